Source: an optimization exercise on an open RTL-to-GDS flow (aim: small area, a short achievable clock period and few clock cycles per item). Production flows keep margins and buffers that such runs may drop.
At most, simulation tests tie the RTL to the original design; equivalence was not proved.
Order is by start time. A run may have started before the one above it ended, and the first run may already hold edits.
The series may have gaps, and a smaller design here may also do less where the tests do not look.
No functional check of the RTL was part of runs 2 to 4, 8, 9, 12, 16, 21, 22 and 31.

==> flow/design.v <==
module beep_env_div (
  input             clk,
  input             rst,
  input             start,
  input      [15:0] num,
  input      [7:0]  den,
  output reg        done,
  output reg [15:0] quo
);
  reg [7:0]  rem;
  reg [15:0] nsh;
  reg [7:0]  den_q;
  reg [4:0]  cnt;
  reg        busy;
  wire [8:0] rem_sh = {rem, nsh[15]};
  wire [8:0] diff   = rem_sh - {1'b0, den_q};
  wire       ge     = ~diff[8];
  always @(posedge clk) begin
    if (rst) begin
      busy <= 1'b0;
      done <= 1'b0;
    end else begin
      done <= 1'b0;
      if (start) begin
        busy  <= 1'b1;
        rem   <= 8'd0;
        nsh   <= num;
        den_q <= den;
        quo   <= 16'd0;
        cnt   <= 5'd16;
      end else if (busy) begin
        rem <= ge ? diff[7:0] : rem_sh[7:0];
        nsh <= {nsh[14:0], 1'b0};
        quo <= {quo[14:0], ge};
        cnt <= cnt - 5'd1;
        if (cnt == 5'd1) begin
          busy <= 1'b0;
          done <= 1'b1;
        end
      end
    end
  end
endmodule
module beep_env (
  input             clk,
  input             rst,
  input             start,
  input      [31:0] env,         
  input      [31:0] gain,        
  output            ready,
  output reg        done,
  output reg        lut_we,
  output reg [7:0]  lut_addr,
  output reg [15:0] lut_data
);
  localparam [2:0] S_IDLE = 3'd0,
                   S_SEL  = 3'd1,
                   S_DIV  = 3'd2,
                   S_WR   = 3'd3,
                   S_NEXT = 3'd4;
  localparam [15:0] ENV_MAX = 16'd65535;
  reg [2:0]  state;
  reg [7:0]  atk, dec, sus, rel;
  reg [31:0] g;
  reg [7:0]  i;
  reg [7:0]  raw;
  reg        dec_case;    
  wire [8:0] ae = {1'b0, atk};
  wire [8:0] de = {1'b0, atk} + {1'b0, dec};
  wire [8:0] se = 9'd255 - {1'b0, rel};
  wire [8:0] ix = {1'b0, i};
  reg         div_go;
  reg  [15:0] div_num;
  reg  [7:0]  div_den;
  wire        div_done;
  wire [15:0] div_quo;
  beep_env_div u_div (
    .clk   (clk),
    .rst   (rst),
    .start (div_go),
    .num   (div_num),
    .den   (div_den),
    .done  (div_done),
    .quo   (div_quo)
  );
  wire [39:0] prod    = raw * g;
  wire [31:0] shifted = prod >> 8;
  wire [15:0] entry   = (shifted > {16'd0, ENV_MAX}) ? ENV_MAX : shifted[15:0];
  assign ready = (state == S_IDLE);
  always @(posedge clk) begin
    if (rst) begin
      state  <= S_IDLE;
      done   <= 1'b0;
      lut_we <= 1'b0;
      div_go <= 1'b0;
    end else begin
      done   <= 1'b0;
      lut_we <= 1'b0;
      div_go <= 1'b0;
      case (state)
        S_IDLE: begin
          if (start) begin
            atk   <= env[7:0];
            dec   <= env[15:8];
            sus   <= env[23:16];
            rel   <= env[31:24];
            g     <= gain;
            i     <= 8'd0;
            state <= S_SEL;
          end
        end
        S_SEL: begin
          dec_case <= 1'b0;
          if (ix < ae) begin
            div_num <= i * 8'd255;
            div_den <= atk;
            div_go  <= 1'b1;
            state   <= S_DIV;
          end else if (ix < de) begin
            div_num  <= (8'd255 - sus) * (i - atk);
            div_den  <= dec;
            div_go   <= 1'b1;
            dec_case <= 1'b1;
            state    <= S_DIV;
          end else if (ix < se) begin
            raw   <= sus;
            state <= S_WR;
          end else if (rel != 8'd0) begin
            div_num <= sus * (8'd255 - i);
            div_den <= rel;
            div_go  <= 1'b1;
            state   <= S_DIV;
          end else begin
            raw   <= 8'd0;
            state <= S_WR;
          end
        end
        S_DIV: begin
          if (div_done) begin
            raw   <= dec_case ? (8'd255 - div_quo[7:0]) : div_quo[7:0];
            state <= S_WR;
          end
        end
        S_WR: begin
          lut_we   <= 1'b1;
          lut_addr <= i;
          lut_data <= entry;
          state    <= S_NEXT;
        end
        S_NEXT: begin
          if (i == 8'd255) begin
            done  <= 1'b1;
            state <= S_IDLE;
          end else begin
            i     <= i + 8'd1;
            state <= S_SEL;
          end
        end
        default: state <= S_IDLE;
      endcase
    end
  end
endmodule
==> flow/run.sh <==
#!/bin/bash
# synth_recipe.tcl (not shown) runs the flow's synth.tcl, then flattens the netlist and writes it again
# the make line also repeats each setting of config.mk as NAME=value (left out here)
make -C /OpenROAD-flow-scripts/flow DESIGN_CONFIG=/design/flow/config.mk WORK_HOME=/design/flow/orfs CLKGATE_MAP_FILE= SYNTH_SCRIPT=/design/flow/synth_recipe.tcl finish
==> flow/config.mk <==
export PLATFORM = sky130hd
export DESIGN_NAME = beep_env
export DESIGN_NICKNAME = beep_env
export VERILOG_FILES = /design/flow/design.v
export SDC_FILE = /design/flow/constraint.sdc
export NUM_CORES = 4
export LEC_CHECK = 0
export CAP_MARGIN = 20
export CORE_MARGIN = 2
export CORE_UTILIZATION = 40
export PLACE_DENSITY = 0.6
export SLEW_MARGIN = 20
==> flow/constraint.sdc <==
create_clock -name core_clock -period 10.0 [get_ports {clk}]
set_input_delay 2.0000 -clock core_clock [delete_from_list [all_inputs] [get_ports {clk}]]
set_output_delay 2.0000 -clock core_clock [all_outputs]
set_load 0.01 [all_outputs]
==> results of run 1 <==
==> flip-flops by register name, indices dropped and copies added (netlist names), 16 cells and up <==
| signal | cells |
|---|---|
| g | 32 |
| div_num | 16 |
| lut_data | 16 |
| u_div.nsh | 16 |
==> routing by layer <==
layer | global-route usage | wire, um | vias to the layer above
met5 | 0 | 0 | -
met3 | 0.0257 | 1900 | 60
li1 | - | - | 7415
met2 | 0.330 | 26300 | 312
met1 | 0.247 | 23100 | 7835
met4 | 0.0467 | 838 | 0
==> worst min-delay path by stage <==
stage | depth (start not counted) | end | startpoint
floorplan | 0 | u_div.den_q[0] | div_den[0]
global placement | 0 | u_div.den_q[1] | div_den[1]
detailed placement | 0 | u_div.den_q[0] | div_den[0]
CTS | 0 | u_div.den_q[0] | div_den[0]
global route | 0 | u_div.den_q[1] | div_den[1]
finish | 0 | u_div.den_q[0] | div_den[0]
==> metrics by stage <==
step                      std cells  utilization  hold slack [ps]  area [um2]  setup WS (ps)
after floorplan                2239            -              400       22300           3360
after detailed placement       3027        0.437              405       24100           2390
final                          3061        0.449              423       24700           2390
after global routing           3061        0.449              430       24700           1880
after global placement         3027        0.437              403       24100           2510
after CTS                      3059        0.448              424       24700           2370
==> logic make-up (layout without fill, tap and decap cells) <==
logic type	Yosys count	count (layout)	share of synthesized area
DFF	182	182	0.241
AOI/OAI and AO/OA	271	271	0.0804
buffers and inverters	444	518	0.0757
muxes	40	40	0.0189
xor gates and xnor gates	95	95	0.0373
and+or+nand+nor	700	700	0.165
adders and majority gates	507	507	0.382
==> synth_stat cells, types with 4 or more instances <==
cell type	number	share of area
nand4_1	12	0.0034
or4_1	17	0.0057
edfxtp_1	174	0.23
nand3_1	15	0.0034
or2_2	24	0.0067
nand2_1	199	0.033
nor2b_1	49	0.014
inv_1	369	0.062
fa_1	291	0.26
nand2b_1	32	0.0090
a211oi_1	12	0.0040
mux2_2	18	0.0091
or3_1	10	0.0028
buf_2	6	0.0013
dfxtp_1	8	0.0072
xor2_1	29	0.011
o21a_1	11	0.0037
o31ai_1	6	0.0020
nor3_1	27	0.0061
o21bai_1	15	0.0050
and3_1	13	0.0036
a21oi_1	76	0.017
o211ai_1	6	0.0020
nor2_1	102	0.017
clkbuf_1	60	0.010
o22ai_1	12	0.0034
mux2i_1	22	0.0099
a21o_1	23	0.0077
o21ai_1	8	0.0018
o21ai_0	51	0.011
and2_1	175	0.049
a31oi_1	6	0.0017
xnor2_1	66	0.026
buf_1	4	0.00067
ha_1	216	0.12
a21boi_0	5	0.0017
a211o_1	5	0.0020
==> cell type report <==
class                      instances  share of cell area
sequential                       182               0.218
multi-input combinational       1613               0.618
timing repair buffer             115              0.0455
tap                              748              0.0379
inverter                         371              0.0563
clock buffer                      18              0.0174
clock inverter                    14             0.00729
==> worst reg2reg max path: stages, from the launching register on <==
cell       delay (ps)
edfxtp_1          760
inv_1             200
ha_1              280
fa_1              400
nor2b_1           120
o21ai_0           110
a21boi_0          180
o21ai_0           160
nand2b_1          170
xor2_1            310
nand2b_1          120
fa_1              490
fa_1              550
inv_1              60
fa_1              500
fa_1              550
inv_1              50
fa_1              500
inv_1              40
ha_1              310
inv_1              80
o21bai_1           90
a2111oi_0         590
o31ai_1           180
a21oi_1           200
xnor2_1            80
a211oi_1          220
a21oi_1            60
==> impl_metrics.ini, run 1 <==
[status]
status = finished clean

[placement]
place_congestion = 0.867
dp_hpwl_mm = 40.8
portBuffers = 93

[cts]
htreeDepth = 4
numCtsBuffers = 17
clock_path_buffers = 2
worstSkewPairLatency_ps = 480
ctsResizeCount = 0
postCtsSetupBuffers = 0
tritoncts = done
hold_buffers = 0
clock-sinks = 182
path_clk_slew_ps = 80
root_buffer = clkbuf_16

[final_layout]
most-common-layout-cells = inv_1 (369), fa_1 (291), ha_1 (216)
drive_gt1_frac = 0.0540
synthToLayoutAreaGrowth_pct = 10.7
fillers = 5289
regArea_um2 = 5390
finalNetCount = 2874
final_common_cell = inv_1
diodes = 0
multi_input_area_um2 = 15300

[sta]
finalClockSkew_ps = 15.1
fmax_mhz = 131
rsz0062_at_grt = false
drv_slew = 0
slew_headroom = 0.294
setup_viol = 0
fin_setup_tns_ps = 0
hold_viol = 0
min_period_over_period = 0.761
tightestPinTransition_ps = 1060
finalCriticalPeriod_ps = 7610

[logic_synthesis]
synth_ff_type = edfxtp_1
synth_edf_count = 174
syn-cell-area_um2 = 22300
syn_nets = 2813
yosysUniqueCellTypes = 81
yosys_register_bits = 182
syn_inst = 2239
ys.warnings.count = 2
async_flop_share = 0
avgSynthCellArea_um2 = 9.97
synth-seq-area-share = 0.241

[detailed_routing]
drc = 0
via_count = 15600
dr.pass1.iters = 8
wl_per_cell_um = 17.0
postRouteWirelength_mm = 52.1
drtIter0Drc = 794
ant_nets = 0
vias_per_cell = 5.10

[global_route]
grt_pass1_wl_mm = 85.4
grt_pass1_vias = 16300
antenna_found_initial = 0
grt.overflow.total = 0
grtUsageTotal = 0.189
grt_max_degree = 65

[setup_path]
crit_end = div_num[14]
path_class = reg2reg
path_delay_family = adder cells
cpMostUsedCell = fa_1
reg2reg_to = div_num[14]
critPathBufInv = 5
worstSetupStartpointType = register
rr_worst_depth = 27
cp-startpoint = i[0]
crit_path_max_incr_delay_ps = 760
arrival_ps = 7820
cp_slowest_cell = edfxtp_1
critPathRequiredTime_ps = 10210
crit_path_end_kind = register
cp.depth = 27
path_max_fanout = 18
r2r_start = i[0]
ff2ff_setup_slack_ps = 2390

[floorplanning]
num_rows = 86
die_area_um2 = 57700
io_pins = 94
core_um2 = 55100
die_width_um = 240
start_util = 0.405
fp.dieH_um = 240

[run]
max_cap_viol_count = 0

[worst_hold_path]
hold_class = reg2reg
Testbench counts, summed over its fixed seeds: cycles 286,502, builds 96.
Power of run 1 is not shown: the default activity estimate is doubtful for this run.
==> run 2: changes to the inputs <==
==> flow/design.v (replaced) <==
module beep_env_div (
  input             clk,
  input             first,    
  input             step,     
  input             cbit,     
  input      [7:0]  d,
  input      [23:0] g,
  input             gbig,
  output reg [7:0]  rem,
  output reg [23:0] qg
);
  wire [7:0]  rem_in = first ? 8'd0  : rem;
  wire [23:0] qg_in  = first ? 24'd0 : qg;
  wire [8:0]  rem_sh = {rem_in, cbit};
  wire [9:0]  diff   = {1'b0, rem_sh} - {2'b0, d};
  wire        qbit   = ~diff[9];
  wire [24:0] sum    = {qg_in[22:0], 1'b0} + (qbit ? {1'b0, g} : 25'd0);
  wire        sat    = qg_in[23] | sum[24] | (qbit & gbig);
  always @(posedge clk) begin
    if (step) begin
      rem <= qbit ? diff[7:0] : rem_sh[7:0];
      qg  <= sat ? 24'hFFFFFF : sum[23:0];
    end
  end
endmodule
module beep_env (
  input             clk,
  input             rst,
  input             start,
  input      [31:0] env,         
  input      [31:0] gain,        
  output            ready,
  output reg        done,
  output reg        lut_we,
  output     [7:0]  lut_addr,
  output     [15:0] lut_data
);
  localparam [2:0] P_IDLE = 3'd0,
                   P_INIT = 3'd1,
                   P_RL   = 3'd2,
                   P_SU   = 3'd3,
                   P_DC   = 3'd4,
                   P_AT   = 3'd5;
  localparam [1:0] J_R = 2'd0, J_D = 2'd1, J_A = 2'd2, J_NONE = 2'd3;
  reg [2:0]  ph;
  reg [7:0]  atk, dec, sus, rel;
  reg [23:0] g;
  reg        gbig;
  reg [8:0]  i;         
  reg        lastf;     
  reg [23:0] acc;       
  reg [23:0] qg;        
  reg [7:0]  rs;        
  reg [7:0]  r;         
  reg        cn;        
  reg [1:0]  uj;        
  reg        ubusy, uval, ufirst;
  reg [2:0]  cnt;
  reg        qd, pr;    
  wire [8:0] de   = {1'b0, atk} + {1'b0, dec};
  wire       relz = (rel == 8'd0);
  wire [7:0] relp = {rel[7:1], rel[0] | relz};
  wire [7:0] sep  = ~relp;
  wire [7:0] atm1 = atk - 8'd1;
  wire       suNE = de < {1'b0, sep};
  wire       dcNE = |dec;
  wire       atNE = |atk;
  wire       nA   = |atk[7:1];
  wire [2:0] fin  = atNE ? P_AT : dcNE ? P_DC : suNE ? P_SU : P_RL;
  wire [7:0]  u_rem;
  wire [23:0] u_qg;
  wire        sbit = sus[~cnt];
  wire        u_cbit = (uj == J_A) | (sbit ^ (uj == J_D));
  wire [7:0]  u_d    = (uj == J_R) ? relp : (uj == J_D) ? dec : atk;
  beep_env_div u_div (
    .clk   (clk),
    .first (ufirst),
    .step  (ubusy),
    .cbit  (u_cbit),
    .d     (u_d),
    .g     (g),
    .gbig  (gbig),
    .rem   (u_rem),
    .qg    (u_qg)
  );
  wire [7:0] dsel = (ph == P_AT) ? atk : (ph == P_RL && !lastf) ? relp : dec;
  wire [8:0] rsum = {1'b0, r} + {1'b0, rs};
  wire [9:0] rdif = {1'b0, rsum} - {2'b0, dsel};
  wire       rc   = ~rdif[9];
  wire [7:0] rnxt = rc ? rdif[7:0] : rsum[7:0];
  wire [25:0] asum = {2'b0, acc} + {2'b0, qg} + (cn ? {2'b0, g} : 26'd0);
  wire        asat = asum[25] | asum[24] | (cn & gbig);
  wire [23:0] anxt = asat ? 24'hFFFFFF : asum[23:0];
  reg        adv;       
  reg        enter;     
  reg [2:0]  np;        
  reg [8:0]  base;
  reg        x_d;       
  wire [2:0] after_rl = suNE ? P_SU : dcNE ? P_DC : P_AT;
  wire [2:0] after_su = dcNE ? P_DC : P_AT;
  wire       ok_at    = ~nA | uval;
  always @* begin
    adv   = 1'b0;
    enter = 1'b0;
    np    = ph;
    case (ph)
      P_INIT: begin
        np = P_RL;
        if (uval) begin adv = 1'b1; enter = 1'b1; end
      end
      P_RL: if (!lastf) adv = 1'b1;
            else begin
              np = after_rl;
              enter = 1'b1;
              adv = (np == P_SU) | (np == P_DC & pr) | (np == P_AT & ok_at);
            end
      P_SU: if (!lastf) adv = 1'b1;
            else begin
              np = after_su;
              enter = 1'b1;
              adv = (np == P_DC & pr) | (np == P_AT & ok_at);
            end
      P_DC: if (!lastf) adv = 1'b1;
            else begin
              np = P_AT;
              enter = 1'b1;
              adv = ok_at;
            end
      P_AT: adv = 1'b1;    
      default: ;
    endcase
    case (enter ? np : 3'd7)
      P_RL:    base = 9'h100;
      P_SU:    base = {1'b0, sep};
      P_DC:    base = de;
      P_AT:    base = 9'h1FF;
      default: base = i;
    endcase
    x_d = uval & (uj == J_D) & ((ph == P_SU) | (ph == P_RL & lastf));
  end
  wire [8:0] inx  = base + ((np == P_AT) ? 9'd1 : 9'h1FF);
  reg  [8:0] tgt;
  always @* begin
    case (np)
      P_RL:    tgt = {1'b0, sep};
      P_SU:    tgt = de;
      P_DC:    tgt = {1'b0, atk};
      default: tgt = {1'b0, atm1};
    endcase
  end
  wire last_n = (inx == tgt);
  wire we_n   = (np == P_RL) ? ~(inx < de) : (np == P_DC) ? ~inx[8] : 1'b1;
  wire zero_n = enter & ((np == P_RL) | (np == P_AT));    
  wire step_n = ~zero_n & ((np == P_RL) | (np == P_DC) | (np == P_AT));
  wire [1:0] ujn = (uj == J_R) ? (dcNE ? J_D : nA ? J_A : J_NONE)
                 : (uj == J_D) ? (nA ? J_A : J_NONE) : J_NONE;
  wire xfer = x_d | (adv & zero_n);    
  assign ready    = (ph == P_IDLE);
  assign lut_addr = i[7:0];
  assign lut_data = acc[23:8];
  always @(posedge clk) begin
    if (rst) begin
      ph     <= P_IDLE;
      done   <= 1'b0;
      lut_we <= 1'b0;
    end else begin
      if (ph == P_IDLE) begin
        done   <= 1'b0;
        lut_we <= 1'b0;
        if (start) begin
          atk    <= env[7:0];
          dec    <= env[15:8];
          sus    <= env[23:16];
          rel    <= env[31:24];
          g      <= gain[23:0];
          gbig   <= |gain[31:24];
          ph     <= P_INIT;
          uj     <= J_R;
          ubusy  <= 1'b1;
          ufirst <= 1'b1;
          uval   <= 1'b0;
          cnt    <= 3'd0;
          qd     <= 1'b0;
          pr     <= 1'b0;
        end
      end else begin
        if (ubusy) begin
          ufirst <= 1'b0;
          cnt    <= cnt + 3'd1;
          if (cnt == 3'd7) begin
            ubusy <= 1'b0;
            uval  <= 1'b1;
          end
        end
        if (xfer) begin
          qg   <= u_qg;
          rs   <= u_rem;
          uval <= 1'b0;
          uj   <= ujn;
          if (ujn != J_NONE) begin
            ubusy  <= 1'b1;
            ufirst <= 1'b1;
            cnt    <= 3'd0;
          end
        end
        if (x_d) begin
          r  <= dec - 8'd1;
          qd <= 1'b1;
        end else if (qd & ~pr) begin
          r  <= rnxt;
          cn <= rc;
          pr <= 1'b1;
        end
        if (adv) begin
          i      <= inx;
          lastf  <= last_n;
          lut_we <= we_n;
          if (last_n && np == fin) begin
            done <= 1'b1;
            ph   <= P_IDLE;
          end else
            ph <= np;
          if (zero_n) begin
            acc <= 24'd0;
            r   <= u_rem;
            cn  <= 1'b0;
          end else if (step_n) begin
            acc <= anxt;
            r   <= rnxt;
            cn  <= rc;
          end
        end
      end
    end
  end
endmodule
==> run 2 against run 1 <==
  * Worst hold slack gained 21 ps
  * First-iteration DRC count shrank 8.9%
  * Non-clock buffer count shrank 9
  * Cell count shrank 41%
  * Fmax grew 2.1%
  * Global-route usage grew 1.3 points
  * Die area shrank 40%
  * Critical endpoint is now ph[2]
  * Clock skew shrank 4.1 ps
  * Still clean
  * Largest cell class unchanged
  * Critical path type unchanged
  * Worst setup slack gained 150 ps
==> impl_metrics.ini, run 2 <==
[status]
status = finished clean

[sta]
setup_viol = 0
worst_slack_ps = 2540
finalCriticalPeriod_ps = 7460
drv_slew = 0
hold_viol = 0
rsz0062_at_grt = false
slew_headroom = 0.343
fin_setup_tns_ps = 0
min_period_over_period = 0.746
fmax_mhz = 134
tightestPinTransition_ps = 981
finalClockSkew_ps = 11.0

[setup_path]
crit_path_end_kind = register
cpMostUsedCell = a21oi_1
worstSetupStartpointType = register
path_max_fanout = 16
reg2reg_to = ph[2]
critPathRequiredTime_ps = 10320
cp_slowest_cell = edfxtp_1
rr_worst_depth = 28
ff2ff_setup_slack_ps = 2540
crit_path_max_incr_delay_ps = 530
path_class = reg2reg
r2r_start = atk[0]
cp-startpoint = atk[0]
arrival_ps = 7780

[detailed_routing]
drtIter0Drc = 723
postRouteWirelength_mm = 33.3
wl_per_cell_um = 18.4
drc = 0
via_count = 9876
vias_per_cell = 5.45
ant_nets = 0
dr.pass1.iters = 6

[floorplanning]
fp.dieH_um = 186
die_width_um = 186
core_um2 = 32500
start_util = 0.406
num_rows = 66
io_pins = 94
die_area_um2 = 34500

[placement]
place_congestion = 0.906
dp_hpwl_mm = 24.8
portBuffers = 93
pre_cts_slack_ps = 2480

[worst_hold_path]
holdCritStartpoint = u_div.qg[3]
holdPathStages = 0
hold_class = reg2reg
min_to = qg[3]

[global_route]
antenna_found_initial = 0
grtUsageTotal = 0.201
grt.overflow.total = 0
grt_pass1_vias = 9811
grt_pass1_wl_mm = 53.4
grt_max_degree = 58

[logic_synthesis]
ys.warnings.count = 2
syn_inst = 1297
avgSynthCellArea_um2 = 10.2
netlist.area_leader.share = 0.396
synth_ff_type = edfxtp_1
async_flop_share = 0
synth-seq-area-share = 0.403
syn-cell-area_um2 = 13200
syn_nets = 1499
yosys_register_bits = 179
ys_top_cells_by_count = edfxtp_1 (174), a21oi_1 (110), nor2_1 (105), ha_1 (104), o21ai_0 (82)
yosysMostFrequentCell = edfxtp_1
synth_edf_count = 174
yosys.area.top_type = edfxtp_1
ys_top_cells_by_area = edfxtp_1 (40%), ha_1 (9.9%), fa_1 (4.7%), a21oi_1 (4.2%), xnor2_1 (3.1%)
yosysUniqueCellTypes = 80

[final_layout]
finalNetCount = 1559
synthToLayoutAreaGrowth_pct = 13.9
drive_gt1_frac = 0.0569
regArea_um2 = 5330
multi_input_area_um2 = 7330
final_common_cell = edfxtp_1
most-common-layout-cells = edfxtp_1 (174), a21oi_1 (110), nor2_1 (104), ha_1 (104), clkdlybuf4s50_1 (93)
fillers = 3068
diodes = 0

[cts]
hold_buffers = 0
postCtsSetupBuffers = 0
tritoncts = done
htreeDepth = 4
ctsResizeCount = 0
clock-sinks = 179
root_buffer = clkbuf_16
numCtsBuffers = 17
worstSkewPairLatency_ps = 450
path_clk_slew_ps = 80
clock_path_buffers = 2

[run]
max_cap_viol_count = 0
run 2: changes by cell type in the layout (fill, tap and decap cells not counted), moves of 10 or more:
cell	previous run	this run
or2_2	24	4
nand2_1	199	77
a21oi_1	76	110
xnor2_1	65	47
mux2_2	18	2
and2_1	175	51
nand2b_1	32	20
o22ai_1	12	2
ha_1	216	104
or4_1	17	0
o21ai_0	51	81
inv_1	369	60
fa_1	291	31
run 2: how the worst max path moves through the flow:
stage / cells past startpoint / slack, ps / end
final: 28 / 2540 / ph[2]
after global routing: 29 / 1840 / ph[2]
after CTS: 29 / 2430 / ph[2]
after detailed placement: 29 / 2480 / ph[2]
after global placement: 28 / 2800 / ph[2]
after floorplan: 32 / 3500 / u_div.qg[10]
run 2: logic make-up after synthesis:
group	Yosys count	synth area share
xor+xnor	71	0.0502
compound gates	348	0.171
buf+inv	125	0.0428
simple gates	403	0.157
fa+ha+maj	136	0.146
flops	179	0.403
mux	35	0.0286
run 2: per-stage QoR:
step                instances  hold slack [ps]   util  instance area, um2
finish                   1812              444  0.462               15000
global route             1812              454  0.462               15000
CTS                      1812              446  0.462               15000
detailed placement       1780              427  0.444               14500
global placement         1780              425  0.444               14500
floorplan                1297              418      -               13200
run 2: worst max-delay path, delay by kind of cell (launching register included):
| kind | cells | cell delay (ps) |
|---|---|---|
| xor gates and xnor gates | 1 | 330 |
| adders and majority gates | 4 | 1470 |
| DFF | 1 | 530 |
| and+or+nand+nor | 10 | 2150 |
| buffers and inverters | 3 | 450 |
| AOI/OAI and AO/OA | 10 | 2370 |
run 2: cell type report:
class                      instances  share of cell area
multi-input combinational        993               0.488
sequential                       179               0.354
timing repair buffer             106              0.0684
tap                              442              0.0368
clock buffer                      17              0.0283
inverter                          60              0.0150
clock inverter                    15             0.00990
run 2: routing by layer:
layer / part of all wire / GRT usage
met2: 0.45 / 0.315
met3: 0.046 / 0.0352
met5: 0 / 0
met1: 0.49 / 0.285
met4: 0.017 / 0.0611
Power of run 2 is not shown: the default activity estimate is doubtful for this run.
==> run 3: changes to the inputs <==
==> flow/design.v (replaced) <==
module beep_env_div (
  input             clk,
  input             first,    
  input             step,     
  input             cbit,     
  input      [7:0]  d,
  input      [23:0] g,
  input             gbig,
  output reg [7:0]  rem,
  output reg [23:0] qg
);
  reg qb, hstep, hfirst;
  wire [7:0]  rem_in = first ? 8'd0 : rem;
  wire [8:0]  rem_sh = {rem_in, cbit};
  wire [9:0]  diff   = {1'b0, rem_sh} - {2'b0, d};
  wire        qbit   = ~diff[9];
  wire [23:0] qg_in  = hfirst ? 24'd0 : qg;
  wire [24:0] sum    = {qg_in[22:0], 1'b0} + (qb ? {1'b0, g} : 25'd0);
  wire        sat    = qg_in[23] | sum[24] | (qb & gbig);
  always @(posedge clk) begin
    hstep  <= step;
    hfirst <= first;
    if (step) begin
      rem <= qbit ? diff[7:0] : rem_sh[7:0];
      qb  <= qbit;
    end
    if (hstep)
      qg  <= sat ? 24'hFFFFFF : sum[23:0];
  end
endmodule
module beep_env (
  input             clk,
  input             rst,
  input             start,
  input      [31:0] env,         
  input      [31:0] gain,        
  output            ready,
  output reg        done,
  output reg        lut_we,
  output     [7:0]  lut_addr,
  output     [15:0] lut_data
);
  localparam [2:0] P_IDLE = 3'd0,
                   P_INIT = 3'd1,
                   P_RL   = 3'd2,
                   P_SU   = 3'd3,
                   P_DC   = 3'd4,
                   P_AT   = 3'd5;
  localparam [1:0] J_R = 2'd0, J_D = 2'd1, J_A = 2'd2, J_NONE = 2'd3;
  reg [2:0]  ph;
  reg [7:0]  atk, dec, sus, relp;    
  reg [23:0] g;
  reg        gbig;
  reg [8:0]  de;        
  reg        suNE;      
  reg [8:0]  i;         
  reg [23:0] acc;       
  reg [23:0] qg;        
  reg [7:0]  rs;        
  reg [7:0]  r;         
  reg        cn;        
  reg [1:0]  uj;        
  reg        ubusy, uval, ufirst;
  reg [3:0]  cnt;
  reg        qd, pr;    
  wire [7:0] sep  = ~relp;
  wire       dcNE = |dec;
  wire       atNE = |atk;
  wire       nA   = |atk[7:1];
  wire [2:0] fin  = atNE ? P_AT : dcNE ? P_DC : suNE ? P_SU : P_RL;
  wire [7:0]  u_rem;
  wire [23:0] u_qg;
  wire        sbit   = sus[~cnt[2:0]];
  wire        u_cbit = (uj == J_A) | (sbit ^ (uj == J_D));
  wire [7:0]  u_d    = (uj == J_R) ? relp : (uj == J_D) ? dec : atk;
  wire        ustep  = ubusy & ~cnt[3];
  beep_env_div u_div (
    .clk   (clk),
    .first (ufirst),
    .step  (ustep),
    .cbit  (u_cbit),
    .d     (u_d),
    .g     (g),
    .gbig  (gbig),
    .rem   (u_rem),
    .qg    (u_qg)
  );
  reg        last;
  wire [7:0] dsel = (ph == P_AT) ? atk : (ph == P_RL && !last) ? relp : dec;
  wire [8:0] rsum = {1'b0, r} + {1'b0, rs};
  wire [9:0] rdif = {1'b0, rsum} - {2'b0, dsel};
  wire       rc   = ~rdif[9];
  wire [7:0] rnxt = rc ? rdif[7:0] : rsum[7:0];
  wire [25:0] asum = {2'b0, acc} + {2'b0, qg} + (cn ? {2'b0, g} : 26'd0);
  wire        asat = asum[25] | asum[24] | (cn & gbig);
  wire [23:0] anxt = asat ? 24'hFFFFFF : asum[23:0];
  wire [7:0] atm1 = atk - 8'd1;
  always @* begin
    case (ph)
      P_RL:    last = (i == {1'b0, sep});
      P_SU:    last = (i == de);
      P_DC:    last = (i == {1'b0, atk});
      default: last = (i == {1'b0, atm1});
    endcase
  end
  reg        adv;       
  reg        enter;     
  reg        fini;      
  reg [2:0]  np;        
  wire [2:0] after_rl = suNE ? P_SU : dcNE ? P_DC : P_AT;
  wire [2:0] after_su = dcNE ? P_DC : P_AT;
  wire       ok_at    = ~nA | uval;
  always @* begin
    adv   = 1'b0;
    enter = 1'b0;
    fini  = 1'b0;
    np    = ph;
    case (ph)
      P_INIT: begin
        np = P_RL;
        enter = 1'b1;
        adv = uval;
      end
      P_RL, P_SU, P_DC, P_AT:
        if (!last) adv = 1'b1;
        else if (ph == fin) fini = 1'b1;
        else begin
          enter = 1'b1;
          np = (ph == P_RL) ? after_rl : (ph == P_SU) ? after_su : P_AT;
          adv = (np == P_SU) | (np == P_DC & pr) | (np == P_AT & ok_at);
        end
      default: ;
    endcase
  end
  wire       x_d    = uval & (uj == J_D) & ((ph == P_SU) | (ph == P_RL & last));
  wire       zero_n = enter & ((np == P_RL) | (np == P_AT));    
  wire       step_n = ~zero_n & ((np == P_RL) | (np == P_DC) | (np == P_AT));
  wire [8:0] i_pm   = (ph == P_AT) ? i + 9'd1 : i - 9'd1;
  reg  [8:0] inx;
  reg        we_n;
  always @* begin
    if (!enter) begin
      inx  = i_pm;
      we_n = (ph == P_RL) ? (i > de) : (ph == P_DC) ? ~(i[8] & |i[7:0]) : 1'b1;
    end else case (np)
      P_RL:    begin inx = 9'd255;           we_n = ~de[8]; end
      P_SU:    begin inx = {1'b0, sep - 8'd1}; we_n = 1'b1; end
      P_DC:    begin inx = de - 9'd1;        we_n = ~(de[8] & |de[7:0]); end
      default: begin inx = 9'd0;             we_n = 1'b1; end
    endcase
  end
  wire [1:0] ujn = (uj == J_R) ? (dcNE ? J_D : nA ? J_A : J_NONE)
                 : (uj == J_D) ? (nA ? J_A : J_NONE) : J_NONE;
  wire xfer = x_d | (adv & zero_n);    
  assign ready    = (ph == P_IDLE);
  assign lut_addr = i[7:0];
  assign lut_data = acc[23:8];
  wire [8:0] de_c = {1'b0, atk} + {1'b0, dec};
  always @(posedge clk) begin
    if (ph == P_IDLE) begin
      atk  <= env[7:0];
      dec  <= env[15:8];
      sus  <= env[23:16];
      relp <= {env[31:25], env[24] | ~|env[31:25]};
      g    <= gain[23:0];
      gbig <= |gain[31:24];
    end
    if (ph == P_INIT) begin
      de   <= de_c;
      suNE <= de_c < {1'b0, sep};
    end
    if (rst) begin
      ph     <= P_IDLE;
      done   <= 1'b0;
      lut_we <= 1'b0;
    end else begin
      if (ph == P_IDLE) begin
        done   <= 1'b0;
        lut_we <= 1'b0;
        if (start) begin
          ph     <= P_INIT;
          uj     <= J_R;
          ubusy  <= 1'b1;
          ufirst <= 1'b1;
          uval   <= 1'b0;
          cnt    <= 4'd0;
          qd     <= 1'b0;
          pr     <= 1'b0;
        end
      end else begin
        if (ubusy) begin
          ufirst <= 1'b0;
          cnt    <= cnt + 4'd1;
          if (cnt == 4'd8) begin
            ubusy <= 1'b0;
            uval  <= 1'b1;
          end
        end
        if (xfer) begin
          qg   <= u_qg;
          rs   <= u_rem;
          uval <= 1'b0;
          uj   <= ujn;
          if (ujn != J_NONE) begin
            ubusy  <= 1'b1;
            ufirst <= 1'b1;
            cnt    <= 4'd0;
          end
        end
        if (x_d) begin
          r  <= dec - 8'd1;
          qd <= 1'b1;
        end else if (qd & ~pr) begin
          r  <= rnxt;
          cn <= rc;
          pr <= 1'b1;
        end
        if (fini) begin
          done   <= 1'b1;
          lut_we <= 1'b0;
          ph     <= P_IDLE;
        end else if (adv) begin
          i      <= inx;
          lut_we <= we_n;
          ph     <= np;
          if (zero_n) begin
            acc <= 24'd0;
            r   <= u_rem;
            cn  <= 1'b0;
          end else if (step_n) begin
            acc <= anxt;
            r   <= rnxt;
            cn  <= rc;
          end
        end
      end
    end
  end
endmodule
--- a/flow/config.mk
+++ b/flow/config.mk
@@ -5,8 +5,10 @@
 export SDC_FILE = /design/flow/constraint.sdc
 export NUM_CORES = 4
 export LEC_CHECK = 0
+export ABC_CLOCK_PERIOD_IN_PS = 3000
 export CAP_MARGIN = 20
 export CORE_MARGIN = 2
 export CORE_UTILIZATION = 40
 export PLACE_DENSITY = 0.6
+export SETUP_SLACK_MARGIN = 5
 export SLEW_MARGIN = 20
==> run 3 against run 2 <==
  * Clock skew increased by 9.0 ps
  * Fmax increased by 43%
  * Clock-buffer cell count increased by 4
  * Worst setup slack improved by 2200 ps
  * Non-clock buffer count increased by 27
  * Die area increased by 4.8%
==> impl_metrics.ini, run 3 <==
[logic_synthesis]
synth_ff_type = edfxtp_1
yosysMostFrequentCell = edfxtp_1
yosysUniqueCellTypes = 80
synth_edf_count = 185
avgSynthCellArea_um2 = 10.4
ys_top_cells_by_count = edfxtp_1 (185), ha_1 (109), nor2_1 (103), a21oi_1 (85), nand2_1 (73)
ys_top_cells_by_area = edfxtp_1 (40%), ha_1 (9.8%), fa_1 (4.5%), xnor2_1 (3.7%), a21oi_1 (3.1%)
netlist.area_leader.share = 0.401
yosys_register_bits = 192
synth-seq-area-share = 0.411
async_flop_share = 0
yosys.area.top_type = edfxtp_1
syn-cell-area_um2 = 13800
syn_inst = 1332
syn_nets = 1539
ys.warnings.count = 2

[sta]
drv_slew = 0
tightestPinTransition_ps = 935
setup_viol = 0
finalClockSkew_ps = 20.0
fmax_mhz = 192
slew_headroom = 0.375
fin_setup_tns_ps = 0
hold_viol = 0
rsz0062_at_grt = true
min_period_over_period = 0.522
finalCriticalPeriod_ps = 5220

[setup_path]
ff2ff_setup_slack_ps = 4780
critPathRequiredTime_ps = 10210
path_max_fanout = 5
crit_path_end_kind = register
crit_path_max_incr_delay_ps = 580
cp_slowest_cell = or4_4
path_cells = or4_4 -> o221a_1 -> or4_1 -> a211oi_2 -> nand4b_1 -> nor2_4 -> nor3_4 -> o211ai_1 -> o21ai_2 -> ha_1 -> nor2b_4 -> o21ai_2 -> a21boi_2 -> o31a_1 -> o31ai_2 -> nor2b_4 -> mux2_2 -> mux2i_1 -> o21ai_0 -> a221o_1
worstSetupStartpointType = register
path_class = reg2reg
arrival_ps = 5420

[final_layout]
diodes = 0
fin_area_um2 = 16100
final_common_cell = edfxtp_1
finalNetCount = 1619
most-common-layout-cells = edfxtp_1 (185), ha_1 (107), nor2_1 (99)
drive_gt1_frac = 0.0898
synthToLayoutAreaGrowth_pct = 16.1

[cts]
numCtsBuffers = 17
path_clk_slew_ps = 80
htreeDepth = 4
tritoncts = done
clock_path_buffers = 2
root_buffer = clkbuf_16
hold_buffers = 0
worstSkewPairLatency_ps = 460
clock-sinks = 192

[detailed_routing]
postRouteWirelength_mm = 35.5
ant_nets = 0
wl_per_cell_um = 18.9
dr.pass1.iters = 5
vias_per_cell = 5.42
drc = 0
drtIter0Drc = 757
via_count = 10200

[placement]
portBuffers = 93
dp_hpwl_mm = 25.5
placed_cell_area_um2 = 15100
place_congestion = 0.879

[global_route]
grt_max_degree = 64
antenna_found_initial = 0
grt.overflow.total = 0
grt_pass1_wl_mm = 56.8
grtUsageTotal = 0.204
grt_pass1_vias = 10300

[floorplanning]
die_area_um2 = 36100
io_pins = 94
die_width_um = 190
fp.dieH_um = 190
num_rows = 68
core_um2 = 34300
start_util = 0.404

[worst_hold_path]
hold_class = reg2reg

[run]
max_cap_viol_count = 0

[status]
status = finished clean
## run 3: cell count changes after synthesis, moves of 6 or more
| cell | delta |
|---|---|
| xor2_1 | +16 |
| o21a_1 | +24 |
| mux2i_1 | -6 |
| edfxtp_1 | +11 |
| and3_1 | -10 |
| xnor2_1 | +11 |
| o21ai_0 | -28 |
| a21o_1 | +12 |
| a21oi_1 | -25 |
## run 3: worst paths after layout
kind,startpoint,to,cells after the start
setup / recovery,atk[5],r[2],20
hold / removal,u_div.qg[17],qg[17],0
setup reg to reg,atk[5],r[2],20
hold reg to reg,u_div.qg[17],qg[17],0
## run 3: stage by stage
| step | util | hold slack, ps | setup WS, ps | cells |
|---|---|---|---|---|
| after global routing | 0.469 | 462 | 4490 | 1880 |
| after CTS | 0.464 | 443 | 4690 | 1873 |
| after global placement | 0.439 | 425 | 3240 | 1818 |
| after detailed placement | 0.439 | 423 | 3120 | 1818 |
| after floorplan | - | 418 | 4610 | 1332 |
| final | 0.469 | 445 | 4780 | 1880 |
## run 3: repair_timing
item | 4_1_cts | 5_1_grt
pin swaps | 8 | 11
setup buffers | 23 | 6
resized for setup | 22 | 23
hold endpoints to repair | 0 | 0
setup endpoints to repair | 71 | 34
## run 3: worst max-delay path: cells and delay by family (launching register included)
kind | cells | cell delay, ps
AOI/OAI and AO/OA | 10 | 1890
adders and majority gates | 1 | 290
and+or+nand+nor | 7 | 1900
muxes | 2 | 490
DFF | 1 | 420
## run 3: final cells by class
| class | count | area, um2 |
|---|---|---|
| fill | 3186 | 18200 |
| clock inverter | 11 | 155 |
| clock buffer | 21 | 440 |
| timing repair buffer | 133 | 1270 |
| tap | 455 | 569 |
| sequential | 192 | 5700 |
| multi-input combinational | 1010 | 7730 |
| inverter | 58 | 218 |
## run 3: metal layers
metal / wire, um / global-route usage
met5: 0 / 0
met4: 575 / 0.0620
met3: 1340 / 0.0301
met2: 16800 / 0.337
met1: 16800 / 0.276
## run 3: kinds of logic (layout without fill, tap and decap cells)
kind of cell             after synthesis  in the layout  share of synthesized area
AND/OR/NAND/NOR                      407            407                      0.152
AO/OA/AOI/OAI                        335            335                      0.162
flip-flops                           192            192                      0.411
adder cells (fa/ha/maj)              141            141                      0.144
buffers and inverters                130            223                     0.0441
XOR/XNOR                              94             94                     0.0594
multiplexers                          33             33                     0.0265
Power of run 3 is not shown: the default activity estimate is doubtful for this run.
==> run 4: changes to the inputs <==
==> flow/config.mk (replaced) <==
export PLATFORM = sky130hd
export DESIGN_NAME = beep_env
export DESIGN_NICKNAME = beep_env
export VERILOG_FILES = /design/flow/design.v
export SDC_FILE = /design/flow/constraint.sdc
export NUM_CORES = 4
export LEC_CHECK = 0
export CAP_MARGIN = 20
export CORE_MARGIN = 2
export CORE_UTILIZATION = 40
export PLACE_DENSITY = 0.6
export SLEW_MARGIN = 20
==> run 4 against run 3 <==
  * Synthesized cell count stayed put
  * Core utilization is 1.1 points lower
  * Sequential share of layout area is 0.85 points higher
  * Fmax is 27% lower
  * Worst setup slack worse by 2000 ps
  * Non-clock buffer count is 28 lower
  * Sequential cell count stayed put
  * Routed wire length is 0.20% lower
  * Final area is 2.4% lower
  * Die area stayed put
  * Highest routed layer unchanged
==> impl_metrics.ini, run 4 <==
[setup_path]
r2r_start = atk[4]
critPathRequiredTime_ps = 10210
worstSetupStartpointType = register
reg2reg_to = r[2]
ff2ff_setup_slack_ps = 2810
path_max_fanout = 11
rr_worst_depth = 20
crit_end = r[2]
arrival_ps = 7390
cpMostUsedCell = o21ai_0
crit_path_end_kind = register
crit_path_max_incr_delay_ps = 770
cp_slowest_cell = nor2b_1
path_class = reg2reg
path_cells = or4_1 -> o221a_1 -> or4_1 -> a211oi_1 -> nand4b_1 -> nor2_1 -> nor3_2 -> o211ai_1 -> o21ai_0 -> ha_1 -> nor2b_1 -> o21ai_0 -> a21boi_0 -> o31a_1 -> o31ai_1 -> nor2b_1 -> mux2_2 -> mux2i_1 -> o21ai_0 -> a221o_1
cp-startpoint = atk[4]

[floorplanning]
num_rows = 68
fp.dieH_um = 190
die_area_um2 = 36100
die_width_um = 190
io_pins = 94
core_um2 = 34300
start_util = 0.404

[sta]
hold_viol = 0
tightestPinTransition_ps = 940
setup_viol = 0
finalCriticalPeriod_ps = 7190
finalClockSkew_ps = 14.0
rsz0062_at_grt = false
min_period_over_period = 0.719
slew_headroom = 0.372
drv_slew = 0
fmax_mhz = 139
fin_setup_tns_ps = 0

[final_layout]
synthToLayoutAreaGrowth_pct = 13.3
regArea_um2 = 5700
multi_input_area_um2 = 7560
most-common-layout-cells = edfxtp_1 (185), ha_1 (109), nor2_1 (101)
fillers = 3202
finalNetCount = 1591
fin_cells = 1852
fin_util = 0.458
diodes = 0
final_common_cell = edfxtp_1
drive_gt1_frac = 0.0551

[cts]
postCtsSetupBuffers = 0
numCtsBuffers = 17
clock-sinks = 192
worstSkewPairLatency_ps = 450
root_buffer = clkbuf_16
ctsResizeCount = 0
htreeDepth = 4
clock_path_buffers = 2
path_clk_slew_ps = 70
hold_buffers = 0
tritoncts = done

[detailed_routing]
via_count = 10100
wl_per_cell_um = 19.1
drtIter0Drc = 693
vias_per_cell = 5.45
ant_nets = 0
drc = 0
dr.pass1.iters = 5
postRouteWirelength_mm = 35.4

[global_route]
grt.overflow.total = 0
grt_pass1_wl_mm = 56.4
grtUsageTotal = 0.202
antenna_found_initial = 0
grt_max_degree = 64
grt_pass1_vias = 10100

[logic_synthesis]
synth_ff_type = edfxtp_1
yosys_register_bits = 192
syn_inst = 1332
yosysMostFrequentCell = edfxtp_1
yosysUniqueCellTypes = 80
synth_edf_count = 185
syn-cell-area_um2 = 13800
ys_top_cells_by_count = edfxtp_1 (185), ha_1 (109), nor2_1 (103), a21oi_1 (85), nand2_1 (73)
ys.warnings.count = 2
syn_nets = 1539
avgSynthCellArea_um2 = 10.4
netlist.area_leader.share = 0.401
async_flop_share = 0
synth-seq-area-share = 0.411
ys_top_cells_by_area = edfxtp_1 (40%), ha_1 (9.8%), fa_1 (4.5%), xnor2_1 (3.7%), a21oi_1 (3.1%)
yosys.area.top_type = edfxtp_1

[worst_hold_path]
hold_class = reg2reg

[placement]
portBuffers = 93
dp.cells = 1819
dp_hpwl_mm = 25.5
place_congestion = 0.887

[status]
status = finished clean

[run]
max_cap_viol_count = 0
-- run 4: worst min-delay path by stage --
stage / cells past startpoint / endpoint / slack, ps / startpoint
floorplan: 0 / qg[0] / 420 / u_div.qg[0]
finish: 0 / qg[14] / 450 / u_div.qg[14]
CTS: 0 / qg[14] / 450 / u_div.qg[14]
global route: 0 / qg[17] / 450 / u_div.qg[17]
detailed placement: 0 / qg[17] / 430 / u_div.qg[17]
global placement: 0 / qg[22] / 420 / u_div.qg[22]
-- run 4: final cells by class --
class                   instances  area share
clock buffers                  17      0.0271
clock inverters                15      0.0116
inverters                      58      0.0139
multi-input cells            1010       0.482
flip-flops and latches        192       0.363
well taps                     455      0.0363
repair buffers                105      0.0659
-- run 4: cells by family (layout without fill, tap and decap cells) --
logic type,Yosys count,in the layout,synth area share
simple gates,407,407,0.152
compound gates,335,335,0.162
flops,192,192,0.411
fa+ha+maj,141,141,0.144
buf+inv,130,195,0.0441
xor+xnor,94,94,0.0594
mux,33,33,0.0265
-- run 4: worst max-delay path, delay by kind of cell, from the launching register on --
family,cells,cell delay [ps]
multiplexers,2,550
AND/OR/NAND/NOR,7,3200
adder cells (fa/ha/maj),1,320
AO/OA/AOI/OAI,10,2330
flip-flops,1,550
-- run 4: layer usage --
metal  wire length, um  up-vias  share of wire  track usage
li1                  -     4932              -            -
met1             16800     4912           0.47        0.279
met2             16600      204           0.47        0.330
met3              1410       43          0.040       0.0301
met4               696        0          0.020       0.0593
met5                 0        -              0            0
-- run 4: metrics by stage --
stage	hold WS [ps]	setup slack [ps]	area, um2
after floorplan	418	4080	13800
after global placement	423	2980	15100
after detailed placement	429	2840	15100
after CTS	446	2840	15700
after global routing	454	2290	15700
final	446	2810	15700
Power of run 4 is not shown: the default activity estimate is doubtful for this run.
==> run 5: changes to the inputs <==
==> flow/design.v (replaced) <==
module beep_env_div (
  input             clk,
  input             first,    
  input             step,     
  input             cbit,     
  input      [7:0]  d,
  input      [23:0] g,
  input             gbig,
  output reg [7:0]  rem,
  output reg [23:0] qg,
  output reg        sat
);
  reg qb, hstep, hfirst;
  wire [7:0]  rem_in = first ? 8'd0 : rem;
  wire [8:0]  rem_sh = {rem_in, cbit};
  wire [9:0]  diff   = {1'b0, rem_sh} - {2'b0, d};
  wire        qbit   = ~diff[9];
  wire [23:0] qg_in  = hfirst ? 24'd0 : qg;
  wire [24:0] sum    = {qg_in[22:0], 1'b0} + (qb ? {1'b0, g} : 25'd0);
  always @(posedge clk) begin
    hstep  <= step;
    hfirst <= first;
    if (step) begin
      rem <= qbit ? diff[7:0] : rem_sh[7:0];
      qb  <= qbit;
    end
    if (hstep) begin
      qg  <= sum[23:0];
      sat <= (~hfirst & sat) | qg_in[23] | sum[24] | (qb & gbig);
    end
  end
endmodule
module beep_env (
  input             clk,
  input             rst,
  input             start,
  input      [31:0] env,         
  input      [31:0] gain,        
  output reg        ready,
  output reg        done,
  output reg        lut_we,
  output     [7:0]  lut_addr,
  output     [15:0] lut_data
);
  localparam [2:0] P_IDLE = 3'd0,
                   P_INIT = 3'd1,
                   P_RL   = 3'd2,
                   P_SU   = 3'd3,
                   P_DC   = 3'd4,
                   P_AT   = 3'd5;
  localparam [1:0] J_R = 2'd0, J_D = 2'd1, J_A = 2'd2, J_NONE = 2'd3;
  reg [2:0]  ph;
  reg [7:0]  atk, dec, sus, relp;    
  reg [23:0] g;
  reg        gbig;
  reg [8:0]  de;        
  reg        suNE;      
  reg [8:0]  i;         
  reg        last;      
  reg [23:0] acc;       
  reg        asat;      
  reg [23:0] qg;        
  reg        qsat;
  reg [7:0]  rs;        
  reg [7:0]  r;         
  reg        cn;        
  reg [1:0]  uj;        
  reg        ubusy, uval, ufirst;
  reg [3:0]  cnt;
  reg        qd, pr;    
  wire [7:0] sep  = ~relp;
  wire       dcNE = |dec;
  wire       atNE = |atk;
  wire       nA   = |atk[7:1];
  wire [2:0] fin  = atNE ? P_AT : dcNE ? P_DC : suNE ? P_SU : P_RL;
  wire [7:0]  u_rem;
  wire [23:0] u_qg;
  wire        u_sat;
  wire        sbit   = sus[~cnt[2:0]];
  wire        u_cbit = (uj == J_A) | (sbit ^ (uj == J_D));
  wire [7:0]  u_d    = (uj == J_R) ? relp : (uj == J_D) ? dec : atk;
  wire        ustep  = ubusy & ~cnt[3];
  beep_env_div u_div (
    .clk   (clk),
    .first (ufirst),
    .step  (ustep),
    .cbit  (u_cbit),
    .d     (u_d),
    .g     (g),
    .gbig  (gbig),
    .rem   (u_rem),
    .qg    (u_qg),
    .sat   (u_sat)
  );
  wire [7:0] dsel = (ph == P_AT) ? atk : (ph == P_RL && !qd) ? relp : dec;
  wire [8:0] rsum = {1'b0, r} + {1'b0, rs};
  wire [9:0] rdif = {1'b0, rsum} - {2'b0, dsel};
  wire       rc   = ~rdif[9];
  wire [7:0] rnxt = rc ? rdif[7:0] : rsum[7:0];
  wire [25:0] asum = {2'b0, acc} + {2'b0, qg} + (cn ? {2'b0, g} : 26'd0);
  wire        anst = asat | qsat | asum[25] | asum[24] | (cn & gbig);
  reg        adv;       
  reg        enter;     
  reg        fini;      
  reg [2:0]  np;        
  wire [2:0] after_rl = suNE ? P_SU : dcNE ? P_DC : P_AT;
  wire [2:0] after_su = dcNE ? P_DC : P_AT;
  wire       ok_at    = ~nA | uval;
  always @* begin
    adv   = 1'b0;
    enter = 1'b0;
    fini  = 1'b0;
    np    = ph;
    case (ph)
      P_INIT: begin
        np = P_RL;
        enter = 1'b1;
        adv = uval;
      end
      P_RL, P_SU, P_DC, P_AT:
        if (!last) adv = 1'b1;
        else if (ph == fin) fini = 1'b1;
        else begin
          enter = 1'b1;
          np = (ph == P_RL) ? after_rl : (ph == P_SU) ? after_su : P_AT;
          adv = (np == P_SU) | (np == P_DC & pr) | (np == P_AT & ok_at);
        end
      default: ;
    endcase
  end
  wire       x_d    = uval & (uj == J_D) & ((ph == P_SU) | (ph == P_RL & last));
  wire       zero_n = enter & ((np == P_RL) | (np == P_AT));    
  wire       step_n = ~zero_n & ((np == P_RL) | (np == P_DC) | (np == P_AT));
  wire [8:0] i_pm   = (ph == P_AT) ? i + 9'd1 : i - 9'd1;
  reg  [8:0] inx;
  reg        we_n;
  always @* begin
    if (!enter) begin
      inx  = i_pm;
      we_n = (ph == P_RL) ? (i > de) : (ph == P_DC) ? ~(i[8] & |i[7:0]) : 1'b1;
    end else case (np)
      P_RL:    begin inx = 9'd255;           we_n = ~de[8]; end
      P_SU:    begin inx = {1'b0, sep - 8'd1}; we_n = 1'b1; end
      P_DC:    begin inx = de - 9'd1;        we_n = ~(de[8] & |de[7:0]); end
      default: begin inx = 9'd0;             we_n = 1'b1; end
    endcase
  end
  wire [7:0] atm1 = atk - 8'd1;
  reg  [8:0] stop;
  always @* begin
    case (np)
      P_RL:    stop = {1'b0, sep};
      P_SU:    stop = de;
      P_DC:    stop = {1'b0, atk};
      default: stop = {1'b0, atm1};
    endcase
  end
  wire last_n = (inx == stop);
  wire [1:0] ujn = (uj == J_R) ? (dcNE ? J_D : nA ? J_A : J_NONE)
                 : (uj == J_D) ? (nA ? J_A : J_NONE) : J_NONE;
  wire xfer = x_d | (adv & zero_n);    
  assign lut_addr = i[7:0];
  assign lut_data = acc[23:8] | {16{asat}};
  wire [8:0] de_c = {1'b0, atk} + {1'b0, dec};
  always @(posedge clk) begin
    if (ready) begin
      atk  <= env[7:0];
      dec  <= env[15:8];
      sus  <= env[23:16];
      relp <= {env[31:25], env[24] | ~|env[31:25]};
      g    <= gain[23:0];
      gbig <= |gain[31:24];
      uj     <= J_R;
      ubusy  <= 1'b1;
      ufirst <= 1'b1;
      uval   <= 1'b0;
      cnt    <= 4'd0;
      qd     <= 1'b0;
      pr     <= 1'b0;
    end else begin
      if (ph == P_INIT) begin
        de   <= de_c;
        suNE <= de_c < {1'b0, sep};
      end
      if (ubusy) begin
        ufirst <= 1'b0;
        cnt    <= cnt + 4'd1;
        if (cnt == 4'd8) begin
          ubusy <= 1'b0;
          uval  <= 1'b1;
        end
      end
      if (xfer) begin
        qg   <= u_qg;
        qsat <= u_sat;
        rs   <= u_rem;
        uval <= 1'b0;
        uj   <= ujn;
        if (ujn != J_NONE) begin
          ubusy  <= 1'b1;
          ufirst <= 1'b1;
          cnt    <= 4'd0;
        end
      end
      if (x_d) begin
        r  <= dec - 8'd1;
        qd <= 1'b1;
      end else if (qd & ~pr) begin
        r  <= rnxt;
        cn <= rc;
        pr <= 1'b1;
      end
      if (adv) begin
        i      <= inx;
        last   <= last_n;
        if (zero_n) begin
          acc  <= 24'd0;
          asat <= 1'b0;
          r    <= u_rem;
          cn   <= 1'b0;
        end else if (step_n) begin
          acc  <= asum[23:0];
          asat <= anst;
          r    <= rnxt;
          cn   <= rc;
        end
      end
    end
    if (rst) begin
      ph     <= P_IDLE;
      ready  <= 1'b1;
      done   <= 1'b0;
      lut_we <= 1'b0;
    end else if (ready) begin
      done   <= 1'b0;
      lut_we <= 1'b0;
      if (start) begin
        ph    <= P_INIT;
        ready <= 1'b0;
      end
    end else if (fini) begin
      done   <= 1'b1;
      lut_we <= 1'b0;
      ph     <= P_IDLE;
      ready  <= 1'b1;
    end else if (adv) begin
      lut_we <= we_n;
      ph     <= np;
    end
  end
endmodule
--- a/flow/config.mk
+++ b/flow/config.mk
@@ -5,8 +5,10 @@
 export SDC_FILE = /design/flow/constraint.sdc
 export NUM_CORES = 4
 export LEC_CHECK = 0
+export ABC_CLOCK_PERIOD_IN_PS = 1500
 export CAP_MARGIN = 20
 export CORE_MARGIN = 2
 export CORE_UTILIZATION = 40
 export PLACE_DENSITY = 0.6
+export SETUP_SLACK_MARGIN = 5
 export SLEW_MARGIN = 20
==> run 5 against run 4 <==
  * Still clean
  * Register-to-register slack improved by 2600 ps
  * Global-route usage about the same
  * Final area grew 1.2%
  * First-iteration DRC count rose by 14%
  * Critical path depth down 8
  * Worst hold slack lost 1.9 ps
  * Synthesized cell count is 0.75% lower
  * Clock skew decreased by 1.7 ps
  * Core utilization rose by 0.45 points
  * Die area increased by 0.13%
==> impl_metrics.ini, run 5 <==
[status]
status = finished clean

[detailed_routing]
wl_per_cell_um = 19.0
dr.pass1.iters = 5
vias_per_cell = 5.55
postRouteWirelength_mm = 35.5
via_count = 10400
ant_nets = 0
drtIter0Drc = 791
drc = 0

[floorplanning]
die_area_um2 = 36200
start_util = 0.403
fp.dieH_um = 190
die_width_um = 190
io_pins = 94
num_rows = 68
core_um2 = 34400

[logic_synthesis]
syn_nets = 1527
ys_top_cells_by_count = edfxtp_1 (178), nor2_1 (119), ha_1 (107), a21oi_1 (77), nand2_1 (63)
ys.warnings.count = 2
yosysMostFrequentCell = edfxtp_1
ys_top_cells_by_area = edfxtp_1 (39%), ha_1 (9.7%), fa_1 (4.5%), xnor2_1 (3.9%), nor2_1 (3.2%)
synth_edf_count = 178
syn-cell-area_um2 = 13900
synth_ff_type = edfxtp_1
syn_inst = 1322
yosysUniqueCellTypes = 87
netlist.area_leader.share = 0.385
yosys.area.top_type = edfxtp_1
async_flop_share = 0
yosys_register_bits = 197
synth-seq-area-share = 0.413
avgSynthCellArea_um2 = 10.5

[cts]
numCtsBuffers = 17
hold_buffers = 0
clock_path_buffers = 2
root_buffer = clkbuf_16
worstSkewPairLatency_ps = 460
htreeDepth = 4
clock-sinks = 197
tritoncts = done
path_clk_slew_ps = 80

[final_layout]
most-common-layout-cells = edfxtp_1 (178), nor2_1 (116), ha_1 (107)
regArea_um2 = 5730
multi_input_area_um2 = 7750
fin_cells = 1871
final_common_cell = edfxtp_1
finalNetCount = 1608
diodes = 0
synthToLayoutAreaGrowth_pct = 14.5
drive_gt1_frac = 0.0763
fillers = 3253

[setup_path]
path_cells = and2_1 -> fa_1 -> ha_1 -> a21oi_1 -> o211ai_1 -> nor4_1 -> o41a_1 -> a21oi_1 -> a2111oi_0 -> o21ai_0 -> o41ai_1 -> a211oi_1
cp_slowest_cell = edfxtp_1
worstSetupStartpointType = register
crit_path_end_kind = register
path_max_fanout = 26
crit_path_max_incr_delay_ps = 960
critPathBufInv = 0
cpMostUsedCell = a21oi_1
path_class = reg2reg
arrival_ps = 4810
critPathRequiredTime_ps = 10190
path_delay_family = compound AO/OA/AOI/OAI gates

[sta]
rsz0062_at_grt = false
drv_slew = 0
setup_viol = 0
finalClockSkew_ps = 12.2
hold_viol = 0
worst_slack_ps = 5390
finalCriticalPeriod_ps = 4610
min_period_over_period = 0.461
fin_setup_tns_ps = 0
slew_headroom = 0.368
fmax_mhz = 217
tightestPinTransition_ps = 944

[global_route]
grt_pass1_wl_mm = 56.5
grt_max_degree = 59
grt.overflow.total = 0
grt_pass1_vias = 10300
grtUsageTotal = 0.202
antenna_found_initial = 0

[placement]
portBuffers = 93
pre_cts_slack_ps = 5000
dp_hpwl_mm = 26.7
place_congestion = 0.891
dp.cells = 1838

[run]
max_cap_viol_count = 0

[worst_hold_path]
hold_class = reg2reg
## run 5: changes by cell type after synthesis, moves of 8 or more
cell,delta
buf_4,-15
nor2_1,+16
dfxtp_1,+12
a31oi_1,-10
clkbuf_1,-11
nand3_1,+12
a21oi_1,-8
xor2_1,-10
o21a_1,-19
nand2_1,-10
a21o_1,-17
or2_2,+15
## run 5: stage by stage
stage	cell area [um2]	hold slack, ps	utilization
floorplan	13900	418	-
global placement	15300	424	0.444
detailed placement	15300	428	0.444
CTS	15800	445	0.461
global route	15900	460	0.462
finish	15900	444	0.462
## run 5: what timing repair did
| item | 4_1_cts | 5_1_grt |
|---|---|---|
| setup buffers | 0 | 0 |
| endpoints found under the setup margin | 1 | 7 |
| hold endpoints to repair | 0 | 0 |
| gates resized for setup | 1 | 4 |
## run 5: cells by family after synthesis
group	synth area share
compound gates	0.158
xor+xnor	0.0549
buf+inv	0.0303
fa+ha+maj	0.141
simple gates	0.171
flops	0.413
mux	0.0310
## run 5: final cells by class
class                      instances  share of cell area
tap                              455              0.0358
timing repair buffer             103              0.0646
clock inverter                    14             0.00898
inverter                          59              0.0142
multi-input combinational       1025               0.488
sequential                       197               0.361
clock buffer                      18              0.0277
## run 5: path summary, 6_finish.rpt
| path | from | endpoint | slack, ps | depth (start not counted) |
|---|---|---|---|---|
| setup / recovery | cn | asat | 5390 | 12 |
| setup reg to reg | cn | asat | 5390 | 12 |
| hold / removal | u_div.qg[9] | qg[9] | 440 | 0 |
| hold reg to reg | u_div.qg[9] | qg[9] | 440 | 0 |
## run 5: metal layers
metal / wire length, um / part of all wire / GRT usage
met1: 16600 / 0.47 / 0.286
met2: 16100 / 0.45 / 0.318
met3: 2090 / 0.059 / 0.0321
met4: 742 / 0.021 / 0.0635
met5: 0 / 0 / 0
## run 5: worst reg2reg max path, cell delays in order, from the launching register on
cell	delay [ps]
edfxtp_1	960
and2_1	250
fa_1	430
ha_1	310
a21oi_1	180
o211ai_1	210
nor4_1	260
o41a_1	270
a21oi_1	140
a2111oi_0	660
o21ai_0	290
o41ai_1	300
a211oi_1	90
Testbench counts for the RTL of run 5, summed over its fixed seeds: cycles 25,641, builds 96.
Power of run 5 is not shown: the default activity estimate is doubtful for this run.
==> run 6: changes to the inputs <==
--- a/flow/config.mk
+++ b/flow/config.mk
@@ -5,7 +5,7 @@
 export SDC_FILE = /design/flow/constraint.sdc
 export NUM_CORES = 4
 export LEC_CHECK = 0
-export ABC_CLOCK_PERIOD_IN_PS = 1500
+export ABC_CLOCK_PERIOD_IN_PS = 3000
 export CAP_MARGIN = 20
 export CORE_MARGIN = 2
 export CORE_UTILIZATION = 40
==> run 6 against run 5 <==
  * Sequential cell count stayed put
  * Final area stayed put
  * Synthesized cell count stayed put
  * Global-route usage stayed put
  * Still clean
  * Critical path depth stayed put
  * Worst setup slack stayed put
==> impl_metrics.ini, run 6 <==
[logic_synthesis]
synthSimpleGateAreaFrac = 0.171
ys_top_cells_by_area = edfxtp_1 (39%), ha_1 (9.7%), fa_1 (4.5%), xnor2_1 (3.9%), nor2_1 (3.2%)
netlist.area_leader.share = 0.385
yosysUniqueCellTypes = 87
synth_edf_count = 178
ys.warnings.count = 2
synth_compound_area_frac = 0.158
yosys_register_bits = 197
synth_ff_type = edfxtp_1
syn_inst = 1322
yosys.area.top_type = edfxtp_1
ys_top_cells_by_count = edfxtp_1 (178), nor2_1 (119), ha_1 (107), a21oi_1 (77), nand2_1 (63)
syn_nets = 1527
synth.mux.area_fraction = 0.0310
yosys.area_share.adder = 0.141
async_flop_share = 0
synth_comb_area_leader = simple AND/OR/NAND/NOR gates
avgSynthCellArea_um2 = 10.5
synth_xor_area_frac = 0.0549
synth-seq-area-share = 0.413
syn-cell-area_um2 = 13900
yosysMostFrequentCell = edfxtp_1

[detailed_routing]
dr.pass1.iters = 5
drtIter0Drc = 791
postRouteWirelength_mm = 35.5
via_count = 10400
ant_nets = 0
vias_per_cell = 5.55
wl_per_cell_um = 19.0
drc = 0

[floorplanning]
start_util = 0.403
fp.dieH_um = 190
core_um2 = 34400
io_pins = 94
die_width_um = 190
num_rows = 68
die_area_um2 = 36200

[sta]
slew_headroom = 0.368
setup_viol = 0
min_period_over_period = 0.461
fmax_mhz = 217
hold_viol = 0
fin_setup_tns_ps = 0
rsz0062_at_grt = false
finalCriticalPeriod_ps = 4610
tightestPinTransition_ps = 944
drv_slew = 0
finalClockSkew_ps = 12.2

[cts]
path_clk_slew_ps = 80
clock_path_buffers = 2
postCtsSetupBuffers = 0
hold_buffers = 0
numCtsBuffers = 17
root_buffer = clkbuf_16
worstSkewPairLatency_ps = 460
htreeDepth = 4
ctsResizeCount = 1
clock-sinks = 197
tritoncts = done

[final_layout]
synthToLayoutAreaGrowth_pct = 14.5
fillers = 3253
drive_gt1_frac = 0.0763
finalNetCount = 1608
diodes = 0
most-common-layout-cells = edfxtp_1 (178), nor2_1 (116), ha_1 (107)
final_common_cell = edfxtp_1

[global_route]
grt_max_degree = 59
grt_pass1_wl_mm = 56.5
antenna_found_initial = 0
grt_pass1_vias = 10300
grt.overflow.total = 0
grtUsageTotal = 0.202

[run]
max_cap_viol_count = 0

[setup_path]
critPathRequiredTime_ps = 10190
path_max_fanout = 26
crit_path_end_kind = register
path_class = reg2reg
worstSetupStartpointType = register
arrival_ps = 4810

[worst_hold_path]
hold_class = reg2reg

[placement]
portBuffers = 93
dp_hpwl_mm = 26.7
place_congestion = 0.891

[status]
status = finished clean
run 6: cell counts in the layout (fill, tap and decap cells not counted):
No cell type changed its count.
run 6: worst max-delay path, cell delays in order, from the launching register on:
cell and delay (ps):
edfxtp_1 960, and2_1 250, fa_1 430, ha_1 310
a21oi_1 180, o211ai_1 210, nor4_1 260, o41a_1 270
a21oi_1 140, a2111oi_0 660, o21ai_0 290, o41ai_1 300
a211oi_1 90
run 6: layer usage:
layer  part of all wire  track usage  vias up
met1               0.47        0.286     5019
li1                   -            -     5020
met5                  0            0        -
met2               0.45        0.318      311
met4              0.021       0.0635        0
met3              0.059       0.0321       37
run 6: final timing paths:
path                             startpoint  endpoint  slack, ps  cells past startpoint
worst max-delay path                     cn      asat       5390                     12
worst min-delay path            u_div.qg[9]     qg[9]        440                      0
worst max register to register           cn      asat       5390                     12
worst min register to register  u_div.qg[9]     qg[9]        440                      0
run 6: area by class of cell:
class | instances | area (um2) | area share
Timing Repair Buffer | 103 | 1030 | 0.0646
Multi-Input combinational cell | 1025 | 7750 | 0.488
Clock buffer | 18 | 439 | 0.0277
Clock inverter | 14 | 143 | 0.00898
Sequential cell | 197 | 5730 | 0.361
Tap cell | 455 | 569 | 0.0358
Inverter | 59 | 225 | 0.0142
run 6: per-stage QoR:
stage          cell area [um2]   util  setup slack, ps  cells  hold slack [ps]
4_1_cts                  15800  0.461             5110   1870              445
3_3_place_gp             15300  0.444             5180   1838              424
3_5_place_dp             15300  0.444             5000   1838              428
6_report                 15900  0.462             5390   1871              444
2_1_floorplan            13900      -             5570   1322              418
5_1_grt                  15900  0.462             5000   1871              460
run 6: cells by family after synthesis:
kind of cell	after synthesis
flip-flops	197
AND/OR/NAND/NOR	446
XOR/XNOR	87
adder cells (fa/ha/maj)	138
multiplexers	39
AO/OA/AOI/OAI	315
buffers and inverters	100
Power of run 6 is not shown: the default activity estimate is doubtful for this run.
==> run 7: changes to the inputs <==
==> flow/flow/run.sh (new file) <==
#!/bin/bash
set -euo pipefail
export SETUP_SLACK_MARGIN=${MARGIN:-7}
bash standard.sh > standard_flow.log 2>&1
==> flow/standard.sh (new file) <==
#!/bin/bash
# synth_recipe.tcl (not shown) runs the flow's synth.tcl, then flattens the netlist and writes it again
# the make line also repeats each setting of config.mk as NAME=value (left out here)
make -C /OpenROAD-flow-scripts/flow DESIGN_CONFIG=/design/flow/config.mk WORK_HOME=/design/flow/orfs CLKGATE_MAP_FILE= SYNTH_SCRIPT=/design/flow/synth_recipe.tcl "${@:-finish}"
==> flow/config.mk (replaced) <==
export PLATFORM = sky130hd
export DESIGN_NAME = beep_env
export DESIGN_NICKNAME = beep_env
export VERILOG_FILES = /design/flow/design.v
export SDC_FILE = /design/flow/constraint.sdc
export NUM_CORES = 4
export LEC_CHECK = 0
export CAP_MARGIN = 20
export CORE_MARGIN = 2
export CORE_UTILIZATION = 40
export PLACE_DENSITY = 0.6
export SLEW_MARGIN = 20
removed: flow/run.sh
==> run 7 against run 6 <==
  * Still clean on timing, DRC and antenna
  * Critical path type is now reg2out
  * Highest routed layer unchanged
  * Fmax rose by 23%
  * Sequential cell count unchanged
  * Clock-buffer cell count grew 3
==> impl_metrics.ini, run 7 <==
[status]
status = finished clean

[logic_synthesis]
syn-cell-area_um2 = 13900
synth.mux.area_fraction = 0.0310
ys.warnings.count = 2
netlist.area_leader.share = 0.385
synth_comb_area_leader = simple AND/OR/NAND/NOR gates
synth_compound_area_frac = 0.158
ys_top_cells_by_area = edfxtp_1 (39%), ha_1 (9.7%), fa_1 (4.5%), xnor2_1 (3.9%), nor2_1 (3.2%)
synth_edf_count = 178
avgSynthCellArea_um2 = 10.5
yosys_register_bits = 197
synthSimpleGateAreaFrac = 0.171
synth_ff_type = edfxtp_1
yosys.area_share.adder = 0.141
syn_nets = 1527
yosysUniqueCellTypes = 87
syn_inst = 1322
async_flop_share = 0
synth-seq-area-share = 0.413
yosys.area.top_type = edfxtp_1
yosysMostFrequentCell = edfxtp_1
synth_xor_area_frac = 0.0549
ys_top_cells_by_count = edfxtp_1 (178), nor2_1 (119), ha_1 (107), a21oi_1 (77), nand2_1 (63)

[setup_path]
arrival_ps = 1750
path_max_fanout = 4
path_class = reg2out
reg2reg_to = acc[23]
r2r_start = cn
path_delay_family = flip-flops
ff2ff_setup_slack_ps = 6310
cp-startpoint = asat
crit_path_end_kind = primary output
crit_path_max_incr_delay_ps = 530
worstSetupStartpointType = register
critPathRequiredTime_ps = 8000
critPathBufInv = 3
cp_slowest_cell = edfxtp_1
path_cells = buf_8 -> buf_4 -> or2_2 -> clkbuf_2
rr_worst_depth = 15

[placement]
dp.cells = 1833
placed_cell_area_um2 = 15400
portBuffers = 93
place_congestion = 0.897
dp_hpwl_mm = 27.2
pre_cts_slack_ps = 5480

[detailed_routing]
drc = 0
via_count = 11500
postRouteWirelength_mm = 41.5
drtIter0Drc = 864
wl_per_cell_um = 20.1
dr.pass1.iters = 7
ant_nets = 0
vias_per_cell = 5.56

[floorplanning]
core_um2 = 34400
num_rows = 68
start_util = 0.403
io_pins = 94
fp.dieH_um = 190
die_area_um2 = 36200
die_width_um = 190

[sta]
setup_viol = 0
tightestPinTransition_ps = 930
slew_headroom = 0.377
drv_slew = 0
hold_viol = 0
finalCriticalPeriod_ps = 3750
finalClockSkew_ps = 16.7
rsz0062_at_grt = true
worst_slack_ps = 6250
fmax_mhz = 266
min_period_over_period = 0.375
fin_setup_tns_ps = 0

[final_layout]
fin_area_um2 = 19000
finalNetCount = 1803
fin_cells = 2066
final_common_cell = edfxtp_1
drive_gt1_frac = 0.310
diodes = 0
most-common-layout-cells = edfxtp_1 (178), buf_4 (135), nor2_1 (95)
multi_input_area_um2 = 9070
regArea_um2 = 5750
fillers = 2924
synthToLayoutAreaGrowth_pct = 37.0

[global_route]
grt_pass1_vias = 11600
grt_pass1_wl_mm = 63.5
grt_max_degree = 56
grt.overflow.total = 0
antenna_found_initial = 0
grtUsageTotal = 0.228

[cts]
tritoncts = done
htreeDepth = 4
root_buffer = clkbuf_16
numCtsBuffers = 17
hold_buffers = 0
worstSkewPairLatency_ps = 470
path_clk_slew_ps = 80
clock_path_buffers = 2
clock-sinks = 197

[worst_hold_path]
holdCritStartpoint = u_div.qg[20]
hold_class = reg2reg
holdPathStages = 0
min_to = qg[20]

[run]
max_cap_viol_count = 0
==> run 7: logic make-up after synthesis <==
group,after synthesis
DFF,197
AOI/OAI and AO/OA,315
buffers and inverters,100
adders and majority gates,138
and+or+nand+nor,446
muxes,39
xor gates and xnor gates,87
==> run 7: worst max path at each step <==
| stage | to | cells past startpoint |
|---|---|---|
| after CTS | acc[23] | 15 |
| after floorplan | r[6] | 19 |
| after detailed placement | qg[15] | 10 |
| after global routing | acc[23] | 15 |
| final | lut_data[14] | 4 |
| after global placement | qg[14] | 10 |
==> run 7: what timing repair did <==
action	in CTS	in global routing
cloned	8	6
setup buffers	140	47
endpoints found under the setup margin	173	155
resized for setup	222	192
pin swaps	88	80
==> run 7: layer usage <==
metal	vias to the layer above	track usage	routed length, um
li1	5432	-	-
met1	5553	0.295	17600
met2	414	0.378	19700
met3	90	0.0391	2740
met4	0	0.0945	1450
met5	-	0	0
==> run 7: metrics by stage <==
stage                      util  hold slack (ps)
after CTS                 0.521              444
after floorplan               -              418
after global placement    0.449              429
after global routing      0.553              458
after detailed placement  0.449              423
final                     0.553              447
==> run 7: final cells by class <==
type / instances / share of cell area
Multi-Input combinational cell: 1032 / 0.477
Sequential cell: 197 / 0.303
Timing Repair Buffer: 291 / 0.148
Tap cell: 455 / 0.0300
Clock buffer: 21 / 0.0248
Inverter: 59 / 0.0121
Clock inverter: 11 / 0.00494
Power of run 7 is not shown: the default activity estimate is doubtful for this run.
==> run 8: changes to the inputs <==
==> flow/design.v (replaced) <==
module beep_env_div (
  input            clk,
  input            first,    
  input            step,     
  input            cbit,     
  input      [7:0] d,
  output reg [7:0] rem,
  output reg       qb
);
  wire [7:0] rem_in = first ? 8'd0 : rem;
  wire [8:0] rem_sh = {rem_in, cbit};
  wire [9:0] diff   = {1'b0, rem_sh} - {2'b0, d};
  wire       qbit   = ~diff[9];
  always @(posedge clk) begin
    if (step) begin
      rem <= qbit ? diff[7:0] : rem_sh[7:0];
      qb  <= qbit;
    end
  end
endmodule
module beep_env (
  input             clk,
  input             rst,
  input             start,
  input      [31:0] env,         
  input      [31:0] gain,        
  output reg        ready,
  output reg        done,
  output reg        lut_we,
  output     [7:0]  lut_addr,
  output     [15:0] lut_data
);
  localparam [2:0] P_IDLE = 3'd0,
                   P_INIT = 3'd1,
                   P_RL   = 3'd2,
                   P_SU   = 3'd3,
                   P_DC   = 3'd4,
                   P_AT   = 3'd5;
  localparam [1:0] K_R = 2'd0, K_D = 2'd1, K_A = 2'd2;
  reg [2:0]  ph;
  reg [7:0]  atk, dec, sus, relp;    
  reg [8:0]  de;        
  reg [23:0] g;
  reg        gbig;
  reg        suNE;      
  reg [8:0]  i;         
  reg [23:0] acc;       
  reg        asat;      
  reg [23:0] qg;        
  reg        qsat;
  reg [7:0]  r;         
  reg        cn;        
  reg [1:0]  dk;        
  reg        jb, jr;    
  reg [3:0]  jc;        
  reg        pr;        
  wire [7:0] sep  = ~relp;
  wire       dcNE = |dec;
  wire       atNE = |atk;
  wire       nA   = |atk[7:1];
  wire [2:0] fin  = atNE ? P_AT : dcNE ? P_DC : suNE ? P_SU : P_RL;
  reg        last;
  wire js_d = (ph == P_RL) & last & (dk == K_R) & dcNE;
  wire js_a = nA & (((ph == P_RL) & last & (dk == K_R) & ~dcNE) |
                    ((ph == P_DC) & last & (dk == K_D)));
  wire js   = js_d | js_a;
  wire [1:0] dke  = js_d ? K_D : js_a ? K_A : dk;
  wire [7:0] dsel = (dke == K_R) ? relp : (dke == K_D) ? dec : atk;
  wire       sbit = sus[~jc[2:0] | {3{js}}];
  wire       cbit = (dke == K_A) | (sbit ^ (dke == K_D));
  wire [7:0] rem;
  wire       qb;
  wire       hz   = js | (jb & (jc == 4'd0));    
  wire       hstp = jb & ~hz;             
  beep_env_div u_div (
    .clk   (clk),
    .first (hz),
    .step  (js | (jb & ~jc[3])),
    .cbit  (cbit),
    .d     (dsel),
    .rem   (rem),
    .qb    (qb)
  );
  wire [8:0] rsum = {1'b0, r} + {1'b0, rem};
  wire [9:0] rdif = {1'b0, rsum} - {2'b0, dsel};
  wire       rc   = ~rdif[9];
  wire [7:0] rnxt = rc ? rdif[7:0] : rsum[7:0];
  wire [23:0] ax   = hstp ? qg : acc;
  wire        zb   = hstp ? qb : cn;
  wire [25:0] asum = {2'b0, ax} + {2'b0, qg} + (zb ? {2'b0, g} : 26'd0);
  wire        aovf = asum[25] | asum[24] | (zb & gbig);
  reg        adv;       
  reg        enter;     
  reg        fini;      
  reg [2:0]  np;        
  wire       jok      = jr | (jb & jc == 4'd8);    
  wire [2:0] after_rl = suNE ? P_SU : dcNE ? P_DC : P_AT;
  wire [2:0] after_su = dcNE ? P_DC : P_AT;
  wire       ok_at    = ~nA | ((dk == K_A) & jok);
  always @* begin
    adv   = 1'b0;
    enter = 1'b0;
    fini  = 1'b0;
    np    = ph;
    case (ph)
      P_INIT: begin
        np = P_RL;
        enter = 1'b1;
        adv = jok;
      end
      P_RL, P_SU, P_DC, P_AT:
        if (!last) adv = 1'b1;
        else if (ph == fin) fini = 1'b1;
        else begin
          enter = 1'b1;
          np = (ph == P_RL) ? after_rl : (ph == P_SU) ? after_su : P_AT;
          adv = (np == P_SU) | (np == P_DC & pr) | (np == P_AT & ok_at);
        end
      default: ;
    endcase
  end
  wire       zero_n = enter & ((np == P_RL) | (np == P_AT));    
  wire       step_n = ~zero_n & ((np == P_RL) | (np == P_DC) | (np == P_AT));
  wire [8:0] i_pm   = (ph == P_AT) ? i + 9'd1 : i - 9'd1;
  reg  [8:0] inx;
  reg        we_n;
  always @* begin
    if (!enter) begin
      inx  = i_pm;
      we_n = (ph == P_RL) ? (i > de) : (ph == P_DC) ? ~(i[8] & |i[7:0]) : 1'b1;
    end else case (np)
      P_RL:    begin inx = 9'd255;             we_n = ~de[8]; end
      P_SU:    begin inx = {1'b0, sep - 8'd1}; we_n = 1'b1; end
      P_DC:    begin inx = de - 9'd1;          we_n = ~(de[8] & |de[7:0]); end
      default: begin inx = 9'd0;               we_n = 1'b1; end
    endcase
  end
  wire [7:0] atm1 = atk - 8'd1;
  reg  [8:0] stop;
  always @* begin
    case (np)
      P_RL:    stop = {1'b0, sep};
      P_SU:    stop = de;
      P_DC:    stop = {1'b0, atk};
      default: stop = {1'b0, atm1};
    endcase
  end
  wire last_n = (inx == stop);
  wire [8:0] de_c = {1'b0, atk} + {1'b0, dec};
  assign lut_addr = i[7:0];
  assign lut_data = acc[23:8] | {16{asat}};
  always @(posedge clk) begin
    if (ready) begin
      atk  <= env[7:0];
      dec  <= env[15:8];
      sus  <= env[23:16];
      relp <= {env[31:25], env[24] | ~|env[31:25]};
      g    <= gain[23:0];
      gbig <= |gain[31:24];
      dk   <= K_R;
      jb   <= 1'b1;
      jr   <= 1'b0;
      jc   <= 4'd0;
      pr   <= 1'b0;
    end else begin
      if (ph == P_INIT) begin
        de   <= de_c;
        suNE <= de_c < {1'b0, sep};
      end
      if (jb) begin
        jc <= jc + 4'd1;
        if (jc == 4'd8) begin
          jb <= 1'b0;
          jr <= 1'b1;
        end
      end
      if (hz) begin
        qg   <= 24'd0;
        qsat <= 1'b0;
      end else if (hstp) begin
        qg   <= asum[23:0];
        qsat <= qsat | aovf;
      end
      if (js) begin
        dk <= dke;
        jb <= 1'b1;
        jr <= 1'b0;
        jc <= 4'd1;
      end
      if (js_d) begin
        r  <= dec - 8'd1;
        pr <= 1'b0;
      end else if ((dk == K_D) & jr & ~pr) begin
        r  <= rnxt;
        cn <= rc;
        pr <= 1'b1;
      end
      if (adv) begin
        i    <= inx;
        last <= last_n;
        if (zero_n) begin
          acc  <= 24'd0;
          asat <= 1'b0;
          r    <= rem;
          cn   <= 1'b0;
        end else if (step_n) begin
          acc  <= asum[23:0];
          asat <= asat | qsat | aovf;
          r    <= rnxt;
          cn   <= rc;
        end
      end
    end
    if (rst) begin
      ph     <= P_IDLE;
      ready  <= 1'b1;
      done   <= 1'b0;
      lut_we <= 1'b0;
    end else if (ready) begin
      done   <= 1'b0;
      lut_we <= 1'b0;
      if (start) begin
        ph    <= P_INIT;
        ready <= 1'b0;
      end
    end else if (fini) begin
      done   <= 1'b1;
      lut_we <= 1'b0;
      ph     <= P_IDLE;
      ready  <= 1'b1;
    end else if (adv) begin
      lut_we <= we_n;
      ph     <= np;
    end
  end
endmodule
==> flow/run.sh (new file) <==
#!/bin/bash
# synth_recipe.tcl (not shown) runs the flow's synth.tcl, then flattens the netlist and writes it again
# the make line also repeats each setting of config.mk as NAME=value (left out here)
make -C /OpenROAD-flow-scripts/flow DESIGN_CONFIG=/design/flow/config.mk WORK_HOME=/design/flow/orfs CLKGATE_MAP_FILE= SYNTH_SCRIPT=/design/flow/synth_recipe.tcl finish
--- a/flow/config.mk
+++ b/flow/config.mk
@@ -9,4 +9,5 @@
 export CORE_MARGIN = 2
 export CORE_UTILIZATION = 40
 export PLACE_DENSITY = 0.6
+export SETUP_SLACK_MARGIN = 5
 export SLEW_MARGIN = 20
removed: flow/flow/run.sh
removed: flow/standard.sh
==> run 8 against run 7 <==
  * Clock-buffer cell count fell by 1
  * Core utilization fell by 5.5 points
  * First-iteration DRC count fell by 29%
  * Non-clock buffer count fell by 147
  * Cell count fell by 19%
  * Worst hold slack improved by 24 ps
  * Final area fell by 24%
  * Die area fell by 15%
  * Synthesized cell count fell by 13%
  * Register-to-register slack got worse by 1200 ps
  * Sequential cell count fell by 37
  * Critical endpoint is now qg[23]
  * Largest cell class unchanged
==> impl_metrics.ini, run 8 <==
[floorplanning]
start_util = 0.407
die_area_um2 = 30800
fp.dieH_um = 175
io_pins = 94
core_um2 = 28900
num_rows = 62
die_width_um = 175

[cts]
clock-sinks = 160
numCtsBuffers = 17
htreeDepth = 4
worstSkewPairLatency_ps = 430
tritoncts = done
path_clk_slew_ps = 70
root_buffer = clkbuf_16
hold_buffers = 0
clock_path_buffers = 2

[setup_path]
rr_worst_depth = 22
reg2reg_to = qg[23]
path_max_fanout = 6
path_class = reg2reg
ff2ff_setup_slack_ps = 5090
critPathRequiredTime_ps = 10160
crit_path_end_kind = register
cp-startpoint = atk[7]
arrival_ps = 5060
r2r_start = atk[7]
worstSetupStartpointType = register

[global_route]
grt.overflow.total = 0
grt_pass1_wl_mm = 47.9
grt_pass1_vias = 8894
antenna_found_initial = 0
grt_max_degree = 44
grtUsageTotal = 0.197

[sta]
finalClockSkew_ps = 8.85
min_period_over_period = 0.491
drv_slew = 0
slew_headroom = 0.278
rsz0062_at_grt = true
setup_viol = 0
hold_viol = 0
fmax_mhz = 204
tightestPinTransition_ps = 1080
finalCriticalPeriod_ps = 4910
fin_setup_tns_ps = 0

[placement]
place_congestion = 0.857
portBuffers = 93
dp.cells = 1589
placed_cell_area_um2 = 13100
dp_hpwl_mm = 21.6

[detailed_routing]
via_count = 9094
vias_per_cell = 5.45
ant_nets = 0
postRouteWirelength_mm = 30.2
drc = 0
wl_per_cell_um = 18.1
drtIter0Drc = 611
dr.pass1.iters = 5

[logic_synthesis]
avgSynthCellArea_um2 = 10.2
yosys.area.top_type = edfxtp_1
ys_top_cells_by_count = edfxtp_1 (145), nor2_1 (106), ha_1 (84), a21oi_1 (79), inv_1 (63)
synth_edf_count = 145
synth_ff_type = edfxtp_1
syn-cell-area_um2 = 11800
ys.warnings.count = 2
syn_inst = 1149
syn_nets = 1330
synth-seq-area-share = 0.396
yosysMostFrequentCell = edfxtp_1
yosysUniqueCellTypes = 84
yosys_register_bits = 160
ys_top_cells_by_area = edfxtp_1 (37%), ha_1 (8.9%), fa_1 (5.1%), xnor2_1 (3.9%), nor2_1 (3.4%)
async_flop_share = 0
netlist.area_leader.share = 0.370

[final_layout]
final_common_cell = edfxtp_1
drive_gt1_frac = 0.175
most-common-layout-cells = edfxtp_1 (145), nor2_1 (103), clkdlybuf4s50_1 (93)
diodes = 0
finalNetCount = 1452
synthToLayoutAreaGrowth_pct = 22.3
fillers = 2624
fin_area_um2 = 14400
fin_cells = 1668
reg_top3 = acc: 24 flops, g: 24 flops, qg: 24 flops

[status]
status = finished clean

[worst_hold_path]
hold_class = reg2reg
holdPathStages = 2
min_to = lut_we
holdCritStartpoint = lut_we

[run]
max_cap_viol_count = 0
run 8: layout make-up:
type | count | area [um2] | area share
clock buffers | 20 | 447 | 0.0311
flip-flops and latches | 160 | 4660 | 0.325
repair buffers | 144 | 1360 | 0.0949
well taps | 384 | 480 | 0.0334
multi-input cells | 885 | 7030 | 0.489
clock inverters | 12 | 149 | 0.0104
inverters | 63 | 236 | 0.0165
run 8: logic make-up (layout without fill, tap and decap cells):
group	Yosys count	count (layout)	synth area share
multiplexers	51	52	0.0484
adder cells (fa/ha/maj)	114	114	0.141
AND/OR/NAND/NOR	357	358	0.155
buffers and inverters	106	239	0.0387
XOR/XNOR	79	79	0.0605
AO/OA/AOI/OAI	282	282	0.161
flip-flops	160	160	0.396
run 8: worst max-delay path by stage:
stage,to,slack [ps]
2_1_floorplan,qg[23],5060
3_3_place_gp,qg[22],3380
3_5_place_dp,qg[23],3090
4_1_cts,u_div.rem[5],5010
5_1_grt,qg[23],4850
6_report,qg[23],5090
run 8: worst max-delay path, cell delays in order (launching register included):
cell and delay, ps:
edfxtp_1 490, nor3_4 310, nand4b_1 230, a21oi_2 190
buf_6 130, o21a_4 160, nand2_8 80, mux2i_4 370
nor2b_2 80, fa_1 490, ha_2 180, inv_2 40
fa_2 350, nor2b_1 130, o21a_1 180, o21ai_2 100
a21oi_4 170, o211ai_1 130, a31o_2 300, a21oi_4 170
a31oi_1 110, xor2_1 190, nor2_1 50
run 8: through the flow:
step           worst slack, ps  hold WS (ps)   util
5_1_grt                   4850           516  0.498
3_3_place_gp              3380           483  0.452
6_report                  5090           471  0.498
4_1_cts                   5010           486  0.486
3_5_place_dp              3090           477  0.452
2_1_floorplan             5060           478      -
run 8: metal layers:
metal	track usage	routed length, um
met1	0.278	14400
met2	0.317	13900
met3	0.0288	1390
met4	0.0513	524
met5	0	0
run 8: what timing repair did:
item	4_1_cts	5_1_grt
cloned	2	1
endpoints found under the setup margin	66	36
pin swaps	10	27
gates resized for setup	40	33
setup buffers	20	24
Power of run 8 is not shown: the default activity estimate is doubtful for this run.
==> run 9: changes to the inputs <==
==> flow/flow/run.sh (new file) <==
#!/bin/bash
set -euo pipefail
export SETUP_SLACK_MARGIN=${MARGIN:-6}
bash standard.sh > standard_flow.log 2>&1
==> flow/standard.sh (new file) <==
#!/bin/bash
# synth_recipe.tcl (not shown) runs the flow's synth.tcl, then flattens the netlist and writes it again
# the make line also repeats each setting of config.mk as NAME=value (left out here)
make -C /OpenROAD-flow-scripts/flow DESIGN_CONFIG=/design/flow/config.mk WORK_HOME=/design/flow/orfs CLKGATE_MAP_FILE= SYNTH_SCRIPT=/design/flow/synth_recipe.tcl "${@:-finish}"
--- a/flow/config.mk
+++ b/flow/config.mk
@@ -9,5 +9,4 @@
 export CORE_MARGIN = 2
 export CORE_UTILIZATION = 40
 export PLACE_DENSITY = 0.6
-export SETUP_SLACK_MARGIN = 5
 export SLEW_MARGIN = 20
removed: flow/run.sh
==> run 9 against run 8 <==
  * Global-route usage grew 1.5 points
  * Worst setup slack gained 170 ps
  * Sequential cell count did not move
  * Worst hold slack gained 24 ps
  * Critical path type unchanged
  * Critical endpoint is now asat
  * Highest routed layer unchanged
==> impl_metrics.ini, run 9 <==
[final_layout]
fillers = 2532
final_common_cell = edfxtp_1
reg_top3 = acc: 24 flops, g: 24 flops, qg: 24 flops
fin_area_um2 = 15400
drive_gt1_frac = 0.263
synthToLayoutAreaGrowth_pct = 31.0
most-common-layout-cells = edfxtp_1 (145), nor2_1 (100), clkdlybuf4s50_1 (93)
finalNetCount = 1511
diodes = 0

[sta]
hold_viol = 0
finalCriticalPeriod_ps = 4730
finalClockSkew_ps = 11.3
tightestPinTransition_ps = 962
setup_viol = 0
slew_headroom = 0.349
fmax_mhz = 211
drv_slew = 0
fin_setup_tns_ps = 0
fin_worst_hold_slack_ps = 496
worst_slack_ps = 5270
rsz0062_at_grt = true
min_period_over_period = 0.473

[placement]
pre_cts_slack_ps = 3300
portBuffers = 93
place_congestion = 0.895
dp_hpwl_mm = 21.7
placed_cell_area_um2 = 13100

[detailed_routing]
dr.pass1.iters = 5
vias_per_cell = 5.54
drtIter0Drc = 727
postRouteWirelength_mm = 32.7
ant_nets = 0
via_count = 9574
wl_per_cell_um = 18.9
drc = 0

[setup_path]
path_class = reg2reg
arrival_ps = 4910
crit_path_end_kind = register
critPathRequiredTime_ps = 10180
cp-startpoint = dec[1]
path_max_fanout = 13
r2r_start = dec[1]
worstSetupStartpointType = register

[logic_synthesis]
syn_nets = 1330
ys_top_cells_by_area = edfxtp_1 (37%), ha_1 (8.9%), fa_1 (5.1%), xnor2_1 (3.9%), nor2_1 (3.4%)
synth_edf_count = 145
yosysMostFrequentCell = edfxtp_1
synth-seq-area-share = 0.396
syn_inst = 1149
yosys.area.top_type = edfxtp_1
syn-cell-area_um2 = 11800
ys_top_cells_by_count = edfxtp_1 (145), nor2_1 (106), ha_1 (84), a21oi_1 (79), inv_1 (63)
ys.warnings.count = 2
yosys_register_bits = 160
synth_ff_type = edfxtp_1
netlist.area_leader.share = 0.370
avgSynthCellArea_um2 = 10.2
async_flop_share = 0
yosysUniqueCellTypes = 84

[floorplanning]
die_width_um = 175
start_util = 0.407
num_rows = 62
core_um2 = 28900
die_area_um2 = 30800
fp.dieH_um = 175
io_pins = 94

[global_route]
use_met2 = 0.326
use_met3 = 0.0422
grt.overflow.total = 0
grt_pass1_wl_mm = 50.8
grt_max_degree = 53
use_met1 = 0.303
grtUsageTotal = 0.212
grt.busiest_layer = met2
antenna_found_initial = 0
grt_pass1_vias = 9323

[worst_hold_path]
hold_class = reg2reg
holdCritStartpoint = lut_we

[cts]
htreeDepth = 4
clock_path_buffers = 2
worstSkewPairLatency_ps = 440
numCtsBuffers = 17
tritoncts = done
path_clk_slew_ps = 70
clock-sinks = 160
root_buffer = clkbuf_16
hold_buffers = 0

[status]
status = finished clean

[run]
max_cap_viol_count = 0
[run 9: kinds of logic (layout without fill, tap and decap cells)]
| logic type | count (synthesis) | after routing | share of synthesized area |
|---|---|---|---|
| AND/OR/NAND/NOR | 357 | 359 | 0.155 |
| AO/OA/AOI/OAI | 282 | 283 | 0.161 |
| adder cells (fa/ha/maj) | 114 | 114 | 0.141 |
| multiplexers | 51 | 52 | 0.0484 |
| buffers and inverters | 106 | 296 | 0.0387 |
| XOR/XNOR | 79 | 79 | 0.0605 |
| flip-flops | 160 | 160 | 0.396 |
[run 9: layout make-up]
type                            instances  area [um2]  share of cell area
Inverter                               63         236              0.0154
Tap cell                              384         480              0.0312
Multi-Input combinational cell        887        7600               0.493
Clock buffer                           17         425              0.0276
Clock inverter                         15         133             0.00861
Sequential cell                       160        4670               0.303
Timing Repair Buffer                  201        1860               0.121
[run 9: critical path: stages, from the launching register on]
cell and delay, ps:
edfxtp_1 400, inv_2 90, ha_4 130, nor4b_4 300
a21oi_4 110, a21oi_4 180, o21a_4 200, buf_4 120
buf_4 150, nand2_8 110, mux2_4 370, fa_2 580
ha_4 230, a21o_1 210, a21oi_4 160, nand3b_1 130
o211ai_1 250, a31o_2 240, a21oi_4 70, a41o_1 190
o21ai_2 140, a31oi_1 90
[run 9: worst paths after layout]
check	cells past startpoint	endpoint	slack, ps
hold reg to reg	2	lut_we	500
setup / recovery	21	asat	5270
setup reg to reg	21	asat	5270
hold / removal	2	lut_we	500
[run 9: through the flow]
step	instances	util
floorplan	1149	-
global placement	1590	0.455
detailed placement	1590	0.455
CTS	1697	0.514
global route	1727	0.534
finish	1727	0.534
[run 9: timing repair]
item,4_1_cts,5_1_grt
setup buffers,71,30
resized for setup,122,69
setup endpoints to repair,106,87
cloned,4,0
pin swaps,71,41
[run 9: routing by layer]
metal	up-vias	wire length (um)
li1	4546	-
met1	4676	15100
met2	303	15100
met3	49	1900
met4	0	576
met5	-	0
Power of run 9 is not shown: the default activity estimate is doubtful for this run.
==> run 10: changes to the inputs <==
--- a/flow/design.v
+++ b/flow/design.v
@@ -39,11 +39,15 @@
   localparam [1:0] K_R = 2'd0, K_D = 2'd1, K_A = 2'd2;
   reg [2:0]  ph;
   reg [7:0]  atk, dec, sus, relp;    
-  reg [8:0]  de;        
   reg [23:0] g;
   reg        gbig;
+  reg [8:0]  de;        
   reg        suNE;      
+  reg        dcNE;      
+  reg        atNE;      
+  reg        nA;        
   reg [8:0]  i;         
+  reg        last;      
   reg [23:0] acc;       
   reg        asat;      
   reg [23:0] qg;        
@@ -53,29 +57,20 @@
   reg [1:0]  dk;        
   reg        jb, jr;    
   reg [3:0]  jc;        
+  reg        hm;        
   reg        pr;        
   wire [7:0] sep  = ~relp;
-  wire       dcNE = |dec;
-  wire       atNE = |atk;
-  wire       nA   = |atk[7:1];
   wire [2:0] fin  = atNE ? P_AT : dcNE ? P_DC : suNE ? P_SU : P_RL;
-  reg        last;
-  wire js_d = (ph == P_RL) & last & (dk == K_R) & dcNE;
-  wire js_a = nA & (((ph == P_RL) & last & (dk == K_R) & ~dcNE) |
-                    ((ph == P_DC) & last & (dk == K_D)));
-  wire js   = js_d | js_a;
-  wire [1:0] dke  = js_d ? K_D : js_a ? K_A : dk;
-  wire [7:0] dsel = (dke == K_R) ? relp : (dke == K_D) ? dec : atk;
-  wire       sbit = sus[~jc[2:0] | {3{js}}];
-  wire       cbit = (dke == K_A) | (sbit ^ (dke == K_D));
+  wire [7:0] dsel = (dk == K_R) ? relp : (dk == K_D) ? dec : atk;
+  wire       sbit = sus[~jc[2:0]];
+  wire       cbit = (dk == K_A) | (sbit ^ (dk == K_D));
   wire [7:0] rem;
   wire       qb;
-  wire       hz   = js | (jb & (jc == 4'd0));    
-  wire       hstp = jb & ~hz;             
+  wire       hz = jb & (jc == 4'd0);    
   beep_env_div u_div (
     .clk   (clk),
     .first (hz),
-    .step  (js | (jb & ~jc[3])),
+    .step  (jb & ~jc[3]),
     .cbit  (cbit),
     .d     (dsel),
     .rem   (rem),
@@ -85,8 +80,8 @@
   wire [9:0] rdif = {1'b0, rsum} - {2'b0, dsel};
   wire       rc   = ~rdif[9];
   wire [7:0] rnxt = rc ? rdif[7:0] : rsum[7:0];
-  wire [23:0] ax   = hstp ? qg : acc;
-  wire        zb   = hstp ? qb : cn;
+  wire [23:0] ax   = hm ? qg : acc;
+  wire        zb   = hm ? qb : cn;
   wire [25:0] asum = {2'b0, ax} + {2'b0, qg} + (zb ? {2'b0, g} : 26'd0);
   wire        aovf = asum[25] | asum[24] | (zb & gbig);
   reg        adv;       
@@ -146,9 +141,13 @@
     endcase
   end
   wire last_n = (inx == stop);
-  wire [8:0] de_c = {1'b0, atk} + {1'b0, dec};
+  wire lrl  = adv & last_n & (np == P_RL);
+  wire ldc  = adv & last_n & (np == P_DC);
+  wire js_d = lrl & dcNE;
+  wire js_a = nA & ((lrl & ~dcNE) | ldc);
   assign lut_addr = i[7:0];
   assign lut_data = acc[23:8] | {16{asat}};
+  wire [8:0] de_c = {1'b0, atk} + {1'b0, dec};
   always @(posedge clk) begin
     if (ready) begin
       atk  <= env[7:0];
@@ -161,12 +160,17 @@
       jb   <= 1'b1;
       jr   <= 1'b0;
       jc   <= 4'd0;
+      hm   <= 1'b0;
       pr   <= 1'b0;
     end else begin
       if (ph == P_INIT) begin
         de   <= de_c;
         suNE <= de_c < {1'b0, sep};
-      end
+        dcNE <= |dec;
+        atNE <= |atk;
+        nA   <= |atk[7:1];
+      end
+      hm <= jb & ~jc[3];
       if (jb) begin
         jc <= jc + 4'd1;
         if (jc == 4'd8) begin
@@ -177,18 +181,17 @@
       if (hz) begin
         qg   <= 24'd0;
         qsat <= 1'b0;
-      end else if (hstp) begin
+      end else if (hm) begin
         qg   <= asum[23:0];
         qsat <= qsat | aovf;
       end
-      if (js) begin
-        dk <= dke;
+      if (js_d | js_a) begin
+        dk <= js_d ? K_D : K_A;
         jb <= 1'b1;
         jr <= 1'b0;
-        jc <= 4'd1;
+        jc <= 4'd0;
       end
       if (js_d) begin
-        r  <= dec - 8'd1;
         pr <= 1'b0;
       end else if ((dk == K_D) & jr & ~pr) begin
         r  <= rnxt;
@@ -210,6 +213,8 @@
           cn   <= rc;
         end
       end
+      if (js_d)
+        r <= dec - 8'd1;
     end
     if (rst) begin
       ph     <= P_IDLE;
==> flow/flow/run.sh (replaced) <==
#!/bin/bash
# Standard ORFS layout; the port buffers are the platform's smallest buffer
# instead of the delay buffer buffer_ports picks on its own.
set -euo pipefail
export BUFFER_PORTS_ARGS="-buffer_cell sky130_fd_sc_hd__buf_1"
bash standard.sh > standard_flow.log 2>&1
--- a/flow/config.mk
+++ b/flow/config.mk
@@ -5,8 +5,9 @@
 export SDC_FILE = /design/flow/constraint.sdc
 export NUM_CORES = 4
 export LEC_CHECK = 0
-export CAP_MARGIN = 20
+export CAP_MARGIN = 0
 export CORE_MARGIN = 2
 export CORE_UTILIZATION = 40
 export PLACE_DENSITY = 0.6
-export SLEW_MARGIN = 20
+export SETUP_SLACK_MARGIN = 5
+export SLEW_MARGIN = 0
==> run 10 against run 9 <==
  * Critical path depth shrank 5
  * Die area is 0.90% higher
  * Still clean on timing, DRC and antenna
  * Clock skew up 4.4 ps
==> impl_metrics.ini, run 10 <==
[status]
status = finished clean

[floorplanning]
core_um2 = 29400
die_area_um2 = 31100
start_util = 0.403
num_rows = 63
fp.dieH_um = 176
die_width_um = 176
io_pins = 94

[sta]
hold_viol = 0
drv_slew = 0
tightestPinTransition_ps = 1210
slew_headroom = 0.188
finalClockSkew_ps = 15.7
finalCriticalPeriod_ps = 4560
fin_setup_tns_ps = 0
min_period_over_period = 0.456
setup_viol = 0
rsz0062_at_grt = false
fmax_mhz = 219

[logic_synthesis]
synth_compound_area_frac = 0.149
synth_edf_count = 148
synth.mux.area_fraction = 0.0594
avgSynthCellArea_um2 = 10.6
ys.warnings.count = 2
yosys.area_share.adder = 0.140
ys_top_cells_by_count = edfxtp_1 (148), nor2_1 (105), ha_1 (85), a21oi_1 (63), nand2_1 (60)
syn-cell-area_um2 = 11900
synthSimpleGateAreaFrac = 0.145
yosysUniqueCellTypes = 89
synth_ff_type = edfxtp_1
synth-seq-area-share = 0.402
yosys.area.top_type = edfxtp_1
syn_inst = 1121
yosys_register_bits = 164
async_flop_share = 0
yosysMostFrequentCell = edfxtp_1
synth_xor_area_frac = 0.0605
syn_nets = 1303
netlist.area_leader.share = 0.375
synth_comb_area_leader = compound AO/OA/AOI/OAI gates
ys_top_cells_by_area = edfxtp_1 (37%), ha_1 (9.0%), fa_1 (5.1%), xnor2_1 (3.7%), nor2_1 (3.3%)

[final_layout]
fillers = 2794
reg_top3 = acc: 24 flops, g: 24 flops, qg: 24 flops
finalNetCount = 1375
diodes = 0
drive_gt1_frac = 0.0970
synthToLayoutAreaGrowth_pct = 10.0
most-common-layout-cells = edfxtp_1 (148), nor2_1 (103), buf_1 (93)
final_common_cell = edfxtp_1

[cts]
root_buffer = clkbuf_16
clock-sinks = 164
htreeDepth = 4
path_clk_slew_ps = 70
tritoncts = done
numCtsBuffers = 17
postCtsSetupBuffers = 0
hold_buffers = 0
worstSkewPairLatency_ps = 450
clock_path_buffers = 2
ctsResizeCount = 0

[placement]
portBuffers = 93
dp_hpwl_mm = 20.7
place_congestion = 0.837

[detailed_routing]
postRouteWirelength_mm = 27.8
dr.pass1.iters = 5
drc = 0
drtIter0Drc = 620
wl_per_cell_um = 17.4
vias_per_cell = 5.37
ant_nets = 0
via_count = 8570

[global_route]
grt.overflow.total = 0
grt_pass1_vias = 8512
antenna_found_initial = 0
grtUsageTotal = 0.186
grt_max_degree = 53
grt_pass1_wl_mm = 45.3

[worst_hold_path]
hold_class = reg2reg

[setup_path]
arrival_ps = 4760
critPathRequiredTime_ps = 10200
path_max_fanout = 25
crit_path_end_kind = register
worstSetupStartpointType = register
path_class = reg2reg

[run]
max_cap_viol_count = 0
-- run 10: cell count changes in the layout (fill, tap and decap cells not counted), sizes merged, moves of 8 or more --
cell,change
o22ai,-8
a21oi,-17
clkdlybuf4s50,-93
inv,-9
nand3,-8
nor3,-11
mux2i,+17
-- run 10: final timing paths --
kind / end / depth (start not counted) / slack [ps] / from
worst max-delay path: acc[23] / 16 / 5440 / hm
worst min-delay path: lut_we / 2 / 500 / lut_we
worst max register to register: acc[23] / 16 / 5440 / hm
worst min register to register: lut_we / 2 / 500 / lut_we
-- run 10: per-stage QoR --
stage | util | setup slack (ps) | instance area, um2 | hold WS, ps | std cells
after floorplan | - | 5630 | 11900 | 492 | 1121
after global placement | 0.424 | 5470 | 12500 | 477 | 1564
after detailed placement | 0.424 | 5360 | 12500 | 497 | 1564
after CTS | 0.444 | 5310 | 13000 | 507 | 1596
after global routing | 0.444 | 5060 | 13100 | 545 | 1596
final | 0.444 | 5440 | 13100 | 498 | 1596
-- run 10: cells by family after synthesis --
logic type      after synthesis
fa+ha+maj                   115
mux                          64
simple gates                338
xor+xnor                     82
flops                       164
buf+inv                     103
compound gates              255
-- run 10: cell type report --
cell class | instances | area, um2 | area share
Clock buffer | 17 | 425 | 0.0326
Sequential cell | 164 | 4770 | 0.365
Clock inverter | 15 | 153 | 0.0117
Tap cell | 390 | 488 | 0.0374
Multi-Input combinational cell | 854 | 6600 | 0.506
Timing Repair Buffer | 101 | 409 | 0.0313
Inverter | 55 | 206 | 0.0158
-- run 10: metal layers --
layer  up-vias  GRT usage  wire length [um]
met5         -          0                 0
met4         0     0.0634               592
met3        51     0.0317              1190
met2       190      0.296             12900
met1      4107      0.258             13200
li1       4222          -                 -
-- run 10: worst max-delay path: stages (launching register included) --
cell and delay (ps):
dfxtp_1 360, buf_4 390, mux2_2 400, fa_1 490, ha_1 160, inv_1 60, fa_1 400, nor2b_1 130
o21a_1 130, o21ai_0 110, a2111oi_1 460, o211ai_1 210, o21ai_0 260, a21o_1 150, a21o_1 150, a31oi_1 140
mux2_2 300
Testbench counts for the RTL of run 10, summed over its fixed seeds: cycles 26,122, builds 96.
Power of run 10 is not shown: the default activity estimate is doubtful for this run.
==> run 11: changes to the inputs <==
--- a/flow/config.mk
+++ b/flow/config.mk
@@ -8,6 +8,7 @@
 export CAP_MARGIN = 0
 export CORE_MARGIN = 2
 export CORE_UTILIZATION = 40
+export CTS_BUF_LIST = sky130_fd_sc_hd__clkbuf_8
 export PLACE_DENSITY = 0.6
 export SETUP_SLACK_MARGIN = 5
 export SLEW_MARGIN = 0
==> run 11 against run 10 <==
  * Non-clock buffer count unchanged
  * First-iteration DRC count increased by 16%
  * Critical path depth decreased by 2
  * Sequential cell count is the same
  * Routed wire length decreased by 0.12%
  * Register-to-register slack worse by 20 ps
  * Worst setup slack worse by 15 ps
  * Synthesized cell count unchanged
  * Final area fell by 1.5%
  * Global-route usage fell by 0.11 points
  * Area after synthesis unchanged
  * Clock-buffer cell count unchanged
  * Largest cell class unchanged
  * Highest routed layer unchanged
==> impl_metrics.ini, run 11 <==
[sta]
fin_setup_tns_ps = 0
finalCriticalPeriod_ps = 4580
hold_viol = 0
slew_headroom = 0.198
tightestPinTransition_ps = 1200
fmax_mhz = 218
finalClockSkew_ps = 23.5
rsz0062_at_grt = false
drv_slew = 0
fin_worst_hold_slack_ps = 501
setup_viol = 0
min_period_over_period = 0.458

[setup_path]
ff2ff_setup_slack_ps = 5420
path_cells = nor2b_2 -> nand2_1 -> ha_1 -> nor2b_1 -> o2111a_1 -> nor3_1 -> or3b_2 -> a31o_2 -> xor2_1 -> and4bb_1 -> nand4_4 -> nor4_2 -> buf_4 -> mux2i_1
crit_path_end_kind = register
r2r_start = ph[2]
cp_slowest_cell = dfxtp_1
arrival_ps = 4910
path_max_fanout = 12
rr_worst_depth = 14
worstSetupStartpointType = register
reg2reg_to = r[2]
path_class = reg2reg
crit_path_max_incr_delay_ps = 630
critPathRequiredTime_ps = 10330

[detailed_routing]
vias_per_cell = 5.37
wl_per_cell_um = 17.4
wl_met1_mm = 13.2
ant_nets = 0
dr.pass1.iters = 5
met2_length_mm = 12.9
wl_met3_mm = 1.24
postRouteWirelength_mm = 27.8
drtIter0Drc = 717
dr.max_layer_used = met4
via_count = 8576
drc = 0

[logic_synthesis]
yosys.area.top_type = edfxtp_1
yosysUniqueCellTypes = 89
ys.warnings.count = 2
synthSimpleGateAreaFrac = 0.145
avgSynthCellArea_um2 = 10.6
netlist.area_leader.share = 0.375
synth-seq-area-share = 0.402
synth_ff_type = edfxtp_1
async_flop_share = 0
synth_compound_area_frac = 0.149
syn-cell-area_um2 = 11900
synth_xor_area_frac = 0.0605
ys_top_cells_by_area = edfxtp_1 (37%), ha_1 (9.0%), fa_1 (5.1%), xnor2_1 (3.7%), nor2_1 (3.3%)
synth.mux.area_fraction = 0.0594
synth_edf_count = 148
syn_inst = 1121
yosysMostFrequentCell = edfxtp_1
syn_nets = 1303
yosys_register_bits = 164
yosys.area_share.adder = 0.140
synth_comb_area_leader = compound AO/OA/AOI/OAI gates
ys_top_cells_by_count = edfxtp_1 (148), nor2_1 (105), ha_1 (85), a21oi_1 (63), nand2_1 (60)

[cts]
ctsResizeCount = 0
htreeDepth = 4
numCtsBuffers = 17
clock_path_buffers = 2
root_buffer = clkbuf_8
tritoncts = done
clock-sinks = 164
path_clk_slew_ps = 100
postCtsSetupBuffers = 0
hold_buffers = 0
worstSkewPairLatency_ps = 490

[floorplanning]
io_pins = 94
num_rows = 63
start_util = 0.403
die_width_um = 176
fp.dieH_um = 176
core_um2 = 29400
die_area_um2 = 31100

[final_layout]
reg_top3 = acc: 24 flops, g: 24 flops, qg: 24 flops
diodes = 0
finalNetCount = 1375
synthToLayoutAreaGrowth_pct = 8.41
fin_cells = 1596
fin_util = 0.437
drive_gt1_frac = 0.0970
fillers = 2816
most-common-layout-cells = edfxtp_1 (148), nor2_1 (103), buf_1 (93)
final_common_cell = edfxtp_1

[global_route]
grt_pass1_wl_mm = 45.1
grtUsageTotal = 0.185
grt_max_degree = 53
antenna_found_initial = 0
grt_pass1_vias = 8523
grt.overflow.total = 0

[placement]
portBuffers = 93
dp.cells = 1564
place_congestion = 0.837
dp_hpwl_mm = 20.7

[run]
max_cap_viol_count = 0

[worst_hold_path]
min_to = lut_we
holdCritStartpoint = lut_we
hold_class = reg2reg
holdPathStages = 2

[status]
status = finished clean
-- run 11: per-stage QoR --
step	cell area (um2)	worst slack, ps
after floorplan	11900	5630
final	12900	5420
after detailed placement	12500	5360
after global placement	12500	5470
after global routing	12900	5060
after CTS	12900	5310
-- run 11: cells by family after synthesis --
| family | count (synthesis) |
|---|---|
| adder cells (fa/ha/maj) | 115 |
| AO/OA/AOI/OAI | 255 |
| AND/OR/NAND/NOR | 338 |
| buffers and inverters | 103 |
| flip-flops | 164 |
| XOR/XNOR | 82 |
| multiplexers | 64 |
-- run 11: layout make-up --
type,instances,area (um2),area share
Clock buffer,17,234,0.0182
Sequential cell,164,4770,0.371
Tap cell,390,488,0.0379
Multi-Input combinational cell,854,6600,0.513
Inverter,55,206,0.0161
Clock inverter,15,153,0.0119
Timing Repair Buffer,101,409,0.0318
-- run 11: layer usage --
layer  GRT usage  vias up
li1            -     4215
met2       0.295      209
met4      0.0561        0
met1       0.257     4116
met3      0.0345       36
met5           0        -
-- run 11: worst max-delay path: cells and delay by family (launching register included) --
| kind | cells | cell delay (ps) |
|---|---|---|
| muxes | 1 | 210 |
| AOI/OAI and AO/OA | 2 | 500 |
| DFF | 1 | 630 |
| adders and majority gates | 1 | 460 |
| xor gates and xnor gates | 1 | 160 |
| and+or+nand+nor | 8 | 2200 |
| buffers and inverters | 1 | 260 |
-- run 11: worst max path at each step --
stage               slack [ps]  cells after the start  endpoint   from
floorplan                 5630                     16   acc[23]     hm
global placement          5470                     16   acc[23]     hm
detailed placement        5360                     16   acc[23]     hm
CTS                       5310                     16   acc[23]     hm
global route              5060                     16   acc[23]     hm
finish                    5420                     14      r[2]  ph[2]
Power of run 11 is not shown: the default activity estimate is doubtful for this run.
==> run 12: changes to the inputs <==
--- a/flow/design.v
+++ b/flow/design.v
@@ -46,6 +46,7 @@
   reg        dcNE;      
   reg        atNE;      
   reg        nA;        
+  reg        sgSU, sgDC, sgAT;    
   reg [8:0]  i;         
   reg        last;      
   reg [23:0] acc;       
@@ -58,19 +59,21 @@
   reg        jb, jr;    
   reg [3:0]  jc;        
   reg        hm;        
+  reg        jn;        
   reg        pr;        
   wire [7:0] sep  = ~relp;
   wire [2:0] fin  = atNE ? P_AT : dcNE ? P_DC : suNE ? P_SU : P_RL;
+  wire       js   = jn;
   wire [7:0] dsel = (dk == K_R) ? relp : (dk == K_D) ? dec : atk;
-  wire       sbit = sus[~jc[2:0]];
+  wire       sbit = sus[~jc[2:0] | {3{js}}];
   wire       cbit = (dk == K_A) | (sbit ^ (dk == K_D));
   wire [7:0] rem;
   wire       qb;
-  wire       hz = jb & (jc == 4'd0);    
+  wire       hz = js | (jb & (jc == 4'd0));    
   beep_env_div u_div (
     .clk   (clk),
     .first (hz),
-    .step  (jb & ~jc[3]),
+    .step  (js | (jb & ~jc[3])),
     .cbit  (cbit),
     .d     (dsel),
     .rem   (rem),
@@ -117,6 +120,7 @@
   wire       zero_n = enter & ((np == P_RL) | (np == P_AT));    
   wire       step_n = ~zero_n & ((np == P_RL) | (np == P_DC) | (np == P_AT));
   wire [8:0] i_pm   = (ph == P_AT) ? i + 9'd1 : i - 9'd1;
+  wire [7:0] atm1   = atk - 8'd1;
   reg  [8:0] inx;
   reg        we_n;
   always @* begin
@@ -130,21 +134,19 @@
       default: begin inx = 9'd0;               we_n = 1'b1; end
     endcase
   end
-  wire [7:0] atm1 = atk - 8'd1;
   reg  [8:0] stop;
   always @* begin
-    case (np)
+    case (ph)
       P_RL:    stop = {1'b0, sep};
       P_SU:    stop = de;
       P_DC:    stop = {1'b0, atk};
       default: stop = {1'b0, atm1};
     endcase
   end
-  wire last_n = (inx == stop);
-  wire lrl  = adv & last_n & (np == P_RL);
-  wire ldc  = adv & last_n & (np == P_DC);
-  wire js_d = lrl & dcNE;
-  wire js_a = nA & ((lrl & ~dcNE) | ldc);
+  wire single = (np == P_SU) ? sgSU : (np == P_DC) ? sgDC : (np == P_AT) & sgAT;
+  wire last_n = enter ? single : (i_pm == stop);
+  wire lrl = adv & last_n & (np == P_RL);
+  wire ldc = adv & last_n & (np == P_DC);
   assign lut_addr = i[7:0];
   assign lut_data = acc[23:8] | {16{asat}};
   wire [8:0] de_c = {1'b0, atk} + {1'b0, dec};
@@ -161,6 +163,7 @@
       jr   <= 1'b0;
       jc   <= 4'd0;
       hm   <= 1'b0;
+      jn   <= 1'b0;
       pr   <= 1'b0;
     end else begin
       if (ph == P_INIT) begin
@@ -169,8 +172,11 @@
         dcNE <= |dec;
         atNE <= |atk;
         nA   <= |atk[7:1];
-      end
-      hm <= jb & ~jc[3];
+        sgSU <= (de_c + 9'd1) == {1'b0, sep};
+        sgDC <= dec == 8'd1;
+        sgAT <= atk == 8'd1;
+      end
+      hm <= js | (jb & ~jc[3]);
       if (jb) begin
         jc <= jc + 4'd1;
         if (jc == 4'd8) begin
@@ -185,13 +191,23 @@
         qg   <= asum[23:0];
         qsat <= qsat | aovf;
       end
-      if (js_d | js_a) begin
-        dk <= js_d ? K_D : K_A;
+      jn <= 1'b0;
+      if (lrl) begin
+        dk <= dcNE ? K_D : K_A;
+        jn <= dcNE | nA;
+        jr <= 1'b0;
+      end
+      if (ldc) begin
+        dk <= K_A;
+        jn <= nA;
+        jr <= 1'b0;
+      end
+      if (js) begin
         jb <= 1'b1;
         jr <= 1'b0;
-        jc <= 4'd0;
-      end
-      if (js_d) begin
+        jc <= 4'd1;
+      end
+      if (js & (dk == K_D)) begin
         pr <= 1'b0;
       end else if ((dk == K_D) & jr & ~pr) begin
         r  <= rnxt;
@@ -213,7 +229,7 @@
           cn   <= rc;
         end
       end
-      if (js_d)
+      if (js & (dk == K_D))
         r <= dec - 8'd1;
     end
     if (rst) begin
==> run 12 against run 11 <==
  * Worst hold slack better by 11 ps
  * Critical endpoint is now u_div.rem[6]
  * First-iteration DRC count is 13% lower
  * Global-route usage is 0.28 points higher
  * Critical path depth stayed put
==> impl_metrics.ini, run 12 <==
[status]
status = finished clean

[sta]
slew_headroom = 0.382
drv_slew = 0
fmax_mhz = 222
hold_viol = 0
finalCriticalPeriod_ps = 4500
finalClockSkew_ps = 25.2
fin_setup_tns_ps = 0
tightestPinTransition_ps = 927
setup_viol = 0
worst_slack_ps = 5500
rsz0062_at_grt = false
min_period_over_period = 0.450

[detailed_routing]
ant_nets = 0
drtIter0Drc = 626
dr.pass1.iters = 6
wl_per_cell_um = 17.8
via_count = 9262
vias_per_cell = 5.46
postRouteWirelength_mm = 30.1
drc = 0

[logic_synthesis]
async_flop_share = 0
netlist.area_leader.share = 0.367
yosysMostFrequentCell = edfxtp_1
yosys_register_bits = 168
syn_inst = 1218
ys_top_cells_by_count = edfxtp_1 (151), nor2_1 (131), ha_1 (91), inv_1 (63), nand2_1 (62)
synth_ff_type = edfxtp_1
syn_nets = 1406
syn-cell-area_um2 = 12300
synth-seq-area-share = 0.395
avgSynthCellArea_um2 = 10.1
ys_top_cells_by_area = edfxtp_1 (37%), ha_1 (9.2%), fa_1 (4.9%), nor2_1 (4.0%), xnor2_1 (3.1%)
yosysUniqueCellTypes = 79
ys.warnings.count = 2
yosys.area.top_type = edfxtp_1
synth_edf_count = 151

[final_layout]
fillers = 2896
final_common_cell = edfxtp_1
reg_top3 = acc: 24 flops, g: 24 flops, qg: 24 flops
most-common-layout-cells = edfxtp_1 (151), nor2_1 (128), buf_1 (93)
drive_gt1_frac = 0.0807
synthToLayoutAreaGrowth_pct = 9.10
multi_input_area_um2 = 7000
diodes = 0
regArea_um2 = 4880
fin_util = 0.442
finalNetCount = 1476

[cts]
ctsResizeCount = 0
clock-sinks = 168
hold_buffers = 0
htreeDepth = 4
numCtsBuffers = 17
worstSkewPairLatency_ps = 490
root_buffer = clkbuf_8
path_clk_slew_ps = 90
clock_path_buffers = 2
tritoncts = done
postCtsSetupBuffers = 0

[run]
max_cap_viol_count = 0

[global_route]
grt.overflow.total = 0
grt_pass1_vias = 9191
grt_pass1_wl_mm = 48.7
antenna_found_initial = 0
grtUsageTotal = 0.188
grt_max_degree = 58

[setup_path]
rr_worst_depth = 14
crit_path_end_kind = register
arrival_ps = 4730
critPathRequiredTime_ps = 10230
path_max_fanout = 16
ff2ff_setup_slack_ps = 5500
r2r_start = jn
path_class = reg2reg
cp-startpoint = jn
crit_end = u_div.rem[6]
reg2reg_to = u_div.rem[6]
worstSetupStartpointType = register

[worst_hold_path]
hold_class = reg2reg

[floorplanning]
die_width_um = 180
num_rows = 64
fp.dieH_um = 180
start_util = 0.405
die_area_um2 = 32300
core_um2 = 30500
io_pins = 94

[placement]
place_congestion = 0.872
dp_hpwl_mm = 22.4
pre_cts_slack_ps = 5490
portBuffers = 93
-- run 12: changes by cell type in the layout (fill, tap and decap cells not counted), sizes merged, moves of 7 or more --
cell | previous run | this run
nor2b | 42 | 28
o21a | 16 | 23
nor3 | 20 | 30
mux2i | 34 | 25
inv | 60 | 71
a221oi | 0 | 13
nor2 | 106 | 131
and2 | 12 | 34
a31oi | 10 | 3
-- run 12: kinds of logic (layout without fill, tap and decap cells) --
group / after synthesis / in the layout / synth area share
xor gates and xnor gates: 83 / 83 / 0.0601
AOI/OAI and AO/OA: 281 / 281 / 0.157
adders and majority gates: 121 / 121 / 0.141
and+or+nand+nor: 398 / 398 / 0.162
buffers and inverters: 114 / 197 / 0.0393
muxes: 53 / 53 / 0.0467
DFF: 168 / 168 / 0.395
-- run 12: worst min-delay path by stage --
stage	start	end	slack, ps	depth (start not counted)
2_1_floorplan	dk[1]	dk[1]	450	2
3_3_place_gp	done	done	490	2
3_5_place_dp	done	done	500	2
4_1_cts	done	done	510	2
5_1_grt	done	done	550	2
6_report	done	done	510	2
-- run 12: critical path, stage by stage, from the launching register on --
cell and delay (ps):
dfxtp_1 650, nor2b_1 90, mux4_2 480, o32a_1 330, xor2_1 140, o22ai_1 140, ha_1 290, nor2b_1 100
o21ai_0 90, a21boi_0 250, o21ai_0 130, a21boi_0 240, o21ai_0 160, a21oi_1 740, mux2_2 410
-- run 12: through the flow --
stage,hold WS (ps),area (um2),std cells
6_report,512,13500,1697
5_1_grt,550,13500,1697
4_1_cts,512,13500,1697
3_5_place_dp,499,13000,1665
3_3_place_gp,492,13000,1665
2_1_floorplan,454,12300,1218
-- run 12: area by class of cell --
type                       count  share of cell area
clock buffer                  18              0.0184
inverter                      64              0.0178
clock inverter                14              0.0149
timing repair buffer         101              0.0304
sequential                   168               0.362
tap                          396              0.0368
multi-input combinational    936               0.520
-- run 12: per-layer routing --
| metal | up-vias | part of all wire | global-route usage |
|---|---|---|---|
| li1 | 4584 | - | - |
| met1 | 4457 | 0.48 | 0.258 |
| met2 | 184 | 0.47 | 0.307 |
| met3 | 37 | 0.032 | 0.0292 |
| met4 | 0 | 0.020 | 0.0559 |
| met5 | - | 0 | 0 |
Power of run 12 is not shown: the default activity estimate is doubtful for this run.
==> run 13: changes to the inputs <==
==> flow/design.v: back to that of run 10 <==
--- a/flow/config.mk
+++ b/flow/config.mk
@@ -7,8 +7,8 @@
 export LEC_CHECK = 0
 export CAP_MARGIN = 0
 export CORE_MARGIN = 2
-export CORE_UTILIZATION = 40
+export CORE_UTILIZATION = 65
 export CTS_BUF_LIST = sky130_fd_sc_hd__clkbuf_8
-export PLACE_DENSITY = 0.6
+export PLACE_DENSITY = 0.85
 export SETUP_SLACK_MARGIN = 5
 export SLEW_MARGIN = 0
==> run 13 against run 12 <==
  * Global-route usage is 9.5 points higher
  * Area after synthesis is 3.9% lower
  * Clock-buffer cell count is 1 lower
  * Largest cell class unchanged
  * Highest routed layer unchanged
  * First-iteration DRC count is 4.6% lower
  * Register-to-register slack worse by 190 ps
  * Fmax is 4.0% lower
  * Still clean on timing, DRC and antenna
  * Sequential share of layout area is 1.4 points higher
  * Synthesized cell count is 8.0% lower
==> impl_metrics.ini, run 13 <==
[status]
status = finished clean

[floorplanning]
die_area_um2 = 19300
die_width_um = 139
core_um2 = 18000
io_pins = 94
num_rows = 49
fp.dieH_um = 139
start_util = 0.660

[placement]
placed_cell_area_um2 = 12300
place_congestion = 0.939
portBuffers = 93
dp_hpwl_mm = 19.9

[setup_path]
path_delay_family = compound AO/OA/AOI/OAI gates
path_max_fanout = 10
cp_slowest_cell = a21oi_1
crit_path_end_kind = register
critPathBufInv = 0
crit_path_max_incr_delay_ps = 940
path_cells = ha_1 -> fa_1 -> a21o_1 -> a21oi_1 -> o21bai_1 -> a21oi_1 -> xnor2_1 -> ha_1 -> or3_1 -> o21ai_0 -> a21oi_1 -> a21oi_1 -> mux2i_1 -> o21ai_0 -> a22oi_1 -> mux2i_1
worstSetupStartpointType = register
critPathRequiredTime_ps = 10220
arrival_ps = 4900
cpMostUsedCell = a21oi_1
path_class = reg2reg

[sta]
hold_viol = 0
tightestPinTransition_ps = 1180
drv_slew = 0
setup_viol = 0
fmax_mhz = 213
slew_headroom = 0.214
rsz0062_at_grt = false
fin_setup_tns_ps = 0
finalCriticalPeriod_ps = 4690
min_period_over_period = 0.469
finalClockSkew_ps = 15.9

[logic_synthesis]
yosys_register_bits = 164
yosysMostFrequentCell = edfxtp_1
synthSimpleGateAreaFrac = 0.145
syn-cell-area_um2 = 11900
ys.warnings.count = 2
ys_top_cells_by_area = edfxtp_1 (37%), ha_1 (9.0%), fa_1 (5.1%), xnor2_1 (3.7%), nor2_1 (3.3%)
async_flop_share = 0
ys_top_cells_by_count = edfxtp_1 (148), nor2_1 (105), ha_1 (85), a21oi_1 (63), nand2_1 (60)
syn_inst = 1121
synth-seq-area-share = 0.402
syn_nets = 1303
yosys.area.top_type = edfxtp_1
synth_xor_area_frac = 0.0605
synth_ff_type = edfxtp_1
yosysUniqueCellTypes = 89
yosys.area_share.adder = 0.140
synth_edf_count = 148
synth_comb_area_leader = compound AO/OA/AOI/OAI gates
netlist.area_leader.share = 0.375
synth_compound_area_frac = 0.149
synth.mux.area_fraction = 0.0594
avgSynthCellArea_um2 = 10.6

[cts]
htreeDepth = 4
root_buffer = clkbuf_8
ctsResizeCount = 0
path_clk_slew_ps = 90
postCtsSetupBuffers = 0
clock-sinks = 164
tritoncts = done
hold_buffers = 0
numCtsBuffers = 17
worstSkewPairLatency_ps = 470
clock_path_buffers = 2

[detailed_routing]
postRouteWirelength_mm = 26.9
drc = 0
wl_per_cell_um = 18.7
ant_nets = 0
dr.pass1.iters = 5
vias_per_cell = 6.20
via_count = 8893
drtIter0Drc = 597

[final_layout]
most-common-layout-cells = edfxtp_1 (148), nor2_1 (103), buf_1 (93)
reg_top3 = acc: 24 flops, g: 24 flops, qg: 24 flops
synthToLayoutAreaGrowth_pct = 6.87
finalNetCount = 1375
fillers = 1286
multi_input_area_um2 = 6600
regArea_um2 = 4770
diodes = 0
final_common_cell = edfxtp_1
drive_gt1_frac = 0.0995
fin_area_um2 = 12700

[global_route]
antenna_found_initial = 0
grt_pass1_vias = 8965
grtUsageTotal = 0.283
grt.overflow.total = 0
grt_pass1_wl_mm = 44.0
grt_max_degree = 71

[run]
max_cap_viol_count = 0

[worst_hold_path]
hold_class = reg2reg
run 13: cell type report:
class                   count  area share
well taps                 229      0.0226
repair buffers            101      0.0323
flip-flops and latches    164       0.376
inverters                  55      0.0163
multi-input cells         854       0.521
clock buffers              17      0.0185
clock inverters            15      0.0135
run 13: path summary, 6_finish.rpt:
path | start | end | slack (ps) | depth (start not counted)
max | u_div.rem[0] | r[3] | 5310 | 16
min | lut_we | lut_we | 530 | 2
max reg2reg | u_div.rem[0] | r[3] | 5310 | 16
min reg2reg | lut_we | lut_we | 530 | 2
run 13: logic make-up after synthesis:
| kind of cell | Yosys count |
|---|---|
| and+or+nand+nor | 338 |
| buffers and inverters | 103 |
| AOI/OAI and AO/OA | 255 |
| DFF | 164 |
| muxes | 64 |
| xor gates and xnor gates | 82 |
| adders and majority gates | 115 |
run 13: worst reg2reg max path, stage by stage, from the launching register on:
cell and delay (ps):
edfxtp_1 440, ha_1 230, fa_1 420, a21o_1 190, a21oi_1 220, o21bai_1 90
a21oi_1 220, xnor2_1 130, ha_1 220, or3_1 360, o21ai_0 100, a21oi_1 90
a21oi_1 940, mux2i_1 300, o21ai_0 130, a22oi_1 260, mux2i_1 110
run 13: stage by stage:
step | instances | utilization | worst slack [ps] | hold WS [ps]
floorplan | 1121 | - | 5630 | 492
global placement | 1403 | 0.683 | 5510 | 487
detailed placement | 1403 | 0.683 | 5360 | 513
CTS | 1435 | 0.706 | 5340 | 525
global route | 1435 | 0.706 | 5020 | 545
finish | 1435 | 0.706 | 5310 | 529
run 13: routing by layer:
| layer | up-vias | track usage | wire [um] |
|---|---|---|---|
| met2 | 335 | 0.471 | 13100 |
| li1 | 4225 | - | - |
| met1 | 4272 | 0.374 | 11300 |
| met5 | - | 0 | 0 |
| met3 | 61 | 0.0570 | 1830 |
| met4 | 0 | 0.0946 | 624 |
Testbench counts for the RTL of run 13, summed over its fixed seeds: cycles 26,122, builds 96.
Power of run 13 is not shown: the default activity estimate is doubtful for this run.
==> run 14: changes to the inputs <==
--- a/flow/config.mk
+++ b/flow/config.mk
@@ -7,8 +7,9 @@
 export LEC_CHECK = 0
 export CAP_MARGIN = 0
 export CORE_MARGIN = 2
-export CORE_UTILIZATION = 65
+export CORE_UTILIZATION = 50
 export CTS_BUF_LIST = sky130_fd_sc_hd__clkbuf_8
-export PLACE_DENSITY = 0.85
+export GPL_TIMING_DRIVEN = 0
+export PLACE_DENSITY = 0.7
 export SETUP_SLACK_MARGIN = 5
 export SLEW_MARGIN = 0
==> run 14 against run 13 <==
  * Final area increased by 3.1%
  * Die area increased by 29%
  * Register-to-register slack hardly changed
  * Sequential cell count unchanged
  * Non-clock buffer count is 43 higher
==> impl_metrics.ini, run 14 <==
[status]
status = finished clean

[global_route]
grt.overflow.total = 0
grt_pass1_wl_mm = 43.8
grt_pass1_vias = 8534
grt_max_degree = 63
antenna_found_initial = 0
grtUsageTotal = 0.226

[logic_synthesis]
yosys.area.top_type = edfxtp_1
avgSynthCellArea_um2 = 10.6
ys_top_cells_by_area = edfxtp_1 (37%), ha_1 (9.0%), fa_1 (5.1%), xnor2_1 (3.7%), nor2_1 (3.3%)
async_flop_share = 0
yosysMostFrequentCell = edfxtp_1
synthSimpleGateAreaFrac = 0.145
synth-seq-area-share = 0.402
synth_ff_type = edfxtp_1
synth_edf_count = 148
ys_top_cells_by_count = edfxtp_1 (148), nor2_1 (105), ha_1 (85), a21oi_1 (63), nand2_1 (60)
yosys_register_bits = 164
syn-cell-area_um2 = 11900
synth.mux.area_fraction = 0.0594
netlist.area_leader.share = 0.375
synth_xor_area_frac = 0.0605
yosysUniqueCellTypes = 89
yosys.area_share.adder = 0.140
ys.warnings.count = 2
synth_compound_area_frac = 0.149
syn_nets = 1303
synth_comb_area_leader = compound AO/OA/AOI/OAI gates
syn_inst = 1121

[cts]
clock-sinks = 164
root_buffer = clkbuf_8
path_clk_slew_ps = 90
tritoncts = done
numCtsBuffers = 17
worstSkewPairLatency_ps = 470
htreeDepth = 4
hold_buffers = 0
clock_path_buffers = 2

[sta]
tightestPinTransition_ps = 1160
hold_viol = 0
rsz0062_at_grt = false
drv_slew = 0
fin_setup_tns_ps = 0
fmax_mhz = 214
min_period_over_period = 0.467
finalCriticalPeriod_ps = 4670
slew_headroom = 0.228
setup_viol = 0
finalClockSkew_ps = 19.1

[floorplanning]
num_rows = 56
die_area_um2 = 25000
core_um2 = 23400
io_pins = 94
fp.dieH_um = 158
die_width_um = 158
start_util = 0.507

[placement]
place_congestion = 0.928
dp_hpwl_mm = 20.7
portBuffers = 93
dp.cells = 1534

[setup_path]
critPathRequiredTime_ps = 10220
r2r_start = hm
arrival_ps = 4890
path_max_fanout = 10
crit_path_max_incr_delay_ps = 490
reg2reg_to = acc[23]
rr_worst_depth = 17
worstSetupStartpointType = register
path_cells = clkbuf_2 -> mux2i_4 -> buf_12 -> clkbuf_2 -> nor2b_1 -> fa_1 -> ha_1 -> clkbuf_1 -> o21a_1 -> o21ai_1 -> a2111oi_2 -> o211ai_1 -> o21ai_1 -> a21o_1 -> a21o_1 -> a31oi_1 -> mux2_2
path_class = reg2reg
crit_path_end_kind = register
ff2ff_setup_slack_ps = 5330
cp_slowest_cell = fa_1

[detailed_routing]
vias_per_cell = 5.60
wl_per_cell_um = 17.5
via_count = 8773
postRouteWirelength_mm = 27.4
ant_nets = 0
dr.pass1.iters = 5
drtIter0Drc = 700
drc = 0

[worst_hold_path]
holdCritStartpoint = lut_we
min_to = lut_we
holdPathStages = 2
hold_class = reg2reg

[final_layout]
final_common_cell = edfxtp_1
fin_cells = 1568
most-common-layout-cells = edfxtp_1 (148), nor2_1 (103), buf_1 (94)
diodes = 0
reg_top3 = acc: 24 flops, g: 24 flops, qg: 24 flops
synthToLayoutAreaGrowth_pct = 10.2
fillers = 2099
drive_gt1_frac = 0.114
finalNetCount = 1418

[run]
max_cap_viol_count = 0
==> run 14: changes by cell type in the layout (fill, tap and decap cells not counted), sizes merged <==
cell / change
clkbuf: +28
inv: +1
bufinv: -1
buf: +15
clkinv: -1
clkinvlp: +1
==> run 14: timing repair <==
action	in CTS	in global routing
gates resized for setup	6	6
endpoints found under the setup margin	18	14
setup buffers	0	2
==> run 14: cells by family after synthesis <==
group                      Yosys count
xor gates and xnor gates            82
and+or+nand+nor                    338
DFF                                164
adders and majority gates          115
AOI/OAI and AO/OA                  255
muxes                               64
buffers and inverters              103
==> run 14: layout make-up <==
| cell class | instances | area (um2) | area share |
|---|---|---|---|
| Buffer | 48 | 323 | 0.0247 |
| Tap cell | 319 | 399 | 0.0305 |
| Clock inverter | 15 | 143 | 0.0109 |
| Multi-Input combinational cell | 854 | 6620 | 0.506 |
| Sequential cell | 164 | 4770 | 0.365 |
| Timing Repair Buffer | 96 | 384 | 0.0294 |
| Clock buffer | 17 | 234 | 0.0179 |
| Inverter | 55 | 206 | 0.0158 |
==> run 14: per-layer routing <==
metal  vias up  wire [um]  global-route usage
met5         -          0                   0
met2       242      12900               0.370
met1      4196      12900               0.321
met4         0        330              0.0480
met3        26       1290              0.0323
li1       4309          -                   -
==> run 14: worst max-delay path by stage <==
stage / start / to / slack [ps] / cells after the start
6_report: hm / acc[23] / 5330 / 17
5_1_grt: u_div.rem[0] / r[5] / 5040 / 16
4_1_cts: hm / acc[23] / 5060 / 16
3_5_place_dp: hm / acc[23] / 4270 / 16
3_3_place_gp: hm / acc[23] / 4230 / 16
2_1_floorplan: hm / acc[23] / 5630 / 16
==> run 14: worst max-delay path, delay by kind of cell (launching register included) <==
kind,cells,cell delay [ps]
adders and majority gates,2,790
and+or+nand+nor,1,100
DFF,1,310
buffers and inverters,4,820
AOI/OAI and AO/OA,8,1730
muxes,2,670
==> run 14: metrics by stage <==
| stage | cell area, um2 | setup slack [ps] | hold slack [ps] | utilization |
|---|---|---|---|---|
| detailed placement | 12600 | 4270 | 480 | 0.540 |
| CTS | 13000 | 5060 | 488 | 0.557 |
| finish | 13100 | 5330 | 482 | 0.559 |
| global placement | 12600 | 4230 | 477 | 0.539 |
| global route | 13100 | 5040 | 546 | 0.559 |
| floorplan | 11900 | 5630 | 492 | - |
Power of run 14 is not shown: the default activity estimate is doubtful for this run.
==> run 15: changes to the inputs <==
--- a/flow/design.v
+++ b/flow/design.v
@@ -5,17 +5,15 @@
   input            cbit,     
   input      [7:0] d,
   output reg [7:0] rem,
-  output reg       qb
+  output           qbit
 );
   wire [7:0] rem_in = first ? 8'd0 : rem;
   wire [8:0] rem_sh = {rem_in, cbit};
   wire [9:0] diff   = {1'b0, rem_sh} - {2'b0, d};
-  wire       qbit   = ~diff[9];
+  assign     qbit   = ~diff[9];
   always @(posedge clk) begin
-    if (step) begin
+    if (step)
       rem <= qbit ? diff[7:0] : rem_sh[7:0];
-      qb  <= qbit;
-    end
   end
 endmodule
 module beep_env (
@@ -46,6 +44,7 @@
   reg        dcNE;      
   reg        atNE;      
   reg        nA;        
+  reg        sgSU, sgDC, sgAT;    
   reg [8:0]  i;         
   reg        last;      
   reg [23:0] acc;       
@@ -53,40 +52,41 @@
   reg [23:0] qg;        
   reg        qsat;
   reg [7:0]  r;         
-  reg        cn;        
+  reg        zb;        
+  reg        cb;        
   reg [1:0]  dk;        
   reg        jb, jr;    
   reg [3:0]  jc;        
   reg        hm;        
+  reg        jn;        
   reg        pr;        
   wire [7:0] sep  = ~relp;
   wire [2:0] fin  = atNE ? P_AT : dcNE ? P_DC : suNE ? P_SU : P_RL;
+  wire       js   = jn;
   wire [7:0] dsel = (dk == K_R) ? relp : (dk == K_D) ? dec : atk;
-  wire       sbit = sus[~jc[2:0]];
-  wire       cbit = (dk == K_A) | (sbit ^ (dk == K_D));
   wire [7:0] rem;
-  wire       qb;
-  wire       hz = jb & (jc == 4'd0);    
+  wire       qbit;
+  wire       dstep = js | (jb & ~jc[3]);
+  wire       hz    = js | (jb & (jc == 4'd0));    
+  wire [3:0] jcn   = js ? 4'd1 : jc + 4'd1;      
   beep_env_div u_div (
     .clk   (clk),
     .first (hz),
-    .step  (jb & ~jc[3]),
-    .cbit  (cbit),
+    .step  (dstep),
+    .cbit  (cb),
     .d     (dsel),
     .rem   (rem),
-    .qb    (qb)
+    .qbit  (qbit)
   );
   wire [8:0] rsum = {1'b0, r} + {1'b0, rem};
   wire [9:0] rdif = {1'b0, rsum} - {2'b0, dsel};
   wire       rc   = ~rdif[9];
   wire [7:0] rnxt = rc ? rdif[7:0] : rsum[7:0];
   wire [23:0] ax   = hm ? qg : acc;
-  wire        zb   = hm ? qb : cn;
   wire [25:0] asum = {2'b0, ax} + {2'b0, qg} + (zb ? {2'b0, g} : 26'd0);
   wire        aovf = asum[25] | asum[24] | (zb & gbig);
   reg        adv;       
   reg        enter;     
-  reg        fini;      
   reg [2:0]  np;        
   wire       jok      = jr | (jb & jc == 4'd8);    
   wire [2:0] after_rl = suNE ? P_SU : dcNE ? P_DC : P_AT;
@@ -95,7 +95,6 @@
   always @* begin
     adv   = 1'b0;
     enter = 1'b0;
-    fini  = 1'b0;
     np    = ph;
     case (ph)
       P_INIT: begin
@@ -105,7 +104,6 @@
       end
       P_RL, P_SU, P_DC, P_AT:
         if (!last) adv = 1'b1;
-        else if (ph == fin) fini = 1'b1;
         else begin
           enter = 1'b1;
           np = (ph == P_RL) ? after_rl : (ph == P_SU) ? after_su : P_AT;
@@ -117,6 +115,7 @@
   wire       zero_n = enter & ((np == P_RL) | (np == P_AT));    
   wire       step_n = ~zero_n & ((np == P_RL) | (np == P_DC) | (np == P_AT));
   wire [8:0] i_pm   = (ph == P_AT) ? i + 9'd1 : i - 9'd1;
+  wire [7:0] atm1   = atk - 8'd1;
   reg  [8:0] inx;
   reg        we_n;
   always @* begin
@@ -125,26 +124,24 @@
       we_n = (ph == P_RL) ? (i > de) : (ph == P_DC) ? ~(i[8] & |i[7:0]) : 1'b1;
     end else case (np)
       P_RL:    begin inx = 9'd255;             we_n = ~de[8]; end
-      P_SU:    begin inx = {1'b0, sep - 8'd1}; we_n = 1'b1; end
+      P_SU:    begin inx = i_pm;               we_n = 1'b1; end
       P_DC:    begin inx = de - 9'd1;          we_n = ~(de[8] & |de[7:0]); end
       default: begin inx = 9'd0;               we_n = 1'b1; end
     endcase
   end
-  wire [7:0] atm1 = atk - 8'd1;
   reg  [8:0] stop;
   always @* begin
-    case (np)
+    case (ph)
       P_RL:    stop = {1'b0, sep};
       P_SU:    stop = de;
       P_DC:    stop = {1'b0, atk};
       default: stop = {1'b0, atm1};
     endcase
   end
-  wire last_n = (inx == stop);
-  wire lrl  = adv & last_n & (np == P_RL);
-  wire ldc  = adv & last_n & (np == P_DC);
-  wire js_d = lrl & dcNE;
-  wire js_a = nA & ((lrl & ~dcNE) | ldc);
+  wire single = (np == P_SU) ? sgSU : (np == P_DC) ? sgDC : (np == P_AT) & sgAT;
+  wire last_n = enter ? single : (i_pm == stop);
+  wire lrl = adv & last_n & (np == P_RL);
+  wire ldc = adv & last_n & (np == P_DC);
   assign lut_addr = i[7:0];
   assign lut_data = acc[23:8] | {16{asat}};
   wire [8:0] de_c = {1'b0, atk} + {1'b0, dec};
@@ -161,7 +158,9 @@
       jr   <= 1'b0;
       jc   <= 4'd0;
       hm   <= 1'b0;
+      jn   <= 1'b0;
       pr   <= 1'b0;
+      cb   <= env[23];
     end else begin
       if (ph == P_INIT) begin
         de   <= de_c;
@@ -169,8 +168,11 @@
         dcNE <= |dec;
         atNE <= |atk;
         nA   <= |atk[7:1];
-      end
-      hm <= jb & ~jc[3];
+        sgSU <= (de_c + 9'd1) == {1'b0, sep};
+        sgDC <= dec == 8'd1;
+        sgAT <= atk == 8'd1;
+      end
+      hm <= js | (jb & ~jc[3]);
       if (jb) begin
         jc <= jc + 4'd1;
         if (jc == 4'd8) begin
@@ -185,17 +187,35 @@
         qg   <= asum[23:0];
         qsat <= qsat | aovf;
       end
-      if (js_d | js_a) begin
-        dk <= js_d ? K_D : K_A;
+      jn <= 1'b0;
+      if (lrl) begin
+        dk <= dcNE ? K_D : K_A;
+        jn <= dcNE | nA;
+        jr <= 1'b0;
+      end
+      if (ldc) begin
+        dk <= K_A;
+        jn <= nA;
+        jr <= 1'b0;
+      end
+      if (js) begin
         jb <= 1'b1;
         jr <= 1'b0;
-        jc <= 4'd0;
-      end
-      if (js_d) begin
+        jc <= 4'd1;
+      end
+      if (dstep)
+        zb <= qbit;
+      if (lrl)
+        cb <= ~dcNE | ~sus[7];
+      else if (ldc)
+        cb <= 1'b1;
+      else
+        cb <= (dk == K_A) | (sus[~jcn[2:0]] ^ (dk == K_D));
+      if (js & (dk == K_D)) begin
         pr <= 1'b0;
       end else if ((dk == K_D) & jr & ~pr) begin
         r  <= rnxt;
-        cn <= rc;
+        zb <= rc;
         pr <= 1'b1;
       end
       if (adv) begin
@@ -205,15 +225,15 @@
           acc  <= 24'd0;
           asat <= 1'b0;
           r    <= rem;
-          cn   <= 1'b0;
+          zb   <= 1'b0;
         end else if (step_n) begin
           acc  <= asum[23:0];
           asat <= asat | qsat | aovf;
           r    <= rnxt;
-          cn   <= rc;
+          zb   <= rc;
         end
       end
-      if (js_d)
+      if (js & (dk == K_D))
         r <= dec - 8'd1;
     end
     if (rst) begin
@@ -228,14 +248,14 @@
         ph    <= P_INIT;
         ready <= 1'b0;
       end
-    end else if (fini) begin
-      done   <= 1'b1;
-      lut_we <= 1'b0;
-      ph     <= P_IDLE;
-      ready  <= 1'b1;
     end else if (adv) begin
       lut_we <= we_n;
-      ph     <= np;
+      if (last_n & (np == fin)) begin
+        done  <= 1'b1;
+        ph    <= P_IDLE;
+        ready <= 1'b1;
+      end else
+        ph <= np;
     end
   end
 endmodule
--- a/flow/config.mk
+++ b/flow/config.mk
@@ -7,9 +7,8 @@
 export LEC_CHECK = 0
 export CAP_MARGIN = 0
 export CORE_MARGIN = 2
-export CORE_UTILIZATION = 50
+export CORE_UTILIZATION = 40
 export CTS_BUF_LIST = sky130_fd_sc_hd__clkbuf_8
-export GPL_TIMING_DRIVEN = 0
-export PLACE_DENSITY = 0.7
+export PLACE_DENSITY = 0.6
 export SETUP_SLACK_MARGIN = 5
 export SLEW_MARGIN = 0
==> run 15 against run 14 <==
  * Non-clock buffer count shrank 44
  * Worst setup slack improved by 97 ps
  * Clock skew is 4.8 ps higher
  * Sequential cell count rose by 4
  * First-iteration DRC count down 2.3%
  * Sequential share of layout area grew 0.19 points
  * Synthesized cell count up 6.6%
  * Clock-buffer cell count grew 1
  * Critical path type unchanged
  * Critical endpoint is now r[5]
  * Largest cell class unchanged
==> impl_metrics.ini, run 15 <==
[setup_path]
path_class = reg2reg
critPathRequiredTime_ps = 10220
arrival_ps = 4800
ff2ff_setup_slack_ps = 5420
path_max_fanout = 13
worstSetupStartpointType = register
crit_path_end_kind = register
r2r_start = dk[0]
cp-startpoint = dk[0]

[worst_hold_path]
hold_class = reg2reg
holdCritStartpoint = lut_we

[final_layout]
fillers = 2907
diodes = 0
final_common_cell = edfxtp_1
drive_gt1_frac = 0.0906
fin_util = 0.446
reg_top3 = acc: 24 flops, g: 24 flops, qg: 24 flops
finalNetCount = 1453
synthToLayoutAreaGrowth_pct = 8.95
most-common-layout-cells = edfxtp_1 (150), nor2_1 (124), buf_1 (93)

[cts]
numCtsBuffers = 17
htreeDepth = 4
hold_buffers = 0
worstSkewPairLatency_ps = 500
path_clk_slew_ps = 100
tritoncts = done
root_buffer = clkbuf_8
clock-sinks = 168
ctsResizeCount = 0
clock_path_buffers = 2
postCtsSetupBuffers = 0

[logic_synthesis]
synth_ff_type = edfxtp_1
ys_top_cells_by_count = edfxtp_1 (150), nor2_1 (126), ha_1 (89), a21oi_1 (76), nand2_1 (65)
synth-seq-area-share = 0.399
synth_edf_count = 150
netlist.area_leader.share = 0.370
avgSynthCellArea_um2 = 10.2
ys_top_cells_by_area = edfxtp_1 (37%), ha_1 (9.1%), fa_1 (4.9%), nor2_1 (3.9%), xnor2_1 (3.8%)
yosysUniqueCellTypes = 82
syn_nets = 1381
ys.warnings.count = 2
syn-cell-area_um2 = 12200
syn_inst = 1195
async_flop_share = 0
yosys_register_bits = 168
yosysMostFrequentCell = edfxtp_1
yosys.area.top_type = edfxtp_1

[placement]
place_congestion = 0.873
dp_hpwl_mm = 21.8
portBuffers = 93

[detailed_routing]
dr.pass1.iters = 5
drc = 0
via_count = 9136
drtIter0Drc = 684
ant_nets = 0
wl_per_cell_um = 17.7
vias_per_cell = 5.47
postRouteWirelength_mm = 29.6

[global_route]
grtUsageTotal = 0.190
grt_max_degree = 58
grt_pass1_vias = 8711
antenna_found_initial = 1
grt_pass1_wl_mm = 46.9
grt.overflow.total = 0

[floorplanning]
io_pins = 94
die_width_um = 179
fp.dieH_um = 179
start_util = 0.409
num_rows = 63
die_area_um2 = 31900
core_um2 = 29800

[sta]
min_period_over_period = 0.458
tightestPinTransition_ps = 1100
fin_setup_tns_ps = 0
setup_viol = 0
fmax_mhz = 219
rsz0062_at_grt = false
hold_viol = 0
drv_slew = 0
finalCriticalPeriod_ps = 4580
fin_worst_hold_slack_ps = 471
finalClockSkew_ps = 23.9
slew_headroom = 0.269

[status]
status = finished clean

[run]
max_cap_viol_count = 0
run 15: cell types whose count changed in the layout (fill, tap and decap cells not counted), sizes merged, moves of 9 or more:
cell    change
nor2       +21
buf        -16
mux2i      -17
clkbuf     -27
nor2b      -25
inv         +9
and2       +29
a21oi      +14
run 15: path summary, 6_finish.rpt:
| kind | endpoint | depth (start not counted) |
|---|---|---|
| setup reg to reg | r[5] | 13 |
| hold reg to reg | lut_we | 2 |
| hold / removal | lut_we | 2 |
| setup / recovery | r[5] | 13 |
run 15: per-stage QoR:
| step | setup slack, ps | cell area [um2] | std cells |
|---|---|---|---|
| 6_report | 5420 | 13300 | 1670 |
| 5_1_grt | 5060 | 13300 | 1670 |
| 4_1_cts | 5450 | 13300 | 1670 |
| 3_5_place_dp | 5470 | 12800 | 1638 |
| 3_3_place_gp | 5580 | 12800 | 1638 |
| 2_1_floorplan | 6190 | 12200 | 1195 |
run 15: cell families after synthesis:
| kind of cell | synth area share |
|---|---|
| fa+ha+maj | 0.141 |
| mux | 0.0435 |
| flops | 0.399 |
| buf+inv | 0.0419 |
| xor+xnor | 0.0596 |
| compound gates | 0.156 |
| simple gates | 0.160 |
run 15: final cells by class:
class | instances | area [um2] | area share
clock buffers | 18 | 248 | 0.0187
well taps | 390 | 488 | 0.0367
inverters | 64 | 240 | 0.0181
repair buffers | 100 | 402 | 0.0302
flip-flops and latches | 168 | 4870 | 0.367
multi-input cells | 916 | 6830 | 0.514
clock inverters | 14 | 201 | 0.0152
run 15: metal layers:
metal  GRT usage  up-vias  wire length (um)
met3      0.0352       24              1430
met1       0.277     4393             14700
met4      0.0457        2               352
met5           0        -                13
met2       0.292      212             13100
li1            -     4505                 -
run 15: critical path: stages, from the launching register on:
cell and delay [ps]:
dfxtp_1 760, mux2i_1 260, nor2_1 50, a21oi_1 470, ha_1 320, nor2b_1 130, o21ai_1 150, a21boi_1 150
o31ai_1 330, a211oi_1 180, nor2b_1 700, mux2_2 420, a221oi_1 270, a22oi_1 130
Testbench counts for the RTL of run 15, summed over its fixed seeds: cycles 26,026, builds 96.
Power of run 15 is not shown: the default activity estimate is doubtful for this run.
==> run 16: changes to the inputs <==
--- a/flow/design.v
+++ b/flow/design.v
@@ -5,15 +5,17 @@
   input            cbit,     
   input      [7:0] d,
   output reg [7:0] rem,
-  output           qbit
+  output reg       qb
 );
   wire [7:0] rem_in = first ? 8'd0 : rem;
   wire [8:0] rem_sh = {rem_in, cbit};
   wire [9:0] diff   = {1'b0, rem_sh} - {2'b0, d};
-  assign     qbit   = ~diff[9];
+  wire       qbit   = ~diff[9];
   always @(posedge clk) begin
-    if (step)
+    if (step) begin
       rem <= qbit ? diff[7:0] : rem_sh[7:0];
+      qb  <= qbit;
+    end
   end
 endmodule
 module beep_env (
@@ -52,8 +54,7 @@
   reg [23:0] qg;        
   reg        qsat;
   reg [7:0]  r;         
-  reg        zb;        
-  reg        cb;        
+  reg        cn;        
   reg [1:0]  dk;        
   reg        jb, jr;    
   reg [3:0]  jc;        
@@ -64,25 +65,26 @@
   wire [2:0] fin  = atNE ? P_AT : dcNE ? P_DC : suNE ? P_SU : P_RL;
   wire       js   = jn;
   wire [7:0] dsel = (dk == K_R) ? relp : (dk == K_D) ? dec : atk;
+  wire       sbit = sus[~jc[2:0] | {3{js}}];
+  wire       cbit = (dk == K_A) | (sbit ^ (dk == K_D));
   wire [7:0] rem;
-  wire       qbit;
-  wire       dstep = js | (jb & ~jc[3]);
-  wire       hz    = js | (jb & (jc == 4'd0));    
-  wire [3:0] jcn   = js ? 4'd1 : jc + 4'd1;      
+  wire       qb;
+  wire       hz = js | (jb & (jc == 4'd0));    
   beep_env_div u_div (
     .clk   (clk),
     .first (hz),
-    .step  (dstep),
-    .cbit  (cb),
+    .step  (js | (jb & ~jc[3])),
+    .cbit  (cbit),
     .d     (dsel),
     .rem   (rem),
-    .qbit  (qbit)
+    .qb    (qb)
   );
   wire [8:0] rsum = {1'b0, r} + {1'b0, rem};
   wire [9:0] rdif = {1'b0, rsum} - {2'b0, dsel};
   wire       rc   = ~rdif[9];
   wire [7:0] rnxt = rc ? rdif[7:0] : rsum[7:0];
   wire [23:0] ax   = hm ? qg : acc;
+  wire        zb   = hm ? qb : cn;
   wire [25:0] asum = {2'b0, ax} + {2'b0, qg} + (zb ? {2'b0, g} : 26'd0);
   wire        aovf = asum[25] | asum[24] | (zb & gbig);
   reg        adv;       
@@ -124,7 +126,7 @@
       we_n = (ph == P_RL) ? (i > de) : (ph == P_DC) ? ~(i[8] & |i[7:0]) : 1'b1;
     end else case (np)
       P_RL:    begin inx = 9'd255;             we_n = ~de[8]; end
-      P_SU:    begin inx = i_pm;               we_n = 1'b1; end
+      P_SU:    begin inx = {1'b0, sep - 8'd1}; we_n = 1'b1; end
       P_DC:    begin inx = de - 9'd1;          we_n = ~(de[8] & |de[7:0]); end
       default: begin inx = 9'd0;               we_n = 1'b1; end
     endcase
@@ -160,7 +162,6 @@
       hm   <= 1'b0;
       jn   <= 1'b0;
       pr   <= 1'b0;
-      cb   <= env[23];
     end else begin
       if (ph == P_INIT) begin
         de   <= de_c;
@@ -203,19 +204,11 @@
         jr <= 1'b0;
         jc <= 4'd1;
       end
-      if (dstep)
-        zb <= qbit;
-      if (lrl)
-        cb <= ~dcNE | ~sus[7];
-      else if (ldc)
-        cb <= 1'b1;
-      else
-        cb <= (dk == K_A) | (sus[~jcn[2:0]] ^ (dk == K_D));
       if (js & (dk == K_D)) begin
         pr <= 1'b0;
       end else if ((dk == K_D) & jr & ~pr) begin
         r  <= rnxt;
-        zb <= rc;
+        cn <= rc;
         pr <= 1'b1;
       end
       if (adv) begin
@@ -225,12 +218,12 @@
           acc  <= 24'd0;
           asat <= 1'b0;
           r    <= rem;
-          zb   <= 1'b0;
+          cn   <= 1'b0;
         end else if (step_n) begin
           acc  <= asum[23:0];
           asat <= asat | qsat | aovf;
           r    <= rnxt;
-          zb   <= rc;
+          cn   <= rc;
         end
       end
       if (js & (dk == K_D))
==> run 16 against run 15 <==
  * Area after synthesis increased by 0.83%
  * Largest cell class unchanged
  * Still clean
  * Register-to-register slack got worse by 40 ps
  * Critical path depth increased by 2
  * Routed wire length decreased by 2.3%
  * Critical path type unchanged
==> impl_metrics.ini, run 16 <==
[global_route]
grtUsageTotal = 0.188
antenna_found_initial = 0
grt_pass1_vias = 9001
grt.overflow.total = 0
grt_pass1_wl_mm = 46.9
grt_max_degree = 48

[setup_path]
r2r_start = hm
ff2ff_setup_slack_ps = 5390
reg2reg_to = acc[23]
cp-startpoint = hm
path_cells = mux2_2 -> and2_1 -> fa_1 -> ha_1 -> inv_1 -> fa_1 -> nor2b_1 -> o31ai_1 -> a21o_1 -> o41ai_2 -> nand4_1 -> a31oi_1 -> a31oi_1 -> xor2_1 -> nor2_1
path_max_fanout = 25
path_delay_family = compound AO/OA/AOI/OAI gates
arrival_ps = 4830
critPathBufInv = 1
critPathRequiredTime_ps = 10220
cp_slowest_cell = mux2_2
cp.depth = 15
crit_path_end_kind = register
rr_worst_depth = 15
crit_path_max_incr_delay_ps = 540
worstSetupStartpointType = register
path_class = reg2reg

[detailed_routing]
ant_nets = 0
drtIter0Drc = 596
dr.pass1.iters = 5
vias_per_cell = 5.35
wl_per_cell_um = 16.9
postRouteWirelength_mm = 28.9
via_count = 9176
drc = 0

[final_layout]
reg_top3 = acc: 24 flops, g: 24 flops, qg: 24 flops
most-common-layout-cells = edfxtp_1 (151), nor2_1 (115), buf_1 (93)
multi_input_area_um2 = 6910
finalNetCount = 1493
regArea_um2 = 4880
final_common_cell = edfxtp_1
diodes = 0
synthToLayoutAreaGrowth_pct = 9.34
drive_gt1_frac = 0.0797
fillers = 2915

[cts]
htreeDepth = 4
clock_path_buffers = 2
numCtsBuffers = 17
root_buffer = clkbuf_8
clock-sinks = 168
postCtsSetupBuffers = 0
path_clk_slew_ps = 110
tritoncts = done
worstSkewPairLatency_ps = 490

[worst_hold_path]
hold_class = reg2reg
holdPathStages = 2
min_to = lut_we
holdCritStartpoint = lut_we

[logic_synthesis]
netlist.area_leader.share = 0.369
synth_ff_type = edfxtp_1
yosys_register_bits = 168
ys_top_cells_by_area = edfxtp_1 (37%), ha_1 (9.3%), fa_1 (4.9%), xnor2_1 (4.1%), nor2_1 (3.6%)
syn_inst = 1233
syn-cell-area_um2 = 12300
ys.warnings.count = 2
yosysUniqueCellTypes = 81
yosysMostFrequentCell = edfxtp_1
avgSynthCellArea_um2 = 9.97
synth_edf_count = 151
yosys.area.top_type = edfxtp_1
async_flop_share = 0
syn_nets = 1421
ys_top_cells_by_count = edfxtp_1 (151), nor2_1 (118), ha_1 (91), a21oi_1 (87), nand2_1 (81)
synth-seq-area-share = 0.397

[sta]
finalClockSkew_ps = 17.6
hold_viol = 0
slew_headroom = 0.292
rsz0062_at_grt = false
fmax_mhz = 217
finalCriticalPeriod_ps = 4610
setup_viol = 0
drv_slew = 0
min_period_over_period = 0.461
tightestPinTransition_ps = 1060
fin_setup_tns_ps = 0

[placement]
place_congestion = 0.852
portBuffers = 93
dp_hpwl_mm = 21.6

[floorplanning]
core_um2 = 30400
die_area_um2 = 32100
die_width_um = 179
fp.dieH_um = 179
io_pins = 94
num_rows = 64
start_util = 0.404

[status]
status = finished clean

[run]
max_cap_viol_count = 0
==> run 16: metrics by stage <==
step / hold slack (ps) / std cells / cell area, um2 / worst slack [ps] / util
CTS: 508 / 1714 / 13400 / 5140 / 0.441
finish: 510 / 1714 / 13400 / 5390 / 0.442
global placement: 501 / 1682 / 13000 / 5290 / 0.427
floorplan: 478 / 1233 / 12300 / 5560 / -
detailed placement: 493 / 1682 / 13000 / 5180 / 0.427
global route: 535 / 1714 / 13400 / 5130 / 0.442
==> run 16: area by class of cell <==
class | instances | share of cell area
clock buffers | 17 | 0.0174
well taps | 396 | 0.0369
inverters | 79 | 0.0223
multi-input cells | 937 | 0.514
clock inverters | 15 | 0.0151
repair buffers | 102 | 0.0310
flip-flops and latches | 168 | 0.363
==> run 16: logic make-up (layout without fill, tap and decap cells) <==
| logic type | after synthesis | count (layout) | share of synthesized area |
|---|---|---|---|
| fa+ha+maj | 121 | 121 | 0.142 |
| mux | 51 | 51 | 0.0450 |
| simple gates | 395 | 395 | 0.161 |
| compound gates | 276 | 276 | 0.146 |
| flops | 168 | 168 | 0.397 |
| buf+inv | 128 | 213 | 0.0427 |
| xor+xnor | 94 | 94 | 0.0670 |
==> run 16: timing repair <==
action	CTS	global route
endpoints found under the setup margin	0	5
resized for setup	0	1
endpoints found under the hold margin	0	0
hold buffers	0	0
==> run 16: worst min-delay path, stage by stage, from the launching register on <==
cell,delay (ps)
dfxtp_1,350
nand2_1,60
a211oi_1,60
==> run 16: per-layer routing <==
metal  GRT usage  part of all wire  up-vias  routed length (um)
li1            -                 -     4585                   -
met1       0.256              0.47     4391               13600
met2       0.308              0.47      171               13700
met3      0.0301             0.040       29                1150
met4      0.0517             0.016        0                 464
met5           0                 0        -                   0
==> run 16: worst max path at each step <==
stage / slack (ps) / endpoint
6_report: 5390 / acc[23]
2_1_floorplan: 5560 / acc[23]
5_1_grt: 5130 / acc[22]
4_1_cts: 5140 / acc[23]
3_3_place_gp: 5290 / acc[23]
3_5_place_dp: 5180 / acc[23]
Power of run 16 is not shown: the default activity estimate is doubtful for this run.
==> run 17: changes to the inputs <==
==> flow/design.v: back to that of run 15 <==
==> flow/flow/run.sh (replaced) <==
#!/bin/bash
set -euo pipefail
export BUFFER_PORTS_ARGS="-buffer_cell sky130_fd_sc_hd__buf_1"
export SETUP_SLACK_MARGIN=6.5
bash standard.sh > standard_flow.log 2>&1
--- a/flow/config.mk
+++ b/flow/config.mk
@@ -10,5 +10,4 @@
 export CORE_UTILIZATION = 40
 export CTS_BUF_LIST = sky130_fd_sc_hd__clkbuf_8
 export PLACE_DENSITY = 0.6
-export SETUP_SLACK_MARGIN = 5
 export SLEW_MARGIN = 0
==> run 17 against run 16 <==
  * Via count increased by 4.2%
  * Fmax increased by 22%
  * Clock skew increased by 3.7 ps
  * Register-to-register slack improved by 830 ps
  * Non-clock buffer count increased by 58
  * Largest cell class unchanged
  * Sequential cell count unchanged
  * Worst hold slack got worse by 34 ps
  * Still clean on timing, DRC and antenna
==> impl_metrics.ini, run 17 <==
[logic_synthesis]
synth-seq-area-share = 0.399
yosys.area_share.adder = 0.141
ys.warnings.count = 2
synth_edf_count = 150
synth_ff_type = edfxtp_1
synthSimpleGateAreaFrac = 0.160
avgSynthCellArea_um2 = 10.2
ys_top_cells_by_count = edfxtp_1 (150), nor2_1 (126), ha_1 (89), a21oi_1 (76), nand2_1 (65)
async_flop_share = 0
netlist.area_leader.share = 0.370
syn_nets = 1381
synth_compound_area_frac = 0.156
yosys_register_bits = 168
synth.mux.area_fraction = 0.0435
synth_xor_area_frac = 0.0596
yosysMostFrequentCell = edfxtp_1
syn_inst = 1195
yosysUniqueCellTypes = 82
ys_top_cells_by_area = edfxtp_1 (37%), ha_1 (9.1%), fa_1 (4.9%), nor2_1 (3.9%), xnor2_1 (3.8%)
synth_comb_area_leader = simple AND/OR/NAND/NOR gates
syn-cell-area_um2 = 12200
yosys.area.top_type = edfxtp_1

[global_route]
antenna_found_initial = 1
grt_pass1_vias = 9354
grt.overflow.total = 0
grt_max_degree = 58
grt_pass1_wl_mm = 50.2
grtUsageTotal = 0.205

[final_layout]
finalNetCount = 1514
final_common_cell = edfxtp_1
synthToLayoutAreaGrowth_pct = 20.9
drive_gt1_frac = 0.220
fin_util = 0.495
most-common-layout-cells = edfxtp_1 (150), nor2_1 (117), buf_1 (77)
fin_area_um2 = 14700
reg_top3 = acc: 24 flops, g: 24 flops, qg: 24 flops

[sta]
finalCriticalPeriod_ps = 3780
tightestPinTransition_ps = 1060
rsz0062_at_grt = true
fin_setup_tns_ps = 0
finalClockSkew_ps = 21.3
setup_viol = 0
slew_headroom = 0.295
min_period_over_period = 0.378
drv_slew = 0
hold_viol = 0
worst_slack_ps = 6220
fmax_mhz = 264

[placement]
pre_cts_slack_ps = 5510
place_congestion = 0.889
portBuffers = 93
dp_hpwl_mm = 21.8
placed_cell_area_um2 = 12900

[setup_path]
r2r_start = u_div.rem[0]
crit_end = r[1]
cp-startpoint = u_div.rem[0]
critPathRequiredTime_ps = 10330
path_class = reg2reg
path_max_fanout = 3
crit_path_end_kind = register
ff2ff_setup_slack_ps = 6220
rr_worst_depth = 15
worstSetupStartpointType = register
arrival_ps = 4120
reg2reg_to = r[1]

[floorplanning]
num_rows = 63
fp.dieH_um = 179
start_util = 0.409
io_pins = 94
die_area_um2 = 31900
die_width_um = 179
core_um2 = 29800

[status]
status = finished clean

[detailed_routing]
drc = 0
ant_nets = 0
wl_per_cell_um = 18.6
postRouteWirelength_mm = 32.3
dr.pass1.iters = 5
vias_per_cell = 5.52
via_count = 9565
drtIter0Drc = 714

[cts]
clock_path_buffers = 2
tritoncts = done
worstSkewPairLatency_ps = 480
clock-sinks = 168
path_clk_slew_ps = 110
numCtsBuffers = 17
htreeDepth = 4
root_buffer = clkbuf_8

[worst_hold_path]
hold_class = reg2reg

[run]
max_cap_viol_count = 0
[run 17: metal layers]
metal  part of all wire  GRT usage
met1               0.47      0.281
met2               0.47      0.328
met3              0.042     0.0326
met4              0.019     0.0698
met5                  0          0
[run 17: worst min-delay path by stage]
stage / to / start / slack, ps / depth (start not counted)
after global placement: lut_we / lut_we / 460 / 2
after global routing: lut_we / lut_we / 510 / 2
after floorplan: jb / jc[3] / 480 / 2
after detailed placement: lut_we / lut_we / 470 / 2
final: lut_we / lut_we / 480 / 2
after CTS: lut_we / lut_we / 480 / 2
[run 17: kinds of logic (layout without fill, tap and decap cells)]
family | after synthesis | after routing
AND/OR/NAND/NOR | 385 | 386
AO/OA/AOI/OAI | 280 | 280
flip-flops | 168 | 168
adder cells (fa/ha/maj) | 119 | 119
buffers and inverters | 111 | 256
XOR/XNOR | 83 | 83
multiplexers | 49 | 49
other | 0 | 1
[run 17: repair_timing]
action / 4_1_cts / 5_1_grt
endpoints found under the setup margin: 128 / 92
gates cloned: 4 / 1
hold buffers: 0 / 0
gates resized for setup: 125 / 85
setup buffers: 35 / 21
pin swaps: 32 / 60
[run 17: metrics by stage]
stage | hold slack (ps) | cells
6_report | 476 | 1732
5_1_grt | 514 | 1732
4_1_cts | 483 | 1709
3_5_place_dp | 465 | 1638
3_3_place_gp | 464 | 1638
2_1_floorplan | 477 | 1195
[run 17: cell type report]
class | instances | area [um2]
clock buffer | 19 | 262
fill | 2736 | 15100
multi-input combinational | 917 | 7570
antenna | 1 | 2.50
timing repair buffer | 160 | 1140
inverter | 64 | 243
clock inverter | 13 | 141
tap | 390 | 488
sequential | 168 | 4890
[run 17: critical path, cell delays in order, from the launching register on]
cell and delay (ps):
edfxtp_1 450, ha_2 220, fa_2 370, a21o_1 220, a21oi_4 240, xnor2_2 130
ha_2 360, o21a_1 170, o31ai_4 100, a211oi_4 320, nor2b_4 100, buf_6 130
buf_6 120, mux2i_2 140, or4_1 400, a31oi_1 160
Testbench counts for the RTL of run 17, summed over its fixed seeds: cycles 26,026, builds 96.
Power of run 17 is not shown: the default activity estimate is doubtful for this run.
==> run 18: changes to the inputs <==
==> flow/flow/run.sh (replaced) <==
#!/bin/bash
set -euo pipefail
export BUFFER_PORTS_ARGS="-buffer_cell sky130_fd_sc_hd__buf_1"
export SETUP_SLACK_MARGIN=6
bash standard.sh > standard_flow.log 2>&1
==> run 18 against run 17 <==
  * Synthesized cell count unchanged
  * Worst hold slack worse by 5.2 ps
  * Core utilization is 3.9 points lower
  * Critical endpoint is now asat
  * Largest cell class unchanged
  * Highest routed layer is now met5
==> impl_metrics.ini, run 18 <==
[setup_path]
critPathRequiredTime_ps = 10240
rr_worst_depth = 14
crit_path_end_kind = register
ff2ff_setup_slack_ps = 6160
reg2reg_to = asat
path_class = reg2reg
r2r_start = hm
path_max_fanout = 6
arrival_ps = 4080
worstSetupStartpointType = register

[logic_synthesis]
yosys_register_bits = 168
synth-seq-area-share = 0.399
async_flop_share = 0
syn_inst = 1195
synth_ff_type = edfxtp_1
yosysUniqueCellTypes = 82
ys_top_cells_by_count = edfxtp_1 (150), nor2_1 (126), ha_1 (89), a21oi_1 (76), nand2_1 (65)
avgSynthCellArea_um2 = 10.2
syn_nets = 1381
yosys.area.top_type = edfxtp_1
netlist.area_leader.share = 0.370
syn-cell-area_um2 = 12200
ys.warnings.count = 2
ys_top_cells_by_area = edfxtp_1 (37%), ha_1 (9.1%), fa_1 (4.9%), nor2_1 (3.9%), xnor2_1 (3.8%)
yosysMostFrequentCell = edfxtp_1
synth_edf_count = 150

[cts]
root_buffer = clkbuf_8
worstSkewPairLatency_ps = 490
numCtsBuffers = 17
tritoncts = done
clock-sinks = 168
clock_path_buffers = 2
path_clk_slew_ps = 110
htreeDepth = 4

[floorplanning]
start_util = 0.409
core_um2 = 29800
io_pins = 94
die_area_um2 = 31900
fp.dieH_um = 179
num_rows = 63
die_width_um = 179

[detailed_routing]
via_count = 9270
wl_per_cell_um = 17.9
dr.pass1.iters = 5
postRouteWirelength_mm = 30.2
ant_nets = 0
vias_per_cell = 5.49
drtIter0Drc = 629
drc = 0

[final_layout]
finalNetCount = 1472
most-common-layout-cells = edfxtp_1 (150), nor2_1 (123), buf_1 (93)
synthToLayoutAreaGrowth_pct = 11.3
drive_gt1_frac = 0.125
final_common_cell = edfxtp_1
fin_util = 0.455
diodes = 0
reg_top3 = acc: 24 flops, g: 24 flops, qg: 24 flops
fillers = 2890

[status]
status = finished clean

[global_route]
grt_pass1_wl_mm = 47.5
antenna_found_initial = 1
grt_pass1_vias = 8741
grt.overflow.total = 0
grt_max_degree = 58
grtUsageTotal = 0.193

[placement]
portBuffers = 93
dp_hpwl_mm = 21.8
place_congestion = 0.873

[sta]
drv_slew = 0
rsz0062_at_grt = false
finalCriticalPeriod_ps = 3840
min_period_over_period = 0.384
fmax_mhz = 261
setup_viol = 0
tightestPinTransition_ps = 1110
fin_setup_tns_ps = 0
finalClockSkew_ps = 24.4
slew_headroom = 0.258
hold_viol = 0

[run]
max_cap_viol_count = 0

[worst_hold_path]
holdPathStages = 2
min_to = lut_we
hold_class = reg2reg
holdCritStartpoint = lut_we
## run 18: area by class of cell
| cell class | instances | area (um2) | share of cell area |
|---|---|---|---|
| sequential | 168 | 4880 | 0.360 |
| timing repair buffer | 119 | 586 | 0.0432 |
| inverter | 64 | 240 | 0.0177 |
| multi-input combinational | 916 | 6920 | 0.510 |
| tap | 390 | 488 | 0.0360 |
| clock buffer | 18 | 248 | 0.0183 |
| clock inverter | 14 | 201 | 0.0149 |
## run 18: worst max-delay path by stage
stage / startpoint / to / slack (ps) / cells past startpoint
finish: hm / asat / 6160 / 14
global route: u_div.rem[0] / r[6] / 5980 / 16
CTS: hm / qg[13] / 6010 / 14
detailed placement: dk[0] / r[3] / 5470 / 13
global placement: dk[0] / r[5] / 5580 / 13
floorplan: hm / acc[13] / 6190 / 16
## run 18: metrics by stage
step / hold slack (ps) / cell area [um2] / setup WS (ps) / instances
floorplan: 477 / 12200 / 6190 / 1195
global placement: 461 / 12800 / 5580 / 1638
detailed placement: 460 / 12800 / 5470 / 1638
CTS: 476 / 13400 / 6010 / 1677
global route: 517 / 13600 / 5980 / 1689
finish: 471 / 13600 / 6160 / 1689
## run 18: what timing repair did
item,4_1_cts,5_1_grt
setup endpoints to repair,38,35
hold buffers,0,0
setup buffers,6,12
resized for setup,16,20
pin swaps,1,7
cloned,1,0
## run 18: cells by family (layout without fill, tap and decap cells)
kind of cell,after synthesis,count (layout),share of synthesized area
simple gates,385,385,0.160
compound gates,280,280,0.156
flops,168,168,0.399
fa+ha+maj,119,119,0.141
buf+inv,111,215,0.0419
xor+xnor,83,83,0.0596
mux,49,49,0.0435
## run 18: layer usage
layer | vias to the layer above | wire (um) | GRT usage
met1 | 4455 | 14900 | 0.282
met4 | 2 | 366 | 0.0467
met2 | 245 | 13400 | 0.297
met3 | 26 | 1530 | 0.0339
li1 | 4542 | - | -
met5 | - | 13 | 0
## run 18: worst max-delay path: stages, from the launching register on
cell and delay [ps]:
dfxtp_4 390, buf_12 110, mux2_2 340, fa_1 440, ha_2 220, fa_2 370
a211o_1 280, a21oi_2 150, a21oi_1 110, a21oi_2 250, a22oi_2 110, a21o_1 210
or3b_1 380, a21oi_2 160, a21oi_1 80
Power of run 18 is not shown: the default activity estimate is doubtful for this run.
==> run 19: changes to the inputs <==
==> flow/design.v: back to that of run 10 <==
==> run 19 against run 18 <==
  * Via count is 5.2% lower
  * Area after synthesis decreased by 2.7%
  * Core utilization grew 0.61 points
  * Sequential share of layout area decreased by 0.72 points
  * Worst hold slack improved by 37 ps
  * Non-clock buffer count is 18 higher
  * Critical path type unchanged
  * Routed wire length down 3.5%
  * Final area about the same
  * Clock skew rose by 3.1 ps
  * Clock-buffer cell count unchanged
==> impl_metrics.ini, run 19 <==
[status]
status = finished clean

[setup_path]
path_class = reg2reg
path_max_fanout = 6
rr_worst_depth = 16
critPathRequiredTime_ps = 10250
r2r_start = hm
ff2ff_setup_slack_ps = 5940
arrival_ps = 4300
worstSetupStartpointType = register
path_cells = buf_12 -> mux2_2 -> fa_1 -> ha_2 -> inv_2 -> fa_2 -> nor2b_1 -> o21a_1 -> o21ai_4 -> a2111oi_4 -> o211ai_1 -> o21ai_1 -> a21o_1 -> a21o_1 -> a31oi_4 -> mux2_2
cp_slowest_cell = fa_1
crit_path_max_incr_delay_ps = 530
reg2reg_to = acc[23]
crit_path_end_kind = register

[cts]
numCtsBuffers = 17
root_buffer = clkbuf_8
clock-sinks = 164
htreeDepth = 4
tritoncts = done
hold_buffers = 0
clock_path_buffers = 2
worstSkewPairLatency_ps = 500
path_clk_slew_ps = 90

[worst_hold_path]
hold_class = reg2reg
holdPathStages = 2
min_to = done
holdCritStartpoint = done

[detailed_routing]
drc = 0
postRouteWirelength_mm = 29.2
wl_per_cell_um = 17.9
vias_per_cell = 5.38
dr.pass1.iters = 5
ant_nets = 0
drtIter0Drc = 574
via_count = 8787

[logic_synthesis]
yosysUniqueCellTypes = 89
syn_inst = 1121
async_flop_share = 0
synth_compound_area_frac = 0.149
syn_nets = 1303
synth-seq-area-share = 0.402
ys_top_cells_by_area = edfxtp_1 (37%), ha_1 (9.0%), fa_1 (5.1%), xnor2_1 (3.7%), nor2_1 (3.3%)
yosys_register_bits = 164
avgSynthCellArea_um2 = 10.6
yosys.area_share.adder = 0.140
yosysMostFrequentCell = edfxtp_1
synth_edf_count = 148
yosys.area.top_type = edfxtp_1
ys_top_cells_by_count = edfxtp_1 (148), nor2_1 (105), ha_1 (85), a21oi_1 (63), nand2_1 (60)
synth_xor_area_frac = 0.0605
synthSimpleGateAreaFrac = 0.145
syn-cell-area_um2 = 11900
ys.warnings.count = 2
netlist.area_leader.share = 0.375
synth_comb_area_leader = compound AO/OA/AOI/OAI gates
synth_ff_type = edfxtp_1
synth.mux.area_fraction = 0.0594

[floorplanning]
num_rows = 63
die_width_um = 176
core_um2 = 29400
die_area_um2 = 31100
io_pins = 94
fp.dieH_um = 176
start_util = 0.403

[final_layout]
final_common_cell = edfxtp_1
synthToLayoutAreaGrowth_pct = 14.3
finalNetCount = 1412
fillers = 2801
drive_gt1_frac = 0.170
most-common-layout-cells = edfxtp_1 (148), nor2_1 (101), buf_1 (93)
reg_top3 = acc: 24 flops, g: 24 flops, qg: 24 flops

[sta]
finalCriticalPeriod_ps = 4060
fin_setup_tns_ps = 0
hold_viol = 0
finalClockSkew_ps = 27.4
slew_headroom = 0.259
rsz0062_at_grt = true
min_period_over_period = 0.406
tightestPinTransition_ps = 1110
setup_viol = 0
drv_slew = 0
fmax_mhz = 246

[global_route]
antenna_found_initial = 1
grt.overflow.total = 0
grtUsageTotal = 0.191
grt_pass1_vias = 8933
grt_max_degree = 41
grt_pass1_wl_mm = 46.4

[placement]
dp_hpwl_mm = 20.6
place_congestion = 0.864
portBuffers = 93

[run]
max_cap_viol_count = 0
run 19: cell types whose count changed after synthesis, moves of 9 or more:
cell / before / now
o22ai_1: 11 / 1
o21ai_0: 37 / 55
nor2_1: 126 / 105
mux2i_1: 17 / 34
nor2b_1: 17 / 41
o21ai_1: 9 / 0
and2_1: 41 / 11
a21oi_1: 76 / 63
run 19: how the worst max path moves through the flow:
stage          startpoint       to  depth (start not counted)
2_1_floorplan          hm  acc[23]                         19
3_3_place_gp           hm  acc[23]                         17
3_5_place_dp           hm  acc[23]                         17
4_1_cts                hm  acc[23]                         17
5_1_grt                hm  acc[23]                         17
6_report               hm  acc[23]                         16
run 19: per-layer routing:
metal,GRT usage,vias up,part of all wire
li1,-,4305,-
met1,0.260,4226,0.47
met2,0.304,210,0.46
met3,0.0340,46,0.044
met4,0.0747,0,0.026
met5,0,-,0
run 19: area by class of cell:
cell class / instances / area, um2 / area share
Tap cell: 390 / 488 / 0.0360
Timing Repair Buffer: 137 / 777 / 0.0573
Clock inverter: 14 / 149 / 0.0110
Inverter: 55 / 206 / 0.0152
Sequential cell: 164 / 4780 / 0.353
Antenna cell: 1 / 2.50 / 0.000185
Clock buffer: 18 / 248 / 0.0183
Multi-Input combinational cell: 855 / 6910 / 0.509
run 19: logic make-up (layout without fill, tap and decap cells):
kind of cell / count (synthesis) / after routing
compound gates: 255 / 255
xor+xnor: 82 / 82
fa+ha+maj: 115 / 115
buf+inv: 103 / 224
flops: 164 / 164
mux: 64 / 65
other cells: 0 / 1
simple gates: 338 / 338
run 19: critical path, delay by kind of cell, from the launching register on:
kind | cells | cell delay [ps]
AO/OA/AOI/OAI | 8 | 1460
flip-flops | 1 | 370
multiplexers | 2 | 640
AND/OR/NAND/NOR | 1 | 130
adder cells (fa/ha/maj) | 3 | 1080
buffers and inverters | 2 | 160
run 19: through the flow:
stage               hold slack (ps)  cells  utilization  cell area, um2  setup slack, ps
detailed placement              486   1563        0.424           12500             4880
finish                          508   1634        0.461           13600             5940
floorplan                       492   1121            -           11900             6000
CTS                             504   1614        0.450           13200             5980
global placement                478   1563        0.424           12500             5080
global route                    526   1633        0.461           13600             5770
run 19: repair_timing:
item / in CTS / in global routing
gates resized for setup: 34 / 52
cloned: 2 / 1
setup buffers: 17 / 18
pin swaps: 10 / 29
endpoints found under the setup margin: 61 / 75
Testbench counts for the RTL of run 19, summed over its fixed seeds: cycles 26,122, builds 96.
Power of run 19 is not shown: the default activity estimate is doubtful for this run.
==> run 20: changes to the inputs <==
==> flow/design.v: back to that of run 15 <==
--- a/flow/config.mk
+++ b/flow/config.mk
@@ -9,5 +9,7 @@
 export CORE_MARGIN = 2
 export CORE_UTILIZATION = 40
 export CTS_BUF_LIST = sky130_fd_sc_hd__clkbuf_8
+export CTS_CLUSTER_DIAMETER = 150
+export CTS_CLUSTER_SIZE = 40
 export PLACE_DENSITY = 0.6
 export SLEW_MARGIN = 0
==> run 20 against run 19 <==
  * Still clean on timing, DRC and antenna
  * Via count grew 5.5%
  * Core utilization fell by 0.61 points
  * Sequential cell count rose by 4
  * Die area increased by 2.7%
  * Synthesized cell count grew 6.6%
  * First-iteration DRC count up 9.6%
  * Global-route usage rose by 0.19 points
  * Register-to-register slack gained 220 ps
==> impl_metrics.ini, run 20 <==
[cts]
path_clk_slew_ps = 110
tritoncts = done
worstSkewPairLatency_ps = 490
hold_buffers = 0
htreeDepth = 4
clock-sinks = 168
clock_path_buffers = 2
numCtsBuffers = 17
root_buffer = clkbuf_8

[global_route]
grt_pass1_vias = 8741
grt.overflow.total = 0
antenna_found_initial = 1
grtUsageTotal = 0.193
grt_pass1_wl_mm = 47.5
grt_max_degree = 58

[final_layout]
reg_top3 = acc: 24 flops, g: 24 flops, qg: 24 flops
synthToLayoutAreaGrowth_pct = 11.3
diodes = 0
multi_input_area_um2 = 6920
fillers = 2890
final_common_cell = edfxtp_1
most-common-layout-cells = edfxtp_1 (150), nor2_1 (123), buf_1 (93)
drive_gt1_frac = 0.125
regArea_um2 = 4880
finalNetCount = 1472

[placement]
dp_hpwl_mm = 21.8
portBuffers = 93
pre_cts_slack_ps = 5470
place_congestion = 0.873

[logic_synthesis]
synth_edf_count = 150
netlist.area_leader.share = 0.370
syn_nets = 1381
yosys_register_bits = 168
ys.warnings.count = 2
synth-seq-area-share = 0.399
synth_ff_type = edfxtp_1
syn_inst = 1195
yosysMostFrequentCell = edfxtp_1
ys_top_cells_by_count = edfxtp_1 (150), nor2_1 (126), ha_1 (89), a21oi_1 (76), nand2_1 (65)
avgSynthCellArea_um2 = 10.2
ys_top_cells_by_area = edfxtp_1 (37%), ha_1 (9.1%), fa_1 (4.9%), nor2_1 (3.9%), xnor2_1 (3.8%)
yosys.area.top_type = edfxtp_1
async_flop_share = 0
yosysUniqueCellTypes = 82
syn-cell-area_um2 = 12200

[detailed_routing]
vias_per_cell = 5.49
drtIter0Drc = 629
postRouteWirelength_mm = 30.2
dr.pass1.iters = 5
wl_per_cell_um = 17.9
drc = 0
ant_nets = 0
via_count = 9270

[sta]
hold_viol = 0
finalClockSkew_ps = 24.4
rsz0062_at_grt = false
fin_setup_tns_ps = 0
min_period_over_period = 0.384
setup_viol = 0
drv_slew = 0
tightestPinTransition_ps = 1110
worst_slack_ps = 6160
fmax_mhz = 261
slew_headroom = 0.258
finalCriticalPeriod_ps = 3840

[floorplanning]
num_rows = 63
die_width_um = 179
fp.dieH_um = 179
core_um2 = 29800
start_util = 0.409
die_area_um2 = 31900
io_pins = 94

[status]
status = finished clean

[setup_path]
rr_worst_depth = 14
worstSetupStartpointType = register
critPathRequiredTime_ps = 10240
path_max_fanout = 6
path_class = reg2reg
crit_path_end_kind = register
arrival_ps = 4080

[worst_hold_path]
holdPathStages = 2
hold_class = reg2reg

[run]
max_cap_viol_count = 0
[run 20: area by class of cell]
type                            count  area share
Timing Repair Buffer              119      0.0432
Clock buffer                       18      0.0183
Inverter                           64      0.0177
Clock inverter                     14      0.0149
Sequential cell                   168       0.360
Multi-Input combinational cell    916       0.510
Tap cell                          390      0.0360
[run 20: per-stage QoR]
stage | instances | area (um2) | utilization | hold WS (ps)
after global placement | 1638 | 12800 | 0.431 | 461
final | 1689 | 13600 | 0.455 | 471
after floorplan | 1195 | 12200 | - | 477
after CTS | 1677 | 13400 | 0.450 | 476
after global routing | 1689 | 13600 | 0.455 | 517
after detailed placement | 1638 | 12800 | 0.431 | 460
[run 20: final timing paths]
check / end / slack [ps] / from
min reg2reg: lut_we / 470 / lut_we
max: asat / 6160 / hm
max reg2reg: asat / 6160 / hm
min: lut_we / 470 / lut_we
[run 20: repair_timing]
item                       in CTS  in global routing
resized for setup              16                 20
pin swaps                       1                  7
cloned                          1                  0
setup buffers                   6                 12
setup endpoints to repair      38                 35
[run 20: kinds of logic after synthesis]
logic type	count (synthesis)	share of synthesized area
compound gates	280	0.156
xor+xnor	83	0.0596
fa+ha+maj	119	0.141
buf+inv	111	0.0419
flops	168	0.399
mux	49	0.0435
simple gates	385	0.160
[run 20: critical path: stages (launching register included)]
cell     delay (ps)
dfxtp_4         390
buf_12          110
mux2_2          340
fa_1            440
ha_2            220
fa_2            370
a211o_1         280
a21oi_2         150
a21oi_1         110
a21oi_2         250
a22oi_2         110
a21o_1          210
or3b_1          380
a21oi_2         160
a21oi_1          80
[run 20: metal layers]
layer  GRT usage  routed length (um)
met5           0                  13
met1       0.282               14900
met2       0.297               13400
met3      0.0339                1530
met4      0.0467                 366
Testbench counts for the RTL of run 20, summed over its fixed seeds: cycles 26,026, builds 96.
Power of run 20 is not shown: the default activity estimate is doubtful for this run.
==> run 21: changes to the inputs <==
--- a/flow/design.v
+++ b/flow/design.v
@@ -52,6 +52,7 @@
   reg [23:0] qg;        
   reg        qsat;
   reg [7:0]  r;         
+  reg [7:0]  t;         
   reg        zb;        
   reg        cb;        
   reg [1:0]  dk;        
@@ -78,10 +79,9 @@
     .rem   (rem),
     .qbit  (qbit)
   );
-  wire [8:0] rsum = {1'b0, r} + {1'b0, rem};
-  wire [9:0] rdif = {1'b0, rsum} - {2'b0, dsel};
-  wire       rc   = ~rdif[9];
-  wire [7:0] rnxt = rc ? rdif[7:0] : rsum[7:0];
+  wire [8:0] rdif = {1'b0, r} - {1'b0, t};
+  wire       rc   = ~rdif[8];
+  wire [7:0] rnxt = rc ? rdif[7:0] : r + rem;
   wire [23:0] ax   = hm ? qg : acc;
   wire [25:0] asum = {2'b0, ax} + {2'b0, qg} + (zb ? {2'b0, g} : 26'd0);
   wire        aovf = asum[25] | asum[24] | (zb & gbig);
@@ -178,6 +178,7 @@
         if (jc == 4'd8) begin
           jb <= 1'b0;
           jr <= 1'b1;
+          t  <= dsel - rem;
         end
       end
       if (hz) begin
--- a/flow/config.mk
+++ b/flow/config.mk
@@ -9,7 +9,5 @@
 export CORE_MARGIN = 2
 export CORE_UTILIZATION = 40
 export CTS_BUF_LIST = sky130_fd_sc_hd__clkbuf_8
-export CTS_CLUSTER_DIAMETER = 150
-export CTS_CLUSTER_SIZE = 40
 export PLACE_DENSITY = 0.6
 export SLEW_MARGIN = 0
==> run 21 against run 20 <==
  * Worst hold slack improved by 15 ps
  * First-iteration DRC count is 4.9% higher
  * Non-clock buffer count fell by 9
  * Clock-buffer cell count is the same
  * Sequential cell count is 8 higher
  * Clock skew up 2.7 ps
  * Sequential share of layout area is 0.31 points higher
  * Area after synthesis increased by 5.2%
  * Register-to-register slack better by 30 ps
  * Highest routed layer is now met4
==> impl_metrics.ini, run 21 <==
[status]
status = finished clean

[final_layout]
fin_cells = 1779
diodes = 0
drive_gt1_frac = 0.0951
finalNetCount = 1557
most-common-layout-cells = edfxtp_1 (158), nor2_1 (126), ha_1 (95)
synthToLayoutAreaGrowth_pct = 9.83
final_common_cell = edfxtp_1
reg_top3 = acc: 24 flops, g: 24 flops, qg: 24 flops

[cts]
htreeDepth = 4
tritoncts = done
clock-sinks = 176
root_buffer = clkbuf_8
clock_path_buffers = 2
path_clk_slew_ps = 110
numCtsBuffers = 17
worstSkewPairLatency_ps = 500

[detailed_routing]
dr.pass1.iters = 4
dr.max_layer_used = met4
wl_per_cell_um = 17.9
postRouteWirelength_mm = 31.9
met2_length_mm = 15.3
drc = 0
drtIter0Drc = 660
ant_nets = 0
via_count = 9736
vias_per_cell = 5.47
wl_met3_mm = 1.62
wl_met1_mm = 14.5

[floorplanning]
start_util = 0.406
core_um2 = 31600
fp.dieH_um = 183
die_width_um = 183
die_area_um2 = 33500
io_pins = 94
num_rows = 65

[sta]
hold_viol = 0
rsz0062_at_grt = true
slew_headroom = 0.415
finalClockSkew_ps = 27.1
drv_slew = 0
fmax_mhz = 263
min_period_over_period = 0.381
tightestPinTransition_ps = 875
fin_setup_tns_ps = 0
setup_viol = 0
finalCriticalPeriod_ps = 3810

[logic_synthesis]
netlist.area_leader.share = 0.370
syn_inst = 1287
yosysUniqueCellTypes = 78
yosys_register_bits = 176
yosys.area.top_type = edfxtp_1
yosysMostFrequentCell = edfxtp_1
async_flop_share = 0
ys.warnings.count = 2
ys_top_cells_by_count = edfxtp_1 (158), nor2_1 (128), ha_1 (95), a21oi_1 (90), inv_1 (88)
syn-cell-area_um2 = 12800
syn_nets = 1480
synth-seq-area-share = 0.398
ys_top_cells_by_area = edfxtp_1 (37%), ha_1 (9.3%), fa_1 (4.8%), xnor2_1 (4.0%), nor2_1 (3.7%)
synth_ff_type = edfxtp_1
synth_edf_count = 158
avgSynthCellArea_um2 = 9.96

[setup_path]
critPathRequiredTime_ps = 10370
arrival_ps = 4180
path_max_fanout = 25
worstSetupStartpointType = register
crit_path_max_incr_delay_ps = 650
cp_slowest_cell = or4b_2
path_cells = buf_12 -> mux2_2 -> fa_1 -> ha_1 -> fa_1 -> a21oi_1 -> o21ai_0 -> a21oi_2 -> o21ai_1 -> nand2_2 -> a21oi_2 -> a41oi_2 -> or4b_2 -> nand3_1
crit_path_end_kind = register
path_class = reg2reg

[global_route]
antenna_found_initial = 0
grt.overflow.total = 0
grtUsageTotal = 0.194
grt_pass1_vias = 9591
grt_pass1_wl_mm = 50.8
grt_max_degree = 42

[run]
max_cap_viol_count = 0

[placement]
portBuffers = 93
place_congestion = 0.846
dp_hpwl_mm = 23.6
dp.cells = 1744

[worst_hold_path]
hold_class = reg2reg
run 21: changes by cell type in the layout (fill, tap and decap cells not counted), sizes merged, moves of 8 or more:
cell,previous run,this run
nand2b,14,22
a21oi,78,90
o22ai,11,3
inv,72,98
buf,118,110
edfxtp,150,158
and2,41,31
o21ai,48,62
run 21: timing repair:
item	in CTS	in global routing
setup buffers	0	3
gates resized for setup	4	16
hold buffers	0	0
setup endpoints to repair	11	31
run 21: metrics by stage:
stage	util	cell area (um2)	hold WS [ps]	worst slack, ps
3_3_place_gp	0.430	13600	472	6000
4_1_cts	0.443	14000	489	6040
6_report	0.446	14100	487	6190
2_1_floorplan	-	12800	478	6150
5_1_grt	0.446	14100	509	5960
3_5_place_dp	0.430	13600	473	5880
run 21: worst max-delay path, delay by kind of cell, from the launching register on:
kind,cells,cell delay [ps]
AOI/OAI and AO/OA,6,970
adders and majority gates,3,900
and+or+nand+nor,3,870
DFF,1,370
muxes,1,370
buffers and inverters,1,210
run 21: kinds of logic after synthesis:
kind of cell               share of synthesized area
adders and majority gates                      0.141
xor gates and xnor gates                      0.0642
muxes                                         0.0345
and+or+nand+nor                                0.162
DFF                                            0.398
buffers and inverters                         0.0442
AOI/OAI and AO/OA                              0.156
run 21: metal layers:
| metal | vias to the layer above | GRT usage |
|---|---|---|
| li1 | 4797 | - |
| met2 | 254 | 0.328 |
| met4 | 0 | 0.0474 |
| met5 | - | 0 |
| met3 | 36 | 0.0342 |
| met1 | 4649 | 0.258 |
run 21: final timing paths:
kind,slack [ps],startpoint,endpoint,cells after the start
max,6190,hm,qg[23],14
min,490,lut_we,lut_we,2
max reg2reg,6190,hm,qg[23],14
min reg2reg,490,lut_we,lut_we,2
run 21: final cells by class:
class                      count  area, um2
inverter                      89        334
tap                          402        503
timing repair buffer         110        505
clock inverter                14        161
sequential                   176       5110
clock buffer                  18        248
multi-input combinational    970       7210
fill                        3013      17500
Power of run 21 is not shown: the default activity estimate is doubtful for this run.
==> run 22: changes to the inputs <==
==> flow/flow/run.sh (replaced) <==
#!/bin/bash
set -euo pipefail
export BUFFER_PORTS_ARGS="-buffer_cell sky130_fd_sc_hd__buf_1"
export SETUP_SLACK_MARGIN=6.5
bash standard.sh > standard_flow.log 2>&1
==> run 22 against run 21 <==
  * Worst setup slack better by 190 ps
  * Area after synthesis stayed put
  * Sequential share of layout area is 2.3 points lower
  * Fmax is 5.4% higher
  * Register-to-register slack better by 190 ps
  * Sequential cell count stayed put
  * Worst hold slack better by 1.4 ps
  * Non-clock buffer count is 53 higher
  * Critical path type unchanged
  * Highest routed layer unchanged
==> impl_metrics.ini, run 22 <==
[status]
status = finished clean

[worst_hold_path]
hold_class = reg2reg
holdPathStages = 2

[logic_synthesis]
async_flop_share = 0
yosys_register_bits = 176
syn_nets = 1480
synth-seq-area-share = 0.398
ys_top_cells_by_count = edfxtp_1 (158), nor2_1 (128), ha_1 (95), a21oi_1 (90), inv_1 (88)
yosysUniqueCellTypes = 78
synth_edf_count = 158
syn_inst = 1287
netlist.area_leader.share = 0.370
yosys.area.top_type = edfxtp_1
yosysMostFrequentCell = edfxtp_1
avgSynthCellArea_um2 = 9.96
syn-cell-area_um2 = 12800
synth_ff_type = edfxtp_1
ys.warnings.count = 2
ys_top_cells_by_area = edfxtp_1 (37%), ha_1 (9.3%), fa_1 (4.8%), xnor2_1 (4.0%), nor2_1 (3.7%)

[detailed_routing]
drc = 0
drtIter0Drc = 746
via_count = 10100
ant_nets = 0
postRouteWirelength_mm = 33.4
wl_per_cell_um = 18.2
vias_per_cell = 5.50
dr.pass1.iters = 5

[placement]
place_congestion = 0.870
dp_hpwl_mm = 23.8
portBuffers = 93

[floorplanning]
start_util = 0.406
io_pins = 94
num_rows = 65
fp.dieH_um = 183
die_area_um2 = 33500
die_width_um = 183
core_um2 = 31600

[sta]
slew_headroom = 0.429
finalCriticalPeriod_ps = 3610
hold_viol = 0
finalClockSkew_ps = 29.1
drv_slew = 0
tightestPinTransition_ps = 855
fin_setup_tns_ps = 0
fmax_mhz = 277
setup_viol = 0
rsz0062_at_grt = true
min_period_over_period = 0.361

[final_layout]
regArea_um2 = 5130
drive_gt1_frac = 0.172
fillers = 2897
synthToLayoutAreaGrowth_pct = 17.7
multi_input_area_um2 = 7670
final_common_cell = edfxtp_1
diodes = 0
finalNetCount = 1611
most-common-layout-cells = edfxtp_1 (158), nor2_1 (123), buf_1 (90)
reg_top3 = acc: 24 flops, g: 24 flops, qg: 24 flops

[cts]
htreeDepth = 4
hold_buffers = 0
tritoncts = done
root_buffer = clkbuf_8
clock-sinks = 176
worstSkewPairLatency_ps = 500
numCtsBuffers = 17
clock_path_buffers = 2
path_clk_slew_ps = 120

[global_route]
antenna_found_initial = 0
grtUsageTotal = 0.200
grt_pass1_vias = 9811
grt_pass1_wl_mm = 52.4
grt.overflow.total = 0
grt_max_degree = 58

[setup_path]
critPathRequiredTime_ps = 10370
path_max_fanout = 5
crit_path_max_incr_delay_ps = 500
arrival_ps = 3980
path_class = reg2reg
worstSetupStartpointType = register
crit_path_end_kind = register
cp_slowest_cell = fa_1
rr_worst_depth = 17
path_cells = buf_12 -> buf_12 -> buf_6 -> mux2_4 -> fa_1 -> ha_4 -> nand2_4 -> o21ai_2 -> a21oi_2 -> o21ai_1 -> nand2_2 -> buf_4 -> a21oi_4 -> a41oi_2 -> buf_4 -> or4_1 -> nand3_1

[run]
max_cap_viol_count = 0
[run 22: changes by cell type in the layout (fill, tap and decap cells not counted), moves of 8 or more]
cell / previous run / this run
buf_4: 14 / 53
ha_1: 95 / 76
ha_4: 0 / 14
a21oi_1: 85 / 74
a21oi_2: 5 / 13
buf_6: 1 / 9
[run 22: area by class of cell]
cell class | count | share of cell area
clock buffers | 18 | 0.0164
inverters | 89 | 0.0224
clock inverters | 14 | 0.00945
multi-input cells | 971 | 0.509
repair buffers | 163 | 0.0701
flip-flops and latches | 176 | 0.340
well taps | 402 | 0.0333
[run 22: cells by family after synthesis]
kind of cell	synth area share
AOI/OAI and AO/OA	0.156
xor gates and xnor gates	0.0642
and+or+nand+nor	0.162
DFF	0.398
adders and majority gates	0.141
buffers and inverters	0.0442
muxes	0.0345
[run 22: per-stage QoR]
stage          setup WS [ps]  utilization  std cells  hold slack [ps]  cell area (um2)
6_report                6390        0.478       1833              488            15100
5_1_grt                 6300        0.478       1833              518            15100
2_1_floorplan           6410            -       1287              478            12800
4_1_cts                 6470        0.461       1802              488            14600
3_5_place_dp            5690        0.430       1744              469            13600
3_3_place_gp            5850        0.430       1744              462            13600
[run 22: critical path, delay by kind of cell, from the launching register on]
kind                       cells  cell delay [ps]
adders and majority gates      2              810
buffers and inverters          5              710
AOI/OAI and AO/OA              5              680
and+or+nand+nor                4              640
DFF                            1              370
muxes                          1              290
[run 22: routing by layer]
layer / part of all wire / vias to the layer above / wire (um) / track usage
met5: 0 / - / 0 / 0
met4: 0.019 / 0 / 648 / 0.0624
met3: 0.043 / 38 / 1440 / 0.0340
met2: 0.48 / 256 / 16200 / 0.329
met1: 0.45 / 4873 / 15200 / 0.269
li1: - / 4913 / - / -
[run 22: final timing paths]
check	start	to	slack, ps
worst max-delay path	hm	acc[23]	6390
worst min-delay path	lut_we	lut_we	490
worst max register to register	hm	acc[23]	6390
worst min register to register	lut_we	lut_we	490
[run 22: what timing repair did]
item,in CTS,in global routing
gates resized for setup,68,65
setup buffers,24,28
setup endpoints to repair,63,59
hold endpoints to repair,0,0
cloned,2,3
pin swaps,33,32
Power of run 22 is not shown: the default activity estimate is doubtful for this run.
==> run 23: changes to the inputs <==
--- a/flow/design.v
+++ b/flow/design.v
@@ -52,7 +52,6 @@
   reg [23:0] qg;        
   reg        qsat;
   reg [7:0]  r;         
-  reg [7:0]  t;         
   reg        zb;        
   reg        cb;        
   reg [1:0]  dk;        
@@ -79,9 +78,10 @@
     .rem   (rem),
     .qbit  (qbit)
   );
-  wire [8:0] rdif = {1'b0, r} - {1'b0, t};
-  wire       rc   = ~rdif[8];
-  wire [7:0] rnxt = rc ? rdif[7:0] : r + rem;
+  wire [8:0] rsum = {1'b0, r} + {1'b0, rem};
+  wire [9:0] rdif = {1'b0, rsum} - {2'b0, dsel};
+  wire       rc   = ~rdif[9];
+  wire [7:0] rnxt = rc ? rdif[7:0] : rsum[7:0];
   wire [23:0] ax   = hm ? qg : acc;
   wire [25:0] asum = {2'b0, ax} + {2'b0, qg} + (zb ? {2'b0, g} : 26'd0);
   wire        aovf = asum[25] | asum[24] | (zb & gbig);
@@ -178,7 +178,6 @@
         if (jc == 4'd8) begin
           jb <= 1'b0;
           jr <= 1'b1;
-          t  <= dsel - rem;
         end
       end
       if (hz) begin
==> flow/flow/run.sh (replaced) <==
#!/bin/bash
set -euo pipefail
export BUFFER_PORTS_ARGS="-buffer_cell sky130_fd_sc_hd__buf_1"
export SETUP_SLACK_MARGIN=5.5
bash standard.sh > standard_flow.log 2>&1
==> run 23 against run 22 <==
  * Still clean
  * First-iteration DRC count down 13%
  * Cell count fell by 8.8%
  * Clock-buffer cell count stayed put
  * Clock skew fell by 5.0 ps
  * Critical endpoint is now asat
==> impl_metrics.ini, run 23 <==
[floorplanning]
die_area_um2 = 31900
core_um2 = 29800
die_width_um = 179
num_rows = 63
fp.dieH_um = 179
start_util = 0.409
io_pins = 94

[worst_hold_path]
hold_class = reg2reg

[logic_synthesis]
yosys_register_bits = 168
syn_nets = 1381
synth_edf_count = 150
avgSynthCellArea_um2 = 10.2
syn-cell-area_um2 = 12200
yosys.area.top_type = edfxtp_1
ys_top_cells_by_area = edfxtp_1 (37%), ha_1 (9.1%), fa_1 (4.9%), nor2_1 (3.9%), xnor2_1 (3.8%)
synth-seq-area-share = 0.399
yosysMostFrequentCell = edfxtp_1
async_flop_share = 0
ys_top_cells_by_count = edfxtp_1 (150), nor2_1 (126), ha_1 (89), a21oi_1 (76), nand2_1 (65)
yosysUniqueCellTypes = 82
ys.warnings.count = 2
syn_inst = 1195
synth_ff_type = edfxtp_1
netlist.area_leader.share = 0.370

[run]
max_cap_viol_count = 0

[detailed_routing]
ant_nets = 0
via_count = 9158
postRouteWirelength_mm = 29.8
wl_per_cell_um = 17.9
drtIter0Drc = 649
vias_per_cell = 5.48
drc = 0
dr.pass1.iters = 5

[cts]
clock_path_buffers = 2
tritoncts = done
worstSkewPairLatency_ps = 500
hold_buffers = 0
clock-sinks = 168
htreeDepth = 4
numCtsBuffers = 17
root_buffer = clkbuf_8
path_clk_slew_ps = 110

[final_layout]
fillers = 2905
most-common-layout-cells = edfxtp_1 (150), nor2_1 (124), buf_1 (93)
multi_input_area_um2 = 6840
regArea_um2 = 4870
synthToLayoutAreaGrowth_pct = 9.20
drive_gt1_frac = 0.0952
finalNetCount = 1454
diodes = 0
final_common_cell = edfxtp_1
reg_top3 = acc: 24 flops, g: 24 flops, qg: 24 flops

[sta]
tightestPinTransition_ps = 1100
slew_headroom = 0.267
finalCriticalPeriod_ps = 4230
setup_viol = 0
rsz0062_at_grt = true
fmax_mhz = 236
drv_slew = 0
finalClockSkew_ps = 24.0
min_period_over_period = 0.423
fin_setup_tns_ps = 0
hold_viol = 0

[placement]
dp_hpwl_mm = 21.8
portBuffers = 93
place_congestion = 0.873

[global_route]
grt.overflow.total = 0
antenna_found_initial = 1
grt_pass1_vias = 8711
grt_pass1_wl_mm = 46.9
grtUsageTotal = 0.190
grt_max_degree = 58

[status]
status = finished clean

[setup_path]
path_max_fanout = 25
crit_path_end_kind = register
critPathRequiredTime_ps = 10240
cp_slowest_cell = fa_1
worstSetupStartpointType = register
cpMostUsedCell = a21oi_1
arrival_ps = 4470
crit_path_max_incr_delay_ps = 430
path_cells = buf_6 -> mux2_2 -> fa_1 -> ha_1 -> fa_1 -> a211o_1 -> a21oi_1 -> a21oi_1 -> a21oi_1 -> a22oi_1 -> a21o_1 -> or3b_1 -> a21oi_1 -> a21oi_1
path_class = reg2reg
run 23: cell types whose count changed after synthesis, moves of 6 or more:
cell / delta
a21oi_1: -14
mux2_2: +7
nor3_1: -8
clkbuf_1: -12
nand2b_1: -9
o21ai_0: -23
edfxtp_1: -8
ha_1: -6
inv_1: -27
o21ai_1: +7
o22ai_1: +8
xor2_1: -6
and2_1: +10
run 23: repair_timing:
action,CTS,global route
cloned,0,0
setup buffers,0,1
resized for setup,1,6
endpoints found under the setup margin,2,23
run 23: cell type report:
| class | count | share of cell area |
|---|---|---|
| tap | 390 | 0.0367 |
| clock buffer | 18 | 0.0186 |
| multi-input combinational | 916 | 0.514 |
| sequential | 168 | 0.366 |
| inverter | 64 | 0.0181 |
| timing repair buffer | 101 | 0.0313 |
| clock inverter | 14 | 0.0151 |
run 23: critical path: cells and delay by family (launching register included):
kind                       cells  cell delay (ps)
adders and majority gates      3             1100
buffers and inverters          1              280
AOI/OAI and AO/OA              8             1480
muxes                          1              390
DFF                            1              340
and+or+nand+nor                1              360
run 23: metal layers:
metal,global-route usage,vias up,share of wire
li1,-,4507,-
met4,0.0457,2,0.012
met2,0.292,214,0.44
met5,0,-,0.00044
met1,0.277,4407,0.50
met3,0.0352,28,0.044
run 23: kinds of logic (layout without fill, tap and decap cells):
family                     Yosys count  count (layout)  synth area share
AOI/OAI and AO/OA                  280             280             0.156
xor gates and xnor gates            83              83            0.0596
adders and majority gates          119             119             0.141
buffers and inverters              111             197            0.0419
DFF                                168             168             0.399
muxes                               49              49            0.0435
and+or+nand+nor                    385             385             0.160
run 23: final timing paths:
check / slack [ps] / cells past startpoint / start / endpoint
min reg2reg: 470 / 2 / lut_we / lut_we
min: 470 / 2 / lut_we / lut_we
max reg2reg: 5770 / 14 / hm / asat
max: 5770 / 14 / hm / asat
run 23: metrics by stage:
stage | instances | area, um2 | hold WS (ps) | util | setup WS (ps)
after floorplan | 1195 | 12200 | 477 | - | 6190
after global placement | 1638 | 12800 | 461 | 0.431 | 5580
after detailed placement | 1638 | 12800 | 460 | 0.431 | 5470
after CTS | 1670 | 13300 | 476 | 0.446 | 5610
after global routing | 1671 | 13300 | 517 | 0.447 | 5500
final | 1671 | 13300 | 473 | 0.447 | 5770
Testbench counts for the RTL of run 23, summed over its fixed seeds: cycles 26,026, builds 96.
Power of run 23 is not shown: the default activity estimate is doubtful for this run.
==> run 24: changes to the inputs <==
==> flow/flow/run.sh (replaced) <==
#!/bin/bash
set -euo pipefail
export BUFFER_PORTS_ARGS="-buffer_cell sky130_fd_sc_hd__buf_1"
export SETUP_SLACK_MARGIN=6.25
bash standard.sh > standard_flow.log 2>&1
==> run 24 against run 23 <==
  * Still clean
  * Non-clock buffer count up 34
  * Worst setup slack improved by 500 ps
  * Final area rose by 4.5%
  * Critical path type unchanged
  * Largest cell class unchanged
  * Highest routed layer is now met4
==> impl_metrics.ini, run 24 <==
[setup_path]
rr_worst_depth = 14
crit_path_max_incr_delay_ps = 490
path_class = reg2reg
path_max_fanout = 5
cp_slowest_cell = fa_1
critPathRequiredTime_ps = 10240
cpMostUsedCell = a21oi_1
crit_path_end_kind = register
arrival_ps = 3970
path_cells = buf_12 -> buf_4 -> mux2_2 -> fa_1 -> ha_4 -> a21oi_1 -> o211ai_1 -> o21a_1 -> nor2_2 -> a21oi_4 -> a31oi_1 -> or3b_1 -> a21oi_2 -> a21oi_1
worstSetupStartpointType = register

[logic_synthesis]
yosys_register_bits = 168
syn_nets = 1381
avgSynthCellArea_um2 = 10.2
synth-seq-area-share = 0.399
netlist.area_leader.share = 0.370
async_flop_share = 0
yosys.area.top_type = edfxtp_1
synth_ff_type = edfxtp_1
yosysUniqueCellTypes = 82
synth_edf_count = 150
ys.warnings.count = 2
syn-cell-area_um2 = 12200
ys_top_cells_by_area = edfxtp_1 (37%), ha_1 (9.1%), fa_1 (4.9%), nor2_1 (3.9%), xnor2_1 (3.8%)
syn_inst = 1195
ys_top_cells_by_count = edfxtp_1 (150), nor2_1 (126), ha_1 (89), a21oi_1 (76), nand2_1 (65)
yosysMostFrequentCell = edfxtp_1

[final_layout]
final_common_cell = edfxtp_1
synthToLayoutAreaGrowth_pct = 14.1
finalNetCount = 1488
most-common-layout-cells = edfxtp_1 (150), nor2_1 (122), buf_1 (93)
drive_gt1_frac = 0.157
reg_top3 = acc: 24 flops, g: 24 flops, qg: 24 flops

[sta]
rsz0062_at_grt = true
hold_viol = 0
fmax_mhz = 268
min_period_over_period = 0.373
tightestPinTransition_ps = 1080
fin_setup_tns_ps = 0
finalClockSkew_ps = 32.7
setup_viol = 0
finalCriticalPeriod_ps = 3730
drv_slew = 0
slew_headroom = 0.279

[run]
max_cap_viol_count = 0

[placement]
dp_hpwl_mm = 21.7
place_congestion = 0.876
portBuffers = 93

[floorplanning]
die_area_um2 = 31900
die_width_um = 179
start_util = 0.409
fp.dieH_um = 179
core_um2 = 29800
io_pins = 94
num_rows = 63

[cts]
hold_buffers = 0
path_clk_slew_ps = 100
clock_path_buffers = 2
root_buffer = clkbuf_8
worstSkewPairLatency_ps = 500
tritoncts = done
clock-sinks = 168
htreeDepth = 4
numCtsBuffers = 17

[detailed_routing]
postRouteWirelength_mm = 30.4
ant_nets = 0
drc = 0
drtIter0Drc = 724
via_count = 9419
dr.pass1.iters = 7
wl_per_cell_um = 17.8
vias_per_cell = 5.52

[worst_hold_path]
hold_class = reg2reg
holdPathStages = 2

[global_route]
grtUsageTotal = 0.196
grt_pass1_wl_mm = 48.0
grt_pass1_vias = 8823
grt.overflow.total = 0
antenna_found_initial = 1
grt_max_degree = 51

[status]
status = finished clean
run 24: cell types whose count changed in the layout (fill, tap and decap cells not counted), sizes merged:
cell	previous run	this run
clkinv	3	5
buf	101	135
clkinvlp	0	1
bufinv	3	1
diode	0	1
clkbuf	18	17
run 24: cells by family after synthesis:
logic type,share of synthesized area
muxes,0.0435
buffers and inverters,0.0419
xor gates and xnor gates,0.0596
and+or+nand+nor,0.160
DFF,0.399
adders and majority gates,0.141
AOI/OAI and AO/OA,0.156
run 24: layout make-up:
cell class	count	area, um2
inverters	64	240
clock buffers	17	234
clock inverters	15	160
multi-input cells	916	7150
flip-flops and latches	168	4880
well taps	390	488
repair buffers	135	749
diodes	1	2.50
fillers	2809	15900
run 24: critical path, delay by kind of cell, from the launching register on:
family / cells / cell delay (ps)
compound gates: 7 / 1280
fa+ha+maj: 2 / 790
simple gates: 2 / 450
flops: 1 / 370
mux: 1 / 340
buf+inv: 2 / 250
run 24: metrics by stage:
stage | util | hold WS [ps] | cell area [um2] | cells | setup slack (ps)
2_1_floorplan | - | 477 | 12200 | 1195 | 6260
3_3_place_gp | 0.431 | 461 | 12800 | 1639 | 5580
3_5_place_dp | 0.431 | 482 | 12800 | 1639 | 5470
4_1_cts | 0.454 | 493 | 13500 | 1688 | 6240
5_1_grt | 0.467 | 522 | 13900 | 1705 | 6080
6_report | 0.467 | 490 | 13900 | 1706 | 6270
run 24: repair_timing:
item | CTS | global route
setup buffers | 16 | 17
endpoints found under the setup margin | 47 | 65
endpoints found under the hold margin | 0 | 0
gates resized for setup | 39 | 45
pin swaps | 7 | 32
cloned | 1 | 0
run 24: per-layer routing:
layer,vias to the layer above,GRT usage,share of wire
met4,0,0.0715,0.026
met3,46,0.0354,0.056
met2,294,0.296,0.45
li1,4576,-,-
met1,4503,0.278,0.47
met5,-,0,0
run 24: final timing paths:
check               from  slack (ps)  endpoint
setup / recovery      hm        6270      asat
hold / removal    lut_we         490    lut_we
setup reg to reg      hm        6270      asat
hold reg to reg   lut_we         490    lut_we
Power of run 24 is not shown: the default activity estimate is doubtful for this run.
==> run 25: changes to the inputs <==
==> flow/flow/run.sh (replaced) <==
#!/bin/bash
set -euo pipefail
export BUFFER_PORTS_ARGS="-buffer_cell sky130_fd_sc_hd__buf_1"
export SETUP_SLACK_MARGIN=6
bash standard.sh > standard_flow.log 2>&1
--- a/flow/config.mk
+++ b/flow/config.mk
@@ -5,6 +5,7 @@
 export SDC_FILE = /design/flow/constraint.sdc
 export NUM_CORES = 4
 export LEC_CHECK = 0
+export ABC_AREA = 1
 export CAP_MARGIN = 0
 export CORE_MARGIN = 2
 export CORE_UTILIZATION = 40
==> run 25 against run 24 <==
  * Still clean on timing, DRC and antenna
  * Via count up 6.8%
  * Register-to-register slack worse by 30 ps
  * Synthesized cell count up 24%
  * Area after synthesis up 0.81%
  * Die area up 0.79%
  * Sequential cell count unchanged
  * Core utilization down 2.3 points
  * Worst hold slack worse by 11 ps
  * First-iteration DRC count up 9.7%
  * Global-route usage up 0.30 points
  * Sequential share of layout area up 0.95 points
  * Routed wire length up 2.3%
==> impl_metrics.ini, run 25 <==
[logic_synthesis]
netlist.area_leader.share = 0.367
yosys.area.top_type = edfxtp_1
syn-cell-area_um2 = 12300
ys_top_cells_by_area = edfxtp_1 (37%), nand2_1 (9.8%), ha_1 (9.1%), inv_1 (6.4%), fa_1 (4.9%)
syn_inst = 1486
yosysMostFrequentCell = nand2_1
ys_top_cells_by_count = nand2_1 (322), inv_1 (210), edfxtp_1 (150), nor2_1 (140), o21ai_0 (96)
syn_nets = 1672
async_flop_share = 0
avgSynthCellArea_um2 = 8.27
synth-seq-area-share = 0.396
ys.warnings.count = 2
synth_ff_type = edfxtp_1
synth_edf_count = 150
yosys_register_bits = 168
yosysUniqueCellTypes = 53

[detailed_routing]
vias_per_cell = 5.06
via_count = 10100
dr.pass1.iters = 5
postRouteWirelength_mm = 31.1
drtIter0Drc = 794
drc = 0
wl_per_cell_um = 15.7
ant_nets = 0

[setup_path]
path_cells = buf_8 -> clkinvlp_4 -> buf_4 -> nand2_1 -> nand2_1 -> fa_1 -> ha_1 -> nand2_1 -> o21ai_0 -> a21oi_1 -> o21bai_1 -> a21oi_2 -> o21bai_1 -> a21oi_1 -> xor2_1 -> nor2_1
cpMostUsedCell = nand2_1
cp_slowest_cell = fa_1
crit_path_max_incr_delay_ps = 440
path_class = reg2reg
crit_path_end_kind = register
critPathBufInv = 3
worstSetupStartpointType = register
path_delay_family = compound AO/OA/AOI/OAI gates
critPathRequiredTime_ps = 10260
path_max_fanout = 42
ff2ff_setup_slack_ps = 6240
arrival_ps = 4020

[final_layout]
final_common_cell = nand2_1
diodes = 0
most-common-layout-cells = nand2_1 (321), inv_1 (209), edfxtp_1 (150)
reg_top3 = acc: 24 flops, g: 24 flops, qg: 24 flops
synthToLayoutAreaGrowth_pct = 9.87
drive_gt1_frac = 0.0678
finalNetCount = 1765
fillers = 3039

[global_route]
grt_pass1_wl_mm = 49.0
grtUsageTotal = 0.199
grt_max_degree = 44
grt.overflow.total = 0
antenna_found_initial = 0
grt_pass1_vias = 9502

[worst_hold_path]
hold_class = reg2reg

[floorplanning]
start_util = 0.404
fp.dieH_um = 179
num_rows = 64
io_pins = 94
core_um2 = 30400
die_width_um = 179
die_area_um2 = 32100

[sta]
finalCriticalPeriod_ps = 3760
fin_worst_hold_slack_ps = 479
finalClockSkew_ps = 24.3
hold_viol = 0
slew_headroom = 0.458
fin_setup_tns_ps = 0
tightestPinTransition_ps = 806
fmax_mhz = 266
rsz0062_at_grt = false
min_period_over_period = 0.376
drv_slew = 0
setup_viol = 0

[cts]
htreeDepth = 4
tritoncts = done
worstSkewPairLatency_ps = 510
numCtsBuffers = 17
path_clk_slew_ps = 120
root_buffer = clkbuf_8
clock-sinks = 168
clock_path_buffers = 2

[placement]
dp_hpwl_mm = 24.1
place_congestion = 0.926
portBuffers = 93

[run]
max_cap_viol_count = 0

[status]
status = finished clean
[run 25: path summary, 6_finish.rpt]
kind              from     end  depth (start not counted)
setup reg to reg    hm  qg[22]                         16
setup / recovery    hm  qg[22]                         16
hold / removal    done    done                          2
hold reg to reg   done    done                          2
[run 25: what timing repair did]
item | in CTS | in global routing
setup buffers | 0 | 5
endpoints found under the setup margin | 4 | 15
resized for setup | 1 | 8
hold buffers | 0 | 0
[run 25: cell type report]
type	count	area, um2	area share
Tap cell	396	495	0.0367
Inverter	222	840	0.0622
Sequential cell	168	4870	0.361
Clock buffer	17	234	0.0173
Clock inverter	15	173	0.0128
Multi-Input combinational cell	1063	6410	0.475
Timing Repair Buffer	107	474	0.0351
[run 25: cells by family (layout without fill, tap and decap cells)]
kind of cell,count (synthesis),after routing,synth area share
XOR/XNOR,57,57,0.0406
flip-flops,168,168,0.396
buffers and inverters,255,361,0.0840
adder cells (fa/ha/maj),119,119,0.140
AND/OR/NAND/NOR,632,632,0.223
AO/OA/AOI/OAI,255,255,0.117
[run 25: metal layers]
metal	GRT usage	vias up	wire length [um]
met5	0	-	0
met4	0.0591	0	637
met3	0.0329	36	1380
met2	0.320	210	14400
met1	0.274	4665	14700
li1	-	5150	-
[run 25: tightest hold or removal path, stage by stage, from the launching register on]
cell and delay (ps):
dfxtp_1 330, inv_1 50, a21boi_0 60
[run 25: per-stage QoR]
stage,area [um2],setup WS (ps),utilization,instances
6_report,13500,6240,0.444,1988
3_3_place_gp,13000,6090,0.428,1951
3_5_place_dp,13000,5980,0.428,1951
5_1_grt,13500,5990,0.444,1988
2_1_floorplan,12300,6310,-,1486
4_1_cts,13400,6050,0.441,1983
Power of run 25 is not shown: the default activity estimate is doubtful for this run.
==> run 26: changes to the inputs <==
==> flow/config.mk (replaced) <==
export PLATFORM = sky130hd
export DESIGN_NAME = beep_env
export DESIGN_NICKNAME = beep_env
export VERILOG_FILES = /design/flow/design.v
export SDC_FILE = /design/flow/constraint.sdc
export NUM_CORES = 4
export LEC_CHECK = 0
export CAP_MARGIN = 0
export CORE_MARGIN = 2
export CORE_UTILIZATION = 55
export CTS_BUF_LIST = sky130_fd_sc_hd__clkbuf_8
export PLACE_DENSITY = 0.75
export SLEW_MARGIN = 0
==> run 26 against run 25 <==
  * Still clean on timing, DRC and antenna
  * Worst setup slack got worse by 100 ps
  * Synthesized cell count down 20%
  * Global-route usage grew 4.8 points
  * First-iteration DRC count grew 19%
  * Register-to-register slack worse by 100 ps
  * Sequential cell count stayed put
  * Cell count down 21%
  * Sequential share of layout area rose by 0.57 points
  * Worst hold slack better by 16 ps
  * Routed wire length down 8.1%
  * Highest routed layer unchanged
==> impl_metrics.ini, run 26 <==
[final_layout]
reg_top3 = acc: 24 flops, g: 24 flops, qg: 24 flops
final_common_cell = edfxtp_1
drive_gt1_frac = 0.121
finalNetCount = 1467
fillers = 1778
fin_util = 0.613
diodes = 0
synthToLayoutAreaGrowth_pct = 9.42
most-common-layout-cells = edfxtp_1 (150), nor2_1 (123), buf_1 (93)

[logic_synthesis]
yosys_register_bits = 168
ys_top_cells_by_count = edfxtp_1 (150), nor2_1 (126), ha_1 (89), a21oi_1 (76), nand2_1 (65)
synth-seq-area-share = 0.399
ys.warnings.count = 2
yosysUniqueCellTypes = 82
synth_edf_count = 150
syn_nets = 1381
synth_ff_type = edfxtp_1
netlist.area_leader.share = 0.370
syn_inst = 1195
ys_top_cells_by_area = edfxtp_1 (37%), ha_1 (9.1%), fa_1 (4.9%), nor2_1 (3.9%), xnor2_1 (3.8%)
yosys.area.top_type = edfxtp_1
syn-cell-area_um2 = 12200
yosysMostFrequentCell = edfxtp_1
async_flop_share = 0
avgSynthCellArea_um2 = 10.2

[sta]
finalCriticalPeriod_ps = 3860
fin_worst_hold_slack_ps = 495
hold_viol = 0
finalClockSkew_ps = 21.1
rsz0062_at_grt = false
slew_headroom = 0.298
tightestPinTransition_ps = 1050
setup_viol = 0
drv_slew = 0
fmax_mhz = 259
fin_setup_tns_ps = 0
min_period_over_period = 0.386

[floorplanning]
die_area_um2 = 23400
die_width_um = 153
num_rows = 54
core_um2 = 21800
io_pins = 94
fp.dieH_um = 153
start_util = 0.560

[detailed_routing]
drc = 0
vias_per_cell = 5.98
via_count = 9401
postRouteWirelength_mm = 28.6
dr.pass1.iters = 6
wl_per_cell_um = 18.2
ant_nets = 0
drtIter0Drc = 941

[global_route]
grt_pass1_wl_mm = 46.6
grtUsageTotal = 0.246
grt_pass1_vias = 9228
grt_max_degree = 47
antenna_found_initial = 0
grt.overflow.total = 0

[setup_path]
path_max_fanout = 4
arrival_ps = 4070
path_class = reg2reg
crit_path_end_kind = register
critPathRequiredTime_ps = 10200
worstSetupStartpointType = register

[cts]
root_buffer = clkbuf_8
numCtsBuffers = 17
path_clk_slew_ps = 100
clock-sinks = 168
htreeDepth = 4
worstSkewPairLatency_ps = 480
tritoncts = done
clock_path_buffers = 2

[run]
max_cap_viol_count = 0

[placement]
portBuffers = 93
place_congestion = 0.955
dp_hpwl_mm = 20.7

[worst_hold_path]
hold_class = reg2reg

[status]
status = finished clean
==> run 26: cell types whose count changed after synthesis, sizes merged, moves of 32 or more <==
cell   previous run  this run
nand2           336        65
inv             222        63
nand3            84        20
o21ai           108        48
and2              1        41
mux2              0        32
==> run 26: cells by family after synthesis <==
| group | Yosys count | share of synthesized area |
|---|---|---|
| AND/OR/NAND/NOR | 385 | 0.160 |
| AO/OA/AOI/OAI | 280 | 0.156 |
| flip-flops | 168 | 0.399 |
| adder cells (fa/ha/maj) | 119 | 0.141 |
| buffers and inverters | 111 | 0.0419 |
| XOR/XNOR | 83 | 0.0596 |
| multiplexers | 49 | 0.0435 |
==> run 26: critical path: stages, from the launching register on <==
cell and delay, ps:
edfxtp_1 430, ha_1 240, fa_2 360, a21o_1 190, a21oi_2 210, nor2b_1 100
o31ai_2 210, a21boi_2 260, ha_1 300, nor2_2 170, a211oi_2 50, buf_4 170
nor2b_4 160, mux2_2 370, a221oi_1 250, a22oi_1 130
==> run 26: final timing paths <==
check | depth (start not counted) | slack (ps) | startpoint | to
worst min-delay path | 2 | 490 | lut_we | lut_we
worst min register to register | 2 | 490 | lut_we | lut_we
worst max register to register | 15 | 6140 | u_div.rem[0] | r[3]
worst max-delay path | 15 | 6140 | u_div.rem[0] | r[3]
==> run 26: per-stage QoR <==
stage | worst slack (ps) | area [um2] | std cells
6_report | 6140 | 13300 | 1573
5_1_grt | 5990 | 13300 | 1573
4_1_cts | 6010 | 13200 | 1566
3_5_place_dp | 5420 | 12700 | 1528
3_3_place_gp | 5670 | 12700 | 1528
2_1_floorplan | 6190 | 12200 | 1195
==> run 26: routing by layer <==
metal	global-route usage	up-vias	wire, um
met5	0	-	0
met4	0.0794	0	706
met3	0.0377	75	1810
met2	0.396	331	13400
met1	0.346	4468	12700
li1	-	4527	-
==> run 26: cell type report <==
type                       count  area (um2)  share of cell area
tap                          280         350              0.0263
sequential                   168        4890               0.366
inverter                      64         240              0.0180
multi-input combinational    916        6910               0.518
timing repair buffer         114         564              0.0423
clock buffer                  17         234              0.0175
clock inverter                14         148              0.0111
==> run 26: repair_timing <==
| item | CTS | global route |
|---|---|---|
| gates cloned | 1 | 0 |
| resized for setup | 15 | 24 |
| pin swaps | 1 | 3 |
| hold buffers | 0 | 0 |
| endpoints found under the hold margin | 0 | 0 |
| setup buffers | 6 | 7 |
| setup endpoints to repair | 40 | 35 |
Power of run 26 is not shown: the default activity estimate is doubtful for this run.
==> run 27: changes to the inputs <==
--- a/flow/design.v
+++ b/flow/design.v
@@ -44,7 +44,7 @@
   reg        dcNE;      
   reg        atNE;      
   reg        nA;        
-  reg        sgSU, sgDC, sgAT;    
+  reg        sgDC, sgAT;    
   reg [8:0]  i;         
   reg        last;      
   reg [23:0] acc;       
@@ -114,7 +114,7 @@
   end
   wire       zero_n = enter & ((np == P_RL) | (np == P_AT));    
   wire       step_n = ~zero_n & ((np == P_RL) | (np == P_DC) | (np == P_AT));
-  wire [8:0] i_pm   = (ph == P_AT) ? i + 9'd1 : i - 9'd1;
+  wire [8:0] i_pm   = i + {{8{ph != P_AT}}, 1'b1};    
   wire [7:0] atm1   = atk - 8'd1;
   reg  [8:0] inx;
   reg        we_n;
@@ -138,7 +138,7 @@
       default: stop = {1'b0, atm1};
     endcase
   end
-  wire single = (np == P_SU) ? sgSU : (np == P_DC) ? sgDC : (np == P_AT) & sgAT;
+  wire single = (np == P_SU) ? (i_pm == de) : (np == P_DC) ? sgDC : (np == P_AT) & sgAT;
   wire last_n = enter ? single : (i_pm == stop);
   wire lrl = adv & last_n & (np == P_RL);
   wire ldc = adv & last_n & (np == P_DC);
@@ -168,13 +168,12 @@
         dcNE <= |dec;
         atNE <= |atk;
         nA   <= |atk[7:1];
-        sgSU <= (de_c + 9'd1) == {1'b0, sep};
         sgDC <= dec == 8'd1;
         sgAT <= atk == 8'd1;
       end
       hm <= js | (jb & ~jc[3]);
       if (jb) begin
-        jc <= jc + 4'd1;
+        jc <= jcn;
         if (jc == 4'd8) begin
           jb <= 1'b0;
           jr <= 1'b1;
--- a/flow/config.mk
+++ b/flow/config.mk
@@ -5,9 +5,10 @@
 export SDC_FILE = /design/flow/constraint.sdc
 export NUM_CORES = 4
 export LEC_CHECK = 0
+export ABC_AREA = 1
 export CAP_MARGIN = 0
 export CORE_MARGIN = 2
-export CORE_UTILIZATION = 55
+export CORE_UTILIZATION = 40
 export CTS_BUF_LIST = sky130_fd_sc_hd__clkbuf_8
-export PLACE_DENSITY = 0.75
+export PLACE_DENSITY = 0.6
 export SLEW_MARGIN = 0
==> run 27 against run 26 <==
  * Final area up 0.48%
  * First-iteration DRC count shrank 6.8%
  * Clock-buffer cell count is the same
  * Die area up 36%
  * Fmax grew 2.5%
  * Cell count up 25%
  * Global-route usage fell by 3.7 points
  * Via count up 8.5%
  * Area after synthesis down 0.22%
  * Critical path depth is 7 higher
  * Core utilization down 16 points
  * Non-clock buffer count down 9
  * Largest cell class unchanged
==> impl_metrics.ini, run 27 <==
[sta]
finalClockSkew_ps = 25.2
fin_worst_hold_slack_ps = 492
min_period_over_period = 0.377
slew_headroom = 0.326
tightestPinTransition_ps = 1010
finalCriticalPeriod_ps = 3770
rsz0062_at_grt = false
fmax_mhz = 265
hold_viol = 0
drv_slew = 0
fin_setup_tns_ps = 0
setup_viol = 0

[detailed_routing]
drtIter0Drc = 877
postRouteWirelength_mm = 32.3
drc = 0
via_count = 10200
wl_per_cell_um = 16.4
ant_nets = 0
dr.pass1.iters = 7
vias_per_cell = 5.18

[placement]
place_congestion = 0.924
placed_cell_area_um2 = 12900
dp_hpwl_mm = 24.7
portBuffers = 93

[logic_synthesis]
netlist.area_leader.share = 0.368
syn_nets = 1653
yosys.area.top_type = edfxtp_1
synth_edf_count = 149
ys_top_cells_by_count = nand2_1 (324), inv_1 (198), nor2_1 (152), edfxtp_1 (149), a21oi_1 (98)
syn-cell-area_um2 = 12200
syn_inst = 1468
synth-seq-area-share = 0.398
avgSynthCellArea_um2 = 8.28
ys_top_cells_by_area = edfxtp_1 (37%), nand2_1 (10%), ha_1 (9.1%), inv_1 (6.1%), fa_1 (4.9%)
yosysMostFrequentCell = nand2_1
yosys_register_bits = 167
synth_ff_type = edfxtp_1
ys.warnings.count = 2
yosysUniqueCellTypes = 53
async_flop_share = 0

[final_layout]
fin_util = 0.450
most-common-layout-cells = nand2_1 (323), inv_1 (197), nor2_1 (151)
drive_gt1_frac = 0.0627
finalNetCount = 1750
synthToLayoutAreaGrowth_pct = 10.2
reg_top3 = acc: 24 flops, g: 24 flops, qg: 24 flops
fin_area_um2 = 13400
diodes = 0
final_common_cell = nand2_1

[cts]
clock-sinks = 167
clock_path_buffers = 2
tritoncts = done
worstSkewPairLatency_ps = 500
htreeDepth = 4
hold_buffers = 0
path_clk_slew_ps = 100
numCtsBuffers = 17
root_buffer = clkbuf_8

[setup_path]
critPathRequiredTime_ps = 10230
worstSetupStartpointType = register
cp_slowest_cell = fa_1
crit_path_max_incr_delay_ps = 430
path_class = reg2reg
cpMostUsedCell = nand2_1
rr_worst_depth = 22
path_max_fanout = 9
path_cells = ha_1 -> fa_1 -> nand3_1 -> nand2_1 -> nand2_1 -> nand2_1 -> a21oi_1 -> xnor2_1 -> ha_1 -> nand2_1 -> inv_1 -> nand4_1 -> nand3_1 -> nand2_1 -> nand2_4 -> clkinvlp_4 -> nand2_1 -> o21ai_0 -> nor2_1 -> nor2_1 -> a211oi_1 -> a21oi_1
arrival_ps = 4000
crit_path_end_kind = register

[floorplanning]
num_rows = 63
start_util = 0.408
core_um2 = 29800
fp.dieH_um = 178
die_area_um2 = 31800
io_pins = 94
die_width_um = 178

[global_route]
grt_max_degree = 58
grtUsageTotal = 0.209
grt_pass1_vias = 10000
grt.overflow.total = 0
grt_pass1_wl_mm = 51.6
antenna_found_initial = 0

[run]
max_cap_viol_count = 0

[worst_hold_path]
holdPathStages = 1
hold_class = reg2reg

[status]
status = finished clean
-- run 27: what timing repair did --
item / in CTS / in global routing
gates resized for setup: 3 / 9
setup buffers: 2 / 4
pin swaps: 1 / 0
cloned: 0 / 1
setup endpoints to repair: 8 / 17
-- run 27: critical path: cells and delay by family (launching register included) --
kind	cells	cell delay, ps
AOI/OAI and AO/OA	4	550
DFF	1	400
buffers and inverters	2	220
adders and majority gates	3	1080
and+or+nand+nor	12	1150
xor gates and xnor gates	1	120
-- run 27: worst paths after layout --
kind              from  slack [ps]  endpoint
hold reg to reg   done         490      done
setup / recovery  r[0]        6230      r[0]
hold / removal    done         490      done
setup reg to reg  r[0]        6230      r[0]
-- run 27: through the flow --
step	cells	setup slack, ps
finish	1968	6230
global route	1968	6010
CTS	1963	6010
detailed placement	1929	5650
global placement	1929	5850
floorplan	1468	6340
-- run 27: metal layers --
| layer | vias to the layer above | part of all wire | GRT usage | routed length [um] |
|---|---|---|---|---|
| met2 | 279 | 0.47 | 0.341 | 15000 |
| met1 | 4764 | 0.46 | 0.287 | 15000 |
| met3 | 43 | 0.047 | 0.0330 | 1530 |
| met4 | 0 | 0.023 | 0.0627 | 730 |
| met5 | - | 0 | 0 | 0 |
| li1 | 5110 | - | - | - |
-- run 27: kinds of logic after synthesis --
| kind of cell | Yosys count | synth area share |
|---|---|---|
| DFF | 167 | 0.398 |
| and+or+nand+nor | 635 | 0.226 |
| xor gates and xnor gates | 53 | 0.0393 |
| adders and majority gates | 118 | 0.140 |
| buffers and inverters | 240 | 0.0790 |
| AOI/OAI and AO/OA | 255 | 0.118 |
-- run 27: final cells by class --
class	count	area, um2
fill	3006	16400
multi-input combinational	1062	6400
sequential	167	4840
inverter	212	810
tap	390	488
timing repair buffer	105	455
clock buffer	17	234
clock inverter	15	171
Testbench counts for the RTL of run 27, summed over its fixed seeds: cycles 26,026, builds 96.
Power of run 27 is not shown: the default activity estimate is doubtful for this run.
==> run 28: changes to the inputs <==
--- a/flow/design.v
+++ b/flow/design.v
@@ -44,7 +44,7 @@
   reg        dcNE;      
   reg        atNE;      
   reg        nA;        
-  reg        sgDC, sgAT;    
+  reg        sgSU, sgDC, sgAT;    
   reg [8:0]  i;         
   reg        last;      
   reg [23:0] acc;       
@@ -114,7 +114,7 @@
   end
   wire       zero_n = enter & ((np == P_RL) | (np == P_AT));    
   wire       step_n = ~zero_n & ((np == P_RL) | (np == P_DC) | (np == P_AT));
-  wire [8:0] i_pm   = i + {{8{ph != P_AT}}, 1'b1};    
+  wire [8:0] i_pm   = (ph == P_AT) ? i + 9'd1 : i - 9'd1;
   wire [7:0] atm1   = atk - 8'd1;
   reg  [8:0] inx;
   reg        we_n;
@@ -138,7 +138,7 @@
       default: stop = {1'b0, atm1};
     endcase
   end
-  wire single = (np == P_SU) ? (i_pm == de) : (np == P_DC) ? sgDC : (np == P_AT) & sgAT;
+  wire single = (np == P_SU) ? sgSU : (np == P_DC) ? sgDC : (np == P_AT) & sgAT;
   wire last_n = enter ? single : (i_pm == stop);
   wire lrl = adv & last_n & (np == P_RL);
   wire ldc = adv & last_n & (np == P_DC);
@@ -168,12 +168,13 @@
         dcNE <= |dec;
         atNE <= |atk;
         nA   <= |atk[7:1];
+        sgSU <= (de_c + 9'd1) == {1'b0, sep};
         sgDC <= dec == 8'd1;
         sgAT <= atk == 8'd1;
       end
       hm <= js | (jb & ~jc[3]);
       if (jb) begin
-        jc <= jcn;
+        jc <= jc + 4'd1;
         if (jc == 4'd8) begin
           jb <= 1'b0;
           jr <= 1'b1;
==> flow/flow/run.sh (replaced) <==
#!/bin/bash
set -euo pipefail
export BUFFER_PORTS_ARGS="-buffer_cell sky130_fd_sc_hd__buf_1"
export SETUP_SLACK_MARGIN=6.5
bash standard.sh > standard_flow.log 2>&1
==> run 28 against run 27 <==
  * Sequential share of layout area down 1.4 points
  * Critical path depth shrank 2
  * Clock-buffer cell count grew 1
  * Synthesized cell count up 1.2%
  * Highest routed layer unchanged
  * Core utilization increased by 1.2 points
  * Clock skew down 4.1 ps
==> impl_metrics.ini, run 28 <==
[status]
status = finished clean

[final_layout]
reg_top3 = acc: 24 flops, g: 24 flops, qg: 24 flops
fillers = 2986
most-common-layout-cells = nand2_1 (317), inv_1 (205), edfxtp_1 (150)
drive_gt1_frac = 0.122
multi_input_area_um2 = 6650
final_common_cell = nand2_1
regArea_um2 = 4880
finalNetCount = 1790
synthToLayoutAreaGrowth_pct = 14.2
diodes = 0

[worst_hold_path]
hold_class = reg2reg
holdPathStages = 2
min_to = done
holdCritStartpoint = done

[setup_path]
cp_slowest_cell = fa_1
path_cells = buf_12 -> clkinvlp_4 -> nand2_1 -> nand2_1 -> fa_1 -> ha_4 -> fa_2 -> nand3_2 -> nand2_2 -> nand2_1 -> nand2_1 -> a21oi_2 -> buf_4 -> o21ai_4 -> a21oi_4 -> o21ai_4 -> nand2_1 -> nand3_2 -> nor2_4 -> a21oi_2
critPathBufInv = 3
path_delay_family = adder cells
cpMostUsedCell = nand2_1
crit_path_max_incr_delay_ps = 500
reg2reg_to = asat
ff2ff_setup_slack_ps = 6530
path_class = reg2reg
rr_worst_depth = 20
critPathRequiredTime_ps = 10240
path_max_fanout = 5
r2r_start = hm
crit_path_end_kind = register
worstSetupStartpointType = register
arrival_ps = 3720

[sta]
slew_headroom = 0.469
finalCriticalPeriod_ps = 3470
setup_viol = 0
rsz0062_at_grt = true
drv_slew = 0
hold_viol = 0
fin_setup_tns_ps = 0
finalClockSkew_ps = 21.0
min_period_over_period = 0.347
tightestPinTransition_ps = 790
fmax_mhz = 288

[global_route]
antenna_found_initial = 0
grt_pass1_wl_mm = 50.2
grtUsageTotal = 0.203
grt.overflow.total = 0
grt_max_degree = 35
grt_pass1_vias = 9736

[detailed_routing]
ant_nets = 0
wl_per_cell_um = 16.0
via_count = 10300
drtIter0Drc = 710
vias_per_cell = 5.12
drc = 0
postRouteWirelength_mm = 32.1
dr.pass1.iters = 5

[placement]
place_congestion = 0.933
portBuffers = 93
dp_hpwl_mm = 23.9

[floorplanning]
fp.dieH_um = 179
die_area_um2 = 32100
num_rows = 64
core_um2 = 30400
io_pins = 94
die_width_um = 179
start_util = 0.404

[cts]
clock_path_buffers = 2
worstSkewPairLatency_ps = 500
tritoncts = done
path_clk_slew_ps = 110
hold_buffers = 0
numCtsBuffers = 17
root_buffer = clkbuf_8
clock-sinks = 168
htreeDepth = 4

[logic_synthesis]
ys_top_cells_by_area = edfxtp_1 (37%), nand2_1 (9.8%), ha_1 (9.1%), inv_1 (6.4%), fa_1 (4.9%)
yosysUniqueCellTypes = 53
syn_nets = 1672
netlist.area_leader.share = 0.367
ys_top_cells_by_count = nand2_1 (322), inv_1 (210), edfxtp_1 (150), nor2_1 (140), o21ai_0 (96)
synth_ff_type = edfxtp_1
avgSynthCellArea_um2 = 8.27
yosys.area.top_type = edfxtp_1
synth-seq-area-share = 0.396
yosysMostFrequentCell = nand2_1
syn_inst = 1486
ys.warnings.count = 2
async_flop_share = 0
yosys_register_bits = 168
synth_edf_count = 150
syn-cell-area_um2 = 12300

[run]
max_cap_viol_count = 0
## run 28: changes by cell type after synthesis, moves of 4 or more
cell / delta
o21ai_0: +14
inv_1: +12
nor2_1: -12
a21oi_1: -6
o22ai_1: -6
a221oi_1: -5
nand3_1: +5
nand3b_1: +5
a211oi_1: -4
clkinv_1: -4
inv_2: +4
o21ai_1: -4
## run 28: through the flow
stage	cells	cell area [um2]	setup slack [ps]	hold WS [ps]	utilization
3_3_place_gp	1951	13000	6080	479	0.428
6_report	2013	14000	6530	499	0.461
4_1_cts	1995	13600	6510	499	0.447
3_5_place_dp	1951	13000	5980	486	0.428
5_1_grt	2013	14000	6400	524	0.461
2_1_floorplan	1486	12300	6690	470	-
## run 28: repair_timing
| item | CTS | global route |
|---|---|---|
| setup buffers | 11 | 15 |
| pin swaps | 1 | 29 |
| resized for setup | 19 | 76 |
| endpoints found under the setup margin | 53 | 56 |
| gates cloned | 1 | 3 |
## run 28: final cells by class
class                           count  area share
Multi-Input combinational cell   1063       0.474
Sequential cell                   168       0.347
Timing Repair Buffer              131      0.0552
Inverter                          222      0.0605
Clock inverter                     14     0.00963
Timing Repair inverter              1    0.000535
Tap cell                          396      0.0353
Clock buffer                       18      0.0177
## run 28: worst max-delay path by stage
stage               from  endpoint  slack, ps  cells after the start
floorplan             hm    qg[23]       6690                     18
global placement      hm    qg[23]       6080                     19
detailed placement    hm      asat       5980                     19
CTS                 r[0]      r[4]       6510                     20
global route          hm      asat       6400                     20
finish                hm      asat       6530                     20
## run 28: worst reg2reg max path: cells and delay by family, from the launching register on
| kind | cells | cell delay [ps] |
|---|---|---|
| flip-flops | 1 | 400 |
| AO/OA/AOI/OAI | 5 | 600 |
| adder cells (fa/ha/maj) | 3 | 1120 |
| buffers and inverters | 3 | 370 |
| AND/OR/NAND/NOR | 9 | 740 |
## run 28: per-layer routing
metal,vias up,GRT usage,share of wire
met2,236,0.330,0.46
met4,0,0.0652,0.021
li1,5198,-,-
met5,-,0,0
met1,4831,0.274,0.47
met3,40,0.0335,0.042
## run 28: cells by family after synthesis
family / after synthesis / synth area share
simple gates: 632 / 0.223
compound gates: 255 / 0.117
buf+inv: 255 / 0.0840
flops: 168 / 0.396
fa+ha+maj: 119 / 0.140
xor+xnor: 57 / 0.0406
Testbench counts for the RTL of run 28, summed over its fixed seeds: cycles 26,026, builds 96.
Power of run 28 is not shown: the default activity estimate is doubtful for this run.
==> run 29: changes to the inputs <==
--- a/flow/design.v
+++ b/flow/design.v
@@ -44,7 +44,7 @@
   reg        dcNE;      
   reg        atNE;      
   reg        nA;        
-  reg        sgSU, sgDC, sgAT;    
+  reg        sgDC, sgAT;    
   reg [8:0]  i;         
   reg        last;      
   reg [23:0] acc;       
@@ -114,7 +114,7 @@
   end
   wire       zero_n = enter & ((np == P_RL) | (np == P_AT));    
   wire       step_n = ~zero_n & ((np == P_RL) | (np == P_DC) | (np == P_AT));
-  wire [8:0] i_pm   = (ph == P_AT) ? i + 9'd1 : i - 9'd1;
+  wire [8:0] i_pm   = i + {{8{ph != P_AT}}, 1'b1};    
   wire [7:0] atm1   = atk - 8'd1;
   reg  [8:0] inx;
   reg        we_n;
@@ -138,7 +138,7 @@
       default: stop = {1'b0, atm1};
     endcase
   end
-  wire single = (np == P_SU) ? sgSU : (np == P_DC) ? sgDC : (np == P_AT) & sgAT;
+  wire single = (np == P_SU) ? (i_pm == de) : (np == P_DC) ? sgDC : (np == P_AT) & sgAT;
   wire last_n = enter ? single : (i_pm == stop);
   wire lrl = adv & last_n & (np == P_RL);
   wire ldc = adv & last_n & (np == P_DC);
@@ -168,13 +168,12 @@
         dcNE <= |dec;
         atNE <= |atk;
         nA   <= |atk[7:1];
-        sgSU <= (de_c + 9'd1) == {1'b0, sep};
         sgDC <= dec == 8'd1;
         sgAT <= atk == 8'd1;
       end
       hm <= js | (jb & ~jc[3]);
       if (jb) begin
-        jc <= jc + 4'd1;
+        jc <= jcn;
         if (jc == 4'd8) begin
           jb <= 1'b0;
           jr <= 1'b1;
==> flow/flow/run.sh (replaced) <==
#!/bin/bash
set -euo pipefail
export BUFFER_PORTS_ARGS="-buffer_cell sky130_fd_sc_hd__buf_1"
export SETUP_SLACK_MARGIN=7
bash standard.sh > standard_flow.log 2>&1
==> run 29 against run 28 <==
  * Critical path depth shrank 16
  * Critical endpoint is now lut_data[13]
  * Sequential cell count decreased by 1
  * Register-to-register slack better by 160 ps
  * Still clean
  * Via count rose by 6.4%
  * Sequential share of layout area is 4.0 points lower
  * Synthesized cell count decreased by 1.2%
  * First-iteration DRC count increased by 31%
  * Routed wire length grew 15%
  * Area after synthesis is 1.0% lower
  * Global-route usage grew 2.3 points
==> impl_metrics.ini, run 29 <==
[sta]
tightestPinTransition_ps = 869
slew_headroom = 0.420
finalClockSkew_ps = 21.0
fin_setup_tns_ps = 0
rsz0062_at_grt = true
hold_viol = 0
drv_slew = 0
min_period_over_period = 0.338
setup_viol = 0
fmax_mhz = 296
finalCriticalPeriod_ps = 3380

[worst_hold_path]
hold_class = reg2reg
holdCritStartpoint = dk[0]

[setup_path]
critPathRequiredTime_ps = 8000
path_cells = clkinvlp_4 -> buf_12 -> nand2_1 -> buf_2
cp_slowest_cell = edfxtp_1
path_class = reg2out
path_max_fanout = 15
cp-startpoint = asat
worstSetupStartpointType = register
arrival_ps = 1380
crit_path_end_kind = primary output
r2r_start = r[0]
crit_path_max_incr_delay_ps = 440

[detailed_routing]
vias_per_cell = 5.27
via_count = 11000
wl_per_cell_um = 17.8
dr.pass1.iters = 5
ant_nets = 0
drc = 0
postRouteWirelength_mm = 37.0
drtIter0Drc = 933

[final_layout]
most-common-layout-cells = nand2_1 (285), inv_1 (179), edfxtp_1 (149)
fillers = 2780
diodes = 0
reg_top3 = acc: 24 flops, g: 24 flops, qg: 24 flops
drive_gt1_frac = 0.260
synthToLayoutAreaGrowth_pct = 29.9
fin_area_um2 = 15800
final_common_cell = nand2_1
finalNetCount = 1864

[cts]
worstSkewPairLatency_ps = 500
numCtsBuffers = 17
htreeDepth = 4
hold_buffers = 0
clock-sinks = 167
clock_path_buffers = 2
tritoncts = done
root_buffer = clkbuf_8
path_clk_slew_ps = 90

[logic_synthesis]
yosysUniqueCellTypes = 53
yosysMostFrequentCell = nand2_1
yosys.area.top_type = edfxtp_1
syn_inst = 1468
ys.warnings.count = 2
yosys_register_bits = 167
synth-seq-area-share = 0.398
netlist.area_leader.share = 0.368
synth_edf_count = 149
syn_nets = 1653
ys_top_cells_by_count = nand2_1 (324), inv_1 (198), nor2_1 (152), edfxtp_1 (149), a21oi_1 (98)
synth_ff_type = edfxtp_1
ys_top_cells_by_area = edfxtp_1 (37%), nand2_1 (10%), ha_1 (9.1%), inv_1 (6.1%), fa_1 (4.9%)
async_flop_share = 0
syn-cell-area_um2 = 12200
avgSynthCellArea_um2 = 8.28

[status]
status = finished clean

[placement]
portBuffers = 93
dp_hpwl_mm = 24.3
place_congestion = 0.902
placed_cell_area_um2 = 12900

[floorplanning]
die_width_um = 178
die_area_um2 = 31800
num_rows = 63
core_um2 = 29800
start_util = 0.408
io_pins = 94
fp.dieH_um = 178

[global_route]
antenna_found_initial = 0
grt_pass1_vias = 10400
grt_pass1_wl_mm = 55.3
grtUsageTotal = 0.226
grt.overflow.total = 0
grt_max_degree = 55

[run]
max_cap_viol_count = 0
[run 29: final cells by class]
cell class              instances  area, um2  area share
clock buffers                  17        234      0.0148
repair inverters                1       7.51    0.000475
repair buffers                217       1610       0.102
multi-input cells            1063       7600       0.481
inverters                     212        828      0.0524
clock inverters                14        171      0.0108
flip-flops and latches        167       4860       0.308
well taps                     390        488      0.0309
[run 29: per-stage QoR]
stage          std cells  setup WS, ps   util  hold slack (ps)
2_1_floorplan       1468          6860      -              455
3_3_place_gp        1927          5900  0.434              475
3_5_place_dp        1927          5770  0.434              484
4_1_cts             2035          6600  0.496              499
5_1_grt             2081          6490  0.530              525
6_report            2081          6620  0.530              504
[run 29: final timing paths]
path	depth (start not counted)	slack, ps	end
setup / recovery	4	6620	lut_data[13]
hold / removal	2	500	dk[0]
setup reg to reg	20	6690	zb
hold reg to reg	2	500	dk[0]
[run 29: cell families after synthesis]
| group | after synthesis | share of synthesized area |
|---|---|---|
| XOR/XNOR | 53 | 0.0393 |
| AO/OA/AOI/OAI | 255 | 0.118 |
| buffers and inverters | 240 | 0.0790 |
| flip-flops | 167 | 0.398 |
| AND/OR/NAND/NOR | 635 | 0.226 |
| adder cells (fa/ha/maj) | 118 | 0.140 |
[run 29: critical path, delay by kind of cell (launching register included)]
family | cells | cell delay [ps]
flip-flops | 1 | 440
buffers and inverters | 3 | 390
AND/OR/NAND/NOR | 1 | 60
[run 29: what timing repair did]
item	CTS	global route
pin swaps	64	82
endpoints found under the setup margin	104	118
setup buffers	71	46
endpoints found under the hold margin	0	0
cloned	6	0
gates resized for setup	192	157
[run 29: metal layers]
metal  track usage  part of all wire  vias to the layer above  wire length (um)
met5             0                 0                        -                 0
met4        0.0620             0.021                        0               785
met3        0.0320             0.051                       61              1890
met2         0.377              0.49                      327             18000
met1         0.307              0.44                     5209             16300
li1              -                 -                     5368                 -
Testbench counts for the RTL of run 29, summed over its fixed seeds: cycles 26,026, builds 96.
Power of run 29 is not shown: the default activity estimate is doubtful for this run.
==> run 30: changes to the inputs <==
==> flow/flow/run.sh (replaced) <==
#!/bin/bash
set -euo pipefail
export BUFFER_PORTS_ARGS="-buffer_cell sky130_fd_sc_hd__buf_1"
export SETUP_SLACK_MARGIN=6.5
bash standard.sh > standard_flow.log 2>&1
==> run 30 against run 29 <==
  * Still clean
  * Cell count down 4.7%
  * Area after synthesis is the same
  * Worst setup slack got worse by 20 ps
  * Via count is 5.1% lower
  * Critical endpoint unchanged
  * Fmax down 0.58%
  * Register-to-register slack got worse by 40 ps
  * Die area stayed put
  * Highest routed layer unchanged
  * Final area shrank 13%
  * Clock-buffer cell count is the same
  * Core utilization shrank 6.8 points
  * Sequential cell count did not move
  * Clock skew increased by 3.7 ps
==> impl_metrics.ini, run 30 <==
[logic_synthesis]
syn_inst = 1468
yosysMostFrequentCell = nand2_1
ys.warnings.count = 2
yosysUniqueCellTypes = 53
avgSynthCellArea_um2 = 8.28
ys_top_cells_by_count = nand2_1 (324), inv_1 (198), nor2_1 (152), edfxtp_1 (149), a21oi_1 (98)
netlist.area_leader.share = 0.368
synth_ff_type = edfxtp_1
synth-seq-area-share = 0.398
yosys.area.top_type = edfxtp_1
synth_edf_count = 149
syn-cell-area_um2 = 12200
ys_top_cells_by_area = edfxtp_1 (37%), nand2_1 (10%), ha_1 (9.1%), inv_1 (6.1%), fa_1 (4.9%)
yosys_register_bits = 167
async_flop_share = 0
syn_nets = 1653

[cts]
path_clk_slew_ps = 100
root_buffer = clkbuf_8
worstSkewPairLatency_ps = 500
htreeDepth = 4
clock-sinks = 167
clock_path_buffers = 2
tritoncts = done
numCtsBuffers = 17

[run]
max_cap_viol_count = 0

[detailed_routing]
dr.pass1.iters = 5
drc = 0
drtIter0Drc = 803
via_count = 10400
postRouteWirelength_mm = 32.8
wl_per_cell_um = 16.5
ant_nets = 0
vias_per_cell = 5.24

[sta]
hold_viol = 0
tightestPinTransition_ps = 1040
fmax_mhz = 294
finalClockSkew_ps = 24.8
fin_setup_tns_ps = 0
slew_headroom = 0.305
fin_worst_hold_slack_ps = 498
min_period_over_period = 0.340
rsz0062_at_grt = true
setup_viol = 0
drv_slew = 0
finalCriticalPeriod_ps = 3400

[floorplanning]
die_width_um = 178
start_util = 0.408
fp.dieH_um = 178
die_area_um2 = 31800
core_um2 = 29800
num_rows = 63
io_pins = 94

[placement]
portBuffers = 93
dp_hpwl_mm = 24.5
place_congestion = 0.925
placed_cell_area_um2 = 12900

[worst_hold_path]
min_to = done
holdPathStages = 1
holdCritStartpoint = done
hold_class = reg2reg

[final_layout]
diodes = 0
final_common_cell = nand2_1
fin_area_um2 = 13800
fillers = 2980
synthToLayoutAreaGrowth_pct = 13.2
reg_top3 = acc: 24 flops, g: 24 flops, qg: 24 flops
fin_util = 0.462
finalNetCount = 1766
most-common-layout-cells = nand2_1 (321), inv_1 (194), nor2_1 (149), edfxtp_1 (149), a21oi_1 (88)
drive_gt1_frac = 0.101

[setup_path]
r2r_start = hm
cp_slowest_cell = edfxtp_1
crit_path_end_kind = primary output
critPathRequiredTime_ps = 8000
worstSetupStartpointType = register
arrival_ps = 1400
cp-startpoint = asat
path_delay_family = flip-flops
path_class = reg2out
ff2ff_setup_slack_ps = 6650
path_cells = clkinvlp_4 -> buf_4 -> nand2_2 -> buf_6
path_max_fanout = 3
rr_worst_depth = 16
critPathBufInv = 3
crit_path_max_incr_delay_ps = 410
reg2reg_to = acc[19]

[global_route]
grt.overflow.total = 0
grt_pass1_vias = 9792
antenna_found_initial = 0
grtUsageTotal = 0.210
grt_pass1_wl_mm = 51.3
grt_max_degree = 58

[status]
status = finished clean
## run 30: cell count changes in the layout (fill, tap and decap cells not counted), sizes merged
cell      change
bufbuf        -1
inv           +1
buf          -95
clkinvlp      -4
nand3         -1
clkinv        +3
## run 30: logic make-up after synthesis
| kind of cell | share of synthesized area |
|---|---|
| xor+xnor | 0.0393 |
| flops | 0.398 |
| buf+inv | 0.0790 |
| compound gates | 0.118 |
| fa+ha+maj | 0.140 |
| simple gates | 0.226 |
## run 30: worst max path at each step
stage / slack [ps] / cells after the start / end
floorplan: 6620 / 15 / qg[19]
global placement: 5830 / 16 / acc[19]
detailed placement: 5680 / 16 / acc[19]
CTS: 6490 / 16 / acc[19]
global route: 6470 / 16 / acc[19]
finish: 6600 / 4 / lut_data[13]
## run 30: area by class of cell
class	count	area, um2	area share
tap	390	488	0.0354
inverter	212	815	0.0592
timing repair buffer	121	628	0.0456
multi-input combinational	1062	6560	0.477
clock buffer	17	234	0.0170
sequential	167	4850	0.352
clock inverter	15	194	0.0141
## run 30: metrics by stage
step / std cells / worst slack, ps
global placement: 1929 / 5830
CTS: 1972 / 6490
detailed placement: 1929 / 5680
global route: 1984 / 6470
floorplan: 1468 / 6620
finish: 1984 / 6600
## run 30: routing by layer
| metal | vias to the layer above | wire, um | global-route usage |
|---|---|---|---|
| met5 | - | 0 | 0 |
| li1 | 5158 | - | - |
| met2 | 293 | 15700 | 0.352 |
| met4 | 0 | 467 | 0.0535 |
| met3 | 32 | 1730 | 0.0360 |
| met1 | 4918 | 14900 | 0.281 |
## run 30: timing repair
| item | CTS | global route |
|---|---|---|
| hold buffers | 0 | 0 |
| setup buffers | 9 | 12 |
| cloned | 2 | 0 |
| pin swaps | 5 | 9 |
| endpoints found under the setup margin | 53 | 57 |
| gates resized for setup | 17 | 57 |
Power of run 30 is not shown: the default activity estimate is doubtful for this run.
==> run 31: changes to the inputs <==
--- a/flow/design.v
+++ b/flow/design.v
@@ -41,10 +41,6 @@
   reg        gbig;
   reg [8:0]  de;        
   reg        suNE;      
-  reg        dcNE;      
-  reg        atNE;      
-  reg        nA;        
-  reg        sgDC, sgAT;    
   reg [8:0]  i;         
   reg        last;      
   reg [23:0] acc;       
@@ -61,6 +57,11 @@
   reg        jn;        
   reg        pr;        
   wire [7:0] sep  = ~relp;
+  wire       dcNE = |dec;           
+  wire       atNE = |atk;           
+  wire       nA   = |atk[7:1];      
+  wire       sgDC = (dec == 8'd1);  
+  wire       sgAT = (atk == 8'd1);  
   wire [2:0] fin  = atNE ? P_AT : dcNE ? P_DC : suNE ? P_SU : P_RL;
   wire       js   = jn;
   wire [7:0] dsel = (dk == K_R) ? relp : (dk == K_D) ? dec : atk;
@@ -165,11 +166,6 @@
       if (ph == P_INIT) begin
         de   <= de_c;
         suNE <= de_c < {1'b0, sep};
-        dcNE <= |dec;
-        atNE <= |atk;
-        nA   <= |atk[7:1];
-        sgDC <= dec == 8'd1;
-        sgAT <= atk == 8'd1;
       end
       hm <= js | (jb & ~jc[3]);
       if (jb) begin
==> run 31 against run 30 <==
  * Global-route usage fell by 0.28 points
  * Synthesized cell count rose by 2.5%
  * Critical path depth rose by 14
  * Via count rose by 0.69%
  * Largest cell class unchanged
  * Non-clock buffer count rose by 1
  * Routed wire length fell by 0.50%
  * Worst setup slack got worse by 44 ps
==> impl_metrics.ini, run 31 <==
[status]
status = finished clean

[final_layout]
reg_top3 = acc: 24 flops, g: 24 flops, qg: 24 flops
most-common-layout-cells = nand2_1 (346), inv_1 (203), nor2_1 (150)
final_common_cell = nand2_1
drive_gt1_frac = 0.0974
finalNetCount = 1804
synthToLayoutAreaGrowth_pct = 13.9
fin_area_um2 = 13800
fillers = 2933
diodes = 0
fin_util = 0.464

[logic_synthesis]
syn-cell-area_um2 = 12100
synth_ff_type = edfxtp_1
synth-seq-area-share = 0.387
ys.warnings.count = 2
async_flop_share = 0
yosysMostFrequentCell = nand2_1
yosys.area.top_type = edfxtp_1
yosysUniqueCellTypes = 51
ys_top_cells_by_area = edfxtp_1 (36%), nand2_1 (11%), ha_1 (9.1%), inv_1 (6.4%), fa_1 (5.0%)
yosys_register_bits = 162
synth_edf_count = 144
netlist.area_leader.share = 0.357
avgSynthCellArea_um2 = 8.04
syn_nets = 1690
ys_top_cells_by_count = nand2_1 (352), inv_1 (207), nor2_1 (154), edfxtp_1 (144), o21ai_0 (104)
syn_inst = 1505

[setup_path]
crit_path_end_kind = register
worstSetupStartpointType = register
path_max_fanout = 5
critPathRequiredTime_ps = 10230
cpMostUsedCell = nand2_2
path_cells = ha_4 -> fa_2 -> nand3_2 -> nand3_4 -> nand2_2 -> nand2_2 -> a21oi_2 -> xnor2_2 -> ha_4 -> nand2_2 -> o211ai_1 -> a21oi_2 -> nand2_1 -> o21ai_2 -> mux2i_1 -> o21ai_1 -> nor2_1 -> a21oi_1
arrival_ps = 3680
crit_path_max_incr_delay_ps = 460
path_class = reg2reg
cp_slowest_cell = edfxtp_1

[cts]
tritoncts = done
path_clk_slew_ps = 100
root_buffer = clkbuf_8
clock_path_buffers = 2
hold_buffers = 0
htreeDepth = 4
clock-sinks = 162
worstSkewPairLatency_ps = 500
numCtsBuffers = 17

[detailed_routing]
postRouteWirelength_mm = 32.7
dr.pass1.iters = 5
ant_nets = 0
drc = 0
drtIter0Drc = 785
wl_per_cell_um = 16.1
via_count = 10500
vias_per_cell = 5.18

[placement]
place_congestion = 0.958
dp_hpwl_mm = 24.4
portBuffers = 93
pre_cts_slack_ps = 5760
placed_cell_area_um2 = 12900

[floorplanning]
fp.dieH_um = 178
die_area_um2 = 31700
start_util = 0.407
die_width_um = 178
core_um2 = 29700
num_rows = 63
io_pins = 94

[sta]
drv_slew = 0
finalCriticalPeriod_ps = 3450
slew_headroom = 0.409
setup_viol = 0
hold_viol = 0
rsz0062_at_grt = true
fin_setup_tns_ps = 0
worst_slack_ps = 6550
min_period_over_period = 0.345
tightestPinTransition_ps = 883
finalClockSkew_ps = 19.5
fmax_mhz = 290

[global_route]
grt.overflow.total = 0
grtUsageTotal = 0.207
grt_pass1_vias = 10000
grt_max_degree = 37
grt_pass1_wl_mm = 50.9
antenna_found_initial = 0

[worst_hold_path]
hold_class = reg2reg

[run]
max_cap_viol_count = 0
## run 31: changes by cell type after synthesis, moves of 5 or more
cell | previous run | this run
o21ai_0 | 82 | 104
nor3_1 | 19 | 11
inv_2 | 7 | 12
nand2_1 | 324 | 352
clkbuf_1 | 12 | 21
nand3_1 | 75 | 70
inv_1 | 198 | 207
edfxtp_1 | 149 | 144
## run 31: final cells by class
class	instances	area, um2	area share
Timing Repair Buffer	122	651	0.0472
Clock buffer	17	234	0.0170
Inverter	221	843	0.0612
Clock inverter	15	151	0.0110
Tap cell	390	488	0.0354
Multi-Input combinational cell	1095	6730	0.488
Sequential cell	162	4690	0.340
## run 31: what timing repair did
item / CTS / global route
setup buffers: 12 / 10
setup endpoints to repair: 94 / 66
cloned: 1 / 2
pin swaps: 5 / 26
hold endpoints to repair: 0 / 0
resized for setup: 26 / 60
## run 31: per-layer routing
layer	track usage	wire length, um	vias up
li1	-	-	5265
met1	0.283	15300	4916
met2	0.340	15200	258
met3	0.0336	1610	34
met4	0.0567	534	0
met5	0	0	-
## run 31: cells by family after synthesis
group | share of synthesized area
buffers and inverters | 0.0800
AND/OR/NAND/NOR | 0.229
XOR/XNOR | 0.0376
multiplexers | 0.000827
adder cells (fa/ha/maj) | 0.141
AO/OA/AOI/OAI | 0.125
flip-flops | 0.387
## run 31: path summary, 6_finish.rpt
check	start	end	slack [ps]	cells after the start
setup / recovery	r[0]	r[7]	6550	18
hold / removal	done	done	460	2
setup reg to reg	r[0]	r[7]	6550	18
hold reg to reg	done	done	460	2
## run 31: critical path, delay by kind of cell, from the launching register on
family	cells	cell delay, ps
compound gates	6	900
mux	1	220
fa+ha+maj	3	880
xor+xnor	1	130
flops	1	460
simple gates	7	620
## run 31: through the flow
stage          std cells  hold slack [ps]
2_1_floorplan       1505              473
3_3_place_gp        1965              443
3_5_place_dp        1965              456
4_1_cts             2010              471
5_1_grt             2022              491
6_report            2022              463
Power of run 31 is not shown: the default activity estimate is doubtful for this run.
==> run 32: changes to the inputs <==
--- a/flow/design.v
+++ b/flow/design.v
@@ -41,6 +41,10 @@
   reg        gbig;
   reg [8:0]  de;        
   reg        suNE;      
+  reg        dcNE;      
+  reg        atNE;      
+  reg        nA;        
+  reg        sgDC, sgAT;    
   reg [8:0]  i;         
   reg        last;      
   reg [23:0] acc;       
@@ -57,11 +61,6 @@
   reg        jn;        
   reg        pr;        
   wire [7:0] sep  = ~relp;
-  wire       dcNE = |dec;           
-  wire       atNE = |atk;           
-  wire       nA   = |atk[7:1];      
-  wire       sgDC = (dec == 8'd1);  
-  wire       sgAT = (atk == 8'd1);  
   wire [2:0] fin  = atNE ? P_AT : dcNE ? P_DC : suNE ? P_SU : P_RL;
   wire       js   = jn;
   wire [7:0] dsel = (dk == K_R) ? relp : (dk == K_D) ? dec : atk;
@@ -166,6 +165,11 @@
       if (ph == P_INIT) begin
         de   <= de_c;
         suNE <= de_c < {1'b0, sep};
+        dcNE <= |dec;
+        atNE <= |atk;
+        nA   <= |atk[7:1];
+        sgDC <= dec == 8'd1;
+        sgAT <= atk == 8'd1;
       end
       hm <= js | (jb & ~jc[3]);
       if (jb) begin
--- a/flow/config.mk
+++ b/flow/config.mk
@@ -8,7 +8,7 @@
 export ABC_AREA = 1
 export CAP_MARGIN = 0
 export CORE_MARGIN = 2
-export CORE_UTILIZATION = 40
+export CORE_UTILIZATION = 60
 export CTS_BUF_LIST = sky130_fd_sc_hd__clkbuf_8
-export PLACE_DENSITY = 0.6
+export PLACE_DENSITY = 0.8
 export SLEW_MARGIN = 0
==> run 32 against run 31 <==
  * Still clean
  * Fmax up 0.49%
  * Worst setup slack better by 17 ps
  * Clock-buffer cell count up 1
  * Critical endpoint is now lut_data[8]
==> impl_metrics.ini, run 32 <==
[logic_synthesis]
ys_top_cells_by_count = nand2_1 (324), inv_1 (198), nor2_1 (152), edfxtp_1 (149), a21oi_1 (98)
yosys_register_bits = 167
syn_inst = 1468
netlist.area_leader.share = 0.368
ys_top_cells_by_area = edfxtp_1 (37%), nand2_1 (10%), ha_1 (9.1%), inv_1 (6.1%), fa_1 (4.9%)
yosys.area.top_type = edfxtp_1
yosysMostFrequentCell = nand2_1
syn-cell-area_um2 = 12200
yosysUniqueCellTypes = 53
synth-seq-area-share = 0.398
avgSynthCellArea_um2 = 8.28
synth_edf_count = 149
ys.warnings.count = 2
syn_nets = 1653
synth_ff_type = edfxtp_1
async_flop_share = 0

[sta]
min_period_over_period = 0.343
rsz0062_at_grt = true
slew_headroom = 0.246
tightestPinTransition_ps = 1130
finalClockSkew_ps = 15.8
fmax_mhz = 292
finalCriticalPeriod_ps = 3430
setup_viol = 0
drv_slew = 0
fin_setup_tns_ps = 0
hold_viol = 0

[final_layout]
reg_top3 = acc: 24 flops, g: 24 flops, qg: 24 flops
finalNetCount = 1764
regArea_um2 = 4840
drive_gt1_frac = 0.0917
fillers = 1619
fin_area_um2 = 13500
final_common_cell = nand2_1
diodes = 0
multi_input_area_um2 = 6540
synthToLayoutAreaGrowth_pct = 11.3
most-common-layout-cells = nand2_1 (322), inv_1 (196), edfxtp_1 (149)

[setup_path]
r2r_start = hm
path_max_fanout = 13
rr_worst_depth = 16
crit_path_max_incr_delay_ps = 440
critPathRequiredTime_ps = 8000
path_class = reg2out
crit_path_end_kind = primary output
worstSetupStartpointType = register
path_delay_family = flip-flops
arrival_ps = 1430
cp.depth = 4
critPathBufInv = 3
reg2reg_to = acc[19]
cp-startpoint = asat
ff2ff_setup_slack_ps = 6640
crit_end = lut_data[8]
cp_slowest_cell = edfxtp_1
path_cells = clkinvlp_4 -> buf_4 -> nand2_1 -> buf_1

[cts]
clock-sinks = 167
root_buffer = clkbuf_8
tritoncts = done
htreeDepth = 4
path_clk_slew_ps = 100
numCtsBuffers = 17
clock_path_buffers = 2
hold_buffers = 0
worstSkewPairLatency_ps = 480

[detailed_routing]
dr.pass1.iters = 6
drtIter0Drc = 909
wl_per_cell_um = 16.5
ant_nets = 0
drc = 0
postRouteWirelength_mm = 30.8
via_count = 10600
vias_per_cell = 5.67

[status]
status = finished clean

[global_route]
grt_pass1_wl_mm = 49.5
grt.overflow.total = 0
antenna_found_initial = 1
grt_pass1_vias = 10300
grtUsageTotal = 0.289
grt_max_degree = 71

[floorplanning]
io_pins = 94
fp.dieH_um = 146
core_um2 = 20000
start_util = 0.607
num_rows = 52
die_width_um = 146
die_area_um2 = 21400

[placement]
placed_cell_area_um2 = 12800
dp_hpwl_mm = 22.7
portBuffers = 93
place_congestion = 0.990

[worst_hold_path]
hold_class = reg2reg
holdPathStages = 1

[run]
max_cap_viol_count = 0
-- run 32: worst min path at each step --
stage / from / end / slack, ps
5_1_grt: done / done / 510
4_1_cts: done / done / 490
3_3_place_gp: done / done / 450
6_report: done / done / 480
2_1_floorplan: nA / jn / 460
3_5_place_dp: done / done / 460
-- run 32: kinds of logic (layout without fill, tap and decap cells) --
group                    after synthesis  count (layout)  synth area share
AO/OA/AOI/OAI                        255             256             0.118
XOR/XNOR                              53              53            0.0393
adder cells (fa/ha/maj)              118             118             0.140
AND/OR/NAND/NOR                      635             635             0.226
buffers and inverters                240             363            0.0790
flip-flops                           167             167             0.398
-- run 32: timing repair --
action	CTS	global route
pin swaps	2	9
endpoints found under the setup margin	51	42
resized for setup	17	41
cloned	2	0
setup buffers	6	12
-- run 32: layout make-up --
class,count,share of cell area
Clock inverter,14,0.0118
Clock buffer,18,0.0183
Timing Repair Buffer,119,0.0436
Tap cell,270,0.0250
Multi-Input combinational cell,1062,0.483
Sequential cell,167,0.358
Inverter,212,0.0602
-- run 32: through the flow --
stage | hold slack, ps | setup WS [ps] | instances | utilization
3_3_place_gp | 455 | 5960 | 1810 | 0.637
3_5_place_dp | 463 | 5720 | 1810 | 0.637
6_report | 481 | 6570 | 1862 | 0.675
5_1_grt | 510 | 6420 | 1862 | 0.675
4_1_cts | 486 | 6470 | 1850 | 0.664
2_1_floorplan | 455 | 6620 | 1468 | -
-- run 32: layer usage --
layer | GRT usage | vias to the layer above | routed length (um)
met1 | 0.374 | 4875 | 12700
met3 | 0.0553 | 85 | 2440
met5 | 0 | - | 13
li1 | - | 5155 | -
met4 | 0.105 | 2 | 949
met2 | 0.487 | 447 | 14700
Testbench counts for the RTL of run 32, summed over its fixed seeds: cycles 26,026, builds 96.
Power of run 32 is not shown: the default activity estimate is doubtful for this run.
==> run 33: changes to the inputs <==
--- a/flow/config.mk
+++ b/flow/config.mk
@@ -8,7 +8,7 @@
 export ABC_AREA = 1
 export CAP_MARGIN = 0
 export CORE_MARGIN = 2
-export CORE_UTILIZATION = 60
+export CORE_UTILIZATION = 50
 export CTS_BUF_LIST = sky130_fd_sc_hd__clkbuf_8
-export PLACE_DENSITY = 0.8
+export PLACE_DENSITY = 0.7
 export SLEW_MARGIN = 0
==> run 33 against run 32 <==
  * Still clean on timing, DRC and antenna
  * Final area grew 0.46%
  * Routed wire length rose by 2.2%
  * Clock skew is 8.1 ps higher
==> impl_metrics.ini, run 33 <==
[logic_synthesis]
yosys.area.top_type = edfxtp_1
yosysMostFrequentCell = nand2_1
syn_nets = 1653
synth_edf_count = 149
syn_inst = 1468
netlist.area_leader.share = 0.368
yosysUniqueCellTypes = 53
synth-seq-area-share = 0.398
ys.warnings.count = 2
yosys_register_bits = 167
ys_top_cells_by_count = nand2_1 (324), inv_1 (198), nor2_1 (152), edfxtp_1 (149), a21oi_1 (98)
syn-cell-area_um2 = 12200
ys_top_cells_by_area = edfxtp_1 (37%), nand2_1 (10%), ha_1 (9.1%), inv_1 (6.1%), fa_1 (4.9%)
synth_ff_type = edfxtp_1
avgSynthCellArea_um2 = 8.28
async_flop_share = 0

[placement]
portBuffers = 93
place_congestion = 0.925
dp_hpwl_mm = 23.1

[sta]
setup_viol = 0
fin_worst_hold_slack_ps = 479
finalClockSkew_ps = 23.8
rsz0062_at_grt = true
tightestPinTransition_ps = 1070
finalCriticalPeriod_ps = 3400
fin_setup_tns_ps = 0
drv_slew = 0
hold_viol = 0
slew_headroom = 0.282
fmax_mhz = 294
min_period_over_period = 0.340

[setup_path]
path_max_fanout = 16
r2r_start = hm
critPathRequiredTime_ps = 8000
ff2ff_setup_slack_ps = 6660
reg2reg_to = acc[19]
critPathBufInv = 3
cp-startpoint = asat
crit_path_end_kind = primary output
rr_worst_depth = 16
path_class = reg2out
arrival_ps = 1400
path_delay_family = buffers and inverters
worstSetupStartpointType = register
cp_slowest_cell = edfxtp_1
crit_path_max_incr_delay_ps = 420
path_cells = clkinvlp_4 -> buf_12 -> nand2_1 -> buf_1

[floorplanning]
num_rows = 57
die_width_um = 160
fp.dieH_um = 160
start_util = 0.505
io_pins = 94
core_um2 = 24100
die_area_um2 = 25600

[cts]
clock_path_buffers = 2
htreeDepth = 4
worstSkewPairLatency_ps = 490
numCtsBuffers = 17
root_buffer = clkbuf_8
path_clk_slew_ps = 100
tritoncts = done
clock-sinks = 167

[global_route]
grt.overflow.total = 0
grt_pass1_wl_mm = 50.4
antenna_found_initial = 0
grt_max_degree = 56
grt_pass1_vias = 9896
grtUsageTotal = 0.248

[worst_hold_path]
hold_class = reg2reg
holdCritStartpoint = done
min_to = done
holdPathStages = 1

[final_layout]
drive_gt1_frac = 0.0863
synthToLayoutAreaGrowth_pct = 11.8
reg_top3 = acc: 24 flops, g: 24 flops, qg: 24 flops
finalNetCount = 1760
final_common_cell = nand2_1
diodes = 0
most-common-layout-cells = nand2_1 (321), inv_1 (195), nor2_1 (149), edfxtp_1 (149), buf_1 (93)

[detailed_routing]
vias_per_cell = 5.45
dr.pass1.iters = 5
wl_per_cell_um = 16.5
ant_nets = 0
postRouteWirelength_mm = 31.5
drc = 0
via_count = 10400
drtIter0Drc = 878

[status]
status = finished clean

[run]
max_cap_viol_count = 0
==> run 33: cell counts after synthesis <==
No cell type changed its count.
==> run 33: final cells by class <==
type	count	area, um2
clock buffer	17	234
clock inverter	15	160
fill	2300	10500
inverter	212	818
multi-input combinational	1062	6530
sequential	167	4850
tap	324	405
timing repair buffer	115	598
==> run 33: timing repair <==
action,CTS,global route
cloned,2,1
hold buffers,0,0
setup endpoints to repair,56,39
pin swaps,4,5
resized for setup,17,37
setup buffers,8,6
==> run 33: worst register-to-register path: cells and delay by family (launching register included) <==
kind,cells,cell delay (ps)
AOI/OAI and AO/OA,6,920
xor gates and xnor gates,1,200
adders and majority gates,3,1060
buffers and inverters,3,300
DFF,1,410
and+or+nand+nor,3,200
==> run 33: layer usage <==
layer,up-vias,track usage,wire (um)
met5,-,0,0
met2,342,0.396,14500
li1,5147,-,-
met1,4884,0.351,14300
met4,0,0.0766,746
met3,52,0.0335,1930
==> run 33: worst max path at each step <==
| stage | to | cells past startpoint | slack [ps] |
|---|---|---|---|
| detailed placement | acc[19] | 16 | 5820 |
| global route | acc[15] | 16 | 6450 |
| floorplan | qg[19] | 15 | 6620 |
| CTS | acc[19] | 16 | 6500 |
| global placement | acc[17] | 16 | 5920 |
| finish | lut_data[3] | 4 | 6600 |
==> run 33: logic make-up after synthesis <==
logic type,share of synthesized area
compound gates,0.118
xor+xnor,0.0393
fa+ha+maj,0.140
buf+inv,0.0790
flops,0.398
simple gates,0.226
==> run 33: through the flow <==
| step | std cells | utilization | setup WS (ps) | area, um2 |
|---|---|---|---|---|
| after floorplan | 1468 | - | 6620 | 12200 |
| after detailed placement | 1863 | 0.532 | 5820 | 12800 |
| final | 1912 | 0.564 | 6600 | 13600 |
| after global routing | 1912 | 0.564 | 6450 | 13600 |
| after global placement | 1863 | 0.532 | 5920 | 12800 |
| after CTS | 1905 | 0.555 | 6500 | 13400 |
Power of run 33 is not shown: the default activity estimate is doubtful for this run.

separate check: timing with driven ports:
How much do the figures lean on ideal ports? The routed layouts below were timed once more, with nothing changed but the port constraints.
Step 1 assumes that a clkbuf_16 drives the clock port and a buf_2 every other input.
Step 2 adds t to the input delays and takes it off the output delays; t is the mean of the earliest and latest rising clock arrival at the registers after step 1. Input paths then give back, and output paths get back, about the clock's delay inside the block.
Three values: ideal ports, drivers, drivers and shift; two values: the first two.
run	shift t [ns]	setup WS [ns]	worst setup path at the end	worst data-port slew with drivers (ns)
run 1	0.526	2.390 / 2.390 / 2.390	register to register	0.05
run 2	0.498	2.544 / 2.544 / 2.544	register to register	0.04
run 3	0.498	4.783 / 4.783 / 4.783	register to register	0.04
run 4	0.499	2.812 / 2.812 / 2.812	register to register	0.04
run 5	0.500	5.387 / 5.387 / 5.387	register to register	0.04
run 6	0.500	5.387 / 5.387 / 5.387	register to register	0.04
run 7	0.511	6.247 / 6.194 / 6.314	register to register	0.04
run 8	0.474	5.094 / 5.094 / 5.094	register to register	0.07
run 9	0.488	5.268 / 5.268 / 5.268	register to register	0.07
run 10	0.493	5.436 / 5.436 / 5.436	register to register	0.06
run 11	0.526	5.420 / 5.420 / 5.420	register to register	0.06
run 12	0.526	5.501 / 5.501 / 5.501	register to register	0.04
run 13	0.505	5.314 / 5.314 / 5.314	register to register	0.06
run 14	0.506	5.328 / 5.328 / 5.328	register to register	0.06
run 15	0.532	5.425 / 5.425 / 5.425	register to register	0.08
run 16	0.526	5.385 / 5.385 / 5.385	register to register	0.08
run 17	0.522	6.215 / 6.215 / 6.215	register to register	0.07
run 18	0.531	6.162 / 6.162 / 6.162	register to register	0.08
run 19	0.532	5.942 / 5.942 / 5.942	register to register	0.06
run 20	0.531	6.162 / 6.162 / 6.162	register to register	0.08
run 21	0.535	6.194 / 6.194 / 6.194	register to register	0.08
run 22	0.536	6.387 / 6.387 / 6.387	register to register	0.04
run 23	0.532	5.771 / 5.771 / 5.771	register to register	0.08
run 24	0.536	6.270 / 6.270 / 6.270	register to register	0.08
run 25	0.550	6.240 / 6.240 / 6.240	register to register	0.04
run 26	0.504	6.135 / 6.135 / 6.135	register to register	0.06
run 27	0.534	6.228 / 6.194 / 6.228	register to register	0.08
run 28	0.536	6.526 / 6.526 / 6.526	register to register	0.04
run 29	0.532	6.617 / 6.572 / 6.689	register to register	0.08
run 30	0.530	6.597 / 6.554 / 6.645	register to register	0.08
run 31	0.532	6.553 / 6.553 / 6.553	register to register	0.09
run 32	0.510	6.570 / 6.532 / 6.636	register to register	0.07
run 33	0.515	6.597 / 6.555 / 6.664	register to register	0.09
After both steps every run listed still meets setup and hold.
